Background: an optimization exercise with open tools, aiming at small area, a short achievable clock period and few clock cycles per item. Do not read the settings as production practice. RTL that was checked went through simulation tests only; none was proved equivalent to the original. Runs are listed by start time; runs that overlapped did not see each other's results, and the first one shown may already differ from the original design. The series may have gaps, and a smaller design here may also do less where the tests do not look. For runs 2 to 4, only the layout was checked, not whether the RTL still works. No activity file was given, so power comes from the tool's default toggle rates.

File: design/flow/config.mk
export PLATFORM = sky130hd
export DESIGN_NAME = tsac
export DESIGN_NICKNAME = tsac
export VERILOG_FILES = /design/flow/design.v
export SDC_FILE = /design/flow/constraint.sdc
export NUM_CORES = 4
export LEC_CHECK = 0
export CAP_MARGIN = 20
export CORE_MARGIN = 2
export CORE_UTILIZATION = 40
export SLEW_MARGIN = 20
File: design/flow/constraint.sdc
create_clock -name core_clock -period 11.0 [get_ports {clk}]
set_input_delay 2.2000 -clock core_clock [delete_from_list [all_inputs] [get_ports {clk}]]
set_output_delay 2.2000 -clock core_clock [all_outputs]
set_load 0.01 [all_outputs]
File: design/flow/design.v
module tsac_demux (
    input  wire [1:0]  mode,
    input  wire [63:0] w,
    output reg  [63:0] o
);
    always @* begin
        case (mode)
            2'd0: o = w;
            2'd1: o = {w[31:24], w[39:32], w[23:16], w[47:40],
                       w[15:8],  w[55:48], w[7:0],   w[63:56]};
            default: o = {w[7:0],   w[23:16], w[39:32], w[55:48],
                          w[15:8],  w[31:24], w[47:40], w[63:56]};
        endcase
    end
endmodule
module tsac (
    input  wire        clk,
    input  wire        rst,              
    input  wire [63:0] ram_size_pages,   
    input  wire        cmd_valid,
    output wire        cmd_ready,
    input  wire [79:0] cmd_word,         
    input  wire [31:0] cmd_xfer,         
    input  wire [1:0]  cmd_iofail,       
    output reg         resp_valid,
    input  wire        resp_ready,
    output reg  [2:0]  resp_status,
    output reg  [63:0] resp_payload
);
    localparam [2:0] ST_OK      = 3'd0,
                     ST_INVARG  = 3'd1,
                     ST_FATAL   = 3'd2,
                     ST_FIFO    = 3'd3,
                     ST_FULL    = 3'd4,
                     ST_IOERR   = 3'd5,
                     ST_REFUSED = 3'd6;
    localparam [2:0] DRV_IDLE    = 3'd0,
                     DRV_ARMED   = 3'd1,
                     DRV_RUNNING = 3'd2,
                     DRV_ERROR   = 3'd3,
                     DRV_STOPPED = 3'd4;
    localparam COUPLING_AC_BIT = 1'b1;
    localparam [31:0] CTRL_RESET = 32'h0000_0000;
    localparam [31:0] M_RSVD     = 32'hF800_0FCC;
    reg [63:0] head, tail;
    reg [31:0] ctrl;
    reg [2:0]  drv;
    wire [7:0]  op = cmd_word[79:72];
    wire [7:0]  a  = cmd_word[71:64];
    wire [63:0] d  = cmd_word[63:0];
    wire rd_fail = cmd_iofail[0];
    wire wr_fail = cmd_iofail[1];
    assign cmd_ready = !resp_valid || resp_ready;
    wire fire = cmd_valid && cmd_ready;
    wire        ch_ok  = (a >= 8'd1) && (a <= 8'd4);
    wire [1:0]  ch_idx = a[1:0] - 2'd1;
    wire [4:0]  ch_bit_term = 5'd12 + {3'd0, ch_idx};
    wire [4:0]  ch_bit_att  = 5'd16 + {3'd0, ch_idx};
    wire [4:0]  ch_bit_cpl  = 5'd20 + {3'd0, ch_idx};
    wire        a_zero  = (a == 8'd0);
    wire        d_zero  = (d == 64'd0);
    wire        d_bool  = (d[63:1] == 63'd0);
    wire [15:0] pm        = cmd_xfer[15:0];
    wire [15:0] old_low16 = head[15:0];
    wire        wrap      = pm < old_low16;
    wire [48:0] new_hi    = {1'b0, head[63:16]} + {48'd0, wrap};
    wire        head_ovf  = new_hi[48];
    wire [63:0] head_upd  = {new_hi[47:0], pm};
    wire [63:0] avail_upd = head_upd - tail;
    wire        full      = avail_upd >= ram_size_pages;
    wire [63:0] room      = head - tail;
    wire        tail_bad  = d > room;
    wire [63:0] tail_add  = tail + d;
    wire [63:0] demux_o;
    tsac_demux u_demux (.mode(a[1:0]), .w(d), .o(demux_o));
    wire [31:0] arm_ctrl = (ctrl & M_RSVD) | d[31:0] | 32'h0700_0000;
    reg [2:0]  st;
    reg [63:0] pl;
    reg [31:0] ctrl_n;
    reg [63:0] head_n, tail_n;
    reg [2:0]  drv_n;
    always @* begin
        st     = ST_OK;
        pl     = 64'd0;
        ctrl_n = ctrl;
        head_n = head;
        tail_n = tail;
        drv_n  = drv;
        case (op)
            8'h01: begin  
                if (!a_zero || d[31:0] != 32'd0) st = ST_REFUSED;
                else if (d[63:32] == 32'h0) begin
                    if (rd_fail) st = ST_IOERR;
                    else pl = {32'd0, ctrl};
                end else if (d[63:32] == 32'h8) begin
                    if (rd_fail) st = ST_IOERR;
                    else pl = {32'd0, cmd_xfer};
                end else st = ST_REFUSED;
            end
            8'h02: begin  
                if (!a_zero) st = ST_REFUSED;
                else if (d[63:32] == 32'h0) begin
                    if (rd_fail) st = ST_IOERR;
                    else ctrl_n = d[31:0];
                end else st = ST_REFUSED;
            end
            8'h10, 8'h11, 8'h16, 8'h17, 8'h18: begin
                if (!a_zero || !d_bool) st = ST_REFUSED;
                else if (rd_fail || wr_fail) st = ST_IOERR;
                else begin
                    case (op)
                        8'h10: ctrl_n[0]  = d[0];
                        8'h11: ctrl_n[1]  = d[0];
                        8'h16: ctrl_n[24] = d[0];
                        8'h17: ctrl_n[25] = d[0];
                        default: ctrl_n[26] = d[0];
                    endcase
                end
            end
            8'h12: begin  
                if (a[7:2] != 6'd0 || !d_zero) st = ST_REFUSED;
                else if (rd_fail || wr_fail) st = ST_IOERR;
                else ctrl_n[5:4] = a[1:0];
            end
            8'h13, 8'h14, 8'h15: begin
                if (!d_bool) st = ST_REFUSED;
                else if (!ch_ok) st = ST_INVARG;
                else if (rd_fail || wr_fail) st = ST_IOERR;
                else begin
                    case (op)
                        8'h13: ctrl_n[ch_bit_term] = d[0];
                        8'h14: ctrl_n[ch_bit_att]  = d[0];
                        default: ctrl_n[ch_bit_cpl] = d[0] ? COUPLING_AC_BIT : !COUPLING_AC_BIT;
                    endcase
                end
            end
            8'h20, 8'h21, 8'h22, 8'h26, 8'h27, 8'h28: begin
                if (!a_zero || !d_zero) st = ST_REFUSED;
                else if (rd_fail) st = ST_IOERR;
                else begin
                    case (op)
                        8'h20: pl = {63'd0, ctrl[0]};
                        8'h21: pl = {63'd0, ctrl[1]};
                        8'h22: pl = {62'd0, ctrl[5:4]};
                        8'h26: pl = {63'd0, ctrl[24]};
                        8'h27: pl = {63'd0, ctrl[25]};
                        default: pl = {63'd0, ctrl[26]};
                    endcase
                end
            end
            8'h23, 8'h24, 8'h25: begin
                if (!d_zero) st = ST_REFUSED;
                else if (!ch_ok) st = ST_INVARG;
                else if (rd_fail) st = ST_IOERR;
                else begin
                    case (op)
                        8'h23: pl = {63'd0, ctrl[ch_bit_term]};
                        8'h24: pl = {63'd0, ctrl[ch_bit_att]};
                        default: pl = {63'd0, ctrl[ch_bit_cpl] == COUPLING_AC_BIT};
                    endcase
                end
            end
            8'h30: begin
                if (!a_zero) st = ST_REFUSED;
                else if (tail_bad) st = ST_INVARG;
                else tail_n = tail_add;
            end
            8'h40: begin
                if (!a_zero || d[63:32] != 32'd0) st = ST_REFUSED;
                else pl = {32'd0, d[31], d[30], d[29:16], d[15:0]};
            end
            8'h50: begin
                if (a[7:2] != 6'd0) st = ST_REFUSED;
                else pl = demux_o;
            end
            8'h60: begin  
                if (!a_zero || d[63:32] != 32'd0 || (d[31:0] & ~32'h00FF_F030) != 32'd0)
                    st = ST_REFUSED;
                else if (drv == DRV_RUNNING) st = ST_REFUSED;
                else if (rd_fail || wr_fail) begin
                    st    = ST_IOERR;
                    drv_n = DRV_ERROR;
                end else begin
                    ctrl_n = arm_ctrl;
                    head_n = 64'd0;
                    tail_n = 64'd0;
                    drv_n  = DRV_ARMED;
                end
            end
            8'h61: begin  
                if (!a_zero || !d_zero) st = ST_REFUSED;
                else if (drv != DRV_ARMED) st = ST_REFUSED;
                else if (rd_fail || wr_fail) begin
                    st    = ST_IOERR;
                    drv_n = DRV_ERROR;
                end else begin
                    ctrl_n = ctrl | 32'h0000_0003;
                    drv_n  = DRV_RUNNING;
                end
            end
            8'h62: begin  
                if (!a_zero || !d_zero) st = ST_REFUSED;
                else if (drv != DRV_RUNNING) st = ST_REFUSED;
                else if (rd_fail) begin
                    st    = ST_IOERR;
                    drv_n = DRV_ERROR;
                end else if (head_ovf) st = ST_REFUSED;
                else begin
                    head_n = head_upd;
                    if (cmd_xfer[31]) begin
                        st    = ST_FATAL;
                        drv_n = DRV_ERROR;
                    end else if (cmd_xfer[30]) begin
                        st    = ST_FIFO;
                        drv_n = DRV_ERROR;
                    end else if (full) begin
                        st    = ST_FULL;
                        drv_n = DRV_ERROR;
                    end else pl = avail_upd;
                end
            end
            8'h63: begin  
                if (!a_zero || !d_zero) st = ST_REFUSED;
                else begin
                    drv_n = DRV_STOPPED;
                    if (rd_fail || wr_fail) st = ST_IOERR;
                    else ctrl_n = ctrl & 32'hFFFF_FFFC;
                end
            end
            default: st = ST_REFUSED;
        endcase
    end
    always @(posedge clk) begin
        if (rst) begin
            head <= 64'd0;
            tail <= 64'd0;
            ctrl <= CTRL_RESET;
            drv  <= DRV_IDLE;
            resp_valid <= 1'b0;
        end else begin
            if (fire) begin
                head <= head_n;
                tail <= tail_n;
                ctrl <= ctrl_n;
                drv  <= drv_n;
                resp_valid   <= 1'b1;
                resp_status  <= st;
                resp_payload <= pl;
            end else if (resp_ready) begin
                resp_valid <= 1'b0;
            end
        end
    end
endmodule
File: design/flow/run.sh
#!/bin/bash
# synth_recipe.tcl (not shown) runs the flow's synth.tcl, then flattens the netlist and writes it again
# the make line also repeats each setting of config.mk as NAME=value (left out here)
make -C /OpenROAD-flow-scripts/flow DESIGN_CONFIG=/design/flow/config.mk WORK_HOME=/design/flow/orfs CLKGATE_MAP_FILE= SYNTH_SCRIPT=/design/flow/synth_recipe.tcl finish
==> impl_metrics.ini, run 1 <==
[setup_path]
worstPathBufferInverterCount = 6
worstSetupPathType = primary input to flip-flop
timing.critical_path.mode_cell = sky130_fd_sc_hd__a21o_1
critical_path.endpoint_type = flip-flop
peak_per_stage_delay_on_the_critical_path_ps = 590
critical_path_arrival_ps = 10960
cpMaxStageDelayCell = sky130_fd_sc_hd__or4_4
startpoint_type = primary input
worst_path_dominant_cell_family = compound AO/OA/AOI/OAI gates
cp_data_required_time_ps = 11430
timing.critical_path.fanout_max = 28

[synth]
ys.warnings.count = 2
synth_most_common_cell = sky130_fd_sc_hd__a21oi_1
synth_flop_cell = sky130_fd_sc_hd__dfxtp_1
synth_sequential_area_ratio_pct = 19.4
synth-async-reset-ratio_pct = 0
post_synth_inst_count = 3593
synth-edff-count = 67
largest_cells_by_area_after_synthesis = sky130_fd_sc_hd__ha_1, sky130_fd_sc_hd__dfxtp_1, sky130_fd_sc_hd__edfxtp_1
synthDistinctLibCells = 98
ys_ff_latch = 231
synthesized_area_per_cell_um2 = 7.59
synth_nets = 4116
syn_area_mm2 = 0.0273
netlist.top_cell.by_area = sky130_fd_sc_hd__ha_1
ranking_of_synthesized_cells_by_instance_count = sky130_fd_sc_hd__a21oi_1, sky130_fd_sc_hd__ha_1, sky130_fd_sc_hd__nand2_1, sky130_fd_sc_hd__nor2_1, sky130_fd_sc_hd__inv_1
synthDominantCellAreaShare_pct = 15.5

[cells_and_area]
layout-area-overhead-vs-synth_pct = 21.1
fin_cells = 4827
final_net_count = 4453
fraction_of_the_core_area_covered_by_cells_at_the_end_of_the_flow_pct = 49.0
fraction_of_layout_instances_using_a_drive_strength_above_1_pct = 8.93
layout.cell_area.non_filler_mm2 = 0.0330
diodes = 0

[place]
gp_congestion = 1.01
buffer_ports.inserted = 250
post-place-ws_ps = -518
dpl.cell_count = 4770
place.detailed.hpwl_um = 91100
dpl_cell_area_mm2 = 0.0320

[timing]
report.final.slew_viol_count = 0
unrepaired_setup_endpoints_after_global_routing = false
timing.final.setup_violations = 0
transition_time_at_the_pin_with_the_least_slew_margin_ps = 1190
timing.final.ws_setup_ps = 475
timing_hold_violations_final = 0
fin_crit_period_ps = 10530
max_fclk_mhz = 95.0
holdWs_ps = 472
max-slew-margin-rel_pct = 18.4
finClkSkew_ps = 45.6
setup-tns-final_ps = 0
post-route-period-util_pct = 95.7

[cts]
postCtsResizedCells = 0
clock_sinks = 231
cts-htree-levels = 1
post-cts-setup-buffer-count = 0
clockRootBuffer = sky130_fd_sc_hd__clkbuf_16
cts_max_path_buffers = 3
clkSlewWorstSetupHoldPaths_ps = 60
cts_made_buffers = 31
cts_hold_repair.buffers = 0
tritoncts = done
worstSkewPairLatency_ps = 640

[global_route]
grt_first_pass_wirelength_um = 169000
maximum_number_of_pins_on_one_net_before_global_route_repair = 112
overall_global_routing_usage_pct = 31.4
grt_pass1_vias = 27100
antenna_found_initial = 0
grt_overflow_total = 0

[die]
start_util_pct = 40.5
ios = 251
placementRows = 95
die_x_um = 265
placeable_core_area_mm2 = 0.0674
floorplan.die.height_um = 265
die-area_mm2 = 0.0703

[power_and_ir_drop]
power-per-cell-area_mw_per_mm2 = 77.2
cellLeakagePower_nw = 14.9
totalPowerFinal_mw = 2.55
power.ir.vdd_worst_v = 0.000141

[route]
drt_wl_total_um = 114000
antenna_left = 0
detail_route.first_pass.iterations = 5
routed-wl-met2_um = 48700
post_route_met1_wirelength_um = 51400
viasPerCell = 6.06
detail_route.wl_per_cell_um = 23.7
drt_first_iter_violations = 3060
routed-via-count = 29200
route.detailed.drc = 0
met3_wirelength_um = 9450
routed.top_layer = met4

[run_status]
status = no timing/DRC/antenna violations

[hold_path]
hold_class = flip-flop to flip-flop

[flow_run]
cap_violations = 0
==> sequential cells by signal (all words and copies together) (netlist names) <==
signal        count
resp_status       3
tail             64
head             64
ctrl             32
resp_valid        1
drv               3
resp_payload     64
==> worst reg2reg max path, delay by kind of cell, from the launching register on <==
family / cells / cell delay [ps]
buf+inv: 6 / 830
flops: 1 / 460
xor+xnor: 2 / 450
compound gates: 25 / 4950
simple gates: 5 / 1110
fa+ha+maj: 4 / 1060
==> cell usage in the layout, fill, tap and decap left out, drive strengths merged, types with 16 or more instances in the layout <==
cell type	count
a21oi	380
ha	338
nand2	284
nor2	282
inv	270
clkdlybuf4s50	249
buf	231
a21o	174
o21ai	171
dfxtp	164
xnor2	130
xor2	113
nand3	108
nand4	81
a22oi	68
edfxtp	67
a22o	62
nor3	55
clkbuf	43
nand2b	42
a211oi	42
and3	41
o22ai	41
o21bai	33
a31oi	33
o21a	32
or3	32
nor4	30
o221ai	29
nor2b	27
mux2i	26
and2	25
o211ai	21
o31ai	21
and4	16
a221oi	16
==> cell type report <==
type	count	area (µm²)
Clock buffer	43	861
Clock inverter	14	144
Fill cell	6757	34400
Inverter	268	1010
Multi-Input combinational cell	2918	20400
Sequential cell	231	5300
Tap cell	873	1090
Timing Repair Buffer	480	4260
==> power by group <==
part / switching, mW / total (mW) / internal (mW)
Sequential: 0.0120 / 0.899 / 0.887
Clock: 0.452 / 1.04 / 0.593
Combinational: 0.346 / 0.604 / 0.258
==> worst paths after layout <==
path	start	endpoint	slack (ps)	cells after the start
max reg2reg	head[1]$_SDFFE_PP0P_	resp_payload[8]$_DFFE_PP_	1950	42
max	cmd_xfer[1]	resp_payload[8]$_DFFE_PP_	470	42
min	tail[18]$_SDFFE_PP0P_	tail[18]$_SDFFE_PP0P_	470	2
min reg2reg	tail[18]$_SDFFE_PP0P_	tail[18]$_SDFFE_PP0P_	470	2
==> kinds of logic after synthesis <==
kind of cell	count (synthesis)	synth area share [%]
xor+xnor	243	7.80
flops	231	19.4
compound gates	1241	30.5
mux	31	1.28
simple gates	1062	19.0
fa+ha+maj	341	15.7
buf+inv	444	6.33
==> metal layers <==
metal | vias up | global-route usage [%]
li1 | 14000 | -
met1 | 13800 | 44.7
met2 | 1311 | 47.8
met3 | 196 | 4.50
met4 | 0 | 11.9
met5 | - | 0
Testbench counts, summed over its fixed seeds: cycles 48,008, items 48,000.
==> inputs of run 2 (changes only) <==
==> design/flow/design.v (replaced) <==
module tsac (
    input  wire        clk,
    input  wire        rst,              
    input  wire [63:0] ram_size_pages,   
    input  wire        cmd_valid,
    output wire        cmd_ready,
    input  wire [79:0] cmd_word,         
    input  wire [31:0] cmd_xfer,         
    input  wire [1:0]  cmd_iofail,       
    output reg         resp_valid,
    input  wire        resp_ready,
    output reg  [2:0]  resp_status,
    output reg  [63:0] resp_payload
);
    localparam [2:0] ST_OK      = 3'd0,
                     ST_INVARG  = 3'd1,
                     ST_FATAL   = 3'd2,
                     ST_FIFO    = 3'd3,
                     ST_FULL    = 3'd4,
                     ST_IOERR   = 3'd5,
                     ST_REFUSED = 3'd6;
    reg [47:0] head_hi;      
    reg [15:0] head_lo;      
    reg [63:0] avail;        
    reg [31:0] ctrl;
    reg        armed;        
    reg        running;      
    wire [7:0]  op = cmd_word[79:72];
    wire [7:0]  a  = cmd_word[71:64];
    wire [63:0] d  = cmd_word[63:0];
    wire rd_fail  = cmd_iofail[0];
    wire any_fail = cmd_iofail[0] | cmd_iofail[1];
    assign cmd_ready = !resp_valid || resp_ready;
    wire fire = cmd_valid && cmd_ready;
    wire a_zero  = (a == 8'd0);
    wire a_mux   = (a[7:2] == 6'd0);
    wire dhi0    = (d[63:32] == 32'd0);
    wire dlo0    = (d[31:0] == 32'd0);
    wire d_bool  = dhi0 && (d[31:1] == 31'd0);
    wire d_zero  = d_bool && !d[0];
    wire off8    = (d[63:32] == 32'd8);
    wire cfg_ok  = dhi0 && ((d[31:0] & ~32'h00FF_F030) == 32'd0);
    wire ch_ok   = (a[7:3] == 5'd0) && (a[2] ? (a[1:0] == 2'd0) : (a[1:0] != 2'd0));
    wire [1:0] ch = a[1:0] - 2'd1;
    wire op_rd    = (op == 8'h01);
    wire op_wr    = (op == 8'h02);
    wire op_flag  = (op == 8'h10) || (op == 8'h11) || (op == 8'h16) || (op == 8'h17) || (op == 8'h18);
    wire op_smux  = (op == 8'h12);
    wire op_sch   = (op == 8'h13) || (op == 8'h14) || (op == 8'h15);
    wire op_gflag = (op == 8'h20) || (op == 8'h21) || (op == 8'h22) ||
                    (op == 8'h26) || (op == 8'h27) || (op == 8'h28);
    wire op_gch   = (op == 8'h23) || (op == 8'h24) || (op == 8'h25);
    wire op_adv   = (op == 8'h30);
    wire op_tc    = (op == 8'h40);
    wire op_dmx   = (op == 8'h50);
    wire op_arm   = (op == 8'h60);
    wire op_start = (op == 8'h61);
    wire op_poll  = (op == 8'h62);
    wire op_stop  = (op == 8'h63);
    wire legal = (op_rd    && a_zero && dlo0) ||
                 (op_wr    && a_zero) ||
                 (op_flag  && a_zero && d_bool) ||
                 (op_smux  && a_mux && d_zero) ||
                 (op_sch   && d_bool) ||
                 (op_gflag && a_zero && d_zero) ||
                 (op_gch   && d_zero) ||
                 (op_adv   && a_zero) ||
                 (op_tc    && a_zero && dhi0) ||
                 (op_dmx   && a_mux) ||
                 (op_arm   && a_zero && cfg_ok) ||
                 ((op_start || op_poll || op_stop) && a_zero && d_zero);
    wire [15:0] pm = cmd_xfer[15:0];
    wire [16:0] dsub  = {1'b0, pm} + {1'b0, ~head_lo} + 17'd1;
    wire        wrap  = !dsub[16];                  
    wire [15:0] delta = dsub[15:0];                 
    wire        head_ovf = wrap && (&head_hi);
    wire [47:0] head_hi_n = head_hi + {47'd0, wrap};
    wire [63:0] addb = op_poll ? {48'd0, delta} : ~d;
    wire        cin  = !op_poll;
    wire [65:0] asum = {1'b0, avail, 1'b1} + {1'b0, addb, cin};
    wire [63:0] avail_n = asum[64:1];
    wire        adv_ok  = asum[65];
    wire        full    = avail_n >= ram_size_pages;
    wire [3:0] chsel = 4'b0001 << ch;
    wire [3:0] term = ctrl[15:12], att = ctrl[19:16], cpl = ctrl[23:20];
    wire [3:0] fld  = (op[3:0] == 4'h3) ? term : (op[3:0] == 4'h4) ? att : cpl;
    wire       ch_bit = fld[ch];
    reg flag_bit;
    always @* begin
        case (op[3:0])
            4'h0: flag_bit = ctrl[0];
            4'h1: flag_bit = ctrl[1];
            4'h6: flag_bit = ctrl[24];
            4'h7: flag_bit = ctrl[25];
            default: flag_bit = ctrl[26];
        endcase
    end
    reg [63:0] demux_o;
    always @* begin
        case (a[1:0])
            2'd0: demux_o = d;
            2'd1: demux_o = {d[31:24], d[39:32], d[23:16], d[47:40],
                             d[15:8],  d[55:48], d[7:0],   d[63:56]};
            default: demux_o = {d[7:0],   d[23:16], d[39:32], d[55:48],
                                d[15:8],  d[31:24], d[47:40], d[63:56]};
        endcase
    end
    reg [2:0]  st;
    reg [63:0] pl;
    reg [31:0] ctrl_n;
    reg        ctrl_we, cur_we, cur_clr, drv_we;
    reg        armed_n, running_n;
    always @* begin
        st = ST_OK;
        pl = 64'd0;
        ctrl_n = ctrl;
        ctrl_we = 1'b0;
        cur_we = 1'b0;      
        cur_clr = 1'b0;     
        drv_we = 1'b0;
        armed_n = 1'b0;
        running_n = 1'b0;
        if (!legal) st = ST_REFUSED;
        else if (op_rd) begin
            if (!dhi0 && !off8) st = ST_REFUSED;
            else if (rd_fail) st = ST_IOERR;
            else pl = {32'd0, dhi0 ? ctrl : cmd_xfer};
        end else if (op_wr) begin
            if (!dhi0) st = ST_REFUSED;
            else if (rd_fail) st = ST_IOERR;
            else begin ctrl_we = 1'b1; ctrl_n = d[31:0]; end
        end else if (op_flag || op_smux) begin
            if (any_fail) st = ST_IOERR;
            else begin
                ctrl_we = 1'b1;
                case (op[3:0])
                    4'h0: ctrl_n[0]  = d[0];
                    4'h1: ctrl_n[1]  = d[0];
                    4'h2: ctrl_n[5:4] = a[1:0];
                    4'h6: ctrl_n[24] = d[0];
                    4'h7: ctrl_n[25] = d[0];
                    default: ctrl_n[26] = d[0];
                endcase
            end
        end else if (op_sch) begin
            if (!ch_ok) st = ST_INVARG;
            else if (any_fail) st = ST_IOERR;
            else begin
                ctrl_we = 1'b1;
                case (op[3:0])
                    4'h3: ctrl_n[15:12] = (ctrl[15:12] & ~chsel) | (chsel & {4{d[0]}});
                    4'h4: ctrl_n[19:16] = (ctrl[19:16] & ~chsel) | (chsel & {4{d[0]}});
                    default: ctrl_n[23:20] = (ctrl[23:20] & ~chsel) | (chsel & {4{d[0]}});
                endcase
            end
        end else if (op_gflag) begin
            if (rd_fail) st = ST_IOERR;
            else if (op[3:0] == 4'h2) pl = {62'd0, ctrl[5:4]};
            else pl = {63'd0, flag_bit};
        end else if (op_gch) begin
            if (!ch_ok) st = ST_INVARG;
            else if (rd_fail) st = ST_IOERR;
            else pl = {63'd0, ch_bit};
        end else if (op_adv) begin
            if (!adv_ok) st = ST_INVARG;
            else cur_we = 1'b1;
        end else if (op_tc) begin
            pl = {32'd0, d[31:0]};
        end else if (op_dmx) begin
            pl = demux_o;
        end else if (op_arm) begin
            if (running) st = ST_REFUSED;
            else if (any_fail) begin
                st = ST_IOERR;
                drv_we = 1'b1;
            end else begin
                ctrl_we = 1'b1;
                ctrl_n = (ctrl & 32'hF800_0FCC) | d[31:0] | 32'h0700_0000;
                cur_clr = 1'b1;
                drv_we = 1'b1;
                armed_n = 1'b1;
            end
        end else if (op_start) begin
            if (!armed) st = ST_REFUSED;
            else if (any_fail) begin
                st = ST_IOERR;
                drv_we = 1'b1;
            end else begin
                ctrl_we = 1'b1;
                ctrl_n = ctrl | 32'h0000_0003;
                drv_we = 1'b1;
                running_n = 1'b1;
            end
        end else if (op_poll) begin
            if (!running) st = ST_REFUSED;
            else if (rd_fail) begin
                st = ST_IOERR;
                drv_we = 1'b1;
            end else if (head_ovf) st = ST_REFUSED;
            else begin
                cur_we = 1'b1;
                if (cmd_xfer[31]) begin
                    st = ST_FATAL;
                    drv_we = 1'b1;
                end else if (cmd_xfer[30]) begin
                    st = ST_FIFO;
                    drv_we = 1'b1;
                end else if (full) begin
                    st = ST_FULL;
                    drv_we = 1'b1;
                end else pl = avail_n;
            end
        end else begin  
            drv_we = 1'b1;
            if (any_fail) st = ST_IOERR;
            else begin
                ctrl_we = 1'b1;
                ctrl_n = ctrl & 32'hFFFF_FFFC;
            end
        end
    end
    always @(posedge clk) begin
        if (rst) begin
            head_hi <= 48'd0;
            head_lo <= 16'd0;
            avail   <= 64'd0;
            ctrl    <= 32'd0;
            armed   <= 1'b0;
            running <= 1'b0;
            resp_valid <= 1'b0;
        end else begin
            if (fire) begin
                if (cur_clr) begin
                    head_hi <= 48'd0;
                    head_lo <= 16'd0;
                    avail   <= 64'd0;
                end else if (cur_we) begin
                    if (op_poll) begin
                        head_hi <= head_hi_n;
                        head_lo <= pm;
                    end
                    avail <= avail_n;
                end
                if (ctrl_we) ctrl <= ctrl_n;
                if (drv_we) begin
                    armed   <= armed_n;
                    running <= running_n;
                end
                resp_valid   <= 1'b1;
                resp_status  <= st;
                resp_payload <= pl;
            end else if (resp_ready) begin
                resp_valid <= 1'b0;
            end
        end
    end
endmodule
--- a/design/flow/config.mk
+++ b/design/flow/config.mk
@@ -5,7 +5,9 @@
 export SDC_FILE = /design/flow/constraint.sdc
 export NUM_CORES = 4
 export LEC_CHECK = 0
+export ABC_CLOCK_PERIOD_IN_PS = 5000
 export CAP_MARGIN = 20
 export CORE_MARGIN = 2
 export CORE_UTILIZATION = 40
+export SETUP_SLACK_MARGIN = 5
 export SLEW_MARGIN = 20
==> impl_metrics.ini, run 2 <==
[route]
drt_wl_total_um = 87100
antenna_left = 0
detail_route.wl_per_cell_um = 26.0
detail_route.first_pass.iterations = 8
route.detailed.drc = 0
drt_first_iter_violations = 2425
viasPerCell = 6.23
routed-via-count = 20900

[global_route]
antenna_found_initial = 2
grt_overflow_total = 0
maximum_number_of_pins_on_one_net_before_global_route_repair = 75
grt_pass1_vias = 20200
overall_global_routing_usage_pct = 35.5
grt_first_pass_wirelength_um = 128000

[synth]
synth-edff-count = 67
synth-async-reset-ratio_pct = 0
synthDistinctLibCells = 85
synthesized_area_per_cell_um2 = 7.68
synth_nets = 2738
ranking_of_synthesized_cells_by_instance_count = sky130_fd_sc_hd__a21oi_1, sky130_fd_sc_hd__nand2_1, sky130_fd_sc_hd__nor2_1, sky130_fd_sc_hd__dfxtp_1, sky130_fd_sc_hd__ha_1
ys.warnings.count = 1
synthDominantCellAreaShare_pct = 17.7
syn_area_mm2 = 0.0185
netlist.top_cell.by_area = sky130_fd_sc_hd__dfxtp_1
post_synth_inst_count = 2404
ys_ff_latch = 230
synth_flop_cell = sky130_fd_sc_hd__dfxtp_1
synth_sequential_area_ratio_pct = 28.6
synth_most_common_cell = sky130_fd_sc_hd__a21oi_1
largest_cells_by_area_after_synthesis = sky130_fd_sc_hd__dfxtp_1, sky130_fd_sc_hd__edfxtp_1, sky130_fd_sc_hd__ha_1

[cts]
worstSkewPairLatency_ps = 600
clock_sinks = 230
cts_max_path_buffers = 3
cts_made_buffers = 29
tritoncts = done
clockRootBuffer = sky130_fd_sc_hd__clkbuf_16
cts-htree-levels = 1
clkSlewWorstSetupHoldPaths_ps = 60

[power_and_ir_drop]
cellLeakagePower_nw = 9.86
power-per-cell-area_mw_per_mm2 = 93.3
power.ir.vdd_worst_v = 0.0000953

[cells_and_area]
layout-area-overhead-vs-synth_pct = 39.3
registers_with_the_most_flip_flops = avail: 64 flops, resp_payload: 64 flops, head_hi: 48 flops
diodes = 0
final_net_count = 3060
most-common-layout-cells = sky130_fd_sc_hd__nand2_1, sky130_fd_sc_hd__a21oi_1, sky130_fd_sc_hd__clkdlybuf4s50_1
fraction_of_the_core_area_covered_by_cells_at_the_end_of_the_flow_pct = 56.6
fraction_of_layout_instances_using_a_drive_strength_above_1_pct = 17.8

[setup_path]
timing.critical_path.fanout_max = 6
worst-r2r-setup-slack_ps = 3330
cpMaxStageDelayCell = sky130_fd_sc_hd__or4b_1
worstRegToRegCells = 39
worstPathBufferInverterCount = 3
critical_path.endpoint_type = flip-flop
rr_endpoint = resp_payload[1]$_SDFFCE_PP0P_
peak_per_stage_delay_on_the_critical_path_ps = 540
startpoint_type = primary input
crit-reg2reg-launch = head_lo[1]$_SDFFE_PP0P_
worstSetupEndpoint = resp_payload[1]$_SDFFCE_PP0P_
worstSetupPathType = primary input to flip-flop
timing.critical_path.mode_cell = sky130_fd_sc_hd__a21oi_2
critPathLaunch = cmd_xfer[1]
critical_path_arrival_ps = 9300
worst_path_dominant_cell_family = compound AO/OA/AOI/OAI gates
cp_data_required_time_ps = 11430
critical_path_depth = 39

[run_status]
status = no timing/DRC/antenna violations

[die]
die_x_um = 219
placeable_core_area_mm2 = 0.0455
start_util_pct = 40.6
ios = 251
placementRows = 78
die-area_mm2 = 0.0479
floorplan.die.height_um = 219

[timing]
timing_hold_violations_final = 0
max-slew-margin-rel_pct = 22.6
transition_time_at_the_pin_with_the_least_slew_margin_ps = 1160
report.final.slew_viol_count = 0
fin_crit_period_ps = 8870
timing.final.setup_violations = 0
setup-tns-final_ps = 0
max_fclk_mhz = 113
unrepaired_setup_endpoints_after_global_routing = true
finClkSkew_ps = 26.6
post-route-period-util_pct = 80.6

[flow_run]
cap_violations = 0

[place]
buffer_ports.inserted = 250
place.detailed.hpwl_um = 62000
gp_congestion = 0.981

[hold_path]
hold_class = flip-flop to flip-flop
## run 2: worst min path at each step
stage / from / endpoint / slack, ps / cells after the start
finish: avail[61]$_SDFFE_PP0P_ / avail[61]$_SDFFE_PP0P_ / 450 / 2
global route: avail[59]$_SDFFE_PP0P_ / avail[59]$_SDFFE_PP0P_ / 460 / 2
CTS: ctrl[8]$_SDFFE_PP0P_ / ctrl[8]$_SDFFE_PP0P_ / 450 / 2
detailed placement: ctrl[31]$_SDFFE_PP0P_ / ctrl[31]$_SDFFE_PP0P_ / 450 / 2
global placement: ctrl[31]$_SDFFE_PP0P_ / ctrl[31]$_SDFFE_PP0P_ / 440 / 2
floorplan: avail[61]$_SDFFE_PP0P_ / avail[61]$_SDFFE_PP0P_ / 430 / 2
## run 2: power breakdown
part,internal [mW],leakage (nW),switching [mW]
Sequential,0.882,1.90,0.00756
Clock,0.620,0.492,0.423
Combinational,0.193,7.47,0.275
Total,1.70,9.86,0.705
## run 2: kinds of logic after synthesis
| group | synth area share (%) |
|---|---|
| and+or+nand+nor | 20.8 |
| AOI/OAI and AO/OA | 27.0 |
| buffers and inverters | 5.52 |
| DFF | 28.6 |
| adders and majority gates | 10.4 |
| xor gates and xnor gates | 5.26 |
| muxes | 2.47 |
## run 2: metrics by stage
step	power [mW]	area, µm²	hold slack (ps)	setup slack [ps]	instances
final	2.40	25700	451	2130	3349
after global routing	2.47	25700	459	1890	3349
after CTS	2.39	25200	453	2260	3329
after detailed placement	1.32	22000	445	154	3174
after global placement	1.32	22000	437	231	3174
after floorplan	1.11	18900	431	2490	2404
## run 2: final cells by class
class	instances	area [µm²]
clock inverters	13	181
clock buffers	41	832
repair buffers	425	4300
fillers	4186	19800
well taps	600	751
flip-flops and latches	230	5280
inverters	130	503
multi-input cells	1910	13900
## run 2: routing by layer
layer,up-vias,track usage [%],part of all wire [%]
met1,9977,45.8,40
met3,280,6.82,9.5
met4,2,18.2,6.1
met5,-,0,0.016
li1,9459,-,-
met2,1162,56.6,45
## run 2: worst register-to-register path: cells and delay by family (launching register included)
kind / cells / cell delay [ps]
AO/OA/AOI/OAI: 23 / 3870
flip-flops: 1 / 390
AND/OR/NAND/NOR: 8 / 1720
XOR/XNOR: 2 / 330
adder cells (fa/ha/maj): 3 / 860
buffers and inverters: 3 / 350
## run 2: repair_timing
item | 4_1_cts | 5_1_grt
setup endpoints to repair | 208 | 216
hold buffers | 0 | 0
pin swaps | 98 | 28
gates cloned | 11 | 1
setup buffers | 90 | 19
resized for setup | 247 | 64
==> inputs of run 3 (changes only) <==
--- a/design/flow/design.v
+++ b/design/flow/design.v
@@ -19,7 +19,8 @@
                      ST_FULL    = 3'd4,
                      ST_IOERR   = 3'd5,
                      ST_REFUSED = 3'd6;
-    reg [47:0] head_hi;      
+    reg [47:0] hcnt;         
+    reg        hnz;          
     reg [15:0] head_lo;      
     reg [63:0] avail;        
     reg [31:0] ctrl;
@@ -69,18 +70,25 @@
                  (op_dmx   && a_mux) ||
                  (op_arm   && a_zero && cfg_ok) ||
                  ((op_start || op_poll || op_stop) && a_zero && d_zero);
-    wire [15:0] pm = cmd_xfer[15:0];
-    wire [16:0] dsub  = {1'b0, pm} + {1'b0, ~head_lo} + 17'd1;
-    wire        wrap  = !dsub[16];                  
-    wire [15:0] delta = dsub[15:0];                 
-    wire        head_ovf = wrap && (&head_hi);
-    wire [47:0] head_hi_n = head_hi + {47'd0, wrap};
-    wire [63:0] addb = op_poll ? {48'd0, delta} : ~d;
-    wire        cin  = !op_poll;
-    wire [65:0] asum = {1'b0, avail, 1'b1} + {1'b0, addb, cin};
-    wire [63:0] avail_n = asum[64:1];
-    wire        adv_ok  = asum[65];
-    wire        full    = avail_n >= ram_size_pages;
+    wire [15:0] pm   = cmd_xfer[15:0];
+    wire        wrap = pm < head_lo;                    
+    wire        head_ovf = wrap && hnz && (hcnt == 48'd0);
+    wire        hfb = ~(hcnt[47] ^ hcnt[46] ^ hcnt[20] ^ hcnt[19]);
+    wire [63:0] sub_b = op[6] ? {48'hFFFF_FFFF_FFFF, 16'h0000} : d;
+    wire [64:0] sub   = {1'b0, avail} - {1'b0, sub_b};
+    wire        adv_ok = !sub[64];
+    wire [47:0] avail_hi_inc = sub[63:16];
+    wire [17:0] u  = {2'b00, avail[15:0]} + {2'b00, pm} + {2'b00, ~head_lo} + 18'd1;
+    wire        cy = wrap ? u[16] : u[17];
+    wire [63:0] avail_p = {cy ? avail_hi_inc : avail[63:16], u[15:0]};
+    wire [18:0] w  = {3'b000, avail[15:0]} + {3'b000, pm} + {3'b000, ~head_lo} +
+                     {3'b000, ~ram_size_pages[15:0]} + 19'd2;
+    wire        lo_ge = w[16] ^ u[16];
+    wire [47:0] ram_hi = ram_size_pages[63:16];
+    wire        gt0 = avail[63:16] > ram_hi;
+    wire        eq0 = avail[63:16] == ram_hi;
+    wire        eq1 = avail_hi_inc == ram_hi;
+    wire        full = cy ? (gt0 || eq0 || (eq1 && lo_ge)) : (gt0 || (eq0 && lo_ge));
     wire [3:0] chsel = 4'b0001 << ch;
     wire [3:0] term = ctrl[15:12], att = ctrl[19:16], cpl = ctrl[23:20];
     wire [3:0] fld  = (op[3:0] == 4'h3) ? term : (op[3:0] == 4'h4) ? att : cpl;
@@ -95,36 +103,33 @@
             default: flag_bit = ctrl[26];
         endcase
     end
-    reg [63:0] demux_o;
-    always @* begin
-        case (a[1:0])
-            2'd0: demux_o = d;
-            2'd1: demux_o = {d[31:24], d[39:32], d[23:16], d[47:40],
-                             d[15:8],  d[55:48], d[7:0],   d[63:56]};
-            default: demux_o = {d[7:0],   d[23:16], d[39:32], d[55:48],
-                                d[15:8],  d[31:24], d[47:40], d[63:56]};
-        endcase
-    end
+    wire [63:0] perm1 = {d[31:24], d[39:32], d[23:16], d[47:40],
+                         d[15:8],  d[55:48], d[7:0],   d[63:56]};
+    wire [63:0] perm2 = {d[7:0],   d[23:16], d[39:32], d[55:48],
+                         d[15:8],  d[31:24], d[47:40], d[63:56]};
     reg [2:0]  st;
-    reg [63:0] pl;
     reg [31:0] ctrl_n;
-    reg        ctrl_we, cur_we, cur_clr, drv_we;
+    reg        ctrl_we, adv_we, poll_we, cur_clr, drv_we;
     reg        armed_n, running_n;
+    reg        s_d, s_p1, s_p2, s_av, s_ctrl, s_xfer, s_gf, s_gc;
     always @* begin
         st = ST_OK;
-        pl = 64'd0;
         ctrl_n = ctrl;
         ctrl_we = 1'b0;
-        cur_we = 1'b0;      
-        cur_clr = 1'b0;     
+        adv_we = 1'b0;
+        poll_we = 1'b0;
+        cur_clr = 1'b0;
         drv_we = 1'b0;
         armed_n = 1'b0;
         running_n = 1'b0;
+        s_d = 1'b0; s_p1 = 1'b0; s_p2 = 1'b0; s_av = 1'b0;
+        s_ctrl = 1'b0; s_xfer = 1'b0; s_gf = 1'b0; s_gc = 1'b0;
         if (!legal) st = ST_REFUSED;
         else if (op_rd) begin
             if (!dhi0 && !off8) st = ST_REFUSED;
             else if (rd_fail) st = ST_IOERR;
-            else pl = {32'd0, dhi0 ? ctrl : cmd_xfer};
+            else if (dhi0) s_ctrl = 1'b1;
+            else s_xfer = 1'b1;
         end else if (op_wr) begin
             if (!dhi0) st = ST_REFUSED;
             else if (rd_fail) st = ST_IOERR;
@@ -155,19 +160,20 @@
             end
         end else if (op_gflag) begin
             if (rd_fail) st = ST_IOERR;
-            else if (op[3:0] == 4'h2) pl = {62'd0, ctrl[5:4]};
-            else pl = {63'd0, flag_bit};
+            else s_gf = 1'b1;
         end else if (op_gch) begin
             if (!ch_ok) st = ST_INVARG;
             else if (rd_fail) st = ST_IOERR;
-            else pl = {63'd0, ch_bit};
+            else s_gc = 1'b1;
         end else if (op_adv) begin
             if (!adv_ok) st = ST_INVARG;
-            else cur_we = 1'b1;
+            else adv_we = 1'b1;
         end else if (op_tc) begin
-            pl = {32'd0, d[31:0]};
+            s_d = 1'b1;                       
         end else if (op_dmx) begin
-            pl = demux_o;
+            if (a[1]) s_p2 = 1'b1;
+            else if (a[0]) s_p1 = 1'b1;
+            else s_d = 1'b1;
         end else if (op_arm) begin
             if (running) st = ST_REFUSED;
             else if (any_fail) begin
@@ -198,7 +204,7 @@
                 drv_we = 1'b1;
             end else if (head_ovf) st = ST_REFUSED;
             else begin
-                cur_we = 1'b1;
+                poll_we = 1'b1;
                 if (cmd_xfer[31]) begin
                     st = ST_FATAL;
                     drv_we = 1'b1;
@@ -208,7 +214,7 @@
                 end else if (full) begin
                     st = ST_FULL;
                     drv_we = 1'b1;
-                end else pl = avail_n;
+                end else s_av = 1'b1;
             end
         end else begin  
             drv_we = 1'b1;
@@ -219,9 +225,18 @@
             end
         end
     end
+    wire [63:0] pl = ({64{s_d}}  & d) |
+                     ({64{s_p1}} & perm1) |
+                     ({64{s_p2}} & perm2) |
+                     ({64{s_av}} & avail_p) |
+                     ({64{s_ctrl}} & {32'd0, ctrl}) |
+                     ({64{s_xfer}} & {32'd0, cmd_xfer}) |
+                     ({64{s_gf}} & {62'd0, (op[3:0] == 4'h2) ? ctrl[5:4] : {1'b0, flag_bit}}) |
+                     ({64{s_gc}} & {63'd0, ch_bit});
     always @(posedge clk) begin
         if (rst) begin
-            head_hi <= 48'd0;
+            hcnt    <= 48'd0;
+            hnz     <= 1'b0;
             head_lo <= 16'd0;
             avail   <= 64'd0;
             ctrl    <= 32'd0;
@@ -231,15 +246,19 @@
         end else begin
             if (fire) begin
                 if (cur_clr) begin
-                    head_hi <= 48'd0;
+                    hcnt    <= 48'd0;
+                    hnz     <= 1'b0;
                     head_lo <= 16'd0;
                     avail   <= 64'd0;
-                end else if (cur_we) begin
-                    if (op_poll) begin
-                        head_hi <= head_hi_n;
-                        head_lo <= pm;
+                end else if (poll_we) begin
+                    if (wrap) begin
+                        hcnt <= {hcnt[46:0], hfb};
+                        hnz  <= 1'b1;
                     end
-                    avail <= avail_n;
+                    head_lo <= pm;
+                    avail   <= avail_p;
+                end else if (adv_we) begin
+                    avail   <= sub[63:0];
                 end
                 if (ctrl_we) ctrl <= ctrl_n;
                 if (drv_we) begin
==> design/flow/config.mk (replaced) <==
export PLATFORM = sky130hd
export DESIGN_NAME = tsac
export DESIGN_NICKNAME = tsac
export VERILOG_FILES = /design/flow/design.v
export SDC_FILE = /design/flow/constraint.sdc
export NUM_CORES = 4
export LEC_CHECK = 0
export CAP_MARGIN = 20
export CORE_MARGIN = 2
export CORE_UTILIZATION = 40
export SLEW_MARGIN = 20
==> impl_metrics.ini, run 3 <==
[run_status]
status = no timing/DRC/antenna violations

[timing]
post-route-period-util_pct = 79.5
transition_time_at_the_pin_with_the_least_slew_margin_ps = 1140
timing.final.ws_setup_ps = 2250
timing.final.setup_violations = 0
report.final.slew_viol_count = 0
max-slew-margin-rel_pct = 23.9
finClkSkew_ps = 21.8
max_fclk_mhz = 114
fin_crit_period_ps = 8750
setup-tns-final_ps = 0
timing_hold_violations_final = 0
unrepaired_setup_endpoints_after_global_routing = false

[synth]
compound_gate_portion_of_the_synthesized_area_pct = 26.2
synthDistinctLibCells = 94
synthesized_area_per_cell_um2 = 7.84
post_synth_fa_ha_maj_area_fraction_pct = 13.3
synthDominantCellAreaShare_pct = 15.3
synth_sequential_area_ratio_pct = 24.7
syn_area_mm2 = 0.0214
synth-edff-count = 67
synth-async-reset-ratio_pct = 0
post_synth_inst_count = 2731
synth_comb_area_leader = compound AO/OA/AOI/OAI gates
ys.warnings.count = 1
synth_nets = 3119
synth_simple_gate_area_share_pct = 21.4
post_synth_mux_area_share_pct = 2.80
netlist.top_cell.by_area = sky130_fd_sc_hd__dfxtp_1
yosys.area_share.xor_xnor_pct = 5.33
ranking_of_synthesized_cells_by_instance_count = sky130_fd_sc_hd__nand2_1, sky130_fd_sc_hd__a21oi_1, sky130_fd_sc_hd__nor2_1, sky130_fd_sc_hd__ha_1, sky130_fd_sc_hd__inv_1
largest_cells_by_area_after_synthesis = sky130_fd_sc_hd__dfxtp_1, sky130_fd_sc_hd__ha_1, sky130_fd_sc_hd__edfxtp_1
synth_flop_cell = sky130_fd_sc_hd__dfxtp_1
ys_ff_latch = 231
synth_most_common_cell = sky130_fd_sc_hd__nand2_1

[global_route]
antenna_found_initial = 6
grt_overflow_total = 0
grt_pass1_vias = 22100
overall_global_routing_usage_pct = 36.5
grt_most_used_layer = met2
maximum_number_of_pins_on_one_net_before_global_route_repair = 79
gr-usage-met1_pct = 48.6
grt_first_pass_wirelength_um = 151000
grt.met2_usage_pct = 56.5
grt_use_met3_pct = 9.19

[hold_path]
hold_class = flip-flop to flip-flop
min_to = hcnt[47]$_SDFFE_PP0P_
timing.hold.worst_path_depth = 2
hold_start = hcnt[47]$_SDFFE_PP0P_

[setup_path]
critical_path_arrival_ps = 9060
timing.critical_path.fanout_max = 14
crit-reg2reg-launch = avail[0]$_SDFFE_PP0P_
worstRegToRegCells = 17
worst_path_dominant_cell_family = compound AO/OA/AOI/OAI gates
worstPathBufferInverterCount = 1
cell_chain_critical_path = clkdlybuf4s50_1 > nor2b_1 > ha_1 > fa_1 > nand2b_1 > a21oi_2 > o21ai_1 > a31oi_2 > o21ai_2 > and3_1 > o21ai_0 > nand3_1 > nor4_1 > nand4_1 > nor4_2 > nor2b_1 > o21ai_2 > o211ai_1
rr_endpoint = resp_payload[14]$_DFFE_PP_
peak_per_stage_delay_on_the_critical_path_ps = 760
startpoint_type = primary input
critical_path.endpoint_type = flip-flop
cp_data_required_time_ps = 11320
cpMaxStageDelayCell = sky130_fd_sc_hd__clkdlybuf4s50_1
worst-r2r-setup-slack_ps = 4210
worstSetupPathType = primary input to flip-flop

[cts]
clock_sinks = 231
postCtsResizedCells = 0
cts_hold_repair.buffers = 0
cts-htree-levels = 1
worstSkewPairLatency_ps = 620
clockRootBuffer = sky130_fd_sc_hd__clkbuf_16
post-cts-setup-buffer-count = 0
tritoncts = done
clkSlewWorstSetupHoldPaths_ps = 60
cts_max_path_buffers = 3
cts_made_buffers = 29

[power_and_ir_drop]
cellLeakagePower_nw = 9.72
totalPowerFinal_mw = 2.45
power-per-cell-area_mw_per_mm2 = 96.0
power.ir.vdd_worst_v = 0.000111

[die]
placementRows = 84
die-area_mm2 = 0.0554
placeable_core_area_mm2 = 0.0528
start_util_pct = 40.6
die_x_um = 235
floorplan.die.height_um = 235
ios = 251

[route]
viasPerCell = 6.42
antenna_left = 0
route.detailed.drc = 0
detail_route.first_pass.iterations = 14
routed-via-count = 23200
detail_route.wl_per_cell_um = 29.1
drt_wl_total_um = 105000
drt_first_iter_violations = 2966

[cells_and_area]
final_net_count = 3292
layout.cells.most_common = sky130_fd_sc_hd__nand2_1
most-common-layout-cells = sky130_fd_sc_hd__nand2_1, sky130_fd_sc_hd__a21oi_1, sky130_fd_sc_hd__clkdlybuf4s50_1
fraction_of_layout_instances_using_a_drive_strength_above_1_pct = 6.12
fraction_of_the_core_area_covered_by_cells_at_the_end_of_the_flow_pct = 48.4
layout.cell_area.non_filler_mm2 = 0.0255
registers_with_the_most_flip_flops = avail: 64 flops, resp_payload: 64 flops, hcnt: 48 flops
layout-area-overhead-vs-synth_pct = 19.2

[place]
gp_congestion = 1.06
buffer_ports.inserted = 250
post-place-ws_ps = 1920
place.detailed.hpwl_um = 83300
dpl_cell_area_mm2 = 0.0245

[flow_run]
cap_violations = 0
==> run 3: metrics by stage <==
step / std cells / hold slack, ps
after floorplan: 2731 / 432
after global placement: 3561 / 438
after detailed placement: 3561 / 444
after CTS: 3615 / 451
after global routing: 3616 / 483
final: 3616 / 451
==> run 3: layout make-up <==
cell class | count | area, µm²
timing repair buffer | 299 | 2860
antenna | 1 | 2.50
tap | 688 | 861
sequential | 231 | 5300
clock inverter | 14 | 154
clock buffer | 40 | 860
inverter | 166 | 623
multi-input combinational | 2177 | 14900
fill | 5222 | 27200
==> run 3: worst max-delay path by stage <==
stage	from	endpoint	slack [ps]	depth (start not counted)
2_1_floorplan	cmd_word[78]	resp_payload[16]$_DFFE_PP_	4560	20
3_3_place_gp	cmd_word[0]	resp_payload[22]$_DFFE_PP_	2010	19
3_5_place_dp	cmd_word[0]	resp_payload[11]$_DFFE_PP_	1920	18
4_1_cts	cmd_word[0]	resp_payload[8]$_DFFE_PP_	2560	18
5_1_grt	cmd_word[0]	resp_payload[15]$_DFFE_PP_	2210	18
6_report	cmd_word[0]	resp_payload[14]$_DFFE_PP_	2250	18
==> run 3: worst min-delay path, cell delays in order (launching register included) <==
cell	delay, ps
sky130_fd_sc_hd__dfxtp_1	310
sky130_fd_sc_hd__nand2_1	50
sky130_fd_sc_hd__a21oi_1	50
==> run 3: report_power, final <==
group          total (mW)  switching (mW)  internal, mW  leakage [nW]
Sequential          0.889         0.00466         0.885          1.93
Combinational       0.534           0.329         0.205          7.30
Clock                1.03           0.431         0.597         0.495
Total                2.45           0.765          1.69          9.72
==> run 3: per-layer routing <==
metal | wire length (µm) | vias to the layer above | share of wire [%]
met1 | 43600 | 11200 | 41
met2 | 45300 | 1294 | 43
li1 | - | 10500 | -
met5 | 22 | - | 0.021
met3 | 11400 | 249 | 11
met4 | 4830 | 4 | 4.6
==> run 3: kinds of logic (layout without fill, tap and decap cells) <==
family          Yosys count  count (layout)
compound gates          855             855
xor+xnor                123             123
fa+ha+maj               206             206
buf+inv                 323             519
flops                   231             231
mux                      56              56
other cells               0               1
simple gates            937             937
==> inputs of run 4 (changes only) <==
--- a/design/flow/design.v
+++ b/design/flow/design.v
@@ -70,25 +70,41 @@
                  (op_dmx   && a_mux) ||
                  (op_arm   && a_zero && cfg_ok) ||
                  ((op_start || op_poll || op_stop) && a_zero && d_zero);
-    wire [15:0] pm   = cmd_xfer[15:0];
-    wire        wrap = pm < head_lo;                    
+    wire [15:0] pm = cmd_xfer[15:0];
+    wire        head_ge;                                
+    tsac_ge #(16) u_wrap (.a(pm), .b(head_lo), .y(head_ge));
+    wire        wrap = !head_ge;                        
     wire        head_ovf = wrap && hnz && (hcnt == 48'd0);
     wire        hfb = ~(hcnt[47] ^ hcnt[46] ^ hcnt[20] ^ hcnt[19]);
-    wire [63:0] sub_b = op[6] ? {48'hFFFF_FFFF_FFFF, 16'h0000} : d;
-    wire [64:0] sub   = {1'b0, avail} - {1'b0, sub_b};
-    wire        adv_ok = !sub[64];
-    wire [47:0] avail_hi_inc = sub[63:16];
-    wire [17:0] u  = {2'b00, avail[15:0]} + {2'b00, pm} + {2'b00, ~head_lo} + 18'd1;
+    wire [15:0] nh  = ~head_lo;
+    wire [15:0] x1  = avail[15:0] ^ pm ^ nh;
+    wire [15:0] y1  = (avail[15:0] & pm) | (avail[15:0] & nh) | (pm & nh);
+    wire [16:0] y1s = {y1, 1'b1};                       
+    wire [16:0] us;
+    wire        uco;
+    tsac_add #(17) u_u (.a({1'b0, x1}), .b(y1s), .ci(1'b0), .s(us), .co(uco));
+    wire [17:0] u  = {uco, us};
     wire        cy = wrap ? u[16] : u[17];
+    wire [47:0] avail_hi_inc;
+    tsac_inc #(48) u_inc (.a(avail[63:16]), .y(avail_hi_inc));
     wire [63:0] avail_p = {cy ? avail_hi_inc : avail[63:16], u[15:0]};
-    wire [18:0] w  = {3'b000, avail[15:0]} + {3'b000, pm} + {3'b000, ~head_lo} +
-                     {3'b000, ~ram_size_pages[15:0]} + 19'd2;
-    wire        lo_ge = w[16] ^ u[16];
+    wire [15:0] nr  = ~ram_size_pages[15:0];
+    wire [16:0] x1e = {1'b0, x1};
+    wire [16:0] nre = {1'b0, nr};
+    wire [16:0] x2  = x1e ^ y1s ^ nre;
+    wire [16:0] y2  = (x1e & y1s) | (x1e & nre) | (y1s & nre);
+    wire [16:0] ws;
+    wire        wco;
+    tsac_add #(17) u_w (.a(x2), .b({y2[15:0], 1'b1}), .ci(1'b0), .s(ws), .co(wco));
+    wire        lo_ge = ws[16] ^ u[16];
     wire [47:0] ram_hi = ram_size_pages[63:16];
-    wire        gt0 = avail[63:16] > ram_hi;
-    wire        eq0 = avail[63:16] == ram_hi;
-    wire        eq1 = avail_hi_inc == ram_hi;
-    wire        full = cy ? (gt0 || eq0 || (eq1 && lo_ge)) : (gt0 || (eq0 && lo_ge));
+    wire        gt0, eq0, eq1;
+    tsac_cmp #(48) u_cmp0 (.a(avail[63:16]), .b(ram_hi), .gt(gt0), .eq(eq0));
+    assign eq1 = (avail_hi_inc == ram_hi);
+    wire        full = gt0 || (eq0 && (cy || lo_ge)) || (cy && eq1 && lo_ge);
+    wire [63:0] avail_a;
+    wire        adv_ok;
+    tsac_add #(64) u_adv (.a(avail), .b(~d), .ci(1'b1), .s(avail_a), .co(adv_ok));
     wire [3:0] chsel = 4'b0001 << ch;
     wire [3:0] term = ctrl[15:12], att = ctrl[19:16], cpl = ctrl[23:20];
     wire [3:0] fld  = (op[3:0] == 4'h3) ? term : (op[3:0] == 4'h4) ? att : cpl;
@@ -258,7 +274,7 @@
                     head_lo <= pm;
                     avail   <= avail_p;
                 end else if (adv_we) begin
-                    avail   <= sub[63:0];
+                    avail   <= avail_a;
                 end
                 if (ctrl_we) ctrl <= ctrl_n;
                 if (drv_we) begin
@@ -274,3 +290,73 @@
         end
     end
 endmodule
+module tsac_add #(parameter W = 16) (
+    input  wire [W-1:0] a,
+    input  wire [W-1:0] b,
+    input  wire         ci,
+    output wire [W-1:0] s,
+    output wire         co
+);
+    wire [W-1:0] g0 = a & b;
+    wire [W-1:0] p0 = a ^ b;
+    reg  [W-1:0] g, p;    
+    integer l, i;
+    always @* begin
+        g = g0;
+        p = p0;
+        g[0] = g0[0] | (p0[0] & ci);
+        for (l = 0; (1 << l) < W; l = l + 1)
+            for (i = 0; i < W; i = i + 1)
+                if (((i >> l) & 1) == 1) begin
+                    g[i] = g[i] | (p[i] & g[((i >> l) << l) - 1]);
+                    p[i] = p[i] & p[((i >> l) << l) - 1];
+                end
+    end
+    assign s  = p0 ^ {g[W-2:0], ci};
+    assign co = g[W-1];
+endmodule
+module tsac_inc #(parameter W = 48) (
+    input  wire [W-1:0] a,
+    output wire [W-1:0] y
+);
+    reg [W-1:0] p;        
+    integer l, i;
+    always @* begin
+        p = a;
+        for (l = 0; (1 << l) < W; l = l + 1)
+            for (i = 0; i < W; i = i + 1)
+                if (((i >> l) & 1) == 1)
+                    p[i] = p[i] & p[((i >> l) << l) - 1];
+    end
+    assign y = a ^ {p[W-2:0], 1'b1};
+endmodule
+module tsac_cmp #(parameter W = 64) (
+    input  wire [W-1:0] a,
+    input  wire [W-1:0] b,
+    output wire         gt,
+    output wire         eq
+);
+    reg [W-1:0] g, e;     
+    integer l, i;
+    always @* begin
+        g = a & ~b;
+        e = ~(a ^ b);
+        for (l = 0; (1 << l) < W; l = l + 1)
+            for (i = 0; i < W; i = i + 1)
+                if ((i % (2 << l)) == 0 && i + (1 << l) < W) begin
+                    g[i] = g[i + (1 << l)] | (e[i + (1 << l)] & g[i]);
+                    e[i] = e[i + (1 << l)] & e[i];
+                end
+    end
+    assign gt = g[0];
+    assign eq = e[0];
+endmodule
+module tsac_ge #(parameter W = 64) (
+    input  wire [W-1:0] a,
+    input  wire [W-1:0] b,
+    output wire         y
+);
+    wire gt, eq;
+    tsac_cmp #(W) u_cmp (.a(a), .b(b), .gt(gt), .eq(eq));
+    assign y = gt | eq;
+endmodule
==> impl_metrics.ini, run 4 <==
[run_status]
status = no timing/DRC/antenna violations

[route]
antenna_left = 0
drt_wl_total_um = 88500
detail_route.wl_per_cell_um = 25.4
routed-via-count = 21700
route.detailed.drc = 0
viasPerCell = 6.23
drt_first_iter_violations = 2722
detail_route.first_pass.iterations = 13

[synth]
synth_simple_gate_area_share_pct = 19.4
ys_ff_latch = 231
synth_sequential_area_ratio_pct = 25.7
synth-edff-count = 67
syn_area_mm2 = 0.0206
yosys.area_share.xor_xnor_pct = 6.51
synth_flop_cell = sky130_fd_sc_hd__dfxtp_1
ys.warnings.count = 6
netlist.top_cell.by_area = sky130_fd_sc_hd__dfxtp_1
synth_nets = 2979
synthDistinctLibCells = 88
largest_cells_by_area_after_synthesis = sky130_fd_sc_hd__dfxtp_1, sky130_fd_sc_hd__ha_1, sky130_fd_sc_hd__edfxtp_1
ranking_of_synthesized_cells_by_instance_count = sky130_fd_sc_hd__inv_1, sky130_fd_sc_hd__nor2_1, sky130_fd_sc_hd__nand2_1, sky130_fd_sc_hd__a21oi_1, sky130_fd_sc_hd__ha_1
synthesized_area_per_cell_um2 = 7.96
synth-async-reset-ratio_pct = 0
compound_gate_portion_of_the_synthesized_area_pct = 24.7
synth_comb_area_leader = compound AO/OA/AOI/OAI gates
synth_most_common_cell = sky130_fd_sc_hd__inv_1
post_synth_mux_area_share_pct = 1.79
post_synth_fa_ha_maj_area_fraction_pct = 14.3
post_synth_inst_count = 2586
synthDominantCellAreaShare_pct = 15.9

[setup_path]
critPathLaunch = cmd_xfer[2]
critical_path_arrival_ps = 8760
worstPathBufferInverterCount = 4
startpoint_type = primary input
worst_path_dominant_cell_family = compound AO/OA/AOI/OAI gates
crit-reg2reg-launch = avail[16]$_SDFFE_PP0P_
timing.critical_path.fanout_max = 41
peak_per_stage_delay_on_the_critical_path_ps = 590
cell_chain_critical_path = clkdlybuf4s50_1 > inv_1 > fa_1 > inv_1 > ha_1 > nor2b_1 > o21ai_0 > a21boi_0 > o21ai_0 > o211ai_1 > a31oi_1 > o21bai_1 > a21oi_1 > o21bai_1 > ha_1 > xor2_1 > xnor2_1 > or4_1 > nand3_1 > a41oi_1 > o21ai_2 > or2_2 > buf_4 > o2111ai_1
cpMaxStageDelayCell = sky130_fd_sc_hd__fa_1
worstSetupPathType = primary input to flip-flop
cp_data_required_time_ps = 11290
critical_path.endpoint_type = flip-flop

[place]
buffer_ports.inserted = 250
post-place-ws_ps = 2000
place.detailed.hpwl_um = 68900
gp_congestion = 0.965

[die]
die-area_mm2 = 0.0533
floorplan.die.height_um = 231
ios = 251
placeable_core_area_mm2 = 0.0511
die_x_um = 231
start_util_pct = 40.3
placementRows = 83

[cts]
clock_sinks = 231
clkSlewWorstSetupHoldPaths_ps = 60
cts_hold_repair.buffers = 0
cts_max_path_buffers = 3
clockRootBuffer = sky130_fd_sc_hd__clkbuf_16
cts_made_buffers = 29
post-cts-setup-buffer-count = 0
postCtsResizedCells = 0
tritoncts = done
worstSkewPairLatency_ps = 610
cts-htree-levels = 1

[global_route]
grt_first_pass_wirelength_um = 131000
antenna_found_initial = 5
grt_pass1_vias = 20700
overall_global_routing_usage_pct = 32.2
maximum_number_of_pins_on_one_net_before_global_route_repair = 94
grt_overflow_total = 0

[timing]
timing.final.setup_violations = 0
timing_hold_violations_final = 0
max-slew-margin-rel_pct = 29.1
post-route-period-util_pct = 77.0
finClkSkew_ps = 18.8
report.final.slew_viol_count = 0
timing.final.ws_setup_ps = 2530
max_fclk_mhz = 118
transition_time_at_the_pin_with_the_least_slew_margin_ps = 1060
setup-tns-final_ps = 0
fin_crit_period_ps = 8470
unrepaired_setup_endpoints_after_global_routing = false
holdWs_ps = 453

[cells_and_area]
layout-area-overhead-vs-synth_pct = 19.8
fillers = 5061
most-common-layout-cells = sky130_fd_sc_hd__inv_1, sky130_fd_sc_hd__clkdlybuf4s50_1, sky130_fd_sc_hd__nor2_1
final_net_count = 3164
registers_with_the_most_flip_flops = avail: 64 flops, resp_payload: 64 flops, hcnt: 48 flops
fraction_of_layout_instances_using_a_drive_strength_above_1_pct = 4.58
layout.cells.most_common = sky130_fd_sc_hd__inv_1
register_cell_area_after_layout_mm2 = 0.00530
multi_input_gate_area_in_the_final_layout_mm2 = 0.0138

[power_and_ir_drop]
power-per-cell-area_mw_per_mm2 = 93.7
power.ir.vdd_worst_v = 0.000107
cellLeakagePower_nw = 9.71

[hold_path]
hold_start = ctrl[30]$_SDFFE_PP0P_
hold_class = flip-flop to flip-flop

[flow_run]
cap_violations = 0
run 4: changes by cell type in the layout (fill, tap and decap cells not counted), moves of 23 or more:
cell,change
sky130_fd_sc_hd__nand2b_1,-23
sky130_fd_sc_hd__nor3_1,+27
sky130_fd_sc_hd__a22o_1,-27
sky130_fd_sc_hd__mux2i_1,-23
sky130_fd_sc_hd__inv_1,+87
sky130_fd_sc_hd__xor2_1,+26
sky130_fd_sc_hd__nand2_1,-81
sky130_fd_sc_hd__a21oi_1,-103
sky130_fd_sc_hd__nand3_1,-51
run 4: metal layers:
| layer | vias up | track usage [%] | wire (µm) |
|---|---|---|---|
| met4 | 2 | 14.2 | 4210 |
| li1 | 9897 | - | - |
| met2 | 1189 | 50.6 | 39000 |
| met3 | 213 | 6.21 | 9100 |
| met5 | - | 0 | 18 |
| met1 | 10400 | 42.9 | 36200 |
run 4: logic make-up (layout without fill, tap and decap cells):
| kind of cell | Yosys count | count (layout) |
|---|---|---|
| other cells | 0 | 4 |
| mux | 33 | 33 |
| buf+inv | 392 | 599 |
| flops | 231 | 231 |
| simple gates | 816 | 816 |
| xor+xnor | 153 | 153 |
| compound gates | 750 | 750 |
| fa+ha+maj | 211 | 211 |
run 4: worst reg2reg max path: stages (launching register included):
cell and delay (ps):
sky130_fd_sc_hd__dfxtp_1 560, sky130_fd_sc_hd__ha_1 240, sky130_fd_sc_hd__and3_1 290, sky130_fd_sc_hd__and4_1 500, sky130_fd_sc_hd__nand4_1 150, sky130_fd_sc_hd__nor2_1 170
sky130_fd_sc_hd__ha_1 310, sky130_fd_sc_hd__xor2_1 200, sky130_fd_sc_hd__or4_1 530, sky130_fd_sc_hd__a221oi_1 240, sky130_fd_sc_hd__and3_1 200, sky130_fd_sc_hd__nand4_1 130
sky130_fd_sc_hd__or4_1 560, sky130_fd_sc_hd__nor4_1 850, sky130_fd_sc_hd__a41oi_1 270, sky130_fd_sc_hd__o21ai_2 280, sky130_fd_sc_hd__or2_2 470, sky130_fd_sc_hd__buf_4 520
sky130_fd_sc_hd__o2111ai_1 220
run 4: through the flow:
stage | util (%) | total power, mW | std cells | area, µm²
finish | 48.3 | 2.31 | 3477 | 24700
global route | 48.3 | 2.38 | 3475 | 24700
CTS | 48.3 | 2.31 | 3473 | 24700
detailed placement | 46.4 | 1.33 | 3420 | 23700
global placement | 46.4 | 1.33 | 3420 | 23700
floorplan | - | 1.11 | 2586 | 20600
run 4: layout make-up:
type | instances | share of cell area (%)
clock inverter | 13 | 0.654
clock buffer | 40 | 3.19
inverter | 255 | 3.88
tap | 680 | 3.45
multi-input combinational | 1963 | 56.0
antenna | 4 | 0.0406
sequential | 231 | 21.5
timing repair buffer | 291 | 11.4
run 4: final timing paths:
check                                    end  cells after the start  slack [ps]
hold / removal         ctrl[30]$_SDFFE_PP0P_                      2         450
setup / recovery  resp_payload[22]$_DFFE_PP_                     24        2530
setup reg to reg  resp_payload[22]$_DFFE_PP_                     18        4010
hold reg to reg        ctrl[30]$_SDFFE_PP0P_                      2         450
run 4: report_power, final:
group	internal (mW)	switching, mW	total, mW
logic	0.175	0.255	0.430
registers	0.885	0.00827	0.894
clock network	0.570	0.419	0.989
total	1.63	0.683	2.31
==> inputs of run 5 (changes only) <==
==> design/flow/design.v (replaced) <==
module tsac (
    input  wire        clk,
    input  wire        rst,              
    input  wire [63:0] ram_size_pages,   
    input  wire        cmd_valid,
    output wire        cmd_ready,
    input  wire [79:0] cmd_word,         
    input  wire [31:0] cmd_xfer,         
    input  wire [1:0]  cmd_iofail,       
    output reg         resp_valid,
    input  wire        resp_ready,
    output reg  [2:0]  resp_status,
    output wire [63:0] resp_payload
);
    localparam [2:0] ST_OK      = 3'd0,
                     ST_INVARG  = 3'd1,
                     ST_FATAL   = 3'd2,
                     ST_FIFO    = 3'd3,
                     ST_FULL    = 3'd4,
                     ST_IOERR   = 3'd5,
                     ST_REFUSED = 3'd6;
    wire [7:0]  op = cmd_word[79:72];
    wire [7:0]  a  = cmd_word[71:64];
    wire [63:0] d  = cmd_word[63:0];
    wire rd_fail  = cmd_iofail[0];
    wire any_fail = cmd_iofail[0] | cmd_iofail[1];
    wire a_zero  = (a == 8'd0);
    wire a_mux   = (a[7:2] == 6'd0);
    wire dhi0    = (d[63:32] == 32'd0);
    wire dlo0    = (d[31:0] == 32'd0);
    wire d_bool  = dhi0 && (d[31:1] == 31'd0);
    wire d_zero  = d_bool && !d[0];
    wire off8    = (d[63:32] == 32'd8);
    wire cfg_ok  = dhi0 && ((d[31:0] & ~32'h00FF_F030) == 32'd0);
    wire ch_ok   = (a[7:3] == 5'd0) && (a[2] ? (a[1:0] == 2'd0) : (a[1:0] != 2'd0));
    wire [1:0] ch = a[1:0] - 2'd1;
    wire op_rd    = (op == 8'h01);
    wire op_wr    = (op == 8'h02);
    wire op_flag  = (op == 8'h10) || (op == 8'h11) || (op == 8'h16) || (op == 8'h17) || (op == 8'h18);
    wire op_smux  = (op == 8'h12);
    wire op_sch   = (op == 8'h13) || (op == 8'h14) || (op == 8'h15);
    wire op_gflag = (op == 8'h20) || (op == 8'h21) || (op == 8'h22) ||
                    (op == 8'h26) || (op == 8'h27) || (op == 8'h28);
    wire op_gch   = (op == 8'h23) || (op == 8'h24) || (op == 8'h25);
    wire op_adv   = (op == 8'h30);
    wire op_tc    = (op == 8'h40);
    wire op_dmx   = (op == 8'h50);
    wire op_arm   = (op == 8'h60);
    wire op_start = (op == 8'h61);
    wire op_poll  = (op == 8'h62);
    wire op_stop  = (op == 8'h63);
    wire legal = (op_rd    && a_zero && dlo0) ||
                 (op_wr    && a_zero) ||
                 (op_flag  && a_zero && d_bool) ||
                 (op_smux  && a_mux && d_zero) ||
                 (op_sch   && d_bool) ||
                 (op_gflag && a_zero && d_zero) ||
                 (op_gch   && d_zero) ||
                 (op_adv   && a_zero) ||
                 (op_tc    && a_zero && dhi0) ||
                 (op_dmx   && a_mux) ||
                 (op_arm   && a_zero && cfg_ok) ||
                 ((op_start || op_poll || op_stop) && a_zero && d_zero);
    reg [31:0] flag_m;
    always @* begin
        case (op[3:0])
            4'h0: flag_m = 32'h0000_0001;
            4'h1: flag_m = 32'h0000_0002;
            4'h2: flag_m = 32'h0000_0010;    
            4'h6: flag_m = 32'h0100_0000;
            4'h7: flag_m = 32'h0200_0000;
            default: flag_m = 32'h0400_0000;
        endcase
    end
    wire [3:0]  chsel = 4'b0001 << ch;
    wire [31:0] chan_m = (op[3:0] == 4'h3) ? {16'd0, chsel, 12'd0} :
                         (op[3:0] == 4'h4) ? {12'd0, chsel, 16'd0} :
                                             {8'd0,  chsel, 20'd0};
    wire [63:0] perm1 = {d[31:24], d[39:32], d[23:16], d[47:40],
                         d[15:8],  d[55:48], d[7:0],   d[63:56]};
    wire [63:0] perm2 = {d[7:0],   d[23:16], d[39:32], d[55:48],
                         d[15:8],  d[31:24], d[47:40], d[63:56]};
    reg        k_rdc, k_get, k_set, k_arm, k_start, k_stop, k_poll, k_adv, dec_f;
    reg [2:0]  dec_st;
    reg [63:0] dec_d;
    always @* begin
        k_rdc = 1'b0; k_get = 1'b0; k_set = 1'b0; k_arm = 1'b0;
        k_start = 1'b0; k_stop = 1'b0; k_poll = 1'b0; k_adv = 1'b0;
        dec_f  = 1'b0;
        dec_st = ST_OK;
        dec_d  = 64'd0;
        if (!legal) dec_st = ST_REFUSED;
        else if (op_rd) begin
            if (!dhi0 && !off8) dec_st = ST_REFUSED;
            else if (rd_fail) dec_st = ST_IOERR;
            else if (dhi0) k_rdc = 1'b1;
            else dec_d = {32'd0, cmd_xfer};
        end else if (op_wr) begin
            if (!dhi0) dec_st = ST_REFUSED;
            else if (rd_fail) dec_st = ST_IOERR;
            else begin
                k_set = 1'b1;
                dec_d = {32'hFFFF_FFFF, d[31:0]};
            end
        end else if (op_flag) begin
            if (any_fail) dec_st = ST_IOERR;
            else begin
                k_set = 1'b1;
                dec_d = {flag_m, flag_m & {32{d[0]}}};
            end
        end else if (op_smux) begin
            if (any_fail) dec_st = ST_IOERR;
            else begin
                k_set = 1'b1;
                dec_d = {32'h0000_0030, 26'd0, a[1:0], 4'd0};
            end
        end else if (op_sch) begin
            if (!ch_ok) dec_st = ST_INVARG;
            else if (any_fail) dec_st = ST_IOERR;
            else begin
                k_set = 1'b1;
                dec_d = {chan_m, chan_m & {32{d[0]}}};
            end
        end else if (op_gflag) begin
            if (rd_fail) dec_st = ST_IOERR;
            else begin
                k_get = 1'b1;
                dec_d = {31'd0, op[3:0] == 4'h2, flag_m};
            end
        end else if (op_gch) begin
            if (!ch_ok) dec_st = ST_INVARG;
            else if (rd_fail) dec_st = ST_IOERR;
            else begin
                k_get = 1'b1;
                dec_d = {32'd0, chan_m};
            end
        end else if (op_adv) begin
            k_adv = 1'b1;
            dec_d = d;
        end else if (op_tc) begin
            dec_d = d;                        
        end else if (op_dmx) begin
            dec_d = a[1] ? perm2 : a[0] ? perm1 : d;
        end else if (op_arm) begin
            k_arm = 1'b1;
            dec_f = any_fail;
            dec_d = {~32'hF800_0FCC, d[31:0] | 32'h0700_0000};
        end else if (op_start) begin
            k_start = 1'b1;
            dec_f = any_fail;
            dec_d = {32'h0000_0003, 32'h0000_0003};
        end else if (op_poll) begin
            k_poll = 1'b1;
            dec_f = rd_fail;
            dec_d = {32'd0, cmd_xfer};
        end else begin  
            k_stop = 1'b1;
            dec_f = any_fail;
            dec_d = {32'h0000_0003, 32'h0000_0000};
        end
    end
    reg        ir_v;
    reg        ir_rdc, ir_get, ir_set, ir_arm, ir_start, ir_stop, ir_poll, ir_adv, ir_f;
    reg [2:0]  ir_st;
    reg [63:0] ir_d;
    wire go = !resp_valid || resp_ready;
    assign cmd_ready = !ir_v || go;
    reg [47:0] hcnt;         
    reg        hnz;          
    reg [15:0] head_lo;      
    reg [63:0] avail;        
    reg [31:0] ctrl;
    reg        armed;        
    reg        running;      
    wire exec = ir_v && go;
    wire ir_none = !(ir_rdc || ir_get || ir_set || ir_arm || ir_start || ir_stop || ir_poll || ir_adv);
    wire [15:0] pm = ir_d[15:0];
    wire        head_ge;                                
    tsac_ge #(16) u_wrap (.a(pm), .b(head_lo), .y(head_ge));
    wire        wrap = !head_ge;                        
    wire        head_ovf = wrap && hnz && (hcnt == 48'd0);
    wire        hfb = ~(hcnt[47] ^ hcnt[46] ^ hcnt[20] ^ hcnt[19]);
    wire [15:0] nh  = ~head_lo;
    wire [15:0] x1  = avail[15:0] ^ pm ^ nh;
    wire [15:0] y1  = (avail[15:0] & pm) | (avail[15:0] & nh) | (pm & nh);
    wire [16:0] us;
    wire        uco;
    tsac_add #(17) u_u (.a({1'b0, x1}), .b({y1, 1'b1}), .ci(1'b0), .s(us), .co(uco));
    wire [17:0] u  = {uco, us};
    wire        cy = wrap ? u[16] : u[17];
    wire [47:0] avail_hi_inc;
    tsac_inc #(48) u_inc (.a(avail[63:16]), .y(avail_hi_inc));
    wire [63:0] avail_p = {cy ? avail_hi_inc : avail[63:16], u[15:0]};
    wire [47:0] ram_hi = ram_size_pages[63:16];
    wire        gt0, eq0, eq1, lo_ge;
    tsac_cmp #(48) u_cmp0 (.a(avail[63:16]), .b(ram_hi), .gt(gt0), .eq(eq0));
    assign eq1 = (avail_hi_inc == ram_hi);
    tsac_ge #(16) u_lo (.a(u[15:0]), .b(ram_size_pages[15:0]), .y(lo_ge));
    wire        full = gt0 || (eq0 && (cy || lo_ge)) || (cy && eq1 && lo_ge);
    wire [63:0] avail_a;
    wire        adv_ok;
    tsac_add #(64) u_adv (.a(avail), .b(~ir_d), .ci(1'b1), .s(avail_a), .co(adv_ok));
    wire [31:0] ctrl_set = (ctrl & ~ir_d[63:32]) | ir_d[31:0];
    reg [2:0] st;
    reg       ctrl_we, adv_we, poll_we, cur_clr, poll_ok;
    reg       armed_we, armed_n, run_we, run_n;
    always @* begin
        st = ST_OK;
        ctrl_we = 1'b0;
        adv_we = 1'b0;
        poll_we = 1'b0;
        poll_ok = 1'b0;
        cur_clr = 1'b0;
        armed_we = 1'b0; armed_n = 1'b0;
        run_we = 1'b0;   run_n = 1'b0;
        if (ir_set) ctrl_we = 1'b1;
        else if (ir_adv) begin
            if (!adv_ok) st = ST_INVARG;
            else adv_we = 1'b1;
        end else if (ir_arm) begin
            if (running) st = ST_REFUSED;
            else if (ir_f) begin
                st = ST_IOERR;
                armed_we = 1'b1;
            end else begin
                ctrl_we = 1'b1;
                cur_clr = 1'b1;
                armed_we = 1'b1; armed_n = 1'b1;
            end
        end else if (ir_start) begin
            if (!armed) st = ST_REFUSED;
            else begin
                armed_we = 1'b1;
                if (ir_f) st = ST_IOERR;
                else begin
                    ctrl_we = 1'b1;
                    run_we = 1'b1; run_n = 1'b1;
                end
            end
        end else if (ir_poll) begin
            if (!running) st = ST_REFUSED;
            else if (ir_f) begin
                st = ST_IOERR;
                run_we = 1'b1;
            end else if (head_ovf) st = ST_REFUSED;
            else begin
                poll_we = 1'b1;
                if (ir_d[31]) begin
                    st = ST_FATAL;
                    run_we = 1'b1;
                end else if (ir_d[30]) begin
                    st = ST_FIFO;
                    run_we = 1'b1;
                end else if (full) begin
                    st = ST_FULL;
                    run_we = 1'b1;
                end else poll_ok = 1'b1;
            end
        end else if (ir_stop) begin
            armed_we = 1'b1;
            run_we = 1'b1;
            if (ir_f) st = ST_IOERR;
            else ctrl_we = 1'b1;
        end else if (ir_none) st = ir_st;
    end
    wire [1:0]  get_bits = {ir_d[32] & ctrl[5], |(ctrl & ir_d[31:0])};
    wire [63:0] pl = ({64{ir_none}} & ir_d) |
                     ({64{ir_rdc}}  & {32'd0, ctrl}) |
                     ({64{ir_get}}  & {62'd0, get_bits}) |
                     ({64{poll_we}} & avail_p);
    reg  [63:0] resp_pl;
    reg         resp_zero;
    assign resp_payload = resp_pl & {64{!resp_zero}};
    always @(posedge clk) begin
        if (rst) begin
            ir_v    <= 1'b0;
            hcnt    <= 48'd0;
            hnz     <= 1'b0;
            head_lo <= 16'd0;
            avail   <= 64'd0;
            ctrl    <= 32'd0;
            armed   <= 1'b0;
            running <= 1'b0;
            resp_valid <= 1'b0;
        end else begin
            if (cmd_ready) begin
                ir_v     <= cmd_valid;
                ir_rdc   <= k_rdc;
                ir_get   <= k_get;
                ir_set   <= k_set;
                ir_arm   <= k_arm;
                ir_start <= k_start;
                ir_stop  <= k_stop;
                ir_poll  <= k_poll;
                ir_adv   <= k_adv;
                ir_f     <= dec_f;
                ir_st    <= dec_st;
                ir_d     <= dec_d;
            end
            if (exec) begin
                if (cur_clr) begin
                    hcnt    <= 48'd0;
                    hnz     <= 1'b0;
                    head_lo <= 16'd0;
                    avail   <= 64'd0;
                end else if (poll_we) begin
                    if (wrap) begin
                        hcnt <= {hcnt[46:0], hfb};
                        hnz  <= 1'b1;
                    end
                    head_lo <= pm;
                    avail   <= avail_p;
                end else if (adv_we) begin
                    avail   <= avail_a;
                end
                if (ctrl_we) ctrl <= ctrl_set;
                if (armed_we) armed <= armed_n;
                if (run_we) running <= run_n;
                resp_valid   <= 1'b1;
                resp_status  <= st;
                resp_pl      <= pl;
                resp_zero    <= poll_we && !poll_ok;
            end else if (resp_ready) begin
                resp_valid <= 1'b0;
            end
        end
    end
endmodule
module tsac_add #(parameter W = 16) (
    input  wire [W-1:0] a,
    input  wire [W-1:0] b,
    input  wire         ci,
    output wire [W-1:0] s,
    output wire         co
);
    wire [W-1:0] g0 = a & b;
    wire [W-1:0] p0 = a ^ b;
    reg  [W-1:0] g, p;    
    integer l, i;
    always @* begin
        g = g0;
        p = p0;
        g[0] = g0[0] | (p0[0] & ci);
        for (l = 0; (1 << l) < W; l = l + 1)
            for (i = 0; i < W; i = i + 1)
                if (((i >> l) & 1) == 1) begin
                    g[i] = g[i] | (p[i] & g[((i >> l) << l) - 1]);
                    p[i] = p[i] & p[((i >> l) << l) - 1];
                end
    end
    assign s  = p0 ^ {g[W-2:0], ci};
    assign co = g[W-1];
endmodule
module tsac_inc #(parameter W = 48) (
    input  wire [W-1:0] a,
    output wire [W-1:0] y
);
    reg [W-1:0] p;        
    integer l, i;
    always @* begin
        p = a;
        for (l = 0; (1 << l) < W; l = l + 1)
            for (i = 0; i < W; i = i + 1)
                if (((i >> l) & 1) == 1)
                    p[i] = p[i] & p[((i >> l) << l) - 1];
    end
    assign y = a ^ {p[W-2:0], 1'b1};
endmodule
module tsac_cmp #(parameter W = 64) (
    input  wire [W-1:0] a,
    input  wire [W-1:0] b,
    output wire         gt,
    output wire         eq
);
    reg [W-1:0] g, e;     
    integer l, i;
    always @* begin
        g = a & ~b;
        e = ~(a ^ b);
        for (l = 0; (1 << l) < W; l = l + 1)
            for (i = 0; i < W; i = i + 1)
                if ((i % (2 << l)) == 0 && i + (1 << l) < W) begin
                    g[i] = g[i + (1 << l)] | (e[i + (1 << l)] & g[i]);
                    e[i] = e[i + (1 << l)] & e[i];
                end
    end
    assign gt = g[0];
    assign eq = e[0];
endmodule
module tsac_ge #(parameter W = 64) (
    input  wire [W-1:0] a,
    input  wire [W-1:0] b,
    output wire         y
);
    wire gt, eq;
    tsac_cmp #(W) u_cmp (.a(a), .b(b), .gt(gt), .eq(eq));
    assign y = gt | eq;
endmodule
==> design/flow/flow/run.sh (new file) <==
#!/bin/bash
set -o pipefail
bash standard.sh SETUP_SLACK_MARGIN=6 finish > standard_flow.log 2>&1
==> design/flow/standard.sh (new file) <==
#!/bin/bash
# synth_recipe.tcl (not shown) runs the flow's synth.tcl, then flattens the netlist and writes it again
# the make line also repeats each setting of config.mk as NAME=value (left out here)
make -C /OpenROAD-flow-scripts/flow DESIGN_CONFIG=/design/flow/config.mk WORK_HOME=/design/flow/orfs CLKGATE_MAP_FILE= SYNTH_SCRIPT=/design/flow/synth_recipe.tcl "${@:-finish}"
removed: design/flow/run.sh
==> impl_metrics.ini, run 5 <==
[run_status]
status = no timing/DRC/antenna violations

[place]
gp_congestion = 0.989
buffer_ports.inserted = 250
post-place-ws_ps = 4370
place.detailed.hpwl_um = 78400

[setup_path]
critical_path_depth = 13
worstPathBufferInverterCount = 2
crit-reg2reg-launch = ir_d[6]$_SDFFCE_PP0P_
critPathLaunch = ram_size_pages[41]
cell_chain_critical_path = clkdlybuf4s50_1 > inv_1 > ha_1 > a21o_1 > a21o_1 > a2111oi_0 > o21ai_0 > a32oi_1 > nand2_1 > or3_1 > a31o_4 > a31oi_1 > nor2_1
cp_data_required_time_ps = 11290
timing.critical_path.fanout_max = 2
critical_path.endpoint_type = flip-flop
worstSetupEndpoint = resp_status[2]$_SDFFCE_PP0P_
critical_path_arrival_ps = 5420
worst-r2r-setup-slack_ps = 5920
worstSetupPathType = primary input to flip-flop
timing.critical_path.mode_cell = sky130_fd_sc_hd__a21o_1
peak_per_stage_delay_on_the_critical_path_ps = 530
worst_path_dominant_cell_family = compound AO/OA/AOI/OAI gates
cpMaxStageDelayCell = sky130_fd_sc_hd__clkdlybuf4s50_1
rr_endpoint = resp_status[2]$_SDFFCE_PP0P_
worstRegToRegCells = 21
startpoint_type = primary input

[cells_and_area]
fraction_of_layout_instances_using_a_drive_strength_above_1_pct = 9.42
layout.cells.most_common = sky130_fd_sc_hd__nand2_1
final_net_count = 3700
registers_with_the_most_flip_flops = avail: 64 flops, ir_d: 64 flops, resp_pl: 64 flops
fraction_of_the_core_area_covered_by_cells_at_the_end_of_the_flow_pct = 49.4
most-common-layout-cells = sky130_fd_sc_hd__nand2_1, sky130_fd_sc_hd__a21oi_1, sky130_fd_sc_hd__nor2_1
layout-area-overhead-vs-synth_pct = 22.6
fillers = 5896

[timing]
fin_crit_period_ps = 5130
timing_hold_violations_final = 0
max-slew-margin-rel_pct = 19.6
timing.final.setup_violations = 0
finClkSkew_ps = 35.9
transition_time_at_the_pin_with_the_least_slew_margin_ps = 1200
setup-tns-final_ps = 0
max_fclk_mhz = 195
holdWs_ps = 451
report.final.slew_viol_count = 0
timing.final.ws_setup_ps = 5870
post-route-period-util_pct = 46.7
unrepaired_setup_endpoints_after_global_routing = true

[global_route]
maximum_number_of_pins_on_one_net_before_global_route_repair = 77
grt_overflow_total = 0
grt_pass1_vias = 24300
overall_global_routing_usage_pct = 31.9
antenna_found_initial = 1
grt_first_pass_wirelength_um = 155000

[route]
viasPerCell = 6.17
antenna_left = 0
routed-via-count = 25600
drt_first_iter_violations = 2857
detail_route.first_pass.iterations = 7
drt_wl_total_um = 105000
route.detailed.drc = 0
detail_route.wl_per_cell_um = 25.4

[flow_run]
cap_violations = 0

[synth]
synth_nets = 3483
synth_flop_cell = sky130_fd_sc_hd__dfxtp_1
synth-async-reset-ratio_pct = 0
synth-edff-count = 144
synthDominantCellAreaShare_pct = 17.5
netlist.top_cell.by_area = sky130_fd_sc_hd__edfxtp_1
synthesized_area_per_cell_um2 = 7.95
synthDistinctLibCells = 100
post_synth_inst_count = 3110
syn_area_mm2 = 0.0247
synth_sequential_area_ratio_pct = 30.9
synth_most_common_cell = sky130_fd_sc_hd__nand2_1
ys_ff_latch = 309
largest_cells_by_area_after_synthesis = sky130_fd_sc_hd__edfxtp_1, sky130_fd_sc_hd__dfxtp_1, sky130_fd_sc_hd__ha_1
ranking_of_synthesized_cells_by_instance_count = sky130_fd_sc_hd__nand2_1, sky130_fd_sc_hd__a21oi_1, sky130_fd_sc_hd__nor2_1, sky130_fd_sc_hd__inv_1
ys.warnings.count = 6

[cts]
clockRootBuffer = sky130_fd_sc_hd__clkbuf_16
worstSkewPairLatency_ps = 570
clock_sinks = 309
cts-htree-levels = 2
cts_max_path_buffers = 3
cts_hold_repair.buffers = 0
cts_made_buffers = 37
clkSlewWorstSetupHoldPaths_ps = 60
tritoncts = done

[die]
floorplan.die.height_um = 253
start_util_pct = 40.3
placementRows = 91
ios = 251
die-area_mm2 = 0.0638
die_x_um = 253
placeable_core_area_mm2 = 0.0614

[hold_path]
timing.hold.worst_path_depth = 2
hold_class = flip-flop to flip-flop

[power_and_ir_drop]
totalPowerFinal_mw = 3.06
power.ir.vdd_worst_v = 0.000102
cellLeakagePower_nw = 11.6
power-per-cell-area_mw_per_mm2 = 101
## run 5: changes by cell type after synthesis, moves of 52 or more
cell	before	now
sky130_fd_sc_hd__a222oi_1	65	3
sky130_fd_sc_hd__nor2b_1	14	88
sky130_fd_sc_hd__nand2_1	207	358
sky130_fd_sc_hd__nand3_1	68	120
sky130_fd_sc_hd__a21oi_1	177	267
sky130_fd_sc_hd__edfxtp_1	67	144
sky130_fd_sc_hd__o21ai_0	105	163
## run 5: cell families after synthesis
group                      synth area share (%)
DFF                                        30.9
muxes                                      1.00
and+or+nand+nor                            22.0
AOI/OAI and AO/OA                          23.4
xor gates and xnor gates                   5.85
adders and majority gates                  10.5
buffers and inverters                      6.46
## run 5: worst min path at each step
stage	start	to
6_report	hcnt[47]$_SDFFE_PP0P_	hcnt[47]$_SDFFE_PP0P_
5_1_grt	hcnt[47]$_SDFFE_PP0P_	hcnt[47]$_SDFFE_PP0P_
4_1_cts	hcnt[47]$_SDFFE_PP0P_	hcnt[47]$_SDFFE_PP0P_
3_5_place_dp	hcnt[47]$_SDFFE_PP0P_	hcnt[47]$_SDFFE_PP0P_
3_3_place_gp	hcnt[47]$_SDFFE_PP0P_	hcnt[47]$_SDFFE_PP0P_
2_1_floorplan	hcnt[47]$_SDFFE_PP0P_	hcnt[47]$_SDFFE_PP0P_
## run 5: power breakdown
group          switching, mW  internal, mW  leakage, nW
Combinational          0.313         0.231         8.27
Sequential            0.0454          1.23         2.72
Clock                  0.519         0.727        0.607
## run 5: what timing repair did
| action | in CTS | in global routing |
|---|---|---|
| resized for setup | 107 | 80 |
| setup buffers | 57 | 15 |
| endpoints found under the setup margin | 188 | 92 |
| pin swaps | 35 | 28 |
| gates cloned | 1 | 3 |
## run 5: stage by stage
step / area (µm²) / instances
3_5_place_dp: 27800 / 4002
2_1_floorplan: 24700 / 3110
6_report: 30300 / 4145
5_1_grt: 30300 / 4144
3_3_place_gp: 27800 / 4002
4_1_cts: 29800 / 4126
## run 5: final cells by class
type | instances | area (µm²) | area share, %
timing repair buffer | 358 | 3420 | 11.3
sequential | 309 | 7630 | 25.2
antenna | 1 | 2.50 | 0.00826
clock buffer | 53 | 1110 | 3.65
inverter | 228 | 856 | 2.82
tap | 790 | 988 | 3.26
multi-input combinational | 2393 | 16200 | 53.4
clock inverter | 13 | 114 | 0.376
## run 5: metal layers
| layer | share of wire [%] | track usage, % | wire length [µm] | vias up |
|---|---|---|---|---|
| li1 | - | - | - | 11700 |
| met1 | 42 | 43.1 | 44200 | 12300 |
| met2 | 45 | 51.4 | 47700 | 1372 |
| met3 | 8.0 | 3.95 | 8380 | 246 |
| met4 | 4.7 | 13.1 | 4920 | 2 |
| met5 | 0.0057 | 0 | 6 | - |
## run 5: tightest hold or removal path: stages, from the launching register on
cell	delay (ps)
sky130_fd_sc_hd__dfxtp_1	310
sky130_fd_sc_hd__nand2_1	50
sky130_fd_sc_hd__a21oi_1	50
Testbench counts for the RTL of run 5, summed over its fixed seeds: cycles 48,016, items 48,000.
==> inputs of run 6 (changes only) <==
==> design/flow/flow/run.sh (replaced) <==
#!/bin/bash
set -o pipefail
bash standard.sh SETUP_SLACK_MARGIN=6.5 "BUFFER_PORTS_ARGS=-buffer_cell sky130_fd_sc_hd__buf_1" finish > standard_flow.log 2>&1
==> impl_metrics.ini, run 6 <==
[setup_path]
cpMaxStageDelayCell = sky130_fd_sc_hd__edfxtp_1
startpoint_type = flip-flop
critical_path_arrival_ps = 5220
timing.critical_path.mode_cell = sky130_fd_sc_hd__buf_4
worst_path_dominant_cell_family = compound AO/OA/AOI/OAI gates
timing.critical_path.fanout_max = 3
peak_per_stage_delay_on_the_critical_path_ps = 470
cell_chain_critical_path = inv_2 > fa_2 > fa_2 > nand2b_4 > a21oi_4 > o211ai_1 > buf_4 > a31oi_4 > o21ai_2 > buf_4 > buf_4 > buf_4 > nor2_2 > a211oi_2 > ha_2 > a211oi_1 > o211ai_1 > o22ai_4 > a2111oi_2 > or3_1 > a31o_4 > a31oi_1 > nor2_1
cp_data_required_time_ps = 11300
critical_path.endpoint_type = flip-flop
worstSetupPathType = flip-flop to flip-flop
worstPathBufferInverterCount = 5

[synth]
synth_flop_cell = sky130_fd_sc_hd__dfxtp_1
synth_nets = 3483
post_synth_inst_count = 3110
ranking_of_synthesized_cells_by_instance_count = sky130_fd_sc_hd__nand2_1, sky130_fd_sc_hd__a21oi_1, sky130_fd_sc_hd__nor2_1, sky130_fd_sc_hd__inv_1
synth-async-reset-ratio_pct = 0
syn_area_mm2 = 0.0247
synth-edff-count = 144
synth_most_common_cell = sky130_fd_sc_hd__nand2_1
ys_ff_latch = 309
synthDominantCellAreaShare_pct = 17.5
largest_cells_by_area_after_synthesis = sky130_fd_sc_hd__edfxtp_1, sky130_fd_sc_hd__dfxtp_1, sky130_fd_sc_hd__ha_1
netlist.top_cell.by_area = sky130_fd_sc_hd__edfxtp_1
ys.warnings.count = 6
synthesized_area_per_cell_um2 = 7.95
synthDistinctLibCells = 100
synth_sequential_area_ratio_pct = 30.9

[cells_and_area]
most-common-layout-cells = sky130_fd_sc_hd__nand2_1, sky130_fd_sc_hd__a21oi_1, sky130_fd_sc_hd__buf_1
registers_with_the_most_flip_flops = avail: 64 flops, ir_d: 64 flops, resp_pl: 64 flops
fraction_of_the_core_area_covered_by_cells_at_the_end_of_the_flow_pct = 48.9
final_net_count = 3731
layout-area-overhead-vs-synth_pct = 21.4
fraction_of_layout_instances_using_a_drive_strength_above_1_pct = 14.3
diodes = 0
layout.cells.most_common = sky130_fd_sc_hd__nand2_1
fillers = 6014

[die]
placementRows = 91
placeable_core_area_mm2 = 0.0614
ios = 251
die_x_um = 253
die-area_mm2 = 0.0638
floorplan.die.height_um = 253
start_util_pct = 40.3

[route]
antenna_left = 0
detail_route.wl_per_cell_um = 23.4
route.detailed.drc = 0
routed-via-count = 25200
viasPerCell = 6.03
drt_wl_total_um = 97700
detail_route.first_pass.iterations = 7
drt_first_iter_violations = 3099

[timing]
max-slew-margin-rel_pct = 27.1
transition_time_at_the_pin_with_the_least_slew_margin_ps = 1090
unrepaired_setup_endpoints_after_global_routing = true
timing.final.setup_violations = 0
finClkSkew_ps = 35.7
post-route-period-util_pct = 44.8
timing_hold_violations_final = 0
fin_crit_period_ps = 4930
setup-tns-final_ps = 0
max_fclk_mhz = 203
report.final.slew_viol_count = 0
holdWs_ps = 453

[global_route]
grt_first_pass_wirelength_um = 143000
overall_global_routing_usage_pct = 29.3
grt_pass1_vias = 22800
antenna_found_initial = 1
maximum_number_of_pins_on_one_net_before_global_route_repair = 77
grt_overflow_total = 0

[cts]
worstSkewPairLatency_ps = 570
clockRootBuffer = sky130_fd_sc_hd__clkbuf_16
clock_sinks = 309
cts_made_buffers = 36
cts-htree-levels = 2
clkSlewWorstSetupHoldPaths_ps = 60
cts_max_path_buffers = 3
cts_hold_repair.buffers = 0
tritoncts = done

[power_and_ir_drop]
power-per-cell-area_mw_per_mm2 = 101
power.ir.vdd_worst_v = 0.000104
cellLeakagePower_nw = 11.4

[run_status]
status = no timing/DRC/antenna violations

[place]
place.detailed.hpwl_um = 70900
gp_congestion = 0.997
buffer_ports.inserted = 250

[flow_run]
cap_violations = 0

[hold_path]
hold_class = flip-flop to flip-flop
==> run 6: cell counts after synthesis <==
Identical to the previous run, type by type.
==> run 6: tightest hold or removal path, stage by stage (launching register included) <==
cell,delay [ps]
sky130_fd_sc_hd__dfxtp_1,310
sky130_fd_sc_hd__nand2_1,50
sky130_fd_sc_hd__a21oi_1,50
==> run 6: logic make-up after synthesis <==
group / after synthesis / synth area share [%]
flip-flops: 309 / 30.9
multiplexers: 24 / 1.00
AO/OA/AOI/OAI: 889 / 23.4
AND/OR/NAND/NOR: 1124 / 22.0
XOR/XNOR: 162 / 5.85
buffers and inverters: 411 / 6.46
adder cells (fa/ha/maj): 191 / 10.5
==> run 6: report_power, final <==
part / internal (mW) / switching, mW / total [mW]
combinational: 0.207 / 0.313 / 0.520
sequential: 1.23 / 0.0432 / 1.27
clock: 0.716 / 0.519 / 1.23
total: 2.15 / 0.875 / 3.03
==> run 6: metal layers <==
metal	share of wire, %	global-route usage (%)	vias up
met5	0	0	-
met4	4.8	11.9	0
met3	9.4	4.20	226
met2	44	45.6	1328
met1	42	40.8	11900
li1	-	-	11800
==> run 6: area by class of cell <==
cell class,instances,area (µm²),area share [%]
clock inverter,16,130,0.434
timing repair buffer,388,2280,7.60
sequential,309,7630,25.4
clock buffer,50,1080,3.59
inverter,228,856,2.85
tap,790,988,3.29
multi-input combinational,2395,17000,56.8
==> run 6: repair_timing <==
item / in CTS / in global routing
setup buffers: 50 / 47
setup endpoints to repair: 197 / 234
gates cloned: 5 / 4
gates resized for setup: 125 / 244
pin swaps: 37 / 102
==> run 6: worst paths after layout <==
kind	cells after the start	to	slack, ps	from
setup / recovery	23	resp_status[2]$_SDFFCE_PP0P_	6070	ir_d[0]$_SDFFCE_PP0P_
hold reg to reg	2	hcnt[47]$_SDFFE_PP0P_	450	hcnt[47]$_SDFFE_PP0P_
setup reg to reg	23	resp_status[2]$_SDFFCE_PP0P_	6070	ir_d[0]$_SDFFCE_PP0P_
hold / removal	2	hcnt[47]$_SDFFE_PP0P_	450	hcnt[47]$_SDFFE_PP0P_
==> run 6: metrics by stage <==
step,instances,area (µm²),power (mW),setup WS [ps]
after floorplan,3110,24900,1.54,6310
final,4176,30000,3.03,6070
after detailed placement,4004,26400,1.70,4860
after global placement,4004,26400,1.70,4900
after global routing,4176,30000,3.13,5880
after CTS,4125,28500,2.98,6090
==> inputs of run 7 (changes only) <==
--- a/design/flow/design.v
+++ b/design/flow/design.v
@@ -188,18 +188,19 @@
     tsac_add #(17) u_u (.a({1'b0, x1}), .b({y1, 1'b1}), .ci(1'b0), .s(us), .co(uco));
     wire [17:0] u  = {uco, us};
     wire        cy = wrap ? u[16] : u[17];
-    wire [47:0] avail_hi_inc;
-    tsac_inc #(48) u_inc (.a(avail[63:16]), .y(avail_hi_inc));
+    wire [47:0] avail_hi_inc;            
     wire [63:0] avail_p = {cy ? avail_hi_inc : avail[63:16], u[15:0]};
     wire [47:0] ram_hi = ram_size_pages[63:16];
     wire        gt0, eq0, eq1, lo_ge;
     tsac_cmp #(48) u_cmp0 (.a(avail[63:16]), .b(ram_hi), .gt(gt0), .eq(eq0));
-    assign eq1 = (avail_hi_inc == ram_hi);
+    tsac_eq1 #(48) u_eq1 (.a(avail[63:16]), .b(ram_hi), .y(eq1));
     tsac_ge #(16) u_lo (.a(u[15:0]), .b(ram_size_pages[15:0]), .y(lo_ge));
     wire        full = gt0 || (eq0 && (cy || lo_ge)) || (cy && eq1 && lo_ge);
+    wire [63:0] sub_b = {ir_d[63:16] | {48{ir_poll}}, ir_d[15:0] & {16{!ir_poll}}};
     wire [63:0] avail_a;
     wire        adv_ok;
-    tsac_add #(64) u_adv (.a(avail), .b(~ir_d), .ci(1'b1), .s(avail_a), .co(adv_ok));
+    tsac_add #(64) u_adv (.a(avail), .b(~sub_b), .ci(1'b1), .s(avail_a), .co(adv_ok));
+    assign avail_hi_inc = avail_a[63:16];
     wire [31:0] ctrl_set = (ctrl & ~ir_d[63:32]) | ir_d[31:0];
     reg [2:0] st;
     reg       ctrl_we, adv_we, poll_we, cur_clr, poll_ok;
@@ -387,6 +388,27 @@
     assign gt = g[0];
     assign eq = e[0];
 endmodule
+module tsac_eq1 #(parameter W = 48) (
+    input  wire [W-1:0] a,
+    input  wire [W-1:0] b,
+    output wire         y
+);
+    reg [W-1:0] e, t, p;   
+    integer l, i;
+    always @* begin
+        e = ~(a ^ b);
+        t = a & ~b;
+        p = ~a & b;
+        for (l = 0; (1 << l) < W; l = l + 1)
+            for (i = 0; i < W; i = i + 1)
+                if ((i % (2 << l)) == 0 && i + (1 << l) < W) begin
+                    p[i] = (e[i + (1 << l)] & p[i]) | (p[i + (1 << l)] & t[i]);
+                    e[i] = e[i + (1 << l)] & e[i];
+                    t[i] = t[i + (1 << l)] & t[i];
+                end
+    end
+    assign y = p[0];
+endmodule
 module tsac_ge #(parameter W = 64) (
     input  wire [W-1:0] a,
     input  wire [W-1:0] b,
==> impl_metrics.ini, run 7 <==
[die]
ios = 251
placementRows = 88
die-area_mm2 = 0.0604
start_util_pct = 40.5
placeable_core_area_mm2 = 0.0578
floorplan.die.height_um = 246
die_x_um = 246

[cts]
cts_hold_repair.buffers = 0
worstSkewPairLatency_ps = 570
tritoncts = done
clockRootBuffer = sky130_fd_sc_hd__clkbuf_16
cts_max_path_buffers = 3
cts_made_buffers = 36
clock_sinks = 309
cts-htree-levels = 2
clkSlewWorstSetupHoldPaths_ps = 60

[setup_path]
peak_per_stage_delay_on_the_critical_path_ps = 540
startpoint_type = flip-flop
critical_path_arrival_ps = 5290
cpMaxStageDelayCell = sky130_fd_sc_hd__fa_2
worstSetupPathType = flip-flop to flip-flop
critical_path.endpoint_type = flip-flop
timing.critical_path.mode_cell = sky130_fd_sc_hd__fa_2
cp_data_required_time_ps = 11400
timing.critical_path.fanout_max = 2
cell_chain_critical_path = inv_2 > fa_2 > fa_2 > nor2b_4 > o21a_1 > nor2_2 > fa_2 > inv_2 > ha_4 > o2111ai_2 > a21oi_2 > a2111oi_4 > o21bai_1 > nand4_1 > a31o_4 > o211ai_1 > a21oi_1 > or3_4 > a31oi_1

[synth]
post_synth_inst_count = 2829
ys_ff_latch = 309
ys.warnings.count = 6
synth-async-reset-ratio_pct = 0
synth_most_common_cell = sky130_fd_sc_hd__nand2_1
largest_cells_by_area_after_synthesis = sky130_fd_sc_hd__edfxtp_1, sky130_fd_sc_hd__dfxtp_1, sky130_fd_sc_hd__ha_1
synthDominantCellAreaShare_pct = 18.5
synth-edff-count = 144
synth_flop_cell = sky130_fd_sc_hd__dfxtp_1
syn_area_mm2 = 0.0234
synth_sequential_area_ratio_pct = 32.6
synthDistinctLibCells = 85
netlist.top_cell.by_area = sky130_fd_sc_hd__edfxtp_1
synth_nets = 3244
synthesized_area_per_cell_um2 = 8.27
ranking_of_synthesized_cells_by_instance_count = sky130_fd_sc_hd__nand2_1, sky130_fd_sc_hd__nor2_1, sky130_fd_sc_hd__inv_1, sky130_fd_sc_hd__a21oi_1, sky130_fd_sc_hd__ha_1

[route]
drt_first_iter_violations = 2421
antenna_left = 0
drt_wl_total_um = 98600
routed-via-count = 24100
viasPerCell = 6.17
detail_route.first_pass.iterations = 8
route.detailed.drc = 0
detail_route.wl_per_cell_um = 25.2

[place]
dpl_cell_area_mm2 = 0.0252
place.detailed.hpwl_um = 69800
buffer_ports.inserted = 250
gp_congestion = 0.998
dpl.cell_count = 3714
post-place-ws_ps = 4780

[power_and_ir_drop]
power-per-cell-area_mw_per_mm2 = 103
totalPowerFinal_mw = 2.96
relative_contribution_of_the_clock_network_to_total_power_pct = 40.7
power.ir.vdd_worst_v = 0.0000994
cellLeakagePower_nw = 10.8
p_switching_uw = 856
swShare_pct = 28.9
cellInternalPower_mw = 2.11
seq_power_share_pct = 42.5
share_comb_of_total_power_pct = 16.8

[cells_and_area]
registers_with_the_most_flip_flops = avail: 64 flops, ir_d: 64 flops, resp_pl: 64 flops
diodes = 0
layout.cell_area.non_filler_mm2 = 0.0289
fraction_of_layout_instances_using_a_drive_strength_above_1_pct = 14.4
layout.cells.most_common = sky130_fd_sc_hd__nand2_1
layout-area-overhead-vs-synth_pct = 23.5
final_net_count = 3529
fraction_of_the_core_area_covered_by_cells_at_the_end_of_the_flow_pct = 50.0
fin_cells = 3905
most-common-layout-cells = sky130_fd_sc_hd__nand2_1, sky130_fd_sc_hd__buf_1, sky130_fd_sc_hd__inv_1
fillers = 5579

[flow_run]
cap_violations = 0

[timing]
setup-tns-final_ps = 0
unrepaired_setup_endpoints_after_global_routing = true
timing.final.setup_violations = 0
timing_hold_violations_final = 0
report.final.slew_viol_count = 0
holdWs_ps = 468
post-route-period-util_pct = 44.5
transition_time_at_the_pin_with_the_least_slew_margin_ps = 1080
max-slew-margin-rel_pct = 27.6
max_fclk_mhz = 204
fin_crit_period_ps = 4890
finClkSkew_ps = 49.3
timing.final.ws_setup_ps = 6110

[global_route]
antenna_found_initial = 0
grt_pass1_vias = 22700
overall_global_routing_usage_pct = 31.2
maximum_number_of_pins_on_one_net_before_global_route_repair = 77
grt_overflow_total = 0
grt_first_pass_wirelength_um = 143000

[hold_path]
hold_class = flip-flop to flip-flop

[run_status]
status = no timing/DRC/antenna violations
-- run 7: cell types whose count changed after synthesis, sizes merged, moves of 32 or more --
cell and delta:
a21oi -48, nand2 -84, ha +42, xor2 -32, xnor2 -63, a22o +45
-- run 7: worst paths after layout --
path / slack [ps] / end / start / depth (start not counted)
worst max-delay path: 6110 / resp_status[2]$_SDFFCE_PP0P_ / ir_d[0]$_SDFFCE_PP0P_ / 19
worst max register to register: 6110 / resp_status[2]$_SDFFCE_PP0P_ / ir_d[0]$_SDFFCE_PP0P_ / 19
worst min register to register: 470 / hcnt[47]$_SDFFE_PP0P_ / hcnt[47]$_SDFFE_PP0P_ / 2
worst min-delay path: 470 / hcnt[47]$_SDFFE_PP0P_ / hcnt[47]$_SDFFE_PP0P_ / 2
-- run 7: critical path, delay by kind of cell (launching register included) --
family | cells | cell delay (ps)
AOI/OAI and AO/OA | 9 | 1740
adders and majority gates | 4 | 1650
buffers and inverters | 2 | 150
DFF | 1 | 470
and+or+nand+nor | 4 | 710
-- run 7: final cells by class --
| cell class | count | area (µm²) | area share [%] |
|---|---|---|---|
| multi-input cells | 2132 | 15600 | 54.2 |
| flip-flops and latches | 309 | 7630 | 26.4 |
| repair buffers | 398 | 2590 | 8.97 |
| clock buffers | 44 | 983 | 3.40 |
| well taps | 765 | 957 | 3.31 |
| inverters | 237 | 896 | 3.10 |
| clock inverters | 20 | 185 | 0.641 |
-- run 7: layer usage --
metal  up-vias  routed length [µm]  track usage [%]
met2      1271               44500             49.4
met3       259                8030             5.19
met5         -                   0                0
li1      10900                   -                -
met1     11700               40600             41.0
met4         0                5450             15.7
-- run 7: logic make-up (layout without fill, tap and decap cells) --
logic type	count (synthesis)	count (layout)	share of synthesized area, %
flip-flops	309	309	32.6
adder cells (fa/ha/maj)	233	233	13.3
multiplexers	34	34	1.45
buffers and inverters	399	699	6.74
AND/OR/NAND/NOR	919	930	18.7
XOR/XNOR	65	65	2.43
AO/OA/AOI/OAI	870	870	24.8
-- run 7: power groups by stage --
stage	logic, mW	clock network (mW)	registers (mW)
floorplan	0.262	0	1.26
global placement	0.391	0	1.29
detailed placement	0.399	0	1.29
CTS	0.456	1.22	1.26
global route	0.537	1.27	1.26
finish	0.498	1.21	1.26
-- run 7: what timing repair did --
| action | CTS | global route |
|---|---|---|
| endpoints found under the setup margin | 241 | 185 |
| pin swaps | 37 | 53 |
| setup buffers | 57 | 47 |
| cloned | 13 | 9 |
| gates resized for setup | 157 | 160 |
Testbench counts for the RTL of run 7, summed over its fixed seeds: cycles 48,016, items 48,000.
==> inputs of run 8 (changes only) <==
==> design/flow/flow/run.sh (replaced) <==
#!/bin/bash
# Standard ORFS layout with these changes to how it is made:
# - the port buffers that ORFS inserts on every input and output are buf_1
#   cells instead of the default pick;
# - clock tree synthesis inserts no dummy loads.
# Same clock, constraints and steps otherwise.
set -o pipefail
bash standard.sh SETUP_SLACK_MARGIN=6.5 \
    "BUFFER_PORTS_ARGS=-buffer_cell sky130_fd_sc_hd__buf_1" \
    "CTS_ARGS=-sink_clustering_enable -repair_clock_nets -dont_use_dummy_load" \
    finish > standard_flow.log 2>&1
==> impl_metrics.ini, run 8 <==
[run_status]
status = no timing/DRC/antenna violations

[timing]
max_fclk_mhz = 205
finClkSkew_ps = 88.5
timing_hold_violations_final = 0
setup-tns-final_ps = 0
report.final.slew_viol_count = 0
timing.final.setup_violations = 0
unrepaired_setup_endpoints_after_global_routing = true
max-slew-margin-rel_pct = 19.3
post-route-period-util_pct = 44.3
fin_crit_period_ps = 4870
transition_time_at_the_pin_with_the_least_slew_margin_ps = 1210

[global_route]
grt_pass1_vias = 22700
overall_global_routing_usage_pct = 31.1
grt_first_pass_wirelength_um = 142000
grt_overflow_total = 0
antenna_found_initial = 0
maximum_number_of_pins_on_one_net_before_global_route_repair = 77

[synth]
synthesized_area_per_cell_um2 = 8.27
netlist.top_cell.by_area = sky130_fd_sc_hd__edfxtp_1
ys.warnings.count = 6
synth_most_common_cell = sky130_fd_sc_hd__nand2_1
synth_nets = 3244
synth_sequential_area_ratio_pct = 32.6
syn_area_mm2 = 0.0234
largest_cells_by_area_after_synthesis = sky130_fd_sc_hd__edfxtp_1, sky130_fd_sc_hd__dfxtp_1, sky130_fd_sc_hd__ha_1
post_synth_inst_count = 2829
synth-async-reset-ratio_pct = 0
ranking_of_synthesized_cells_by_instance_count = sky130_fd_sc_hd__nand2_1, sky130_fd_sc_hd__nor2_1, sky130_fd_sc_hd__inv_1, sky130_fd_sc_hd__a21oi_1, sky130_fd_sc_hd__ha_1
synthDominantCellAreaShare_pct = 18.5
synthDistinctLibCells = 85
ys_ff_latch = 309
synth-edff-count = 144
synth_flop_cell = sky130_fd_sc_hd__dfxtp_1

[cells_and_area]
fraction_of_the_core_area_covered_by_cells_at_the_end_of_the_flow_pct = 49.5
layout.cells.most_common = sky130_fd_sc_hd__nand2_1
registers_with_the_most_flip_flops = avail: 64 flops, ir_d: 64 flops, resp_pl: 64 flops
diodes = 0
fraction_of_layout_instances_using_a_drive_strength_above_1_pct = 13.4
most-common-layout-cells = sky130_fd_sc_hd__nand2_1, sky130_fd_sc_hd__buf_1, sky130_fd_sc_hd__inv_1
layout-area-overhead-vs-synth_pct = 22.2
fin_cells = 3871
final_net_count = 3523

[cts]
cts_max_path_buffers = 3
clkSlewWorstSetupHoldPaths_ps = 50
clockRootBuffer = sky130_fd_sc_hd__clkbuf_16
worstSkewPairLatency_ps = 570
clock_sinks = 309
cts-htree-levels = 2
tritoncts = done
cts_hold_repair.buffers = 0
cts_made_buffers = 36

[route]
drt_first_iter_violations = 2460
antenna_left = 0
detail_route.wl_per_cell_um = 25.6
drt_wl_total_um = 99100
viasPerCell = 6.21
route.detailed.drc = 0
routed-via-count = 24000
detail_route.first_pass.iterations = 6

[hold_path]
timing.hold.worst_path_depth = 2
hold_class = flip-flop to flip-flop
min_to = hcnt[33]$_SDFFE_PP0P_
hold_start = hcnt[33]$_SDFFE_PP0P_

[setup_path]
cell_chain_critical_path = inv_1 > fa_1 > fa_2 > nor2b_4 > o21a_1 > nor2_2 > fa_2 > inv_2 > ha_4 > o2111ai_2 > a21oi_2 > a2111oi_4 > o21bai_1 > nand4_1 > a31o_4 > o211ai_1 > a21oi_1 > or3_4 > a31oi_1
critPathLaunch = ir_d[1]$_SDFFCE_PP0P_
worstRegToRegCells = 19
worstSetupPathType = flip-flop to flip-flop
worst-r2r-setup-slack_ps = 6130
peak_per_stage_delay_on_the_critical_path_ps = 560
crit-reg2reg-launch = ir_d[1]$_SDFFCE_PP0P_
critical_path_arrival_ps = 5250
timing.critical_path.mode_cell = sky130_fd_sc_hd__fa_2
rr_endpoint = resp_status[2]$_SDFFCE_PP0P_
cp_data_required_time_ps = 11380
timing.critical_path.fanout_max = 2
critical_path.endpoint_type = flip-flop
startpoint_type = flip-flop
cpMaxStageDelayCell = sky130_fd_sc_hd__fa_2

[flow_run]
cap_violations = 0

[power_and_ir_drop]
cellLeakagePower_nw = 10.7
power.ir.vdd_worst_v = 0.0000906
power-per-cell-area_mw_per_mm2 = 97.5
totalPowerFinal_mw = 2.79

[place]
gp_congestion = 0.998
buffer_ports.inserted = 250
place.detailed.hpwl_um = 69800
dpl.cell_count = 3714

[die]
placementRows = 88
floorplan.die.height_um = 246
placeable_core_area_mm2 = 0.0578
start_util_pct = 40.5
die-area_mm2 = 0.0604
ios = 251
die_x_um = 246
run 8: routing by layer:
| layer | track usage [%] | vias up | share of wire (%) | routed length (µm) |
|---|---|---|---|---|
| met1 | 40.8 | 11600 | 41 | 40400 |
| met3 | 5.23 | 273 | 8.7 | 8610 |
| met2 | 49.1 | 1320 | 45 | 44200 |
| met5 | 0 | - | 0 | 0 |
| met4 | 16.0 | 0 | 6.0 | 5910 |
| li1 | - | 10800 | - | - |
run 8: repair_timing:
item	CTS	global route
setup buffers	65	33
pin swaps	36	65
endpoints found under the setup margin	242	181
gates resized for setup	150	156
gates cloned	12	10
run 8: worst max-delay path by stage:
stage	to	slack (ps)	cells past startpoint
6_report	resp_status[2]$_SDFFCE_PP0P_	6130	19
5_1_grt	resp_status[2]$_SDFFCE_PP0P_	5970	19
4_1_cts	cmd_ready	6210	4
3_5_place_dp	ir_d[17]$_SDFFCE_PP0P_	4780	10
3_3_place_gp	ir_d[2]$_SDFFCE_PP0P_	4740	9
2_1_floorplan	ir_d[36]$_SDFFCE_PP0P_	6230	13
run 8: logic make-up (layout without fill, tap and decap cells):
family	count (synthesis)	after routing	share of synthesized area (%)
AO/OA/AOI/OAI	870	870	24.8
XOR/XNOR	65	65	2.43
adder cells (fa/ha/maj)	233	233	13.3
buffers and inverters	399	670	6.74
flip-flops	309	309	32.6
multiplexers	34	34	1.45
AND/OR/NAND/NOR	919	925	18.7
run 8: through the flow:
stage	setup WS, ps	area, µm²	hold WS [ps]
final	6130	28600	468
after global routing	5970	28600	483
after floorplan	6230	23800	432
after global placement	4740	25200	440
after CTS	6210	27400	470
after detailed placement	4780	25200	461
run 8: power breakdown:
part	switching (mW)	internal (mW)
registers	0.0345	1.23
clock network	0.452	0.573
logic	0.307	0.195
run 8: cell type report:
class                           instances  area [µm²]
Clock buffer                           36         901
Multi-Input combinational cell       2127       15500
Timing Repair Buffer                  397        2720
Inverter                              237         896
Tap cell                              765         957
Sequential cell                       309        7630
Fill cell                            5620       29200
run 8: critical path: cells and delay by family (launching register included):
family	cells	cell delay, ps
simple gates	4	730
buf+inv	2	150
flops	1	440
fa+ha+maj	4	1700
compound gates	9	1680
==> inputs of run 9 (changes only) <==
--- a/design/flow/design.v
+++ b/design/flow/design.v
@@ -9,7 +9,7 @@
     input  wire [1:0]  cmd_iofail,       
     output reg         resp_valid,
     input  wire        resp_ready,
-    output reg  [2:0]  resp_status,
+    output wire [2:0]  resp_status,
     output wire [63:0] resp_payload
 );
     localparam [2:0] ST_OK      = 3'd0,
@@ -202,7 +202,9 @@
     tsac_add #(64) u_adv (.a(avail), .b(~sub_b), .ci(1'b1), .s(avail_a), .co(adv_ok));
     assign avail_hi_inc = avail_a[63:16];
     wire [31:0] ctrl_set = (ctrl & ~ir_d[63:32]) | ir_d[31:0];
-    reg [2:0] st;
+    reg        resp_full;
+    wire       running_eff = running && !resp_full;
+    reg [2:0] st;            
     reg       ctrl_we, adv_we, poll_we, cur_clr, poll_ok;
     reg       armed_we, armed_n, run_we, run_n;
     always @* begin
@@ -219,7 +221,7 @@
             if (!adv_ok) st = ST_INVARG;
             else adv_we = 1'b1;
         end else if (ir_arm) begin
-            if (running) st = ST_REFUSED;
+            if (running_eff) st = ST_REFUSED;
             else if (ir_f) begin
                 st = ST_IOERR;
                 armed_we = 1'b1;
@@ -239,7 +241,7 @@
                 end
             end
         end else if (ir_poll) begin
-            if (!running) st = ST_REFUSED;
+            if (!running_eff) st = ST_REFUSED;
             else if (ir_f) begin
                 st = ST_IOERR;
                 run_we = 1'b1;
@@ -252,9 +254,6 @@
                 end else if (ir_d[30]) begin
                     st = ST_FIFO;
                     run_we = 1'b1;
-                end else if (full) begin
-                    st = ST_FULL;
-                    run_we = 1'b1;
                 end else poll_ok = 1'b1;
             end
         end else if (ir_stop) begin
@@ -271,7 +270,9 @@
                      ({64{poll_we}} & avail_p);
     reg  [63:0] resp_pl;
     reg         resp_zero;
-    assign resp_payload = resp_pl & {64{!resp_zero}};
+    reg  [2:0]  resp_st;
+    assign resp_payload = resp_pl & {64{!(resp_zero || resp_full)}};
+    assign resp_status  = {resp_st[2] | resp_full, resp_st[1:0]};    
     always @(posedge clk) begin
         if (rst) begin
             ir_v    <= 1'b0;
@@ -283,6 +284,7 @@
             armed   <= 1'b0;
             running <= 1'b0;
             resp_valid <= 1'b0;
+            resp_full  <= 1'b0;
         end else begin
             if (cmd_ready) begin
                 ir_v     <= cmd_valid;
@@ -316,9 +318,10 @@
                 end
                 if (ctrl_we) ctrl <= ctrl_set;
                 if (armed_we) armed <= armed_n;
-                if (run_we) running <= run_n;
+                running      <= run_we ? run_n : running_eff;
                 resp_valid   <= 1'b1;
-                resp_status  <= st;
+                resp_st      <= st;
+                resp_full    <= poll_ok && full;
                 resp_pl      <= pl;
                 resp_zero    <= poll_we && !poll_ok;
             end else if (resp_ready) begin
==> design/flow/flow/run.sh (replaced) <==
#!/bin/bash
set -o pipefail
bash standard.sh SETUP_SLACK_MARGIN=6.35 \
    "BUFFER_PORTS_ARGS=-buffer_cell sky130_fd_sc_hd__buf_1" \
    finish > standard_flow.log 2>&1
==> impl_metrics.ini, run 9 <==
[route]
detail_route.first_pass.iterations = 9
drt_wl_total_um = 94500
routed-via-count = 23400
route.detailed.drc = 0
drt_first_iter_violations = 2476
antenna_left = 0
detail_route.wl_per_cell_um = 24.7
viasPerCell = 6.12

[setup_path]
timing.critical_path.fanout_max = 2
worst-r2r-setup-slack_ps = 6390
worstSetupPathType = primary input to output pin
critical_path.endpoint_type = output pin
cp_data_required_time_ps = 8800
startpoint_type = primary input
critical_path_arrival_ps = 2590

[timing]
fin_crit_period_ps = 4790
post-route-period-util_pct = 43.6
setup-tns-final_ps = 0
transition_time_at_the_pin_with_the_least_slew_margin_ps = 1070
max_fclk_mhz = 209
max-slew-margin-rel_pct = 28.8
timing_hold_violations_final = 0
timing.final.setup_violations = 0
finClkSkew_ps = 26.1
unrepaired_setup_endpoints_after_global_routing = true
report.final.slew_viol_count = 0

[synth]
synth_most_common_cell = sky130_fd_sc_hd__nor2_1
ranking_of_synthesized_cells_by_instance_count = sky130_fd_sc_hd__nor2_1, sky130_fd_sc_hd__inv_1, sky130_fd_sc_hd__nand2_1, sky130_fd_sc_hd__ha_1, sky130_fd_sc_hd__dfxtp_1
synth_nets = 3215
ys.warnings.count = 6
synth-edff-count = 144
synthDominantCellAreaShare_pct = 18.4
netlist.top_cell.by_area = sky130_fd_sc_hd__edfxtp_1
synthesized_area_per_cell_um2 = 8.38
synth_sequential_area_ratio_pct = 32.6
synth_flop_cell = sky130_fd_sc_hd__dfxtp_1
largest_cells_by_area_after_synthesis = sky130_fd_sc_hd__edfxtp_1, sky130_fd_sc_hd__dfxtp_1, sky130_fd_sc_hd__ha_1
post_synth_inst_count = 2800
synth-async-reset-ratio_pct = 0
synthDistinctLibCells = 98
syn_area_mm2 = 0.0235
ys_ff_latch = 310

[cts]
tritoncts = done
cts_max_path_buffers = 3
clock_sinks = 310
cts_made_buffers = 37
clkSlewWorstSetupHoldPaths_ps = 60
worstSkewPairLatency_ps = 560
cts-htree-levels = 2
clockRootBuffer = sky130_fd_sc_hd__clkbuf_16

[cells_and_area]
layout-area-overhead-vs-synth_pct = 16.6
layout.cell_area.non_filler_mm2 = 0.0274
final_net_count = 3443
fraction_of_the_core_area_covered_by_cells_at_the_end_of_the_flow_pct = 47.3
register_cell_area_after_layout_mm2 = 0.00765
multi_input_gate_area_in_the_final_layout_mm2 = 0.0148
registers_with_the_most_flip_flops = avail: 64 flops, ir_d: 64 flops, resp_pl: 64 flops
fraction_of_layout_instances_using_a_drive_strength_above_1_pct = 9.60
layout.cells.most_common = sky130_fd_sc_hd__nor2_1
most-common-layout-cells = sky130_fd_sc_hd__nor2_1, sky130_fd_sc_hd__inv_1, sky130_fd_sc_hd__buf_1
fillers = 5670

[global_route]
overall_global_routing_usage_pct = 30.0
maximum_number_of_pins_on_one_net_before_global_route_repair = 96
antenna_found_initial = 2
grt_overflow_total = 0
grt_first_pass_wirelength_um = 138000
grt_pass1_vias = 22100

[flow_run]
cap_violations = 0

[die]
placeable_core_area_mm2 = 0.0578
start_util_pct = 40.6
placementRows = 88
floorplan.die.height_um = 246
ios = 251
die_x_um = 246
die-area_mm2 = 0.0606

[place]
buffer_ports.inserted = 250
gp_congestion = 0.989
dpl_cell_area_mm2 = 0.0251
place.detailed.hpwl_um = 69500

[run_status]
status = no timing/DRC/antenna violations

[power_and_ir_drop]
cellLeakagePower_nw = 10.7
power.ir.vdd_worst_v = 0.0000853
power-per-cell-area_mw_per_mm2 = 107

[hold_path]
hold_class = flip-flop to flip-flop
-- run 9: cell count changes in the layout (fill, tap and decap cells not counted), sizes merged, moves of 21 or more --
cell / previous run / this run
o22ai: 34 / 56
a21o: 30 / 51
and2: 18 / 84
o21ai: 180 / 159
a21oi: 220 / 162
nand2: 276 / 212
nor2: 244 / 312
nand3: 111 / 31
buf: 384 / 331
a31oi: 23 / 75
-- run 9: area by class of cell --
type / instances / share of cell area [%]
clock buffer: 50 / 3.79
clock inverter: 14 / 0.558
multi-input combinational: 2095 / 53.9
inverter: 244 / 3.36
timing repair buffer: 340 / 6.91
sequential: 310 / 28.0
tap: 765 / 3.50
antenna: 2 / 0.0183
-- run 9: critical path, cell delays in order --
cell                      delay (ps)
sky130_fd_sc_hd__buf_6            90
sky130_fd_sc_hd__nor2b_4         110
sky130_fd_sc_hd__nand2_2          60
sky130_fd_sc_hd__buf_6           130
-- run 9: what timing repair did --
action / CTS / global route
gates resized for setup: 91 / 56
endpoints found under the setup margin: 188 / 122
pin swaps: 20 / 37
setup buffers: 25 / 28
hold buffers: 0 / 0
gates cloned: 5 / 3
-- run 9: per-stage QoR --
stage	hold slack, ps	setup slack [ps]	instances	total power, mW
floorplan	427	6350	2800	1.50
global route	496	6190	3818	3.03
finish	451	6210	3820	2.93
CTS	458	6210	3787	2.93
detailed placement	450	4850	3693	1.66
global placement	436	4920	3692	1.65
-- run 9: path summary, 6_finish.rpt --
check / from / to / cells past startpoint
worst min register to register: running$_SDFFE_PP0P_ / running$_SDFFE_PP0P_ / 2
worst min-delay path: running$_SDFFE_PP0P_ / running$_SDFFE_PP0P_ / 2
worst max-delay path: resp_ready / cmd_ready / 4
worst max register to register: ir_d[2]$_SDFFCE_PP0P_ / resp_pl[27]$_DFFE_PP_ / 20
-- run 9: logic make-up (layout without fill, tap and decap cells) --
family	after synthesis	count (layout)	share of synthesized area, %
AO/OA/AOI/OAI	878	879	25.7
XOR/XNOR	61	61	2.28
adder cells (fa/ha/maj)	233	233	13.3
buffers and inverters	398	648	6.69
flip-flops	310	310	32.6
multiplexers	25	25	1.09
other	0	2	0
AND/OR/NAND/NOR	895	897	18.4
-- run 9: power breakdown --
| part | internal [mW] | leakage, nW | total, mW | switching [mW] |
|---|---|---|---|---|
| clock network | 0.731 | 0.587 | 1.24 | 0.513 |
| registers | 1.23 | 2.72 | 1.26 | 0.0334 |
| logic | 0.156 | 7.44 | 0.428 | 0.272 |
| total | 2.11 | 10.7 | 2.93 | 0.818 |
-- run 9: metal layers --
layer  vias to the layer above  routed length, µm  GRT usage [%]
li1                      10700                  -              -
met1                     11200              39500           39.4
met2                      1206              42300           48.1
met3                       259               7670           4.66
met4                         0               5040           14.5
met5                         -                  0              0
Testbench counts for the RTL of run 9, summed over its fixed seeds: cycles 48,016, items 48,000.
==> inputs of run 10 (changes only) <==
--- a/design/flow/design.v
+++ b/design/flow/design.v
@@ -164,7 +164,7 @@
     reg [2:0]  ir_st;
     reg [63:0] ir_d;
     wire go = !resp_valid || resp_ready;
-    assign cmd_ready = !ir_v || go;
+    assign cmd_ready = resp_ready;
     reg [47:0] hcnt;         
     reg        hnz;          
     reg [15:0] head_lo;      
@@ -286,7 +286,9 @@
             resp_valid <= 1'b0;
             resp_full  <= 1'b0;
         end else begin
-            if (cmd_ready) begin
+            if (!cmd_ready) begin
+                if (exec) ir_v <= 1'b0;
+            end else begin
                 ir_v     <= cmd_valid;
                 ir_rdc   <= k_rdc;
                 ir_get   <= k_get;
==> design/flow/flow/run.sh (replaced) <==
#!/bin/bash
# Standard ORFS layout with these changes to how it is made:
# - the port buffers that ORFS inserts on every input and output are buf_1
#   cells instead of the default pick;
# - clock tree synthesis inserts no dummy loads.
# Same clock, constraints and steps otherwise.
set -o pipefail
bash standard.sh SETUP_SLACK_MARGIN=6.6 \
    "BUFFER_PORTS_ARGS=-buffer_cell sky130_fd_sc_hd__buf_1" \
    "CTS_ARGS=-sink_clustering_enable -repair_clock_nets -dont_use_dummy_load" \
    finish > standard_flow.log 2>&1
==> impl_metrics.ini, run 10 <==
[power_and_ir_drop]
cellLeakagePower_nw = 11.0
power.ir.vdd_worst_v = 0.000130
power-per-cell-area_mw_per_mm2 = 98.2
totalPowerFinal_mw = 2.76

[route]
drt_wl_total_um = 99300
route.detailed.drc = 0
detail_route.wl_per_cell_um = 25.5
detail_route.first_pass.iterations = 7
drt_first_iter_violations = 2685
routed-via-count = 24400
viasPerCell = 6.26
antenna_left = 0

[synth]
ys_ff_latch = 310
synth_most_common_cell = sky130_fd_sc_hd__nand2_1
synthDistinctLibCells = 92
ys.warnings.count = 6
ranking_of_synthesized_cells_by_instance_count = sky130_fd_sc_hd__nand2_1, sky130_fd_sc_hd__inv_1, sky130_fd_sc_hd__nor2_1, sky130_fd_sc_hd__ha_1, sky130_fd_sc_hd__a21oi_1
synthesized_area_per_cell_um2 = 8.34
synthDominantCellAreaShare_pct = 18.1
post_synth_inst_count = 2862
synth-edff-count = 144
largest_cells_by_area_after_synthesis = sky130_fd_sc_hd__edfxtp_1, sky130_fd_sc_hd__dfxtp_1, sky130_fd_sc_hd__ha_1
synth-async-reset-ratio_pct = 0
syn_area_mm2 = 0.0239
synth_flop_cell = sky130_fd_sc_hd__dfxtp_1
netlist.top_cell.by_area = sky130_fd_sc_hd__edfxtp_1
synth_nets = 3277
synth_sequential_area_ratio_pct = 32.0

[setup_path]
worstPathBufferInverterCount = 2
cell_chain_critical_path = buf_12 > buf_6
critical_path_arrival_ps = 2420
critical_path.endpoint_type = output pin
cp_data_required_time_ps = 8800
startpoint_type = primary input
worstSetupPathType = primary input to output pin
peak_per_stage_delay_on_the_critical_path_ps = 110
cpMaxStageDelayCell = sky130_fd_sc_hd__buf_12
worst_path_dominant_cell_family = buffers and inverters
timing.critical_path.fanout_max = 2

[global_route]
grt_pass1_vias = 23000
antenna_found_initial = 2
grt_overflow_total = 0
maximum_number_of_pins_on_one_net_before_global_route_repair = 70
overall_global_routing_usage_pct = 30.9
grt_first_pass_wirelength_um = 144000

[cts]
cts_max_path_buffers = 3
tritoncts = done
worstSkewPairLatency_ps = 560
clkSlewWorstSetupHoldPaths_ps = 50
clockRootBuffer = sky130_fd_sc_hd__clkbuf_16
cts_made_buffers = 35
cts-htree-levels = 2
cts_hold_repair.buffers = 0
clock_sinks = 310

[run_status]
status = no timing/DRC/antenna violations

[timing]
timing.final.setup_violations = 0
post-route-period-util_pct = 42.0
timing_hold_violations_final = 0
unrepaired_setup_endpoints_after_global_routing = true
transition_time_at_the_pin_with_the_least_slew_margin_ps = 1150
setup-tns-final_ps = 0
report.final.slew_viol_count = 0
max_fclk_mhz = 216
finClkSkew_ps = 45.9
max-slew-margin-rel_pct = 23.1
fin_crit_period_ps = 4620

[flow_run]
cap_violations = 0

[cells_and_area]
layout-area-overhead-vs-synth_pct = 17.8
fillers = 5773
layout.cell_area.non_filler_mm2 = 0.0281
registers_with_the_most_flip_flops = avail: 64 flops, ir_d: 64 flops, resp_pl: 64 flops
most-common-layout-cells = sky130_fd_sc_hd__nand2_1, sky130_fd_sc_hd__inv_1, sky130_fd_sc_hd__buf_1
final_net_count = 3535
fraction_of_layout_instances_using_a_drive_strength_above_1_pct = 10.6
layout.cells.most_common = sky130_fd_sc_hd__nand2_1
fin_cells = 3892

[hold_path]
hold_class = flip-flop to flip-flop

[die]
start_util_pct = 40.4
floorplan.die.height_um = 248
die_x_um = 248
placementRows = 89
die-area_mm2 = 0.0616
ios = 251
placeable_core_area_mm2 = 0.0590

[place]
dpl_cell_area_mm2 = 0.0255
gp_congestion = 0.999
place.detailed.hpwl_um = 72300
dpl.cell_count = 3764
buffer_ports.inserted = 250
[run 10: cell count changes in the layout (fill, tap and decap cells not counted), sizes merged, moves of 12 or more]
cell	before	now
a31oi	75	32
nor2b	59	18
a21oi	162	191
nor3	41	54
o22ai	56	33
nand2	212	281
nand3	31	99
a21o	51	63
buf	331	348
nor2	312	240
a22o	54	76
[run 10: cell type report]
cell class              instances  area [µm²]  share of cell area [%]
flip-flops and latches        310        7650                    27.2
inverters                     251         947                    3.37
diodes                          1        2.50                 0.00890
repair buffers                370        2290                    8.16
well taps                     773         967                    3.44
multi-input cells            2152       15400                    54.7
clock buffers                  35         876                    3.11
[run 10: routing by layer]
layer	global-route usage [%]	part of all wire [%]	wire, µm
met1	41.7	42	41300
met2	47.9	44	43600
met3	5.70	9.3	9290
met4	14.3	5.2	5150
met5	0	0.013	13
[run 10: per-stage QoR]
step	utilization, %	hold WS (ps)	worst slack (ps)
floorplan	-	432	6500
global placement	43.2	443	4980
detailed placement	43.2	451	4870
CTS	46.3	458	6380
global route	47.6	488	6340
finish	47.6	454	6380
[run 10: worst register-to-register path: stages (launching register included)]
cell and delay, ps:
sky130_fd_sc_hd__edfxtp_1 500, sky130_fd_sc_hd__inv_2 110, sky130_fd_sc_hd__fa_2 460, sky130_fd_sc_hd__fa_2 390
sky130_fd_sc_hd__nor2b_4 140, sky130_fd_sc_hd__o31a_1 210, sky130_fd_sc_hd__o2111ai_2 190, sky130_fd_sc_hd__and3_4 230
sky130_fd_sc_hd__o21ai_4 210, sky130_fd_sc_hd__a21oi_4 110, sky130_fd_sc_hd__buf_6 130, sky130_fd_sc_hd__o21bai_1 110
sky130_fd_sc_hd__ha_1 260, sky130_fd_sc_hd__mux2i_4 190, sky130_fd_sc_hd__buf_12 160, sky130_fd_sc_hd__buf_4 130
sky130_fd_sc_hd__buf_4 150, sky130_fd_sc_hd__mux2i_1 80, sky130_fd_sc_hd__o21ai_0 500
[run 10: final timing paths]
path,from,to,slack (ps),depth (start not counted)
max,resp_ready,cmd_ready,6380,2
min,hcnt[47]$_SDFFE_PP0P_,hcnt[47]$_SDFFE_PP0P_,450,2
max reg2reg,ir_d[0]$_SDFFCE_PP0P_,resp_pl[43]$_DFFE_PP_,6480,18
min reg2reg,hcnt[47]$_SDFFE_PP0P_,hcnt[47]$_SDFFE_PP0P_,450,2
[run 10: repair_timing]
action	in CTS	in global routing
setup endpoints to repair	266	160
endpoints found under the hold margin	0	0
gates resized for setup	107	97
pin swaps	34	37
gates cloned	8	12
setup buffers	49	23
[run 10: cell families after synthesis]
logic type	Yosys count	synth area share, %
buf+inv	406	6.76
xor+xnor	65	2.39
simple gates	944	19.1
compound gates	884	25.8
mux	20	0.839
flops	310	32.0
fa+ha+maj	233	13.0
[run 10: where the power goes]
group	leakage (nW)	total [mW]	internal, mW	switching, mW
Clock	0.431	1.01	0.558	0.450
Combinational	7.96	0.483	0.183	0.300
Sequential	2.63	1.27	1.23	0.0410
Total	11.0	2.76	1.97	0.790
Testbench counts for the RTL of run 10, summed over its fixed seeds: cycles 48,016, items 48,000.
==> inputs of run 11 (changes only) <==
--- a/design/flow/config.mk
+++ b/design/flow/config.mk
@@ -7,5 +7,5 @@
 export LEC_CHECK = 0
 export CAP_MARGIN = 20
 export CORE_MARGIN = 2
-export CORE_UTILIZATION = 40
+export CORE_UTILIZATION = 70
 export SLEW_MARGIN = 20
==> impl_metrics.ini, run 11 <==
[route]
detail_route.wl_per_cell_um = 25.8
drt_wl_total_um = 91500
routed-via-count = 25700
viasPerCell = 7.25
drt_first_iter_violations = 4491
route.detailed.drc = 0
detail_route.first_pass.iterations = 10
antenna_left = 0

[synth]
post_synth_mux_area_share_pct = 0.839
ranking_of_synthesized_cells_by_instance_count = sky130_fd_sc_hd__nand2_1, sky130_fd_sc_hd__inv_1, sky130_fd_sc_hd__nor2_1, sky130_fd_sc_hd__ha_1, sky130_fd_sc_hd__a21oi_1
compound_gate_portion_of_the_synthesized_area_pct = 25.8
netlist.top_cell.by_area = sky130_fd_sc_hd__edfxtp_1
post_synth_fa_ha_maj_area_fraction_pct = 13.0
post_synth_inst_count = 2862
synth_nets = 3277
synth_flop_cell = sky130_fd_sc_hd__dfxtp_1
synth_simple_gate_area_share_pct = 19.1
yosys.area_share.xor_xnor_pct = 2.39
synth-edff-count = 144
synthDominantCellAreaShare_pct = 18.1
synth_comb_area_leader = compound AO/OA/AOI/OAI gates
synthesized_area_per_cell_um2 = 8.34
synth_sequential_area_ratio_pct = 32.0
synth_most_common_cell = sky130_fd_sc_hd__nand2_1
ys.warnings.count = 6
synth-async-reset-ratio_pct = 0
ys_ff_latch = 310
largest_cells_by_area_after_synthesis = sky130_fd_sc_hd__edfxtp_1, sky130_fd_sc_hd__dfxtp_1, sky130_fd_sc_hd__ha_1
syn_area_mm2 = 0.0239
synthDistinctLibCells = 92

[cts]
clkSlewWorstSetupHoldPaths_ps = 50
clockRootBuffer = sky130_fd_sc_hd__clkbuf_16
cts_max_path_buffers = 3
cts_made_buffers = 34
cts-htree-levels = 2
tritoncts = done
clock_sinks = 310
worstSkewPairLatency_ps = 530
cts_hold_repair.buffers = 0

[global_route]
overall_global_routing_usage_pct = 49.2
grt_overflow_total = 0
antenna_found_initial = 1
maximum_number_of_pins_on_one_net_before_global_route_repair = 77
grt_pass1_vias = 24000
grt_first_pass_wirelength_um = 136000

[die]
start_util_pct = 71.2
die_x_um = 189
ios = 251
floorplan.die.height_um = 189
placementRows = 67
die-area_mm2 = 0.0356
placeable_core_area_mm2 = 0.0335

[setup_path]
worstSetupPathType = primary input to output pin
worst-r2r-setup-slack_ps = 6470
cp_data_required_time_ps = 8800
peak_per_stage_delay_on_the_critical_path_ps = 110
worst_path_dominant_cell_family = buffers and inverters
critical_path_arrival_ps = 2400
startpoint_type = primary input
cpMaxStageDelayCell = sky130_fd_sc_hd__buf_6
timing.critical_path.fanout_max = 2
cell_chain_critical_path = buf_8 > buf_6
worstPathBufferInverterCount = 2
critical_path.endpoint_type = output pin

[timing]
timing_hold_violations_final = 0
finClkSkew_ps = 33.4
timing.final.ws_setup_ps = 6400
max-slew-margin-rel_pct = 30.3
timing.final.setup_violations = 0
report.final.slew_viol_count = 0
post-route-period-util_pct = 41.8
transition_time_at_the_pin_with_the_least_slew_margin_ps = 1050
max_fclk_mhz = 217
unrepaired_setup_endpoints_after_global_routing = true
fin_crit_period_ps = 4600
setup-tns-final_ps = 0

[cells_and_area]
most-common-layout-cells = sky130_fd_sc_hd__nand2_1, sky130_fd_sc_hd__inv_1, sky130_fd_sc_hd__buf_1
fillers = 2099
multi_input_gate_area_in_the_final_layout_mm2 = 0.0154
layout.cells.most_common = sky130_fd_sc_hd__nand2_1
registers_with_the_most_flip_flops = avail: 64 flops, ir_d: 64 flops, resp_pl: 64 flops
layout-area-overhead-vs-synth_pct = 14.3
register_cell_area_after_layout_mm2 = 0.00765
fraction_of_layout_instances_using_a_drive_strength_above_1_pct = 9.43
final_net_count = 3513

[flow_run]
cap_violations = 0

[run_status]
status = no timing/DRC/antenna violations

[hold_path]
hold_class = flip-flop to flip-flop

[power_and_ir_drop]
power-per-cell-area_mw_per_mm2 = 100
power.ir.vdd_worst_v = 0.000118
cellLeakagePower_nw = 10.9

[place]
place.detailed.hpwl_um = 64800
post-place-ws_ps = 5250
buffer_ports.inserted = 250
gp_congestion = 1.07
## run 11: cell counts after synthesis
No cell type changed its count.
## run 11: worst register-to-register path, delay by kind of cell, from the launching register on
kind,cells,cell delay [ps]
compound gates,9,1660
fa+ha+maj,3,1260
simple gates,4,780
flops,1,440
xor+xnor,1,180
buf+inv,2,150
## run 11: cell families (layout without fill, tap and decap cells)
kind of cell / after synthesis / after routing
flip-flops: 310 / 310
other: 0 / 1
multiplexers: 20 / 20
XOR/XNOR: 65 / 65
AO/OA/AOI/OAI: 884 / 887
buffers and inverters: 406 / 636
adder cells (fa/ha/maj): 233 / 233
AND/OR/NAND/NOR: 944 / 945
## run 11: final cells by class
class	count	area share (%)
antenna	1	0.00917
clock buffer	34	3.12
inverter	251	3.49
multi-input combinational	2150	56.3
sequential	310	28.1
tap	448	2.05
timing repair buffer	351	6.98
## run 11: per-layer routing
layer / track usage (%) / vias up / wire [µm] / share of wire (%)
met5: 0 / - / 0 / 0
met4: 30.6 / 0 / 7680 / 8.4
met3: 14.9 / 607 / 14000 / 15
met2: 74.6 / 2429 / 38600 / 42
met1: 61.5 / 11700 / 31300 / 34
li1: - / 10900 / - / -
## run 11: report_power, final
group,internal (mW),switching [mW]
Clock,0.543,0.447
Combinational,0.180,0.300
Sequential,1.23,0.0418
## run 11: worst paths after layout
path	depth (start not counted)	start	endpoint
hold / removal	2	hcnt[38]$_SDFFE_PP0P_	hcnt[38]$_SDFFE_PP0P_
setup reg to reg	19	ir_d[9]$_SDFFCE_PP0P_	resp_full$_SDFFE_PP0P_
setup / recovery	2	resp_ready	cmd_ready
hold reg to reg	2	hcnt[38]$_SDFFE_PP0P_	hcnt[38]$_SDFFE_PP0P_
## run 11: timing repair
action | CTS | global route
gates resized for setup | 96 | 96
setup endpoints to repair | 251 | 151
setup buffers | 43 | 23
pin swaps | 36 | 26
cloned | 5 | 1
## run 11: per-stage QoR
stage	hold slack, ps	cell area, µm²	instances	power [mW]	utilization (%)
global placement	439	25100	3438	1.65	74.8
CTS	471	26700	3520	2.67	79.7
finish	472	27300	3545	2.74	81.4
floorplan	432	24000	2862	1.51	-
global route	487	27300	3544	2.78	81.4
detailed placement	448	25100	3438	1.67	74.8
==> inputs of run 12 (changes only) <==
--- a/design/flow/design.v
+++ b/design/flow/design.v
@@ -61,107 +61,91 @@
                  (op_dmx   && a_mux) ||
                  (op_arm   && a_zero && cfg_ok) ||
                  ((op_start || op_poll || op_stop) && a_zero && d_zero);
-    reg [31:0] flag_m;
+    reg [4:0] flag_i;
     always @* begin
         case (op[3:0])
-            4'h0: flag_m = 32'h0000_0001;
-            4'h1: flag_m = 32'h0000_0002;
-            4'h2: flag_m = 32'h0000_0010;    
-            4'h6: flag_m = 32'h0100_0000;
-            4'h7: flag_m = 32'h0200_0000;
-            default: flag_m = 32'h0400_0000;
+            4'h0: flag_i = 5'd0;
+            4'h1: flag_i = 5'd1;
+            4'h2: flag_i = 5'd4;         
+            4'h6: flag_i = 5'd24;
+            4'h7: flag_i = 5'd25;
+            default: flag_i = 5'd26;
         endcase
     end
-    wire [3:0]  chsel = 4'b0001 << ch;
-    wire [31:0] chan_m = (op[3:0] == 4'h3) ? {16'd0, chsel, 12'd0} :
-                         (op[3:0] == 4'h4) ? {12'd0, chsel, 16'd0} :
-                                             {8'd0,  chsel, 20'd0};
-    wire [63:0] perm1 = {d[31:24], d[39:32], d[23:16], d[47:40],
-                         d[15:8],  d[55:48], d[7:0],   d[63:56]};
-    wire [63:0] perm2 = {d[7:0],   d[23:16], d[39:32], d[55:48],
-                         d[15:8],  d[31:24], d[47:40], d[63:56]};
-    reg        k_rdc, k_get, k_set, k_arm, k_start, k_stop, k_poll, k_adv, dec_f;
+    wire [4:0] chan_i = ((op[3:0] == 4'h3) ? 5'd12 : (op[3:0] == 4'h4) ? 5'd16 : 5'd20) + {3'd0, ch};
+    reg        k_rdc, k_get, k_wr, k_sb, k_arm, k_start, k_stop, k_poll, k_adv, dec_f;
+    reg        dec_mx, dec_pass;
+    reg [4:0]  dec_i;
     reg [2:0]  dec_st;
-    reg [63:0] dec_d;
+    reg [1:0]  dec_pm;
     always @* begin
-        k_rdc = 1'b0; k_get = 1'b0; k_set = 1'b0; k_arm = 1'b0;
+        k_rdc = 1'b0; k_get = 1'b0; k_wr = 1'b0; k_sb = 1'b0; k_arm = 1'b0;
         k_start = 1'b0; k_stop = 1'b0; k_poll = 1'b0; k_adv = 1'b0;
-        dec_f  = 1'b0;
+        dec_f = 1'b0; dec_mx = 1'b0; dec_pass = 1'b0;
+        dec_i = (op_sch || op_gch) ? chan_i : flag_i;
         dec_st = ST_OK;
-        dec_d  = 64'd0;
+        dec_pm = 2'd0;
         if (!legal) dec_st = ST_REFUSED;
         else if (op_rd) begin
             if (!dhi0 && !off8) dec_st = ST_REFUSED;
             else if (rd_fail) dec_st = ST_IOERR;
             else if (dhi0) k_rdc = 1'b1;
-            else dec_d = {32'd0, cmd_xfer};
+            else dec_pass = 1'b1;
         end else if (op_wr) begin
             if (!dhi0) dec_st = ST_REFUSED;
             else if (rd_fail) dec_st = ST_IOERR;
-            else begin
-                k_set = 1'b1;
-                dec_d = {32'hFFFF_FFFF, d[31:0]};
-            end
-        end else if (op_flag) begin
-            if (any_fail) dec_st = ST_IOERR;
-            else begin
-                k_set = 1'b1;
-                dec_d = {flag_m, flag_m & {32{d[0]}}};
-            end
-        end else if (op_smux) begin
+            else k_wr = 1'b1;
+        end else if (op_flag || op_smux) begin
             if (any_fail) dec_st = ST_IOERR;
             else begin
-                k_set = 1'b1;
-                dec_d = {32'h0000_0030, 26'd0, a[1:0], 4'd0};
+                k_sb = 1'b1;
+                dec_mx = op_smux;
             end
         end else if (op_sch) begin
             if (!ch_ok) dec_st = ST_INVARG;
             else if (any_fail) dec_st = ST_IOERR;
-            else begin
-                k_set = 1'b1;
-                dec_d = {chan_m, chan_m & {32{d[0]}}};
-            end
+            else k_sb = 1'b1;
         end else if (op_gflag) begin
             if (rd_fail) dec_st = ST_IOERR;
             else begin
                 k_get = 1'b1;
-                dec_d = {31'd0, op[3:0] == 4'h2, flag_m};
+                dec_mx = (op[3:0] == 4'h2);
             end
         end else if (op_gch) begin
             if (!ch_ok) dec_st = ST_INVARG;
             else if (rd_fail) dec_st = ST_IOERR;
-            else begin
-                k_get = 1'b1;
-                dec_d = {32'd0, chan_m};
-            end
+            else k_get = 1'b1;
         end else if (op_adv) begin
             k_adv = 1'b1;
-            dec_d = d;
         end else if (op_tc) begin
-            dec_d = d;                        
+            dec_pass = 1'b1;                  
         end else if (op_dmx) begin
-            dec_d = a[1] ? perm2 : a[0] ? perm1 : d;
+            dec_pass = 1'b1;
+            dec_pm = a[1:0];
         end else if (op_arm) begin
             k_arm = 1'b1;
             dec_f = any_fail;
-            dec_d = {~32'hF800_0FCC, d[31:0] | 32'h0700_0000};
         end else if (op_start) begin
             k_start = 1'b1;
             dec_f = any_fail;
-            dec_d = {32'h0000_0003, 32'h0000_0003};
         end else if (op_poll) begin
             k_poll = 1'b1;
             dec_f = rd_fail;
-            dec_d = {32'd0, cmd_xfer};
         end else begin  
             k_stop = 1'b1;
             dec_f = any_fail;
-            dec_d = {32'h0000_0003, 32'h0000_0000};
         end
     end
+    wire        xs = op_poll || op_rd;
+    wire [63:0] dec_d = {d[63:32] & {32{!xs}},
+                         d[31:2] | (cmd_xfer[31:2] & {30{xs}}),
+                         d[1:0] | (cmd_xfer[1:0] & {2{xs}}) | (a[1:0] & {2{op_smux}})};
     reg        ir_v;
-    reg        ir_rdc, ir_get, ir_set, ir_arm, ir_start, ir_stop, ir_poll, ir_adv, ir_f;
+    reg        ir_rdc, ir_get, ir_wr, ir_sb, ir_arm, ir_start, ir_stop, ir_poll, ir_adv, ir_f;
+    reg        ir_mx, ir_pass;
+    reg [4:0]  ir_i;
     reg [2:0]  ir_st;
+    reg [1:0]  ir_pm;
     reg [63:0] ir_d;
     wire go = !resp_valid || resp_ready;
     assign cmd_ready = resp_ready;
@@ -173,7 +157,7 @@
     reg        armed;        
     reg        running;      
     wire exec = ir_v && go;
-    wire ir_none = !(ir_rdc || ir_get || ir_set || ir_arm || ir_start || ir_stop || ir_poll || ir_adv);
+    wire ir_none = !(ir_rdc || ir_get || ir_wr || ir_sb || ir_arm || ir_start || ir_stop || ir_poll || ir_adv);
     wire [15:0] pm = ir_d[15:0];
     wire        head_ge;                                
     tsac_ge #(16) u_wrap (.a(pm), .b(head_lo), .y(head_ge));
@@ -201,7 +185,14 @@
     wire        adv_ok;
     tsac_add #(64) u_adv (.a(avail), .b(~sub_b), .ci(1'b1), .s(avail_a), .co(adv_ok));
     assign avail_hi_inc = avail_a[63:16];
-    wire [31:0] ctrl_set = (ctrl & ~ir_d[63:32]) | ir_d[31:0];
+    wire [31:0] bit_m  = 32'd1 << ir_i;
+    wire [31:0] bit_mx = bit_m | {26'd0, ir_mx, 5'd0};
+    wire [31:0] ctrl_set =
+        ir_wr    ? ir_d[31:0] :
+        ir_sb    ? (ctrl & ~bit_mx) | (bit_mx & (ir_mx ? {26'd0, ir_d[1:0], 4'd0} : {32{ir_d[0]}})) :
+        ir_arm   ? (ctrl & 32'hF800_0FCC) | ir_d[31:0] | 32'h0700_0000 :
+        ir_start ? ctrl | 32'h0000_0003 :
+                   ctrl & 32'hFFFF_FFFC;
     reg        resp_full;
     wire       running_eff = running && !resp_full;
     reg [2:0] st;            
@@ -216,7 +207,7 @@
         cur_clr = 1'b0;
         armed_we = 1'b0; armed_n = 1'b0;
         run_we = 1'b0;   run_n = 1'b0;
-        if (ir_set) ctrl_we = 1'b1;
+        if (ir_wr || ir_sb) ctrl_we = 1'b1;
         else if (ir_adv) begin
             if (!adv_ok) st = ST_INVARG;
             else adv_we = 1'b1;
@@ -263,16 +254,22 @@
             else ctrl_we = 1'b1;
         end else if (ir_none) st = ir_st;
     end
-    wire [1:0]  get_bits = {ir_d[32] & ctrl[5], |(ctrl & ir_d[31:0])};
-    wire [63:0] pl = ({64{ir_none}} & ir_d) |
-                     ({64{ir_rdc}}  & {32'd0, ctrl}) |
-                     ({64{ir_get}}  & {62'd0, get_bits}) |
-                     ({64{poll_we}} & avail_p);
+    wire [1:0]  get_bits = {ir_mx & ctrl[5], |(ctrl & bit_m)};
     reg  [63:0] resp_pl;
-    reg         resp_zero;
     reg  [2:0]  resp_st;
-    assign resp_payload = resp_pl & {64{!(resp_zero || resp_full)}};
+    reg         resp_o0, resp_o1, resp_o2, resp_oc, resp_oa;
+    wire        oa = resp_oa && !resp_full;
+    wire [63:0] perm1 = {resp_pl[31:24], resp_pl[39:32], resp_pl[23:16], resp_pl[47:40],
+                         resp_pl[15:8],  resp_pl[55:48], resp_pl[7:0],   resp_pl[63:56]};
+    wire [63:0] perm2 = {resp_pl[7:0],   resp_pl[23:16], resp_pl[39:32], resp_pl[55:48],
+                         resp_pl[15:8],  resp_pl[31:24], resp_pl[47:40], resp_pl[63:56]};
+    assign resp_payload = ({64{resp_o0}} & resp_pl) |
+                          ({64{resp_o1}} & perm1) |
+                          ({64{resp_o2}} & perm2) |
+                          ({64{resp_oc}} & {32'd0, ctrl}) |
+                          ({64{oa}}      & avail);
     assign resp_status  = {resp_st[2] | resp_full, resp_st[1:0]};    
+    wire   pl_on = (ir_none && ir_pass) || ir_get;
     always @(posedge clk) begin
         if (rst) begin
             ir_v    <= 1'b0;
@@ -292,7 +289,12 @@
                 ir_v     <= cmd_valid;
                 ir_rdc   <= k_rdc;
                 ir_get   <= k_get;
-                ir_set   <= k_set;
+                ir_wr    <= k_wr;
+                ir_sb    <= k_sb;
+                ir_mx    <= dec_mx;
+                ir_pass  <= dec_pass;
+                ir_i     <= dec_i;
+                ir_pm    <= dec_pm;
                 ir_arm   <= k_arm;
                 ir_start <= k_start;
                 ir_stop  <= k_stop;
@@ -324,8 +326,12 @@
                 resp_valid   <= 1'b1;
                 resp_st      <= st;
                 resp_full    <= poll_ok && full;
-                resp_pl      <= pl;
-                resp_zero    <= poll_we && !poll_ok;
+                resp_pl      <= {ir_d[63:2], ir_d[1:0] | get_bits & {2{ir_get}}};
+                resp_o0      <= pl_on && ir_pm == 2'd0;
+                resp_o1      <= pl_on && ir_pm == 2'd1;
+                resp_o2      <= pl_on && ir_pm[1];
+                resp_oc      <= ir_rdc;
+                resp_oa      <= poll_ok;
             end else if (resp_ready) begin
                 resp_valid <= 1'b0;
             end
==> impl_metrics.ini, run 12 <==
[timing]
finClkSkew_ps = 22.9
unrepaired_setup_endpoints_after_global_routing = true
setup-tns-final_ps = 0
holdWs_ps = 445
timing.final.setup_violations = 0
fin_crit_period_ps = 4600
post-route-period-util_pct = 41.9
transition_time_at_the_pin_with_the_least_slew_margin_ps = 1100
max-slew-margin-rel_pct = 26.8
max_fclk_mhz = 217
report.final.slew_viol_count = 0
timing_hold_violations_final = 0

[route]
drt_first_iter_violations = 4465
detail_route.wl_per_cell_um = 24.9
route.detailed.drc = 0
drt_wl_total_um = 79900
detail_route.first_pass.iterations = 17
viasPerCell = 7.07
routed-via-count = 22700
antenna_left = 0

[cts]
clkSlewWorstSetupHoldPaths_ps = 60
tritoncts = done
cts_made_buffers = 36
clockRootBuffer = sky130_fd_sc_hd__clkbuf_16
cts-htree-levels = 2
cts_max_path_buffers = 3
clock_sinks = 324
worstSkewPairLatency_ps = 530

[global_route]
antenna_found_initial = 2
maximum_number_of_pins_on_one_net_before_global_route_repair = 85
overall_global_routing_usage_pct = 44.6
grt_pass1_vias = 20700
grt_first_pass_wirelength_um = 114000
grt_overflow_total = 0

[setup_path]
cp_data_required_time_ps = 8800
cpMaxStageDelayCell = sky130_fd_sc_hd__buf_6
worstSetupPathType = primary input to output pin
critical_path.endpoint_type = output pin
worstPathBufferInverterCount = 2
startpoint_type = primary input
peak_per_stage_delay_on_the_critical_path_ps = 110
worst_path_dominant_cell_family = buffers and inverters
cell_chain_critical_path = buf_8 > buf_6
timing.critical_path.fanout_max = 2
critical_path_arrival_ps = 2400

[synth]
netlist.top_cell.by_area = sky130_fd_sc_hd__edfxtp_1
ys.warnings.count = 6
synth-async-reset-ratio_pct = 0
syn_area_mm2 = 0.0221
synth-edff-count = 158
synth_nets = 2972
post_synth_inst_count = 2556
synthesized_area_per_cell_um2 = 8.64
largest_cells_by_area_after_synthesis = sky130_fd_sc_hd__edfxtp_1, sky130_fd_sc_hd__dfxtp_1, sky130_fd_sc_hd__ha_1
synth_sequential_area_ratio_pct = 36.5
synth_most_common_cell = sky130_fd_sc_hd__nor2_1
synth_flop_cell = sky130_fd_sc_hd__dfxtp_1
ranking_of_synthesized_cells_by_instance_count = sky130_fd_sc_hd__nor2_1, sky130_fd_sc_hd__nand2_1, sky130_fd_sc_hd__inv_1, sky130_fd_sc_hd__ha_1, sky130_fd_sc_hd__a21oi_1
synthDominantCellAreaShare_pct = 21.5
ys_ff_latch = 324
synthDistinctLibCells = 72

[cells_and_area]
multi_input_gate_area_in_the_final_layout_mm2 = 0.0130
registers_with_the_most_flip_flops = avail: 64 flops, ir_d: 64 flops, resp_pl: 64 flops
layout.cell_area.non_filler_mm2 = 0.0254
layout-area-overhead-vs-synth_pct = 14.8
fin_cells = 3207
fraction_of_the_core_area_covered_by_cells_at_the_end_of_the_flow_pct = 81.0
fillers = 1925
diodes = 0
most-common-layout-cells = sky130_fd_sc_hd__nor2_1, sky130_fd_sc_hd__nand2_1, sky130_fd_sc_hd__buf_1
layout.cells.most_common = sky130_fd_sc_hd__nor2_1
register_cell_area_after_layout_mm2 = 0.00809
fraction_of_layout_instances_using_a_drive_strength_above_1_pct = 8.06
final_net_count = 3223

[flow_run]
cap_violations = 0

[die]
die-area_mm2 = 0.0330
placeable_core_area_mm2 = 0.0313
start_util_pct = 70.5
floorplan.die.height_um = 182
ios = 251
placementRows = 65
die_x_um = 182

[hold_path]
hold_class = flip-flop to flip-flop

[place]
buffer_ports.inserted = 250
dpl.cell_count = 3100
dpl_cell_area_mm2 = 0.0233
place.detailed.hpwl_um = 53500
gp_congestion = 1.07

[power_and_ir_drop]
cellLeakagePower_nw = 10.4
power-per-cell-area_mw_per_mm2 = 112
power.ir.vdd_worst_v = 0.000136

[run_status]
status = no timing/DRC/antenna violations
run 12: path summary, 6_finish.rpt:
path	to	slack [ps]	depth (start not counted)	from
worst min register to register	resp_pl[61]$_DFFE_PP_	440	0	ir_d[61]$_DFFE_PP_
worst max register to register	avail[26]$_SDFFE_PP0P_	6450	21	avail[2]$_SDFFE_PP0P_
worst min-delay path	resp_pl[61]$_DFFE_PP_	440	0	ir_d[61]$_DFFE_PP_
worst max-delay path	cmd_ready	6400	2	resp_ready
run 12: cells by family (layout without fill, tap and decap cells):
family,count (synthesis),in the layout,synth area share [%]
AOI/OAI and AO/OA,705,705,21.9
xor gates and xnor gates,67,67,2.66
muxes,7,7,0.323
buffers and inverters,364,612,6.32
adders and majority gates,235,235,14.2
and+or+nand+nor,854,855,18.1
DFF,324,324,36.5
run 12: layout make-up:
cell class,count,share of cell area [%]
multi-input combinational,1869,51.3
sequential,324,31.9
timing repair buffer,342,7.72
clock buffer,36,3.55
inverter,234,3.50
tap,402,1.98
run 12: routing by layer:
layer | GRT usage [%] | vias to the layer above | routed length [µm]
met3 | 9.27 | 572 | 10800
met5 | 1.04 | - | 54
li1 | - | 9792 | -
met2 | 71.8 | 2027 | 35000
met1 | 54.7 | 10300 | 26800
met4 | 29.0 | 2 | 7200
run 12: metrics by stage:
| stage | worst slack, ps | power, mW |
|---|---|---|
| final | 6400 | 2.83 |
| after global routing | 6390 | 2.89 |
| after CTS | 6400 | 2.75 |
| after detailed placement | 5130 | 1.72 |
| after global placement | 5400 | 1.71 |
| after floorplan | 6500 | 1.58 |
run 12: timing repair:
item / CTS / global route
hold buffers: 0 / 0
resized for setup: 66 / 68
pin swaps: 11 / 50
setup buffers: 32 / 27
gates cloned: 4 / 7
endpoints found under the setup margin: 172 / 127
run 12: report_power, final:
group	leakage, nW	switching (mW)	internal (mW)
clock network	0.444	0.466	0.575
registers	2.80	0.0484	1.30
logic	7.16	0.266	0.175
total	10.4	0.780	2.05
Testbench counts for the RTL of run 12, summed over its fixed seeds: cycles 48,016, items 48,000.
==> inputs of run 13 (changes only) <==
--- a/design/flow/design.v
+++ b/design/flow/design.v
@@ -363,21 +363,6 @@
     assign s  = p0 ^ {g[W-2:0], ci};
     assign co = g[W-1];
 endmodule
-module tsac_inc #(parameter W = 48) (
-    input  wire [W-1:0] a,
-    output wire [W-1:0] y
-);
-    reg [W-1:0] p;        
-    integer l, i;
-    always @* begin
-        p = a;
-        for (l = 0; (1 << l) < W; l = l + 1)
-            for (i = 0; i < W; i = i + 1)
-                if (((i >> l) & 1) == 1)
-                    p[i] = p[i] & p[((i >> l) << l) - 1];
-    end
-    assign y = a ^ {p[W-2:0], 1'b1};
-endmodule
 module tsac_cmp #(parameter W = 64) (
     input  wire [W-1:0] a,
     input  wire [W-1:0] b,
--- a/design/flow/flow/run.sh
+++ b/design/flow/flow/run.sh
@@ -5,7 +5,7 @@
 # - clock tree synthesis inserts no dummy loads.
 # Same clock, constraints and steps otherwise.
 set -o pipefail
-bash standard.sh SETUP_SLACK_MARGIN=6.6 \
+bash standard.sh SETUP_SLACK_MARGIN=6.45 \
     "BUFFER_PORTS_ARGS=-buffer_cell sky130_fd_sc_hd__buf_1" \
     "CTS_ARGS=-sink_clustering_enable -repair_clock_nets -dont_use_dummy_load" \
     finish > standard_flow.log 2>&1
==> impl_metrics.ini, run 13 <==
[route]
routed-via-count = 21900
detail_route.first_pass.iterations = 11
route.detailed.drc = 0
drt_wl_total_um = 74500
antenna_left = 0
drt_first_iter_violations = 3418
viasPerCell = 6.94
detail_route.wl_per_cell_um = 23.6

[cells_and_area]
fillers = 2111
most-common-layout-cells = sky130_fd_sc_hd__nor2_1, sky130_fd_sc_hd__buf_1, sky130_fd_sc_hd__nand2_1
layout.cell_area.non_filler_mm2 = 0.0246
diodes = 0
registers_with_the_most_flip_flops = avail: 64 flops, ir_d: 64 flops, resp_pl: 64 flops
layout.cells.most_common = sky130_fd_sc_hd__nor2_1
multi_input_gate_area_in_the_final_layout_mm2 = 0.0128
layout-area-overhead-vs-synth_pct = 11.6
fraction_of_layout_instances_using_a_drive_strength_above_1_pct = 5.22
final_net_count = 3174
register_cell_area_after_layout_mm2 = 0.00808

[synth]
netlist.top_cell.by_area = sky130_fd_sc_hd__edfxtp_1
synth_nets = 2972
post_synth_inst_count = 2556
synth_flop_cell = sky130_fd_sc_hd__dfxtp_1
synthDistinctLibCells = 72
ys.warnings.count = 6
synth_most_common_cell = sky130_fd_sc_hd__nor2_1
synth_sequential_area_ratio_pct = 36.5
syn_area_mm2 = 0.0221
synth-edff-count = 158
ranking_of_synthesized_cells_by_instance_count = sky130_fd_sc_hd__nor2_1, sky130_fd_sc_hd__nand2_1, sky130_fd_sc_hd__inv_1, sky130_fd_sc_hd__ha_1, sky130_fd_sc_hd__a21oi_1
synthDominantCellAreaShare_pct = 21.5
ys_ff_latch = 324
synth-async-reset-ratio_pct = 0
largest_cells_by_area_after_synthesis = sky130_fd_sc_hd__edfxtp_1, sky130_fd_sc_hd__dfxtp_1, sky130_fd_sc_hd__ha_1
synthesized_area_per_cell_um2 = 8.64

[place]
dpl_cell_area_mm2 = 0.0232
place.detailed.hpwl_um = 53600
gp_congestion = 1.03
buffer_ports.inserted = 250

[power_and_ir_drop]
power.ir.vdd_worst_v = 0.000133
cellLeakagePower_nw = 10.0
power-per-cell-area_mw_per_mm2 = 111

[flow_run]
cap_violations = 0

[cts]
clkSlewWorstSetupHoldPaths_ps = 70
cts_hold_repair.buffers = 0
tritoncts = done
cts_max_path_buffers = 3
cts_made_buffers = 35
worstSkewPairLatency_ps = 520
clock_sinks = 324
cts-htree-levels = 2
clockRootBuffer = sky130_fd_sc_hd__clkbuf_16

[timing]
timing_hold_violations_final = 0
post-route-period-util_pct = 42.1
max-slew-margin-rel_pct = 27.4
unrepaired_setup_endpoints_after_global_routing = true
transition_time_at_the_pin_with_the_least_slew_margin_ps = 1090
timing.final.setup_violations = 0
setup-tns-final_ps = 0
holdWs_ps = 455
finClkSkew_ps = 36.1
max_fclk_mhz = 216
fin_crit_period_ps = 4630
report.final.slew_viol_count = 0

[global_route]
grt_overflow_total = 0
antenna_found_initial = 0
grt_pass1_vias = 20700
overall_global_routing_usage_pct = 43.1
maximum_number_of_pins_on_one_net_before_global_route_repair = 84
grt_first_pass_wirelength_um = 111000

[setup_path]
cp_data_required_time_ps = 8800
critical_path_arrival_ps = 2430
critical_path.endpoint_type = output pin
peak_per_stage_delay_on_the_critical_path_ps = 740
cpMaxStageDelayCell = sky130_fd_sc_hd__a222oi_1
timing.critical_path.fanout_max = 64
startpoint_type = flip-flop
worstSetupPathType = flip-flop to output pin
cell_chain_critical_path = nor2b_4 > buf_12 > a222oi_1 > nand2_1 > buf_1

[hold_path]
hold_class = flip-flop to flip-flop

[die]
placeable_core_area_mm2 = 0.0313
placementRows = 65
die_x_um = 182
ios = 251
floorplan.die.height_um = 182
start_util_pct = 70.5
die-area_mm2 = 0.0330

[run_status]
status = no timing/DRC/antenna violations
==> run 13: cell types whose count changed in the layout (fill, tap and decap cells not counted), sizes merged <==
cell    delta
buf       -44
bufbuf     -2
clkbuf     -2
clkinv     +1
inv        -1
nor2b      -1
==> run 13: final cells by class <==
cell class	count	share of cell area [%]
flip-flops and latches	324	32.8
inverters	234	3.59
clock buffers	35	3.55
repair buffers	295	5.92
multi-input cells	1868	52.1
well taps	402	2.04
==> run 13: cell families (layout without fill, tap and decap cells) <==
kind of cell               Yosys count  in the layout  synth area share [%]
buffers and inverters              364            564                  6.32
muxes                                7              7                 0.323
and+or+nand+nor                    854            854                  18.1
AOI/OAI and AO/OA                  705            705                  21.9
xor gates and xnor gates            67             67                  2.66
adders and majority gates          235            235                  14.2
DFF                                324            324                  36.5
==> run 13: per-layer routing <==
layer / vias up / wire length, µm / GRT usage [%]
met2: 1696 / 32800 / 68.7
met1: 10100 / 26100 / 53.7
li1: 9679 / - / -
met5: - / 0 / 0
met3: 440 / 9430 / 8.58
met4: 0 / 6160 / 27.7
==> run 13: repair_timing <==
action                     CTS  global route
gates resized for setup     34            42
setup endpoints to repair  118           113
pin swaps                    5            14
cloned                       0             4
setup buffers               10            12
==> run 13: critical path, delay by kind of cell (launching register included) <==
kind            cells  cell delay (ps)
compound gates      1              740
buf+inv             2              400
flops               1              440
simple gates        2              300
==> run 13: path summary, 6_finish.rpt <==
path              cells past startpoint  slack (ps)                      to              startpoint
setup / recovery                      5        6370         resp_payload[4]  resp_full$_SDFFE_PP0P_
hold / removal                        0         460       resp_oc$_DFFE_PP_    ir_rdc$_SDFFCE_PP0P_
setup reg to reg                     16        6440  avail[38]$_SDFFE_PP0P_   ir_poll$_SDFFCE_PP0P_
hold reg to reg                       0         460       resp_oc$_DFFE_PP_    ir_rdc$_SDFFCE_PP0P_
==> run 13: where the power goes <==
group,internal (mW),leakage [nW],switching [mW],total [mW]
sequential,1.30,2.79,0.0473,1.35
combinational,0.149,6.82,0.241,0.390
clock,0.559,0.431,0.442,1.00
total,2.01,10.0,0.730,2.74
==> run 13: metrics by stage <==
stage	total power, mW	setup slack [ps]	cells	utilization [%]
2_1_floorplan	1.58	6480	2556	-
3_3_place_gp	1.71	5540	3096	74.1
3_5_place_dp	1.72	5280	3096	74.1
4_1_cts	2.70	6400	3141	77.5
5_1_grt	2.81	6390	3158	78.7
6_report	2.74	6370	3158	78.7
Testbench counts for the RTL of run 13, summed over its fixed seeds: cycles 48,016, items 48,000.

port drivers added, routing unchanged:
Ports are ideal in the flow. The routed layouts listed here were re-timed in OpenROAD. Step 1 assumes that a clkbuf_16 drives the clock port and a buf_2 every other input. Step 2 also shifts input and output timing later by t, the mid clock arrival at the registers, as if the neighbouring blocks saw the same clock. a / b / c = ideal / step 1 / step 2; a / b = the first two.
| run | shift t [ns] | slack for setup (ns) | worst data-port slew with drivers (ns) |
|---|---|---|---|
| run 1 | 0.671 | 0.475 / 0.505 / -0.167 | 0.07 |
| run 2 | 0.651 | 2.129 / 2.150 / 1.499 | 0.09 |
| run 3 | 0.669 | 2.252 / 2.275 / 1.606 | 0.09 |
| run 4 | 0.657 | 2.527 / 2.560 / 1.903 | 0.08 |
| run 5 | 0.612 | 5.865 / 5.896 / 5.284 | 0.05 |
| run 6 | 0.609 | 6.074 / 6.074 / 5.841 | 0.07 |
| run 7 | 0.605 | 6.109 / 6.109 / 5.559 | 0.06 |
| run 8 | 0.584 | 6.128 / 6.128 / 5.628 | 0.06 |
| run 9 | 0.610 | 6.209 / 6.177 / 5.850 | 0.05 |
| run 10 | 0.591 | 6.380 / 6.333 / 6.064 | 0.06 |
| run 11 | 0.561 | 6.397 / 6.353 / 6.054 | 0.06 |
| run 12 | 0.579 | 6.395 / 6.347 / 5.998 | 0.06 |
| run 13 | 0.562 | 6.374 / 6.318 / 5.942 | 0.05 |
With both steps, setup timing fails in run 1, where it was met with ideal ports. The setup slack of run 3, which loses most, moves by +0.023 ns with the drivers and by -0.646 ns with both steps.
